Context: an optimization exercise on an open-source flow, tuned for small area, a short achievable clock period and few clock cycles. The choices shown serve that exercise and are no tape-out recipe.
Function was checked by simulation only, so behaviour that the tests miss may differ from the original.
The runs stand in the order in which they began. Some may have run side by side, so a run need not build on the results above it, and the first need not be the original design.
Some runs may be left out. An edit can pass the tests and still lose a function that they never use.
Power is estimated from default activity; no workload was simulated.

File: design/flow/design.v
module pple (
    input  wire        clk,
    input  wire        rst,
    input  wire        host_wr,
    input  wire        host_rd,
    input  wire [11:0] host_addr,
    input  wire [31:0] host_wdata,
    output reg  [31:0] host_rdata,
    output wire        busy,
    output reg         mem_req,
    output reg         mem_we,
    output reg  [11:0] mem_addr,
    output reg  [31:0] mem_wdata,
    input  wire        mem_gnt,
    input  wire [31:0] mem_rdata
);
    localparam [13:0] MEM_WORDS = 14'd4096;
    localparam [7:0] OK          = 8'd0;
    localparam [7:0] ERR_CMD     = 8'd1;
    localparam [7:0] ERR_PAL     = 8'd2;
    localparam [7:0] ERR_DEPTH   = 8'd3;
    localparam [7:0] ERR_DIM     = 8'd4;
    localparam [7:0] ERR_PARAM   = 8'd5;
    localparam [7:0] ERR_RANGE   = 8'd6;
    localparam [7:0] ERR_ADDR    = 8'd7;
    localparam [7:0] ERR_OVERLAP = 8'd8;
    localparam [7:0] OP_NOP    = 8'h00;
    localparam [7:0] OP_GETPIX = 8'h01;
    localparam [7:0] OP_SETPIX = 8'h02;
    localparam [7:0] OP_UNPACK = 8'h10;
    localparam [7:0] OP_EXPAND = 8'h11;
    localparam [7:0] OP_NARROW = 8'h12;
    localparam [7:0] OP_THRESH = 8'h13;
    localparam [7:0] OP_MAP    = 8'h20;
    localparam [7:0] OP_MAPM   = 8'h21;
    localparam [3:0] S_IDLE   = 4'd0;
    localparam [3:0] S_CHECK  = 4'd1;
    localparam [3:0] S_SETUP  = 4'd2;
    localparam [3:0] S_SRD    = 4'd3;
    localparam [3:0] S_SRDW   = 4'd4;
    localparam [3:0] S_MRD    = 4'd5;
    localparam [3:0] S_MRDW   = 4'd6;
    localparam [3:0] S_PIX    = 4'd7;
    localparam [3:0] S_WR     = 4'd8;
    localparam [3:0] S_NEXT   = 4'd9;
    localparam [3:0] S_DONE   = 4'd10;
    reg [31:0] cmd_r;
    reg [7:0]  status;
    reg [8:1]  faults;
    reg [31:0] seq;
    reg [31:0] x_r, y_r, val_r, nlev_r;
    reg [31:0] vmap0, vmap1, vmap2, vmap3;
    reg [31:0] src_base, src_w, src_h;
    reg [5:0]  src_d;
    reg [31:0] dst_base, dst_w, dst_h;
    reg [5:0]  dst_d;
    reg        dst_pal;
    reg [31:0] msk_base, msk_w, msk_h;
    reg [7:0]  lut [0:255];
    reg [3:0]  state;
    assign busy = (state != S_IDLE);
    function legal_depth(input [5:0] d);
        legal_depth = (d == 6'd1) || (d == 6'd2) || (d == 6'd4) ||
                      (d == 6'd8) || (d == 6'd16) || (d == 6'd32);
    endfunction
    function [2:0] log2d(input [5:0] d);
        case (d)
            6'd1:    log2d = 3'd0;
            6'd2:    log2d = 3'd1;
            6'd4:    log2d = 3'd2;
            6'd8:    log2d = 3'd3;
            6'd16:   log2d = 3'd4;
            default: log2d = 3'd5;
        endcase
    endfunction
    function [31:0] wpl(input [31:0] w, input [5:0] d);
        reg [37:0] bits;
        begin
            bits = {6'd0, w} << log2d(d);
            bits = bits + 38'd31;
            wpl  = legal_depth(d) ? bits[36:5] : 32'd0;
        end
    endfunction
    function in_mem(input [31:0] base, input [31:0] h, input [31:0] wp);
        reg [25:0] size;
        reg [32:0] last;
        begin
            size = h[12:0] * wp[12:0];
            last = {1'b0, base} + {7'd0, size};
            in_mem = (h[31:13] == 0) && (wp[31:13] == 0) && (last <= {19'd0, MEM_WORDS});
        end
    endfunction
    function overlap(input [31:0] ab, input [31:0] ah, input [31:0] aw,
                     input [31:0] bb, input [31:0] bh, input [31:0] bw);
        reg [25:0] sa, sb;
        begin
            sa = ah[12:0] * aw[12:0];
            sb = bh[12:0] * bw[12:0];
            overlap = ({1'b0, ab} < {1'b0, bb} + {7'd0, sb}) &&
                      ({1'b0, bb} < {1'b0, ab} + {7'd0, sa});
        end
    endfunction
    wire [31:0] src_wpl = wpl(src_w, src_d);
    wire [31:0] dst_wpl = wpl(dst_w, dst_d);
    wire [31:0] msk_wpl = wpl(msk_w, 6'd1);
    wire [7:0] op   = cmd_r[7:0];
    wire [1:0] rs   = cmd_r[9:8];
    wire       flag = cmd_r[8];
    reg decode_ok;
    always @(*) begin
        case (op)
            OP_NOP, OP_UNPACK, OP_EXPAND, OP_MAP, OP_MAPM:
                decode_ok = (cmd_r[31:8] == 0);
            OP_GETPIX, OP_SETPIX:
                decode_ok = (cmd_r[31:10] == 0) && (rs != 2'd3);
            OP_NARROW, OP_THRESH:
                decode_ok = (cmd_r[31:9] == 0);
            default:
                decode_ok = 1'b0;
        endcase
    end
    reg [31:0] r_base, r_w, r_h, r_wpl;
    reg [5:0]  r_d;
    always @(*) begin
        case (rs)
            2'd0:    begin r_base = src_base; r_w = src_w; r_h = src_h; r_d = src_d;  r_wpl = src_wpl; end
            2'd1:    begin r_base = dst_base; r_w = dst_w; r_h = dst_h; r_d = dst_d;  r_wpl = dst_wpl; end
            default: begin r_base = msk_base; r_w = msk_w; r_h = msk_h; r_d = 6'd1;   r_wpl = msk_wpl; end
        endcase
    end
    wire src_dims = (src_w != 0) && (src_h != 0);
    wire dst_dims = (dst_w != 0) && (dst_h != 0);
    wire msk_dims = (msk_w != 0) && (msk_h != 0);
    wire src_in   = in_mem(src_base, src_h, src_wpl);
    wire dst_in   = in_mem(dst_base, dst_h, dst_wpl);
    wire msk_in   = in_mem(msk_base, msk_h, msk_wpl);
    wire r_in     = in_mem(r_base, r_h, r_wpl);
    wire sd_ovl   = overlap(src_base, src_h, src_wpl, dst_base, dst_h, dst_wpl);
    wire dm_ovl   = overlap(dst_base, dst_h, dst_wpl, msk_base, msk_h, msk_wpl);
    reg pair_ok;
    always @(*) begin
        case (op)
            OP_UNPACK: pair_ok = (src_d == 6'd1 && (dst_d == 6'd2 || dst_d == 6'd4 ||
                                                    dst_d == 6'd8 || dst_d == 6'd16)) ||
                                 (src_d == 6'd2 && dst_d == 6'd8);
            OP_EXPAND: pair_ok = (src_d == 6'd2 || src_d == 6'd4) && dst_d == 6'd8;
            OP_NARROW: pair_ok = (src_d == 6'd16) && dst_d == 6'd8;
            default:   pair_ok = (src_d == 6'd8) && (dst_d == 6'd1 || dst_d == 6'd2 ||
                                                     dst_d == 6'd4 || dst_d == 6'd8);
        endcase
    end
    wire [8:0] max_levels = 9'd1 << dst_d[3:0];
    wire thresh_param_bad = (dst_d != 6'd1) &&
                            ((nlev_r < 32'd2) || (nlev_r > {23'd0, max_levels}) || flag);
    reg [7:0] check_code;
    always @(*) begin
        check_code = OK;
        if (!decode_ok)
            check_code = ERR_CMD;
        else begin
            case (op)
                OP_NOP: check_code = OK;
                OP_GETPIX, OP_SETPIX: begin
                    if (!legal_depth(r_d))                      check_code = ERR_DEPTH;
                    else if (r_w == 0 || r_h == 0)              check_code = ERR_DIM;
                    else if (x_r >= r_w || y_r >= r_h)          check_code = ERR_RANGE;
                    else if (!r_in)                             check_code = ERR_ADDR;
                end
                OP_UNPACK, OP_EXPAND, OP_NARROW, OP_THRESH: begin
                    if (!pair_ok)                               check_code = ERR_DEPTH;
                    else if (!src_dims || dst_w != src_w || dst_h != src_h)
                                                                check_code = ERR_DIM;
                    else if (op == OP_THRESH && thresh_param_bad)
                                                                check_code = ERR_PARAM;
                    else if (!src_in || !dst_in)                check_code = ERR_ADDR;
                    else if (sd_ovl)                            check_code = ERR_OVERLAP;
                end
                OP_MAP: begin
                    if (dst_pal)                                check_code = ERR_PAL;
                    else if (dst_d != 6'd8 && dst_d != 6'd32)   check_code = ERR_DEPTH;
                    else if (!dst_dims)                         check_code = ERR_DIM;
                    else if (!dst_in)                           check_code = ERR_ADDR;
                end
                default: begin  
                    if (dst_pal)                                check_code = ERR_PAL;
                    else if (dst_d != 6'd8 && dst_d != 6'd32)   check_code = ERR_DEPTH;
                    else if (!dst_dims || !msk_dims)            check_code = ERR_DIM;
                    else if (!dst_in || !msk_in)                check_code = ERR_ADDR;
                    else if (dm_ovl)                            check_code = ERR_OVERLAP;
                end
            endcase
        end
    end
    wire is_pix  = (op == OP_GETPIX) || (op == OP_SETPIX);
    wire is_map  = (op == OP_MAP) || (op == OP_MAPM);
    wire is_mapm = (op == OP_MAPM);
    wire [2:0]  rd_l   = is_pix ? log2d(r_d) : is_map ? log2d(dst_d) : log2d(src_d);
    wire [2:0]  wr_l   = is_pix ? log2d(r_d) : log2d(dst_d);
    wire [12:0] rd_wpl = is_pix ? r_wpl[12:0] : is_map ? dst_wpl[12:0] : src_wpl[12:0];
    wire [12:0] wr_wpl = is_pix ? r_wpl[12:0] : dst_wpl[12:0];
    wire [17:0] loop_w = is_map ? dst_w[17:0] : src_w[17:0];
    wire [12:0] loop_h = is_map ? dst_h[12:0] : src_h[12:0];
    reg [17:0] xc;           
    reg [12:0] yc;           
    reg [12:0] srow;         
    reg [12:0] drow;         
    reg [12:0] mrow;         
    reg [31:0] sword;        
    reg [31:0] mword;        
    reg [31:0] dword;        
    reg [1:0]  chan;         
    wire [4:0] s_slot = xc[4:0] & (5'h1f >> rd_l);
    wire [4:0] d_slot = xc[4:0] & (5'h1f >> wr_l);
    wire [17:0] s_widx = xc >> (3'd5 - rd_l);
    wire [17:0] d_widx = xc >> (3'd5 - wr_l);
    wire [5:0] s_shift = 6'd32 - ({1'b0, s_slot} + 6'd1 << rd_l);
    wire [5:0] d_shift = 6'd32 - ({1'b0, d_slot} + 6'd1 << wr_l);
    wire [31:0] s_mask = (rd_l == 3'd5) ? 32'hffffffff : ((32'd1 << (6'd1 << rd_l)) - 32'd1);
    wire [31:0] d_mask = (wr_l == 3'd5) ? 32'hffffffff : ((32'd1 << (6'd1 << wr_l)) - 32'd1);
    wire        d_last = (d_slot == (5'h1f >> wr_l)) || (xc == loop_w - 18'd1);
    wire        x_last = (xc == loop_w - 18'd1);
    wire        y_last = (yc == loop_h - 13'd1);
    wire [31:0] spix = (sword >> s_shift) & s_mask;
    wire        m_inside = ({14'd0, xc} < msk_w) && ({19'd0, yc} < msk_h);
    wire        m_bit    = mword[5'd31 - xc[4:0]];
    wire        sel      = !is_mapm || (m_inside && m_bit);
    wire [8:0]  tn      = (dst_d == 6'd1) ? 9'd2 : nlev_r[8:0];
    wire [8:0]  tn1     = tn - 9'd1;
    wire [16:0] tprod   = spix[7:0] * tn1[7:0] + 17'd127;
    wire [16:0] tq_full = (tprod + 17'd1 + (tprod >> 8)) >> 8;
    wire [7:0]  tq      = tq_full[7:0];
    reg [31:0] conv_out;
    always @(*) begin
        case (op)
            OP_UNPACK: begin
                case (spix[1:0])
                    2'd0:    conv_out = vmap0 & d_mask;
                    2'd1:    conv_out = vmap1 & d_mask;
                    2'd2:    conv_out = vmap2 & d_mask;
                    default: conv_out = vmap3 & d_mask;
                endcase
            end
            OP_EXPAND:
                conv_out = (src_d == 6'd2) ? spix * 32'd85 : {24'd0, spix[3:0], spix[3:0]};
            OP_NARROW:
                conv_out = flag ? {24'd0, spix[15:8]} : {24'd0, spix[7:0]};
            default:  
                conv_out = (flag && dst_d == 6'd1) ? {31'd0, ~tq[0]} : {24'd0, tq};
        endcase
    end
    reg  [7:0] lut_in;
    always @(*) begin
        if (wr_l == 3'd5) begin
            case (chan)
                2'd0:    lut_in = sword[31:24];
                2'd1:    lut_in = sword[23:16];
                default: lut_in = sword[15:8];
            endcase
        end else
            lut_in = spix[7:0];
    end
    wire [7:0] lut_out = lut[lut_in];
    wire [31:0] dbase = (d_slot == 5'd0 && (wr_l != 3'd5 || chan == 2'd0)) ?
                        (is_map ? sword : 32'd0) : dword;
    always @(posedge clk) begin
        if (host_wr && !host_rd && !busy && host_addr[11:10] == 2'b10 && !rst)
            lut[host_addr[9:2]] <= host_wdata[7:0];
    end
    always @(posedge clk) begin
        if (rst) begin
            cmd_r    <= 32'd0;
            status   <= 8'd0;
            faults   <= 8'd0;
            seq      <= 32'd0;
            x_r      <= 32'd0;
            y_r      <= 32'd0;
            val_r    <= 32'd0;
            nlev_r   <= 32'd0;
            vmap0    <= 32'd0;
            vmap1    <= 32'd0;
            vmap2    <= 32'd0;
            vmap3    <= 32'd0;
            src_base <= 32'd0;
            src_w    <= 32'd0;
            src_h    <= 32'd0;
            src_d    <= 6'd0;
            dst_base <= 32'd0;
            dst_w    <= 32'd0;
            dst_h    <= 32'd0;
            dst_d    <= 6'd0;
            dst_pal  <= 1'b0;
            msk_base <= 32'd0;
            msk_w    <= 32'd0;
            msk_h    <= 32'd0;
            host_rdata <= 32'd0;
            state    <= S_IDLE;
            mem_req  <= 1'b0;
            mem_we   <= 1'b0;
            mem_addr <= 12'd0;
            mem_wdata <= 32'd0;
            xc       <= 18'd0;
            yc       <= 13'd0;
            srow     <= 13'd0;
            drow     <= 13'd0;
            mrow     <= 13'd0;
            sword    <= 32'd0;
            mword    <= 32'd0;
            dword    <= 32'd0;
            chan     <= 2'd0;
        end else begin
            case (state)
                S_IDLE: begin
                    if (host_rd) begin
                        case (host_addr[11:2])
                            10'h000: host_rdata <= cmd_r;
                            10'h001: host_rdata <= {24'd0, status};
                            10'h002: host_rdata <= {23'd0, faults, 1'b0};
                            10'h003: host_rdata <= seq;
                            10'h004: host_rdata <= x_r;
                            10'h005: host_rdata <= y_r;
                            10'h006: host_rdata <= val_r;
                            10'h007: host_rdata <= nlev_r;
                            10'h008: host_rdata <= vmap0;
                            10'h009: host_rdata <= vmap1;
                            10'h00a: host_rdata <= vmap2;
                            10'h00b: host_rdata <= vmap3;
                            10'h010: host_rdata <= src_base;
                            10'h011: host_rdata <= src_w;
                            10'h012: host_rdata <= src_h;
                            10'h013: host_rdata <= {26'd0, src_d};
                            10'h014: host_rdata <= src_wpl;
                            10'h018: host_rdata <= dst_base;
                            10'h019: host_rdata <= dst_w;
                            10'h01a: host_rdata <= dst_h;
                            10'h01b: host_rdata <= {23'd0, dst_pal, 2'd0, dst_d};
                            10'h01c: host_rdata <= dst_wpl;
                            10'h020: host_rdata <= msk_base;
                            10'h021: host_rdata <= msk_w;
                            10'h022: host_rdata <= msk_h;
                            10'h024: host_rdata <= msk_wpl;
                            default: host_rdata <= (host_addr[11:10] == 2'b10) ? {24'd0, lut[host_addr[9:2]]} : 32'd0;
                        endcase
                    end else if (host_wr) begin
                        case (host_addr[11:2])
                            10'h000: begin
                                cmd_r <= host_wdata;
                                seq   <= seq + 32'd1;
                                state <= S_CHECK;
                            end
                            10'h002: faults   <= faults & ~host_wdata[8:1];
                            10'h004: x_r      <= host_wdata;
                            10'h005: y_r      <= host_wdata;
                            10'h006: val_r    <= host_wdata;
                            10'h007: nlev_r   <= host_wdata;
                            10'h008: vmap0    <= host_wdata;
                            10'h009: vmap1    <= host_wdata;
                            10'h00a: vmap2    <= host_wdata;
                            10'h00b: vmap3    <= host_wdata;
                            10'h010: src_base <= host_wdata;
                            10'h011: src_w    <= host_wdata;
                            10'h012: src_h    <= host_wdata;
                            10'h013: src_d    <= host_wdata[5:0];
                            10'h018: dst_base <= host_wdata;
                            10'h019: dst_w    <= host_wdata;
                            10'h01a: dst_h    <= host_wdata;
                            10'h01b: begin
                                dst_d   <= host_wdata[5:0];
                                dst_pal <= host_wdata[8];
                            end
                            10'h020: msk_base <= host_wdata;
                            10'h021: msk_w    <= host_wdata;
                            10'h022: msk_h    <= host_wdata;
                            default: ;
                        endcase
                    end
                end
                S_CHECK: begin
                    if (check_code != OK) begin
                        status <= check_code;
                        faults[check_code[3:0]] <= 1'b1;
                        state  <= S_IDLE;
                    end else if (op == OP_NOP) begin
                        status <= OK;
                        state  <= S_IDLE;
                    end else
                        state <= S_SETUP;
                end
                S_SETUP: begin
                    chan <= 2'd0;
                    dword <= 32'd0;
                    if (is_pix) begin
                        xc   <= x_r[17:0];
                        yc   <= 13'd0;
                        srow <= r_base[12:0] + y_r[12:0] * r_wpl[12:0];
                        drow <= r_base[12:0] + y_r[12:0] * r_wpl[12:0];
                    end else begin
                        xc   <= 18'd0;
                        yc   <= 13'd0;
                        srow <= is_map ? dst_base[12:0] : src_base[12:0];
                        drow <= dst_base[12:0];
                        mrow <= msk_base[12:0];
                    end
                    state <= S_SRD;
                end
                S_SRD: begin
                    if (s_slot != 5'd0 && !is_pix) begin
                        state <= S_MRD;
                    end else begin
                        mem_req  <= 1'b1;
                        mem_we   <= 1'b0;
                        mem_addr <= srow[11:0] + s_widx[11:0];
                        if (mem_req && mem_gnt) begin
                            mem_req <= 1'b0;
                            state   <= S_SRDW;
                        end
                    end
                end
                S_SRDW: begin
                    sword <= mem_rdata;
                    state <= S_MRD;
                end
                S_MRD: begin
                    if (!is_mapm || !m_inside || xc[4:0] != 5'd0) begin
                        state <= S_PIX;
                    end else begin
                        mem_req  <= 1'b1;
                        mem_we   <= 1'b0;
                        mem_addr <= mrow[11:0] + xc[16:5];
                        if (mem_req && mem_gnt) begin
                            mem_req <= 1'b0;
                            state   <= S_MRDW;
                        end
                    end
                end
                S_MRDW: begin
                    mword <= mem_rdata;
                    state <= S_PIX;
                end
                S_PIX: begin
                    case (op)
                        OP_GETPIX: begin
                            val_r <= spix;
                            state <= S_DONE;
                        end
                        OP_SETPIX: begin
                            dword <= (sword & ~(d_mask << d_shift)) | ((val_r & d_mask) << d_shift);
                            state <= S_WR;
                        end
                        OP_MAP, OP_MAPM: begin
                            if (wr_l == 3'd5) begin
                                case (chan)
                                    2'd0: dword <= sel ? {lut_out, dbase[23:0]} : dbase;
                                    2'd1: dword <= sel ? {dbase[31:24], lut_out, dbase[15:0]} : dbase;
                                    default: dword <= sel ? {dbase[31:16], lut_out, dbase[7:0]} : dbase;
                                endcase
                                chan <= chan + 2'd1;
                                if (chan == 2'd2) begin
                                    chan  <= 2'd0;
                                    state <= S_WR;
                                end
                            end else begin
                                dword <= sel ? ((dbase & ~(32'hff << d_shift)) | ({24'd0, lut_out} << d_shift))
                                             : dbase;
                                state <= d_last ? S_WR : S_NEXT;
                            end
                        end
                        default: begin
                            dword <= dbase | (conv_out << d_shift);
                            state <= d_last ? S_WR : S_NEXT;
                        end
                    endcase
                end
                S_WR: begin
                    mem_req   <= 1'b1;
                    mem_we    <= 1'b1;
                    mem_addr  <= drow[11:0] + d_widx[11:0];
                    mem_wdata <= dword;
                    if (mem_req && mem_gnt) begin
                        mem_req <= 1'b0;
                        mem_we  <= 1'b0;
                        state   <= is_pix ? S_DONE : S_NEXT;
                    end
                end
                S_NEXT: begin
                    if (x_last) begin
                        xc   <= 18'd0;
                        yc   <= yc + 13'd1;
                        srow <= srow + rd_wpl;
                        drow <= drow + wr_wpl;
                        mrow <= mrow + msk_wpl[12:0];
                        state <= y_last ? S_DONE : S_SRD;
                    end else begin
                        xc    <= xc + 18'd1;
                        state <= S_SRD;
                    end
                end
                S_DONE: begin
                    status <= OK;
                    state  <= S_IDLE;
                end
                default: state <= S_IDLE;
            endcase
        end
    end
endmodule
File: design/flow/run.sh
#!/bin/bash
# synth_recipe.tcl (not shown) runs the flow's synth.tcl, then flattens the netlist and writes it again
# the make line also repeats each setting of config.mk as NAME=value (left out here)
make -C /OpenROAD-flow-scripts/flow DESIGN_CONFIG=/design/flow/config.mk WORK_HOME=/design/flow/orfs CLKGATE_MAP_FILE= SYNTH_SCRIPT=/design/flow/synth_recipe.tcl finish
File: design/flow/config.mk
export PLATFORM = sky130hd
export DESIGN_NAME = pple
export DESIGN_NICKNAME = pple
export VERILOG_FILES = /design/flow/design.v
export SDC_FILE = /design/flow/constraint.sdc
export NUM_CORES = 4
export LEC_CHECK = 0
export CAP_MARGIN = 20
export CORE_MARGIN = 2
export CORE_UTILIZATION = 30
export PLACE_DENSITY = 0.4
export SLEW_MARGIN = 20
File: design/flow/constraint.sdc
create_clock -name core_clock -period 17.0 [get_ports {clk}]
set_input_delay 3.4000 -clock core_clock [delete_from_list [all_inputs] [get_ports {clk}]]
set_output_delay 3.4000 -clock core_clock [all_outputs]
set_load 0.01 [all_outputs]
==> results by group, run 1 <==
Critical path
  • Max FO, Critical Path: 17
  • Top cell family by delay on the critical path: compound AO/OA/AOI/OAI gates
  • Worst stage delay on the critical path: between 0.9 and 1 ns
  • Startpoint Class: flop
  • CP max-delay cell: o21ai_1
  • WP data arrival: about 17 ns
  • Flop2flop setup slack: 0.58 ns
  • Critical path class: reg -> reg
  • CP endpoint kind: flop
  • Critical Path RT: 17.95 ns
  • CP bufs+invs: 9

CTS
  • Root buffer cell: clkbuf_16
  • CTS tree: done
  • Later-pin clock latency in the skew report: approximately 1.1 ns
  • Post-CTS sizing: 0
  • H-tree lvl count: 5
  • Clock transition at path regs: 0.06 ns
  • TritonCTS Buffers: around 360
  • Clk sinks: ~3k
  • Hold-fix buffers at CTS: 0
  • Post-CTS setup buffer count: 0
  • Max clock buf depth: 4

STA
  • Fin crit share: 0.966
  • Hold violation total from the final report: 0
  • Slew Viols, Final: 0
  • WHS: 0.453 ns
  • Worst Tran Pin Value: roughly 1.3 ns
  • FMAX: between 60 and 70 MHz
  • Tmin final: 16.42 ns
  • Max-Slew Margin vs Limit: 0.161
  • RSZ-0062 raised after global routing: no
  • Skew final: 0.0761 ns
  • Setup violations, final: 0
  • Setup tns final: 0 ns

Synth
  • Largest area contributor in the netlist: edfxtp_1
  • Compound-gate portion of the synthesized area: 0.130
  • Largest cells by area after synthesis: edfxtp_1 30%, dfxtp_1 8.7%, mux4_2 8.2%
  • Number of flops mapped to enable cells by yosys: 2048
  • Post-synthesis xor/xnor area fraction: 0.0204
  • Avg Synthesized Cell Area: roughly 10 um2
  • Ys async rst share: 0
  • Ys Warns: 1
  • Mux contribution to synthesized area: 0.131
  • Count of different cell masters after synthesis: 133
  • Synth Flop Type: edfxtp_1
  • Post-synthesis simple-gate area fraction: 0.147
  • Adder-cell share of the synthesized area: 0.123
  • Seq cells post-synth: a little under 3k
  • Synth top area share: 0.304
  • Largest family of logic cells by synthesized area: simple AND/OR/NAND/NOR gates
  • Post-synthesis instance total: slightly above 20k
  • Post-synth design cell area: ~200000 um2
  • Seq/Total Area, Yosys: 0.391

Final layout
  • Proportion of layout cells with a drive suffix above 1: 0.129
  • P&R area growth vs syn: 13.0%
  • Fill count: 68.6k
  • Post-Layout Inst Area: 229000 um2
  • Post-Layout Cell Count: 29.4k
  • Largest register FFs: between 2k and 2.5k
  • Core Util, Final: 0.340
  • Nets: 21.7k

Global routing
  • Largest net degree at the start of global routing: 162
  • Tot GR Track Use: 0.308
  • Vias in the first global route: around 170k
  • Most Used Layer, Global Route: met2
  • Gr ovfl total: 0
  • Global-route wire length before repair: ~1500 mm
  • M1 GR Usage: 0.400
  • Global Route met2 Usage: 0.476
  • Initial antenna violation count: between 80 and 90
  • Grt met3 use: 0.0589

Route
  • Post-route ant nets: 0
  • Pre-antenna DRT Iters: 9
  • Vias per cell: about 5.9
  • Drt drc: 0
  • DR WL/cell: about 37 um
  • Vias: between 150k and 200k
  • Post-Route WL: ~1100 mm
  • DRT iter0 DRCs: 23.0k

Floorplan
  • Initial Utilization: 0.301
  • I/O pins: 160
  • Die Height: 825 um
  • Cell Rows: about 300
  • Die width: between 800 and 900 um
  • Die area: around 680000 um2
  • Floorplan core area: 672000 um2

Run
  • Max_cap viols: 0

Placed design
  • Placed Cells: between 20k and 30k
  • DP Area: ~220000 um2
  • I/O Buffers: around 160
  • Post-detail-place hpwl: just under 800 mm
  • Final RePlAce weighted congestion: between 0.9 and 1

Power and ir drop
  • Power Density: ~70 nW/um2
  • VDD IR max: about 0.080 mV
  • P_leak: 82.3 nW

Status
  • Status: finished clean

Hold path
  • Worst hold path type: reg -> reg
[where the power goes]
part	internal, mW	leakage, nW	switching, mW
clock network	4.33	5.64	3.51
logic	0.238	51.1	0.581
registers	7.62	25.5	0.0137
total	12.2	82.3	4.11
[cell families after synthesis]
group                    count (synthesis)
flip-flops                            2928
AO/OA/AOI/OAI                         3998
multiplexers                          1724
other                                    1
adder cells (fa/ha/maj)               1556
AND/OR/NAND/NOR                       6645
buffers and inverters                 2878
XOR/XNOR                               469
[placed cells by master (no fill, tap or decap), types with 487 or more instances in the layout]
| master | Yosys | routed |
|---|---|---|
| nand3_1 | 491 | 487 |
| o21ai_0 | 531 | 514 |
| ha_1 | 831 | 828 |
| fa_1 | 725 | 725 |
| inv_1 | 1359 | 1356 |
| nor2_1 | 1171 | 1098 |
| a21oi_1 | 1370 | 1360 |
| nand2_1 | 3381 | 3357 |
| edfxtp_1 | 2048 | 2048 |
| mux2i_1 | 909 | 909 |
| dfxtp_1 | 880 | 875 |
| buf_4 | 69 | 849 |
| mux4_2 | 736 | 736 |
[per-stage QoR]
step                      setup WS, ns  power [mW]
after floorplan                   3.58        8.14
after global placement           0.667        8.59
after detailed placement         0.694        8.59
after CTS                        0.584        16.4
after global routing            0.0153        16.6
final                            0.579        16.3
[final cells by class]
class                   count  area (um2)  share of cell area
diodes                     60         150            0.000657
clock buffers             462        9830              0.0430
clock inverters           195        1770             0.00774
inverters                1376        5170              0.0226
multi-input cells       14400      113000               0.494
flip-flops and latches   2928       79100               0.346
well taps                8938       11200              0.0489
repair buffers           1029        8390              0.0367
[per-layer routing]
metal | vias to the layer above | routed length [um]
met2 | 9061 | 480000
met5 | - | 181
met4 | 24 | 80000
met1 | 89000 | 437000
met3 | 2156 | 89600
li1 | 73000 | -
[tightest hold or removal path, stage by stage (launching register included)]
cell and delay (ns):
dfxtp_1 0.31, nand2_1 0.05, a21oi_1 0.05
[cell usage after synthesis, types with 191 or more instances]
master	count
and3_1	253
dfxtp_1	880
mux4_2	736
nand3_1	491
clkbuf_1	1057
mux2i_1	909
ha_1	831
nor2_1	1171
a21oi_1	1370
xor2_1	191
xnor2_1	275
o21ai_0	531
nand4_1	209
nand2_1	3381
inv_1	1359
nor3_1	256
a22oi_1	260
fa_1	725
edfxtp_1	2048
and2_1	221
[path summary, 6_finish.rpt]
path,from,end,depth (start not counted)
hold / removal,mword[13],mword[13],2
hold reg to reg,mword[13],mword[13],2
setup reg to reg,dst_d[2],faults[4],54
setup / recovery,dst_d[2],faults[4],54
Testbench counts, summed over its fixed seeds: cycles 1,343,934.
==> run 2: changes to the inputs <==
==> design/flow/design.v (replaced) <==
module pple (
    input  wire        clk,
    input  wire        rst,
    input  wire        host_wr,
    input  wire        host_rd,
    input  wire [11:0] host_addr,
    input  wire [31:0] host_wdata,
    output reg  [31:0] host_rdata,
    output wire        busy,
    output reg         mem_req,
    output reg         mem_we,
    output reg  [11:0] mem_addr,
    output reg  [31:0] mem_wdata,
    input  wire        mem_gnt,
    input  wire [31:0] mem_rdata
);
    localparam [13:0] MEM_WORDS = 14'd4096;
    localparam integer DEPTH = 3;
    localparam [7:0] OK          = 8'd0;
    localparam [7:0] ERR_CMD     = 8'd1;
    localparam [7:0] ERR_PAL     = 8'd2;
    localparam [7:0] ERR_DEPTH   = 8'd3;
    localparam [7:0] ERR_DIM     = 8'd4;
    localparam [7:0] ERR_PARAM   = 8'd5;
    localparam [7:0] ERR_RANGE   = 8'd6;
    localparam [7:0] ERR_ADDR    = 8'd7;
    localparam [7:0] ERR_OVERLAP = 8'd8;
    localparam [7:0] OP_NOP    = 8'h00;
    localparam [7:0] OP_GETPIX = 8'h01;
    localparam [7:0] OP_SETPIX = 8'h02;
    localparam [7:0] OP_UNPACK = 8'h10;
    localparam [7:0] OP_EXPAND = 8'h11;
    localparam [7:0] OP_NARROW = 8'h12;
    localparam [7:0] OP_THRESH = 8'h13;
    localparam [7:0] OP_MAP    = 8'h20;
    localparam [7:0] OP_MAPM   = 8'h21;
    localparam [2:0] S_IDLE = 3'd0;
    localparam [2:0] S_CHK1 = 3'd1;
    localparam [2:0] S_MUL  = 3'd2;
    localparam [2:0] S_CHK2 = 3'd3;
    localparam [2:0] S_RUN  = 3'd4;
    localparam [2:0] CV_UNP1 = 3'd0;    
    localparam [2:0] CV_UNP2 = 3'd1;    
    localparam [2:0] CV_EXP2 = 3'd2;    
    localparam [2:0] CV_EXP4 = 3'd3;    
    localparam [2:0] CV_NAR  = 3'd4;    
    localparam [2:0] CV_THR1 = 3'd5;    
    localparam [2:0] CV_THRN = 3'd6;    
    reg [31:0] cmd_r;
    reg [7:0]  status;
    reg [8:1]  faults;
    reg [31:0] seq;
    reg [31:0] x_r, y_r, val_r, nlev_r;
    reg [31:0] vmap0, vmap1, vmap2, vmap3;
    reg [31:0] src_base, src_w, src_h;
    reg [5:0]  src_d;
    reg [31:0] dst_base, dst_w, dst_h;
    reg [5:0]  dst_d;
    reg        dst_pal;
    reg [31:0] msk_base, msk_w, msk_h;
    reg [7:0]  lut [0:255];
    reg [2:0]  state;
    reg        busy_r;
    assign busy = busy_r;
    function legal_depth(input [5:0] d);
        legal_depth = (d == 6'd1) || (d == 6'd2) || (d == 6'd4) ||
                      (d == 6'd8) || (d == 6'd16) || (d == 6'd32);
    endfunction
    function [2:0] log2d(input [5:0] d);
        case (d)
            6'd1:    log2d = 3'd0;
            6'd2:    log2d = 3'd1;
            6'd4:    log2d = 3'd2;
            6'd8:    log2d = 3'd3;
            6'd16:   log2d = 3'd4;
            default: log2d = 3'd5;
        endcase
    endfunction
    function [31:0] wpl(input [31:0] w, input [5:0] d);
        reg [37:0] bits;
        begin
            bits = {6'd0, w} << log2d(d);
            bits = bits + 38'd31;
            wpl  = legal_depth(d) ? bits[36:5] : 32'd0;
        end
    endfunction
    wire [31:0] src_wpl = wpl(src_w, src_d);
    wire [31:0] dst_wpl = wpl(dst_w, dst_d);
    wire [31:0] msk_wpl = wpl(msk_w, 6'd1);
    wire [7:0] op   = cmd_r[7:0];
    wire [1:0] rs   = cmd_r[9:8];
    wire       flag = cmd_r[8];
    reg decode_ok;
    always @(*) begin
        case (op)
            OP_NOP, OP_UNPACK, OP_EXPAND, OP_MAP, OP_MAPM:
                decode_ok = (cmd_r[31:8] == 0);
            OP_GETPIX, OP_SETPIX:
                decode_ok = (cmd_r[31:10] == 0) && (rs != 2'd3);
            OP_NARROW, OP_THRESH:
                decode_ok = (cmd_r[31:9] == 0);
            default:
                decode_ok = 1'b0;
        endcase
    end
    reg [31:0] r_base, r_w, r_h, r_wpl;
    reg [5:0]  r_d;
    always @(*) begin
        case (rs)
            2'd0:    begin r_base = src_base; r_w = src_w; r_h = src_h; r_d = src_d;  r_wpl = src_wpl; end
            2'd1:    begin r_base = dst_base; r_w = dst_w; r_h = dst_h; r_d = dst_d;  r_wpl = dst_wpl; end
            default: begin r_base = msk_base; r_w = msk_w; r_h = msk_h; r_d = 6'd1;   r_wpl = msk_wpl; end
        endcase
    end
    wire is_pix  = (op == OP_GETPIX) || (op == OP_SETPIX);
    wire is_conv = (op == OP_UNPACK) || (op == OP_EXPAND) || (op == OP_NARROW) || (op == OP_THRESH);
    wire is_map  = (op == OP_MAP) || (op == OP_MAPM);
    wire is_mapm = (op == OP_MAPM);
    wire src_dims = (src_w != 0) && (src_h != 0);
    wire dst_dims = (dst_w != 0) && (dst_h != 0);
    wire msk_dims = (msk_w != 0) && (msk_h != 0);
    reg pair_ok;
    always @(*) begin
        case (op)
            OP_UNPACK: pair_ok = (src_d == 6'd1 && (dst_d == 6'd2 || dst_d == 6'd4 ||
                                                    dst_d == 6'd8 || dst_d == 6'd16)) ||
                                 (src_d == 6'd2 && dst_d == 6'd8);
            OP_EXPAND: pair_ok = (src_d == 6'd2 || src_d == 6'd4) && dst_d == 6'd8;
            OP_NARROW: pair_ok = (src_d == 6'd16) && dst_d == 6'd8;
            default:   pair_ok = (src_d == 6'd8) && (dst_d == 6'd1 || dst_d == 6'd2 ||
                                                     dst_d == 6'd4 || dst_d == 6'd8);
        endcase
    end
    wire [8:0] max_levels = 9'd1 << dst_d[3:0];
    wire thresh_param_bad = (dst_d != 6'd1) &&
                            ((nlev_r < 32'd2) || (nlev_r > {23'd0, max_levels}) || flag);
    reg [7:0] pre_code;
    always @(*) begin
        pre_code = OK;
        if (!decode_ok)
            pre_code = ERR_CMD;
        else begin
            case (op)
                OP_NOP: pre_code = OK;
                OP_GETPIX, OP_SETPIX: begin
                    if (!legal_depth(r_d))                      pre_code = ERR_DEPTH;
                    else if (r_w == 0 || r_h == 0)              pre_code = ERR_DIM;
                    else if (x_r >= r_w || y_r >= r_h)          pre_code = ERR_RANGE;
                end
                OP_UNPACK, OP_EXPAND, OP_NARROW, OP_THRESH: begin
                    if (!pair_ok)                               pre_code = ERR_DEPTH;
                    else if (!src_dims || dst_w != src_w || dst_h != src_h)
                                                                pre_code = ERR_DIM;
                    else if (op == OP_THRESH && thresh_param_bad)
                                                                pre_code = ERR_PARAM;
                end
                OP_MAP: begin
                    if (dst_pal)                                pre_code = ERR_PAL;
                    else if (dst_d != 6'd8 && dst_d != 6'd32)   pre_code = ERR_DEPTH;
                    else if (!dst_dims)                         pre_code = ERR_DIM;
                end
                default: begin  
                    if (dst_pal)                                pre_code = ERR_PAL;
                    else if (dst_d != 6'd8 && dst_d != 6'd32)   pre_code = ERR_DEPTH;
                    else if (!dst_dims || !msk_dims)            pre_code = ERR_DIM;
                end
            endcase
        end
    end
    reg [31:0] a_base, a_h, a_wpl, b_base, b_h, b_wpl;
    always @(*) begin
        if (is_pix) begin
            a_base = r_base;   a_h = r_h;   a_wpl = r_wpl;
            b_base = r_base;   b_h = y_r;   b_wpl = r_wpl;
        end else if (is_conv) begin
            a_base = src_base; a_h = src_h; a_wpl = src_wpl;
            b_base = dst_base; b_h = dst_h; b_wpl = dst_wpl;
        end else begin
            a_base = dst_base; a_h = dst_h; a_wpl = dst_wpl;
            b_base = msk_base; b_h = msk_h; b_wpl = msk_wpl;
        end
    end
    reg  [25:0] prod_a, prod_b;
    reg  [1:0]  mk;
    wire        small_h = (a_h[12:4] == 9'd0) && (b_h[12:4] == 9'd0);
    wire [15:0] a_h16 = {3'd0, a_h[12:0]};
    wire [15:0] b_h16 = {3'd0, b_h[12:0]};
    wire [1:0]  nib_i = (state == S_CHK1) ? (small_h ? 2'd0 : 2'd3) : mk;
    wire [3:0]  nib_a = a_h16[{nib_i, 2'b00} +: 4];
    wire [3:0]  nib_b = b_h16[{nib_i, 2'b00} +: 4];
    wire [25:0] acc_a = (state == S_CHK1) ? 26'd0 : {prod_a[21:0], 4'd0};
    wire [25:0] acc_b = (state == S_CHK1) ? 26'd0 : {prod_b[21:0], 4'd0};
    wire [25:0] mul_a = acc_a + a_wpl[12:0] * nib_a;
    wire [25:0] mul_b = acc_b + b_wpl[12:0] * nib_b;
    wire a_ok = (a_h[31:13] == 0) && (a_wpl[31:13] == 0);
    wire b_ok = (b_h[31:13] == 0) && (b_wpl[31:13] == 0);
    wire [32:0] a_end = {1'b0, a_base} + {7'd0, prod_a};
    wire [32:0] b_end = {1'b0, b_base} + {7'd0, prod_b};
    wire a_in = a_ok && (a_end <= {19'd0, MEM_WORDS});
    wire b_in = b_ok && (b_end <= {19'd0, MEM_WORDS});
    wire ab_ovl = ({1'b0, a_base} < b_end) && ({1'b0, b_base} < a_end);
    reg [7:0] fin_code;
    always @(*) begin
        fin_code = OK;
        if (is_pix) begin
            if (!a_in) fin_code = ERR_ADDR;
        end else if (op == OP_MAP) begin
            if (!a_in) fin_code = ERR_ADDR;
        end else begin
            if (!a_in || !b_in) fin_code = ERR_ADDR;
            else if (ab_ovl)    fin_code = ERR_OVERLAP;
        end
    end
    reg        m_conv, m_map, m_mapm, m_pix, m_get, m_d32;
    reg [31:0] fd [0:DEPTH-1];
    reg [11:0] fa [0:DEPTH-1];
    reg [3:0]  fs [0:DEPTH-1];
    reg [1:0]  cnt;
    reg        rv, rv_mask;          
    reg [11:0] rv_addr;
    reg [3:0]  rv_sel;
    reg        bus_mask;             
    reg [3:0]  bus_sel;
    reg        wpend;                
    reg [11:0] waddr;
    reg [11:0] rg_addr;
    reg [12:0] rg_cnt;
    reg        rg_done;
    reg [12:0] rg_y, rg_wc;
    reg [17:0] rg_x;
    reg [11:0] mrow;
    reg [31:0] mword;
    reg        mw_valid, mw_wait;
    reg [3:0]  pad_sel;
    reg        cu_done;
    reg [2:0]  cv;
    reg [2:0]  ldd;
    reg [4:0]  pin;
    reg [4:0]  rot_oh;
    reg [3:0]  sps_m1;
    reg [2:0]  spd_m1;
    reg [5:0]  ob;
    reg        expn;
    reg        inv;
    reg        wb;
    reg [7:0]  thr_m;
    reg [17:0] cu_rem;
    reg [12:0] cu_rows;
    reg [3:0]  ss;
    reg [2:0]  g;
    reg [4:0]  pos;
    reg [31:0] acc;
    reg [11:0] cu_daddr;
    reg        mp;
    reg [15:0] hr;
    reg [4:0]  amt;
    reg [4:0]  amt2;
    reg        pph;
    reg [31:0] pmask;
    wire [31:0] hd = fd[0];
    wire        hv = (cnt != 2'd0);
    wire [7:0] idx0 = !busy_r ? host_addr[9:2] : (mp ? hd[15:8] : hd[31:24]);
    wire [7:0] idx1 = mp ? hd[7:0] : hd[23:16];
    wire [7:0] lut0 = lut[idx0];
    wire [7:0] lut1 = lut[idx1];
    wire free       = !mem_req || mem_gnt;
    wire wslot_free = !wpend && !(mem_req && mem_we && !mem_gnt);
    wire rv_data    = rv && !rv_mask;
    wire        lin_mode = m_conv || m_pix;
    wire [12:0] d_wpl13  = dst_wpl[12:0];
    wire        last_wc  = (rg_wc == d_wpl13 - 13'd1);
    wire        last_y   = (rg_y == dst_h[12:0] - 13'd1);
    wire        y_out    = (msk_h[31:13] == 0) && ({19'd0, rg_y} >= msk_h);
    wire [31:0] x32      = {14'd0, rg_x};
    wire        x_out    = (x32 >= msk_w);
    wire [3:0]  m_in;
    assign m_in[3] = (x32 < msk_w);
    assign m_in[2] = (x32 + 32'd1 < msk_w);
    assign m_in[1] = (x32 + 32'd2 < msk_w);
    assign m_in[0] = (x32 + 32'd3 < msk_w);
    wire [3:0]  pad_now  = last_wc ? pad_sel : 4'hf;
    wire [3:0]  msel     = m_in & {mword[31], mword[30], mword[29], mword[28]};
    wire [3:0]  sel8     = pad_now & (m_mapm ? msel : 4'hf);
    wire        sel32    = !m_mapm || (m_in[3] && mword[31]);
    wire [3:0]  rsel     = m_d32 ? {4{sel32}} : sel8;
    wire rg_skiprow  = m_mapm && x_out;
    wire rg_needmask = m_mapm && !mw_valid;
    wire map_active  = m_map && !rg_done && !(m_mapm && y_out);
    wire want_mask   = map_active && !rg_skiprow && rg_needmask && !mw_wait;
    wire want_data   = lin_mode ? (rg_cnt != 13'd0)
                                : (map_active && !rg_skiprow && !rg_needmask && (rsel != 4'd0));
    wire       pop;
    wire [2:0] occ    = {1'b0, cnt} + {2'd0, rv_data} + {2'd0, (mem_req && !mem_we && !bus_mask)};
    wire       credit = (occ < DEPTH + {2'd0, pop});
    wire rd_go_data = (state == S_RUN) && free && !wpend && want_data && credit;
    wire rd_go_mask = (state == S_RUN) && free && !wpend && want_mask && !want_data;
    wire rd_go      = rd_go_data || rd_go_mask;
    wire [11:0] rd_addr = rd_go_mask ? (mrow + rg_x[16:5]) : rg_addr;
    function [7:0] tq(input [7:0] s, input [7:0] m);
        reg [16:0] p, f;
        begin
            p  = s * m + 17'd127;
            f  = (p + 17'd1 + (p >> 8)) >> 8;
            tq = f[7:0];
        end
    endfunction
    wire [7:0] q0 = tq(hd[31:24], thr_m);
    wire [7:0] q1 = tq(hd[23:16], thr_m);
    reg [31:0] sv;
    integer p;
    always @(*) begin
        sv = 32'd0;
        case (cv)
            CV_UNP1: begin
                case (ldd)
                    3'd1: for (p = 0; p < 16; p = p + 1)
                              sv[31-2*p -: 2] = hd[31-p] ? vmap1[1:0] : vmap0[1:0];
                    3'd2: for (p = 0; p < 8; p = p + 1)
                              sv[31-4*p -: 4] = hd[31-p] ? vmap1[3:0] : vmap0[3:0];
                    3'd3: for (p = 0; p < 4; p = p + 1)
                              sv[31-8*p -: 8] = hd[31-p] ? vmap1[7:0] : vmap0[7:0];
                    default: for (p = 0; p < 2; p = p + 1)
                              sv[31-16*p -: 16] = hd[31-p] ? vmap1[15:0] : vmap0[15:0];
                endcase
            end
            CV_UNP2: begin
                for (p = 0; p < 4; p = p + 1)
                    case (hd[31-2*p -: 2])
                        2'd0:    sv[31-8*p -: 8] = vmap0[7:0];
                        2'd1:    sv[31-8*p -: 8] = vmap1[7:0];
                        2'd2:    sv[31-8*p -: 8] = vmap2[7:0];
                        default: sv[31-8*p -: 8] = vmap3[7:0];
                    endcase
            end
            CV_EXP2: begin
                for (p = 0; p < 4; p = p + 1)
                    sv[31-8*p -: 8] = {4{hd[31-2*p -: 2]}};
            end
            CV_EXP4: begin
                for (p = 0; p < 4; p = p + 1)
                    sv[31-8*p -: 8] = {2{hd[31-4*p -: 4]}};
            end
            CV_NAR:
                sv = wb ? {hd[31:24], hd[15:8], 16'd0} : {hd[23:16], hd[7:0], 16'd0};
            CV_THR1:
                sv = {hd[31] ^ inv, hd[23] ^ inv, hd[15] ^ inv, hd[7] ^ inv, 28'd0};
            default: begin
                case (ldd)
                    3'd1:    sv = {q0[1:0], q1[1:0], 28'd0};
                    3'd2:    sv = {q0[3:0], q1[3:0], 24'd0};
                    default: sv = {q0, q1, 16'd0};
                endcase
            end
        endcase
    end
    wire        row_end  = (cu_rem <= {13'd0, pin});
    wire [5:0]  vbits    = row_end ? ({1'b0, cu_rem[4:0]} << ldd) : 6'd32;
    wire [31:0] tmask    = ~(32'hffffffff >> vbits);
    wire [31:0] svm      = sv & tmask;
    wire [31:0] placed   = svm >> pos;
    wire        cv_wr    = expn || (g == spd_m1) || row_end;
    wire        cv_pop   = (ss == sps_m1) || row_end;
    wire [31:0] cv_word  = expn ? svm : (acc | placed);
    wire [3:0]  hsel = fs[0];
    wire [31:0] map_word = m_d32 ? {hr, lut0, hd[7:0]}
                                 : {hsel[3] ? hr[15:8] : hd[31:24],
                                    hsel[2] ? hr[7:0]  : hd[23:16],
                                    hsel[1] ? lut0     : hd[15:8],
                                    hsel[0] ? lut1     : hd[7:0]};
    wire cv_step  = m_conv && hv && !cu_done && (!cv_wr || wslot_free);
    wire map_step = m_map && hv && (!mp || wslot_free);
    wire pix_rot  = m_pix && hv && !cu_done && (amt != 5'd0);
    wire pix_fin  = m_pix && hv && !cu_done && (amt == 5'd0) && (m_get || pph) && (m_get || wslot_free);
    wire pix_ins  = m_pix && hv && !cu_done && (amt == 5'd0) && !m_get && !pph;
    wire        cu_wr    = (state == S_RUN) &&
                           ((cv_step && cv_wr) || (map_step && mp) || (pix_fin && !m_get));
    wire [31:0] cu_word  = m_conv ? cv_word : m_map ? map_word : hd;
    wire [11:0] cu_waddr = m_conv ? cu_daddr : fa[0];
    assign pop = (state == S_RUN) && ((cv_step && cv_pop) || (map_step && mp) || pix_fin);
    wire [4:0]  amt_oh  = amt & (~amt + 5'd1);
    wire [4:0]  rot_sel = m_pix ? amt_oh : rot_oh;
    wire        rot_now = (state == S_RUN) && ((cv_step && !cv_pop) || pix_rot);
    reg  [31:0] hd_rot;
    always @(*) begin
        case (rot_sel)
            5'b00001: hd_rot = {hd[30:0], hd[31]};
            5'b00010: hd_rot = {hd[29:0], hd[31:30]};
            5'b00100: hd_rot = {hd[27:0], hd[31:28]};
            5'b01000: hd_rot = {hd[23:0], hd[31:24]};
            default:  hd_rot = {hd[15:0], hd[31:16]};
        endcase
    end
    wire all_done = (m_map ? rg_done : cu_done) && (cnt == 2'd0) && !rv && !wpend &&
                    (!mem_req || (mem_gnt && mem_we));
    always @(posedge clk) begin
        if (host_wr && !host_rd && !busy_r && host_addr[11:10] == 2'b10 && !rst)
            lut[host_addr[9:2]] <= host_wdata[7:0];
    end
    integer i;
    always @(posedge clk) begin
        if (rst) begin
            cnt <= 2'd0;
        end else begin
            cnt <= cnt - {1'b0, pop} + {1'b0, rv_data};
        end
        for (i = 0; i < DEPTH; i = i + 1) begin
            if (pop) begin
                if (i + 1 < cnt) begin
                    fd[i] <= fd[(i + 1) % DEPTH];
                    fa[i] <= fa[(i + 1) % DEPTH];
                    fs[i] <= fs[(i + 1) % DEPTH];
                end else if (rv_data && i + 1 == cnt) begin
                    fd[i] <= mem_rdata;
                    fa[i] <= rv_addr;
                    fs[i] <= rv_sel;
                end
            end else if (rv_data && i == cnt) begin
                fd[i] <= mem_rdata;
                fa[i] <= rv_addr;
                fs[i] <= rv_sel;
            end else if (i == 0 && rot_now) begin
                fd[0] <= hd_rot;
            end else if (i == 0 && pix_ins && state == S_RUN) begin
                fd[0] <= (hd & ~pmask) | (val_r & pmask);
            end
        end
    end
    wire [2:0]  pl     = log2d(r_d);
    wire [5:0]  pd     = 6'd1 << pl;
    wire [4:0]  pr1    = ((x_r[4:0] << pl) + pd[4:0]);
    wire [31:0] pxw    = x_r >> (3'd5 - pl);
    wire [2:0]  sl     = log2d(src_d);
    wire [2:0]  dl     = log2d(dst_d);
    always @(posedge clk) begin
        if (rst) begin
            cmd_r    <= 32'd0;
            status   <= 8'd0;
            faults   <= 8'd0;
            seq      <= 32'd0;
            x_r      <= 32'd0;
            y_r      <= 32'd0;
            val_r    <= 32'd0;
            nlev_r   <= 32'd0;
            vmap0    <= 32'd0;
            vmap1    <= 32'd0;
            vmap2    <= 32'd0;
            vmap3    <= 32'd0;
            src_base <= 32'd0;
            src_w    <= 32'd0;
            src_h    <= 32'd0;
            src_d    <= 6'd0;
            dst_base <= 32'd0;
            dst_w    <= 32'd0;
            dst_h    <= 32'd0;
            dst_d    <= 6'd0;
            dst_pal  <= 1'b0;
            msk_base <= 32'd0;
            msk_w    <= 32'd0;
            msk_h    <= 32'd0;
            host_rdata <= 32'd0;
            state    <= S_IDLE;
            busy_r   <= 1'b0;
            mem_req  <= 1'b0;
            mem_we   <= 1'b0;
            mem_addr <= 12'd0;
            mem_wdata <= 32'd0;
            rv       <= 1'b0;
            rv_mask  <= 1'b0;
            wpend    <= 1'b0;
            m_conv   <= 1'b0;
            m_map    <= 1'b0;
            m_mapm   <= 1'b0;
            m_pix    <= 1'b0;
            m_get    <= 1'b0;
            rg_done  <= 1'b1;
            rg_cnt   <= 13'd0;
            cu_done  <= 1'b1;
            mp       <= 1'b0;
            mw_valid <= 1'b0;
            mw_wait  <= 1'b0;
        end else begin
            rv      <= mem_req && mem_gnt && !mem_we;
            rv_mask <= bus_mask;
            rv_addr <= mem_addr;
            rv_sel  <= bus_sel;
            if (rv && rv_mask) begin
                mword    <= mem_rdata;
                mw_valid <= 1'b1;
                mw_wait  <= 1'b0;
            end
            case (state)
                S_IDLE: begin
                    if (host_rd) begin
                        case (host_addr[11:2])
                            10'h000: host_rdata <= cmd_r;
                            10'h001: host_rdata <= {24'd0, status};
                            10'h002: host_rdata <= {23'd0, faults, 1'b0};
                            10'h003: host_rdata <= seq;
                            10'h004: host_rdata <= x_r;
                            10'h005: host_rdata <= y_r;
                            10'h006: host_rdata <= val_r;
                            10'h007: host_rdata <= nlev_r;
                            10'h008: host_rdata <= vmap0;
                            10'h009: host_rdata <= vmap1;
                            10'h00a: host_rdata <= vmap2;
                            10'h00b: host_rdata <= vmap3;
                            10'h010: host_rdata <= src_base;
                            10'h011: host_rdata <= src_w;
                            10'h012: host_rdata <= src_h;
                            10'h013: host_rdata <= {26'd0, src_d};
                            10'h014: host_rdata <= src_wpl;
                            10'h018: host_rdata <= dst_base;
                            10'h019: host_rdata <= dst_w;
                            10'h01a: host_rdata <= dst_h;
                            10'h01b: host_rdata <= {23'd0, dst_pal, 2'd0, dst_d};
                            10'h01c: host_rdata <= dst_wpl;
                            10'h020: host_rdata <= msk_base;
                            10'h021: host_rdata <= msk_w;
                            10'h022: host_rdata <= msk_h;
                            10'h024: host_rdata <= msk_wpl;
                            default: host_rdata <= (host_addr[11:10] == 2'b10) ? {24'd0, lut0} : 32'd0;
                        endcase
                    end else if (host_wr) begin
                        case (host_addr[11:2])
                            10'h000: begin
                                cmd_r  <= host_wdata;
                                seq    <= seq + 32'd1;
                                state  <= S_CHK1;
                                busy_r <= 1'b1;
                            end
                            10'h002: faults   <= faults & ~host_wdata[8:1];
                            10'h004: x_r      <= host_wdata;
                            10'h005: y_r      <= host_wdata;
                            10'h006: val_r    <= host_wdata;
                            10'h007: nlev_r   <= host_wdata;
                            10'h008: vmap0    <= host_wdata;
                            10'h009: vmap1    <= host_wdata;
                            10'h00a: vmap2    <= host_wdata;
                            10'h00b: vmap3    <= host_wdata;
                            10'h010: src_base <= host_wdata;
                            10'h011: src_w    <= host_wdata;
                            10'h012: src_h    <= host_wdata;
                            10'h013: src_d    <= host_wdata[5:0];
                            10'h018: dst_base <= host_wdata;
                            10'h019: dst_w    <= host_wdata;
                            10'h01a: dst_h    <= host_wdata;
                            10'h01b: begin
                                dst_d   <= host_wdata[5:0];
                                dst_pal <= host_wdata[8];
                            end
                            10'h020: msk_base <= host_wdata;
                            10'h021: msk_w    <= host_wdata;
                            10'h022: msk_h    <= host_wdata;
                            default: ;
                        endcase
                    end
                end
                S_CHK1: begin
                    prod_a <= mul_a;
                    prod_b <= mul_b;
                    mk     <= 2'd2;
                    if (pre_code != OK) begin
                        status <= pre_code;
                        faults[pre_code[3:0]] <= 1'b1;
                        state  <= S_IDLE;
                        busy_r <= 1'b0;
                    end else if (op == OP_NOP) begin
                        status <= OK;
                        state  <= S_IDLE;
                        busy_r <= 1'b0;
                    end else
                        state <= small_h ? S_CHK2 : S_MUL;
                end
                S_MUL: begin
                    prod_a <= mul_a;
                    prod_b <= mul_b;
                    mk     <= mk - 2'd1;
                    if (mk == 2'd0)
                        state <= S_CHK2;
                end
                S_CHK2: begin
                    if (fin_code != OK) begin
                        status <= fin_code;
                        faults[fin_code[3:0]] <= 1'b1;
                        state  <= S_IDLE;
                        busy_r <= 1'b0;
                    end else begin
                        state   <= S_RUN;
                        m_conv  <= is_conv;
                        m_map   <= is_map;
                        m_mapm  <= is_mapm;
                        m_pix   <= is_pix;
                        m_get   <= (op == OP_GETPIX);
                        m_d32   <= (dst_d == 6'd32);
                        rg_addr <= is_pix ? (r_base[11:0] + prod_b[11:0] + pxw[11:0]) :
                                   is_map ? dst_base[11:0] : src_base[11:0];
                        rg_cnt  <= is_pix ? 13'd1 : is_conv ? prod_a[12:0] : 13'd0;
                        rg_done <= !is_map;
                        rg_y    <= 13'd0;
                        rg_wc   <= 13'd0;
                        rg_x    <= 18'd0;
                        mrow    <= msk_base[11:0];
                        mw_valid <= 1'b0;
                        mw_wait  <= 1'b0;
                        case (dst_w[1:0])
                            2'd1:    pad_sel <= 4'b1000;
                            2'd2:    pad_sel <= 4'b1100;
                            2'd3:    pad_sel <= 4'b1110;
                            default: pad_sel <= 4'b1111;
                        endcase
                        cu_done  <= is_map;
                        mp       <= 1'b0;
                        cu_rem   <= src_w[17:0];
                        cu_rows  <= src_h[12:0];
                        cu_daddr <= dst_base[11:0];
                        ss       <= 4'd0;
                        g        <= 3'd0;
                        pos      <= 5'd0;
                        acc      <= 32'd0;
                        ldd      <= dl;
                        inv      <= flag;
                        wb       <= flag;
                        thr_m    <= (dst_d == 6'd1) ? 8'd1 : (nlev_r[7:0] - 8'd1);
                        amt      <= pr1;
                        amt2     <= 5'd0 - pr1;
                        pph      <= 1'b0;
                        pmask    <= (pl == 3'd5) ? 32'hffffffff : ((32'd1 << pd) - 32'd1);
                        expn     <= 1'b1;
                        spd_m1   <= 3'd0;
                        ob       <= 6'd32;
                        case (op)
                            OP_UNPACK: begin
                                if (src_d == 6'd1) begin
                                    cv     <= CV_UNP1;
                                    pin    <= 5'd16 >> (dl - 3'd1);
                                    rot_oh <= 5'd16 >> (dl - 3'd1);
                                    sps_m1 <= (4'd1 << dl) - 4'd1;
                                end else begin
                                    cv     <= CV_UNP2;
                                    pin    <= 5'd4;
                                    rot_oh <= 5'd8;
                                    sps_m1 <= 4'd3;
                                end
                            end
                            OP_EXPAND: begin
                                cv     <= (src_d == 6'd2) ? CV_EXP2 : CV_EXP4;
                                pin    <= 5'd4;
                                rot_oh <= (src_d == 6'd2) ? 5'd8 : 5'd16;
                                sps_m1 <= (src_d == 6'd2) ? 4'd3 : 4'd1;
                            end
                            OP_NARROW: begin
                                cv     <= CV_NAR;
                                pin    <= 5'd2;
                                rot_oh <= 5'd16;
                                sps_m1 <= 4'd0;
                                expn   <= 1'b0;
                                spd_m1 <= 3'd1;
                                ob     <= 6'd16;
                            end
                            default: begin  
                                expn <= 1'b0;
                                if (dst_d == 6'd1) begin
                                    cv     <= CV_THR1;
                                    pin    <= 5'd4;
                                    rot_oh <= 5'd16;
                                    sps_m1 <= 4'd0;
                                    spd_m1 <= 3'd7;
                                    ob     <= 6'd4;
                                end else begin
                                    cv     <= CV_THRN;
                                    pin    <= 5'd2;
                                    rot_oh <= 5'd16;
                                    sps_m1 <= 4'd1;
                                    spd_m1 <= (dst_d == 6'd2) ? 3'd7 : (dst_d == 6'd4) ? 3'd3 : 3'd1;
                                    ob     <= {1'b0, dst_d[3:0], 1'b0};
                                end
                            end
                        endcase
                    end
                end
                S_RUN: begin
                    if (free) begin
                        if (wpend) begin
                            mem_req  <= 1'b1;
                            mem_we   <= 1'b1;
                            mem_addr <= waddr;
                            wpend    <= 1'b0;
                        end else if (rd_go) begin
                            mem_req  <= 1'b1;
                            mem_we   <= 1'b0;
                            mem_addr <= rd_addr;
                            bus_mask <= rd_go_mask;
                            bus_sel  <= rsel;
                            if (cu_wr) begin
                                wpend <= 1'b1;
                                waddr <= cu_waddr;
                            end
                        end else if (cu_wr) begin
                            mem_req  <= 1'b1;
                            mem_we   <= 1'b1;
                            mem_addr <= cu_waddr;
                        end else begin
                            mem_req  <= 1'b0;
                            mem_we   <= 1'b0;
                        end
                    end else if (cu_wr) begin
                        wpend <= 1'b1;
                        waddr <= cu_waddr;
                    end
                    if (cu_wr)
                        mem_wdata <= cu_word;
                    if (lin_mode) begin
                        if (rd_go_data) begin
                            rg_addr <= rg_addr + 12'd1;
                            rg_cnt  <= rg_cnt - 13'd1;
                        end
                    end else if (m_map && !rg_done) begin
                        if (m_mapm && y_out) begin
                            rg_done <= 1'b1;
                        end else if (rg_skiprow || (!rg_needmask && (rd_go_data || rsel == 4'd0))) begin
                            if (rg_skiprow || last_wc) begin
                                if (last_y)
                                    rg_done <= 1'b1;
                                rg_y     <= rg_y + 13'd1;
                                rg_wc    <= 13'd0;
                                rg_x     <= 18'd0;
                                rg_addr  <= rg_addr + d_wpl13[11:0] - rg_wc[11:0];
                                mrow     <= mrow + msk_wpl[11:0];
                                mw_valid <= 1'b0;
                            end else begin
                                rg_wc   <= rg_wc + 13'd1;
                                rg_addr <= rg_addr + 12'd1;
                                if (m_d32) begin
                                    rg_x  <= rg_x + 18'd1;
                                    mword <= {mword[30:0], 1'b0};
                                    if (rg_x[4:0] == 5'd31) mw_valid <= 1'b0;
                                end else begin
                                    rg_x  <= rg_x + 18'd4;
                                    mword <= {mword[27:0], 4'd0};
                                    if (rg_x[4:2] == 3'd7) mw_valid <= 1'b0;
                                end
                            end
                        end else if (rd_go_mask) begin
                            mw_wait <= 1'b1;
                        end
                    end
                    if (cv_step) begin
                        if (row_end) begin
                            cu_rem  <= src_w[17:0];
                            cu_rows <= cu_rows - 13'd1;
                            if (cu_rows == 13'd1)
                                cu_done <= 1'b1;
                            ss  <= 4'd0;
                            g   <= 3'd0;
                            pos <= 5'd0;
                        end else begin
                            cu_rem <= cu_rem - {13'd0, pin};
                            ss  <= cv_pop ? 4'd0 : ss + 4'd1;
                            g   <= cv_wr ? 3'd0 : g + 3'd1;
                            pos <= cv_wr ? 5'd0 : pos + ob[4:0];
                        end
                        if (cv_wr) begin
                            acc      <= 32'd0;
                            cu_daddr <= cu_daddr + 12'd1;
                        end else
                            acc <= cv_word;
                    end
                    if (map_step) begin
                        mp <= !mp;
                        if (!mp)
                            hr <= {lut0, lut1};
                    end
                    if (pix_rot)
                        amt <= amt & ~amt_oh;
                    if (pix_ins) begin
                        pph <= 1'b1;
                        amt <= amt2;
                    end
                    if (pix_fin) begin
                        cu_done <= 1'b1;
                        if (m_get)
                            val_r <= hd & pmask;
                    end
                    if (all_done) begin
                        state   <= S_IDLE;
                        busy_r  <= 1'b0;
                        status  <= OK;
                        m_conv  <= 1'b0;
                        m_map   <= 1'b0;
                        m_mapm  <= 1'b0;
                        m_pix   <= 1'b0;
                    end
                end
                default: state <= S_IDLE;
            endcase
        end
    end
endmodule
==> run 2 against run 1 <==
Compared with the run above: still clean on timing, DRC and antenna; wire length is 18% lower; sequential share of layout area is 7.3 points higher; global-route usage is 4.5 points lower; sequential cell count is 380 higher; count of clock-buffer cells in the layout is 76 higher; non-clock buffer count is 332 lower; synthesized cell count is 16% lower; via count is 14% lower; core utilization hardly changed; register-to-register slack better by 5.0 ns.
==> results by group, run 2 <==
Route
  • Pre-antenna DRT Iters: 6 (-3)
  • Post-Route WL: 887 mm (-18%)
  • Drt drc: 0 (unchanged)
  • DRT iter0 DRCs: 16.8k (-27%)
  • DR WL/cell: 34.6 um (-6.3%)
  • Vias per cell: 5.79 (-1.8%)
  • Post-route ant nets: 0 (unchanged)
  • Vias: 148k (-14%)

Final layout
  • Largest register FFs: 2048 (unchanged)
  • P&R area growth vs syn: 13.2%
  • Post-Layout Cell Count: 25.6k (-13%)
  • Most frequent cells in the layout: 2565 x edfxtp_1, 2190 x nand2_1, 1228 x a21oi_1
  • Proportion of layout cells with a drive suffix above 1: 0.161 (+0.0320)
  • Nets: 17.4k (-20%)
  • Core Util, Final: 0.340 (about the same)
  • Most common cell after layout, fill and taps aside: edfxtp_1

Power and ir drop
  • P_leak: 72.7 nW (-12%)
  • VDD IR max: 0.0872 mV (+8.5%)
  • Power Density: 83.9 nW/um2 (+18%)
  • Total power: 18.4 mW (+13%)
  • Internal: 14.0 mW (+15%)
  • Net Sw Frac: 0.237 (-0.0148)
  • Switching pwr: 4.36 mW (+6.2%)
  • Sequential group share of total power: 0.474 (+0.005)
  • Combinational cell fraction of total power: 0.042 (-0.008)
  • Clk network pwr share: 0.484 (+0.003)

Floorplan
  • Die area: 652000 um2 (-4.3%)
  • Floorplan core area: 644000 um2 (-4.1%)
  • Die width: 807 um (-2.2%)
  • I/O pins: 160 (unchanged)
  • Cell Rows: 295 (-2.0%)
  • Initial Utilization: 0.301 (-0.000688)
  • Die Height: 807 um (-2.2%)

CTS
  • Root buffer cell: clkbuf_16
  • TritonCTS Buffers: 403 (+11%)
  • H-tree lvl count: 5 (unchanged)
  • Max clock buf depth: 4 (unchanged)
  • Post-CTS setup buffer count: 0 (unchanged)
  • Later-pin clock latency in the skew report: 1.13 ns (+0.05 ns)
  • Post-CTS sizing: 0 (unchanged)
  • CTS tree: done
  • Clk sinks: 3308 (+13%)
  • Clock transition at path regs: 0.06 ns (about the same)
  • Hold-fix buffers at CTS: 0 (unchanged)

Hold path
  • Worst hold path type: reg -> reg

Synth
  • Post-synth design cell area: 194000 um2 (-4.4%)
  • Synth top cells by count: 2565 x edfxtp_1, 2212 x nand2_1, 1234 x a21oi_1
  • Ys async rst share: 0 (unchanged)
  • Largest cells by area after synthesis: edfxtp_1 40%, mux4_2 13%, dfxtp_1 7.7%
  • Post-synthesis instance total: 17.0k (-16%)
  • Largest area contributor in the netlist: edfxtp_1
  • Synth top area share: 0.398 (+0.0940)
  • Number of flops mapped to enable cells by yosys: 2565 (+25%)
  • Most frequent cell after synthesis: edfxtp_1
  • Avg Synthesized Cell Area: 11.4 um2 (+14%)
  • Ys Warns: 4 (+3)
  • Count of different cell masters after synthesis: 119 (-11%)
  • Seq cells post-synth: 3308 (+13%)
  • Seq/Total Area, Yosys: 0.475 (+0.0838)
  • Synth Flop Type: edfxtp_1

Global routing
  • Vias in the first global route: 144k (-13%)
  • Global-route wire length before repair: 1210 mm (-17%)
  • Gr ovfl total: 0 (unchanged)
  • Initial antenna violation count: 67 (-23%)
  • Largest net degree at the start of global routing: 173 (+6.8%)
  • Tot GR Track Use: 0.263 (-0.0449)

Run
  • Max_cap viols: 0 (unchanged)

STA
  • Setup violations, final: 0 (unchanged)
  • RSZ-0062 raised after global routing: no
  • Tmin final: 11.45 ns (-4.97 ns)
  • Max-Slew Margin vs Limit: 0.107 (-0.0538)
  • Setup tns final: 0 ns (unchanged)
  • Fin crit share: 0.674 (-0.292)
  • Slew Viols, Final: 0 (unchanged)
  • Skew final: 0.0720 ns (-0.00414 ns)
  • Worst Tran Pin Value: 1.33 ns (+0.0753 ns)
  • Hold violation total from the final report: 0 (unchanged)
  • FMAX: 87.3 MHz (+43%)

Critical path
  • Critical path class: reg -> reg
  • CP bufs+invs: 2 (-7)
  • CP endpoint kind: flop
  • CP Cell Sequence: nor4_1, nand3_4, or2_2, o221a_2, ha_1, nor2b_1, o31a_1, o21ai_0, a31oi_1, a211oi_1, nor2_1, a311o_1, xnor2_1, ha_1, nand4_1, a311oi_1, o221ai_1, a221o_1, a21oi_1, nor4b_2, or4b_2, buf_4, nor2_4, buf_4
  • CP max-delay cell: nor4_1
  • Startpoint Class: flop
  • Worst stage delay on the critical path: 0.94 ns (+0.03 ns)
  • Critical Path RT: 17.67 ns (-0.28 ns)
  • Max FO, Critical Path: 53 (+36)
  • Top cell family by delay on the critical path: simple AND/OR/NAND/NOR gates
  • WP data arrival: 12.12 ns (-5.25 ns)

Placed design
  • I/O Buffers: 157 (unchanged)
  • Placed Cells: 24.8k (-13%)
  • Final RePlAce weighted congestion: 0.982 (-0.42%)
  • Post-detail-place hpwl: 620 mm (-22%)

Status
  • Status: finished clean
## run 2: power groups by stage
stage                     combinational [mW]  sequential, mW  clock (mW)
after floorplan                        0.351            8.87           0
after global placement                 0.773            8.87           0
after detailed placement               0.773            8.87           0
after CTS                              0.773            8.70        9.05
after global routing                   0.802            8.70        9.33
final                                  0.773            8.70        8.90
## run 2: final cells by class
cell class,instances,area [um2]
clock buffer,538,11000
sequential,3308,91900
tap,8613,10800
fill,64200,425000
inverter,441,1660
antenna,34,85.1
clock inverter,205,2290
timing repair buffer,697,5990
multi-input combinational,11800,95500
## run 2: logic make-up after synthesis
logic type,Yosys count,synth area share
adders and majority gates,692,0.0518
muxes,1824,0.166
AOI/OAI and AO/OA,3812,0.132
xor gates and xnor gates,522,0.0237
other,1,0.0000194
DFF,3308,0.475
buffers and inverters,1867,0.0370
and+or+nand+nor,4930,0.115
## run 2: final timing paths
check        cells past startpoint  slack (ns)        from         to
max                             24        5.55    cmd_r[4]   thr_m[4]
min                              0        0.42  bus_sel[1]  rv_sel[1]
max reg2reg                     24        5.55    cmd_r[4]   thr_m[4]
min reg2reg                      0        0.42  bus_sel[1]  rv_sel[1]
## run 2: layer usage
layer / routed length (um) / track usage
met3: 61000 / 0.0431
met4: 52500 / 0.131
met5: 319 / 0
met2: 406000 / 0.420
met1: 367000 / 0.347
## run 2: per-stage QoR
step | worst slack, ns | hold WS, ns | area [um2]
4_1_cts | 5.80 | 0.427 | 219000
3_3_place_gp | 5.84 | 0.409 | 206000
5_1_grt | 5.31 | 0.432 | 219000
3_5_place_dp | 5.90 | 0.416 | 206000
2_1_floorplan | 5.84 | 0.400 | 194000
6_report | 5.55 | 0.419 | 219000
Testbench counts for the RTL of run 2, summed over its fixed seeds: cycles 185,753.
==> run 3: changes to the inputs <==
==> design/flow/design.v (replaced) <==
module pple (
    input  wire        clk,
    input  wire        rst,
    input  wire        host_wr,
    input  wire        host_rd,
    input  wire [11:0] host_addr,
    input  wire [31:0] host_wdata,
    output wire [31:0] host_rdata,
    output wire        busy,
    output reg         mem_req,
    output reg         mem_we,
    output reg  [11:0] mem_addr,
    output reg  [31:0] mem_wdata,
    input  wire        mem_gnt,
    input  wire [31:0] mem_rdata
);
    localparam [13:0] MEM_WORDS = 14'd4096;
    localparam integer DEPTH = 3;
    localparam [7:0] OK          = 8'd0;
    localparam [7:0] ERR_CMD     = 8'd1;
    localparam [7:0] ERR_PAL     = 8'd2;
    localparam [7:0] ERR_DEPTH   = 8'd3;
    localparam [7:0] ERR_DIM     = 8'd4;
    localparam [7:0] ERR_PARAM   = 8'd5;
    localparam [7:0] ERR_RANGE   = 8'd6;
    localparam [7:0] ERR_ADDR    = 8'd7;
    localparam [7:0] ERR_OVERLAP = 8'd8;
    localparam [7:0] OP_NOP    = 8'h00;
    localparam [7:0] OP_GETPIX = 8'h01;
    localparam [7:0] OP_SETPIX = 8'h02;
    localparam [7:0] OP_UNPACK = 8'h10;
    localparam [7:0] OP_EXPAND = 8'h11;
    localparam [7:0] OP_NARROW = 8'h12;
    localparam [7:0] OP_THRESH = 8'h13;
    localparam [7:0] OP_MAP    = 8'h20;
    localparam [7:0] OP_MAPM   = 8'h21;
    localparam [2:0] S_IDLE = 3'd0;
    localparam [2:0] S_CHK1 = 3'd1;
    localparam [2:0] S_MUL  = 3'd2;
    localparam [2:0] S_CHK2 = 3'd3;
    localparam [2:0] S_RUN  = 3'd4;
    localparam [2:0] CV_UNP1 = 3'd0;    
    localparam [2:0] CV_UNP2 = 3'd1;    
    localparam [2:0] CV_EXP2 = 3'd2;    
    localparam [2:0] CV_EXP4 = 3'd3;    
    localparam [2:0] CV_NAR  = 3'd4;    
    localparam [2:0] CV_THR1 = 3'd5;    
    localparam [2:0] CV_THRN = 3'd6;    
    reg [31:0] cmd_r;
    reg [7:0]  status;
    reg [8:1]  faults;
    reg [31:0] seq;
    reg [31:0] x_r, y_r, val_r, nlev_r;
    reg [31:0] vmap0, vmap1, vmap2, vmap3;
    reg [31:0] src_base, src_w, src_h;
    reg [5:0]  src_d;
    reg [31:0] dst_base, dst_w, dst_h;
    reg [5:0]  dst_d;
    reg        dst_pal;
    reg [31:0] msk_base, msk_w, msk_h;
    reg [2047:0] lutv;               
    reg [2:0]  state;
    reg        busy_r;
    assign busy = busy_r;
    function legal_depth(input [5:0] d);
        legal_depth = (d == 6'd1) || (d == 6'd2) || (d == 6'd4) ||
                      (d == 6'd8) || (d == 6'd16) || (d == 6'd32);
    endfunction
    function [2:0] log2d(input [5:0] d);
        case (d)
            6'd1:    log2d = 3'd0;
            6'd2:    log2d = 3'd1;
            6'd4:    log2d = 3'd2;
            6'd8:    log2d = 3'd3;
            6'd16:   log2d = 3'd4;
            default: log2d = 3'd5;
        endcase
    endfunction
    function [31:0] wpl(input [31:0] w, input [5:0] d);
        reg [37:0] bits;
        begin
            bits = {6'd0, w} << log2d(d);
            bits = bits + 38'd31;
            wpl  = legal_depth(d) ? bits[36:5] : 32'd0;
        end
    endfunction
    function [31:0] lut_groups(input [2047:0] v, input [7:0] ix);
        reg [15:0] hi, lo;
        integer k;
        begin
            for (k = 0; k < 16; k = k + 1) begin
                hi[k] = (ix[7:4] == k);
                lo[k] = (ix[3:0] == k);
            end
            lut_groups = 32'd0;
            for (k = 0; k < 256; k = k + 1)
                lut_groups[8*(k/64) +: 8] = lut_groups[8*(k/64) +: 8] |
                                            (v[8*k +: 8] & {8{hi[k/16] & lo[k%16]}});
        end
    endfunction
    wire [31:0] src_wpl = wpl(src_w, src_d);
    wire [31:0] dst_wpl = wpl(dst_w, dst_d);
    wire [31:0] msk_wpl = wpl(msk_w, 6'd1);
    reg [12:0] swq, dwq, mwq;        
    reg        swb, dwb, mwb;        
    always @(posedge clk) begin
        swq <= src_wpl[12:0];
        dwq <= dst_wpl[12:0];
        mwq <= msk_wpl[12:0];
        swb <= (src_wpl[31:13] != 0);
        dwb <= (dst_wpl[31:13] != 0);
        mwb <= (msk_wpl[31:13] != 0);
    end
    wire [7:0] op   = cmd_r[7:0];
    wire [1:0] rs   = cmd_r[9:8];
    wire       flag = cmd_r[8];
    reg decode_ok;
    always @(*) begin
        case (op)
            OP_NOP, OP_UNPACK, OP_EXPAND, OP_MAP, OP_MAPM:
                decode_ok = (cmd_r[31:8] == 0);
            OP_GETPIX, OP_SETPIX:
                decode_ok = (cmd_r[31:10] == 0) && (rs != 2'd3);
            OP_NARROW, OP_THRESH:
                decode_ok = (cmd_r[31:9] == 0);
            default:
                decode_ok = 1'b0;
        endcase
    end
    reg [31:0] r_base, r_w, r_h;
    reg [12:0] r_wq;
    reg        r_wb;
    reg [5:0]  r_d;
    always @(*) begin
        case (rs)
            2'd0:    begin r_base = src_base; r_w = src_w; r_h = src_h; r_d = src_d; r_wq = swq; r_wb = swb; end
            2'd1:    begin r_base = dst_base; r_w = dst_w; r_h = dst_h; r_d = dst_d; r_wq = dwq; r_wb = dwb; end
            default: begin r_base = msk_base; r_w = msk_w; r_h = msk_h; r_d = 6'd1;  r_wq = mwq; r_wb = mwb; end
        endcase
    end
    wire is_pix  = (op == OP_GETPIX) || (op == OP_SETPIX);
    wire is_conv = (op == OP_UNPACK) || (op == OP_EXPAND) || (op == OP_NARROW) || (op == OP_THRESH);
    wire is_map  = (op == OP_MAP) || (op == OP_MAPM);
    wire is_mapm = (op == OP_MAPM);
    wire src_dims = (src_w != 0) && (src_h != 0);
    wire dst_dims = (dst_w != 0) && (dst_h != 0);
    wire msk_dims = (msk_w != 0) && (msk_h != 0);
    reg pair_ok;
    always @(*) begin
        case (op)
            OP_UNPACK: pair_ok = (src_d == 6'd1 && (dst_d == 6'd2 || dst_d == 6'd4 ||
                                                    dst_d == 6'd8 || dst_d == 6'd16)) ||
                                 (src_d == 6'd2 && dst_d == 6'd8);
            OP_EXPAND: pair_ok = (src_d == 6'd2 || src_d == 6'd4) && dst_d == 6'd8;
            OP_NARROW: pair_ok = (src_d == 6'd16) && dst_d == 6'd8;
            default:   pair_ok = (src_d == 6'd8) && (dst_d == 6'd1 || dst_d == 6'd2 ||
                                                     dst_d == 6'd4 || dst_d == 6'd8);
        endcase
    end
    wire [8:0] max_levels = 9'd1 << dst_d[3:0];
    wire thresh_param_bad = (dst_d != 6'd1) &&
                            ((nlev_r < 32'd2) || (nlev_r > {23'd0, max_levels}) || flag);
    reg [7:0] pre_code;
    always @(*) begin
        pre_code = OK;
        if (!decode_ok)
            pre_code = ERR_CMD;
        else begin
            case (op)
                OP_NOP: pre_code = OK;
                OP_GETPIX, OP_SETPIX: begin
                    if (!legal_depth(r_d))                      pre_code = ERR_DEPTH;
                    else if (r_w == 0 || r_h == 0)              pre_code = ERR_DIM;
                    else if (x_r >= r_w || y_r >= r_h)          pre_code = ERR_RANGE;
                end
                OP_UNPACK, OP_EXPAND, OP_NARROW, OP_THRESH: begin
                    if (!pair_ok)                               pre_code = ERR_DEPTH;
                    else if (!src_dims || dst_w != src_w || dst_h != src_h)
                                                                pre_code = ERR_DIM;
                    else if (op == OP_THRESH && thresh_param_bad)
                                                                pre_code = ERR_PARAM;
                end
                OP_MAP: begin
                    if (dst_pal)                                pre_code = ERR_PAL;
                    else if (dst_d != 6'd8 && dst_d != 6'd32)   pre_code = ERR_DEPTH;
                    else if (!dst_dims)                         pre_code = ERR_DIM;
                end
                default: begin  
                    if (dst_pal)                                pre_code = ERR_PAL;
                    else if (dst_d != 6'd8 && dst_d != 6'd32)   pre_code = ERR_DEPTH;
                    else if (!dst_dims || !msk_dims)            pre_code = ERR_DIM;
                end
            endcase
        end
    end
    reg [31:0] a_base, a_h, b_base, b_h;
    reg [12:0] a_wq, b_wq;
    reg        a_wb, b_wb;
    always @(*) begin
        if (m_pix) begin
            a_base = r_base;   a_h = r_h;   a_wq = r_wq; a_wb = r_wb;
            b_base = r_base;   b_h = y_r;   b_wq = r_wq; b_wb = r_wb;
        end else if (m_conv) begin
            a_base = src_base; a_h = src_h; a_wq = swq;  a_wb = swb;
            b_base = dst_base; b_h = dst_h; b_wq = dwq;  b_wb = dwb;
        end else begin
            a_base = dst_base; a_h = dst_h; a_wq = dwq;  a_wb = dwb;
            b_base = msk_base; b_h = msk_h; b_wq = mwq;  b_wb = mwb;
        end
    end
    reg  [25:0] prod_a, prod_b;
    reg         a_ok, b_ok;
    reg  [1:0]  mk;
    wire        small_h = (a_h[12:4] == 9'd0) && (b_h[12:4] == 9'd0);
    wire [15:0] a_h16 = {3'd0, a_h[12:0]};
    wire [15:0] b_h16 = {3'd0, b_h[12:0]};
    wire [1:0]  nib_i = (state == S_CHK1) ? 2'd0 : mk;
    wire [3:0]  nib_a = a_h16[{nib_i, 2'b00} +: 4];
    wire [3:0]  nib_b = b_h16[{nib_i, 2'b00} +: 4];
    wire        mul0  = (state == S_CHK1) || (mk == 2'd3);
    wire [25:0] acc_a = mul0 ? 26'd0 : {prod_a[21:0], 4'd0};
    wire [25:0] acc_b = mul0 ? 26'd0 : {prod_b[21:0], 4'd0};
    wire [25:0] mul_a = acc_a + a_wq * nib_a;
    wire [25:0] mul_b = acc_b + b_wq * nib_b;
    wire [32:0] a_end = {1'b0, a_base} + {7'd0, prod_a};
    wire [32:0] b_end = {1'b0, b_base} + {7'd0, prod_b};
    wire a_in = a_ok && (a_end <= {19'd0, MEM_WORDS});
    wire b_in = b_ok && (b_end <= {19'd0, MEM_WORDS});
    wire ab_ovl = ({1'b0, a_base} < b_end) && ({1'b0, b_base} < a_end);
    reg [7:0] fin_code;
    always @(*) begin
        fin_code = OK;
        if (is_pix) begin
            if (!a_in) fin_code = ERR_ADDR;
        end else if (op == OP_MAP) begin
            if (!a_in) fin_code = ERR_ADDR;
        end else begin
            if (!a_in || !b_in) fin_code = ERR_ADDR;
            else if (ab_ovl)    fin_code = ERR_OVERLAP;
        end
    end
    reg        m_conv, m_map, m_mapm, m_pix, m_get, m_d32;
    reg [31:0] fd [0:DEPTH-1];
    reg [11:0] fa [0:DEPTH-1];
    reg [3:0]  fs [0:DEPTH-1];
    reg [1:0]  cnt;
    reg [1:0]  wq_n;
    reg [31:0] wbuf;
    reg [11:0] qa0, qa1;
    reg        rv, rv_mask;          
    reg [11:0] rv_addr;
    reg [3:0]  rv_sel;
    reg        bus_mask;             
    reg [3:0]  bus_sel;
    reg [11:0] rg_addr;
    reg [12:0] rg_cnt;
    reg        rg_done;
    reg [12:0] yrem;
    reg [18:0] mrem;
    reg [4:0]  xlo;
    reg [11:0] mrow, maddr;
    reg [31:0] xw;
    wire [31:0] mword = xw;
    reg        mw_valid, mw_wait;
    reg [3:0]  pad_sel;
    wire [18:0] mw_cap = (msk_w[31:18] != 0) ? 19'h40000 : {1'b0, msk_w[17:0]};
    reg        cu_done;
    reg [2:0]  cv;
    reg [2:0]  ldd;
    reg [4:0]  pin;
    reg [4:0]  rot_oh;
    reg [3:0]  sps_m1;
    reg [2:0]  spd_m1;
    reg [5:0]  ob;
    reg        expn;
    reg        inv;
    reg        wb;
    reg [7:0]  thr_m;
    reg [17:0] cu_rem;
    reg        row_end;
    reg [5:0]  vbr;
    wire [31:0] tmask = ~(32'hffffffff >> vbr);
    reg [3:0]  ss;
    reg [2:0]  g;
    reg [4:0]  pos;
    reg        mp;
    reg [4:0]  amt;
    reg [4:0]  amt2;
    reg        pph;
    reg [2:0]  pl_r;
    wire [5:0]  pd_r = 6'd1 << pl_r;
    wire [31:0] pmask = ~(32'hffffffff << pd_r) | {32{pl_r == 3'd5}};
    reg        s2_v, s2_wr;
    wire [31:0] s2_sv = xw;
    reg [4:0]  s2_pos;
    reg [31:0] acc;
    wire [15:0] hr = acc[15:0];
    reg [11:0] cu_daddr;
    wire [31:0] hd = fd[0];
    wire        hv = (cnt != 2'd0);
    wire [7:0]  idx0 = !busy_r ? host_addr[9:2] : (mp ? hd[15:8] : hd[31:24]);
    wire [7:0]  idx1 = mp ? hd[7:0] : hd[23:16];
    wire [31:0] lg0  = lut_groups(lutv, idx0);
    wire [31:0] lg1  = lut_groups(lutv, idx1);
    wire [7:0]  lut0 = lg0[7:0] | lg0[15:8] | lg0[23:16] | lg0[31:24];
    wire [7:0]  lut1 = lg1[7:0] | lg1[15:8] | lg1[23:16] | lg1[31:24];
    reg [31:0] rdata_q;
    reg        lrd_sel;
    assign host_rdata = lrd_sel ? {24'd0, rdata_q[7:0] | rdata_q[15:8] | rdata_q[23:16] | rdata_q[31:24]}
                                : rdata_q;
    wire free     = !mem_req || mem_gnt;
    wire wr_taken = mem_req && mem_we && mem_gnt;
    wire rv_data  = rv && !rv_mask;
    wire q_room   = (wq_n != 2'd2);
    wire        go2      = (state == S_CHK2) && (fin_code == OK) && !m_pix;
    wire        rg_active = (state == S_RUN) || go2;
    wire [12:0] rg_cnt_cur = (state == S_CHK2) ? prod_a[12:0] : rg_cnt;
    wire        lin_mode = m_conv || m_pix;
    wire        last_wc  = (cu_rem == 18'd0);
    wire        last_y   = (yrem == 13'd0);
    wire        y_out    = (rg_cnt == 13'd0);
    wire        x_out    = (mrem == 19'd0);
    wire [3:0]  m_in     = {mrem != 19'd0, mrem > 19'd1, mrem > 19'd2, mrem > 19'd3};
    wire [3:0]  pad_now  = last_wc ? pad_sel : 4'hf;
    wire [3:0]  msel     = m_in & mword[31:28];
    wire [3:0]  sel8     = pad_now & (m_mapm ? msel : 4'hf);
    wire        sel32    = !m_mapm || (m_in[3] && mword[31]);
    wire [3:0]  rsel     = m_d32 ? {4{sel32}} : sel8;
    wire rg_skiprow  = m_mapm && x_out;
    wire rg_needmask = m_mapm && !mw_valid;
    wire map_active  = m_map && !rg_done && !(m_mapm && y_out);
    wire want_mask   = map_active && !rg_skiprow && rg_needmask && !mw_wait;
    wire want_data   = lin_mode ? (rg_cnt_cur != 13'd0)
                                : (map_active && !rg_skiprow && !rg_needmask && (rsel != 4'd0));
    wire       pop;
    wire [2:0] occ    = {1'b0, cnt} + {2'd0, rv_data} + {2'd0, (mem_req && !mem_we && !bus_mask)};
    wire       credit = (occ < DEPTH + {2'd0, pop});
    wire       rd_ok  = rg_active && ((want_data && credit) || want_mask);
    wire       wr_any  = (wq_n != 2'd0) || cu_push;
    wire       use_rd  = rd_ok && !(wq_n == 2'd2);
    wire       rd_go   = free && use_rd;
    wire       rd_go_data = rd_go && want_data && credit;
    wire       rd_go_mask = rd_go && !(want_data && credit);
    wire [11:0] rd_addr = (want_data && credit) ? rg_addr : maddr;
    function [7:0] tq(input [7:0] s, input [7:0] m);
        reg [16:0] p, f;
        begin
            p  = s * m + 17'd127;
            f  = (p + 17'd1 + (p >> 8)) >> 8;
            tq = f[7:0];
        end
    endfunction
    wire [7:0] q0 = tq(hd[31:24], thr_m);
    wire [7:0] q1 = tq(hd[23:16], thr_m);
    reg [31:0] sv;
    integer p;
    always @(*) begin
        sv = 32'd0;
        case (cv)
            CV_UNP1: begin
                case (ldd)
                    3'd1: for (p = 0; p < 16; p = p + 1)
                              sv[31-2*p -: 2] = hd[31-p] ? vmap1[1:0] : vmap0[1:0];
                    3'd2: for (p = 0; p < 8; p = p + 1)
                              sv[31-4*p -: 4] = hd[31-p] ? vmap1[3:0] : vmap0[3:0];
                    3'd3: for (p = 0; p < 4; p = p + 1)
                              sv[31-8*p -: 8] = hd[31-p] ? vmap1[7:0] : vmap0[7:0];
                    default: for (p = 0; p < 2; p = p + 1)
                              sv[31-16*p -: 16] = hd[31-p] ? vmap1[15:0] : vmap0[15:0];
                endcase
            end
            CV_UNP2: begin
                for (p = 0; p < 4; p = p + 1)
                    case (hd[31-2*p -: 2])
                        2'd0:    sv[31-8*p -: 8] = vmap0[7:0];
                        2'd1:    sv[31-8*p -: 8] = vmap1[7:0];
                        2'd2:    sv[31-8*p -: 8] = vmap2[7:0];
                        default: sv[31-8*p -: 8] = vmap3[7:0];
                    endcase
            end
            CV_EXP2: begin
                for (p = 0; p < 4; p = p + 1)
                    sv[31-8*p -: 8] = {4{hd[31-2*p -: 2]}};
            end
            CV_EXP4: begin
                for (p = 0; p < 4; p = p + 1)
                    sv[31-8*p -: 8] = {2{hd[31-4*p -: 4]}};
            end
            CV_NAR:
                sv = wb ? {hd[31:24], hd[15:8], 16'd0} : {hd[23:16], hd[7:0], 16'd0};
            CV_THR1:
                sv = {hd[31] ^ inv, hd[23] ^ inv, hd[15] ^ inv, hd[7] ^ inv, 28'd0};
            default: begin
                case (ldd)
                    3'd1:    sv = {q0[1:0], q1[1:0], 28'd0};
                    3'd2:    sv = {q0[3:0], q1[3:0], 24'd0};
                    default: sv = {q0, q1, 16'd0};
                endcase
            end
        endcase
    end
    wire        cv_wr   = expn || (g == spd_m1) || row_end;
    wire        cv_pop  = (ss == sps_m1) || row_end;
    wire        s2_go   = s2_v && (!s2_wr || q_room);
    wire        cv_step = m_conv && hv && !cu_done && (!s2_v || s2_go);
    wire [17:0] rem_nx  = row_end ? src_w[17:0] : (cu_rem - {13'd0, pin});
    wire        re_nx   = (rem_nx <= {13'd0, pin});
    wire [5:0]  vb_nx   = re_nx ? ({1'b0, rem_nx[4:0]} << ldd) : 6'd32;
    wire [31:0] s2_word = acc | (s2_sv >> s2_pos);
    wire [3:0]  hsel = fs[0];
    wire [31:0] map_word = m_d32 ? {hr, lut0, hd[7:0]}
                                 : {hsel[3] ? hr[15:8] : hd[31:24],
                                    hsel[2] ? hr[7:0]  : hd[23:16],
                                    hsel[1] ? lut0     : hd[15:8],
                                    hsel[0] ? lut1     : hd[7:0]};
    wire map_step = m_map && hv && (!mp || q_room);
    wire pix_rot  = m_pix && hv && !cu_done && (amt != 5'd0);
    wire pix_fin  = m_pix && hv && !cu_done && (amt == 5'd0) && (m_get || pph) && (m_get || q_room);
    wire pix_ins  = m_pix && hv && !cu_done && (amt == 5'd0) && !m_get && !pph;
    wire        run      = (state == S_RUN);
    wire        cu_push  = run && ((s2_go && s2_wr) || (map_step && mp) || (pix_fin && !m_get));
    wire [31:0] cu_word  = m_conv ? s2_word : m_map ? map_word : hd;
    wire [11:0] cu_waddr = m_conv ? cu_daddr : fa[0];
    assign pop = run && ((cv_step && cv_pop) || (map_step && mp) || pix_fin);
    wire [4:0]  amt_oh  = amt & (~amt + 5'd1);
    wire [4:0]  rot_sel = m_pix ? amt_oh : rot_oh;
    wire        rot_now = run && ((cv_step && !cv_pop) || pix_rot);
    reg  [31:0] hd_rot;
    always @(*) begin
        case (rot_sel)
            5'b00001: hd_rot = {hd[30:0], hd[31]};
            5'b00010: hd_rot = {hd[29:0], hd[31:30]};
            5'b00100: hd_rot = {hd[27:0], hd[31:28]};
            5'b01000: hd_rot = {hd[23:0], hd[31:24]};
            default:  hd_rot = {hd[15:0], hd[31:16]};
        endcase
    end
    wire work_done = m_map ? rg_done : (cu_done && !s2_v);
    wire all_done  = work_done && (cnt == 2'd0) && !rv && !cu_push &&
                     !(mem_req && !mem_we) &&
                     ((wq_n == 2'd0) || (wq_n == 2'd1 && wr_taken));
    wire [15:0] whi, wlo;
    genvar gk;
    generate
        for (gk = 0; gk < 16; gk = gk + 1) begin : g_wdec
            assign whi[gk] = (host_addr[9:6] == gk);
            assign wlo[gk] = (host_addr[5:2] == gk);
        end
    endgenerate
    wire lut_we = host_wr && !host_rd && !busy_r && (host_addr[11:10] == 2'b10) && !rst;
    integer j;
    always @(posedge clk) begin
        for (j = 0; j < 256; j = j + 1)
            if (lut_we && whi[j/16] && wlo[j%16])
                lutv[8*j +: 8] <= host_wdata[7:0];
    end
    integer i;
    always @(posedge clk) begin
        if (rst) begin
            cnt <= 2'd0;
        end else begin
            cnt <= cnt - {1'b0, pop} + {1'b0, rv_data};
        end
        for (i = 0; i < DEPTH; i = i + 1) begin
            if (pop) begin
                if (i + 1 < cnt) begin
                    fd[i] <= fd[(i + 1) % DEPTH];
                    fa[i] <= fa[(i + 1) % DEPTH];
                    fs[i] <= fs[(i + 1) % DEPTH];
                end else if (rv_data && i + 1 == cnt) begin
                    fd[i] <= mem_rdata;
                    fa[i] <= rv_addr;
                    fs[i] <= rv_sel;
                end
            end else if (rv_data && i == cnt) begin
                fd[i] <= mem_rdata;
                fa[i] <= rv_addr;
                fs[i] <= rv_sel;
            end else if (i == 0 && rot_now) begin
                fd[0] <= hd_rot;
            end else if (i == 0 && pix_ins && run) begin
                fd[0] <= (hd & ~pmask) | (val_r & pmask);
            end
        end
    end
    always @(posedge clk) begin
        if (rst) begin
            wq_n    <= 2'd0;
            mem_req <= 1'b0;
            mem_we  <= 1'b0;
            rv      <= 1'b0;
            rv_mask <= 1'b0;
        end else begin
            rv      <= mem_req && mem_gnt && !mem_we;
            rv_mask <= bus_mask;
            rv_addr <= mem_addr;
            rv_sel  <= bus_sel;
            wq_n <= wq_n - {1'b0, wr_taken} + {1'b0, cu_push};
            if ((wq_n == 2'd0 && cu_push) || (wr_taken && (wq_n == 2'd2 || cu_push))) begin
                mem_wdata <= (wr_taken && wq_n == 2'd2) ? wbuf : cu_word;
                qa0       <= (wr_taken && wq_n == 2'd2) ? qa1 : cu_waddr;
            end
            if (wq_n == 2'd1 && cu_push) begin
                wbuf <= cu_word;
                qa1  <= cu_waddr;
            end
            if (free) begin
                if (rd_go) begin
                    mem_req  <= 1'b1;
                    mem_we   <= 1'b0;
                    mem_addr <= rd_addr;
                    bus_mask <= !(want_data && credit);
                    bus_sel  <= rsel;
                end else if (wr_taken ? (wq_n == 2'd2 || cu_push) : wr_any) begin
                    mem_req  <= 1'b1;
                    mem_we   <= 1'b1;
                    mem_addr <= wr_taken ? ((wq_n == 2'd2) ? qa1 : cu_waddr)
                                         : ((wq_n != 2'd0) ? qa0 : cu_waddr);
                end else begin
                    mem_req  <= 1'b0;
                    mem_we   <= 1'b0;
                end
            end
        end
    end
    wire [2:0]  pl     = log2d(r_d);
    wire [5:0]  pd     = 6'd1 << pl;
    wire [4:0]  pr1    = ((x_r[4:0] << pl) + pd[4:0]);
    wire [31:0] pxw    = x_r >> (3'd5 - pl);
    wire [2:0]  sl     = log2d(src_d);
    wire [2:0]  dl     = log2d(dst_d);
    wire [9:0]  ra     = host_addr[11:2];
    always @(posedge clk) begin
        if (rst) begin
            cmd_r    <= 32'd0;
            status   <= 8'd0;
            faults   <= 8'd0;
            seq      <= 32'd0;
            x_r      <= 32'd0;
            y_r      <= 32'd0;
            val_r    <= 32'd0;
            nlev_r   <= 32'd0;
            vmap0    <= 32'd0;
            vmap1    <= 32'd0;
            vmap2    <= 32'd0;
            vmap3    <= 32'd0;
            src_base <= 32'd0;
            src_w    <= 32'd0;
            src_h    <= 32'd0;
            src_d    <= 6'd0;
            dst_base <= 32'd0;
            dst_w    <= 32'd0;
            dst_h    <= 32'd0;
            dst_d    <= 6'd0;
            dst_pal  <= 1'b0;
            msk_base <= 32'd0;
            msk_w    <= 32'd0;
            msk_h    <= 32'd0;
            rdata_q  <= 32'd0;
            lrd_sel  <= 1'b0;
            state    <= S_IDLE;
            busy_r   <= 1'b0;
            m_conv   <= 1'b0;
            m_map    <= 1'b0;
            m_mapm   <= 1'b0;
            m_pix    <= 1'b0;
            m_get    <= 1'b0;
            rg_done  <= 1'b1;
            rg_cnt   <= 13'd0;
            cu_done  <= 1'b1;
            s2_v     <= 1'b0;
            mp       <= 1'b0;
            mw_valid <= 1'b0;
            mw_wait  <= 1'b0;
        end else begin
            if (rv && rv_mask) begin
                xw       <= mem_rdata;
                mw_valid <= 1'b1;
                mw_wait  <= 1'b0;
            end
            case (state)
                S_IDLE: begin
                    if (host_rd) begin
                        lrd_sel <= (host_addr[11:10] == 2'b10);
                        case (ra)
                            10'h000: rdata_q <= cmd_r;
                            10'h001: rdata_q <= {24'd0, status};
                            10'h002: rdata_q <= {23'd0, faults, 1'b0};
                            10'h003: rdata_q <= seq;
                            10'h004: rdata_q <= x_r;
                            10'h005: rdata_q <= y_r;
                            10'h006: rdata_q <= val_r;
                            10'h007: rdata_q <= nlev_r;
                            10'h008: rdata_q <= vmap0;
                            10'h009: rdata_q <= vmap1;
                            10'h00a: rdata_q <= vmap2;
                            10'h00b: rdata_q <= vmap3;
                            10'h010: rdata_q <= src_base;
                            10'h011: rdata_q <= src_w;
                            10'h012: rdata_q <= src_h;
                            10'h013: rdata_q <= {26'd0, src_d};
                            10'h014: rdata_q <= src_wpl;
                            10'h018: rdata_q <= dst_base;
                            10'h019: rdata_q <= dst_w;
                            10'h01a: rdata_q <= dst_h;
                            10'h01b: rdata_q <= {23'd0, dst_pal, 2'd0, dst_d};
                            10'h01c: rdata_q <= dst_wpl;
                            10'h020: rdata_q <= msk_base;
                            10'h021: rdata_q <= msk_w;
                            10'h022: rdata_q <= msk_h;
                            10'h024: rdata_q <= msk_wpl;
                            default: rdata_q <= (host_addr[11:10] == 2'b10) ? lg0 : 32'd0;
                        endcase
                    end else if (host_wr) begin
                        case (ra)
                            10'h000: begin
                                cmd_r  <= host_wdata;
                                m_conv <= (host_wdata[7:2] == 6'b000100);
                                m_map  <= (host_wdata[7:1] == 7'b0010000);
                                m_mapm <= (host_wdata[7:0] == OP_MAPM);
                                m_pix  <= (host_wdata[7:0] == OP_GETPIX) || (host_wdata[7:0] == OP_SETPIX);
                                m_get  <= (host_wdata[7:0] == OP_GETPIX);
                                seq    <= seq + 32'd1;
                                state  <= S_CHK1;
                                busy_r <= 1'b1;
                            end
                            10'h002: faults   <= faults & ~host_wdata[8:1];
                            10'h004: x_r      <= host_wdata;
                            10'h005: y_r      <= host_wdata;
                            10'h006: val_r    <= host_wdata;
                            10'h007: nlev_r   <= host_wdata;
                            10'h008: vmap0    <= host_wdata;
                            10'h009: vmap1    <= host_wdata;
                            10'h00a: vmap2    <= host_wdata;
                            10'h00b: vmap3    <= host_wdata;
                            10'h010: src_base <= host_wdata;
                            10'h011: src_w    <= host_wdata;
                            10'h012: src_h    <= host_wdata;
                            10'h013: src_d    <= host_wdata[5:0];
                            10'h018: dst_base <= host_wdata;
                            10'h019: dst_w    <= host_wdata;
                            10'h01a: dst_h    <= host_wdata;
                            10'h01b: begin
                                dst_d   <= host_wdata[5:0];
                                dst_pal <= host_wdata[8];
                            end
                            10'h020: msk_base <= host_wdata;
                            10'h021: msk_w    <= host_wdata;
                            10'h022: msk_h    <= host_wdata;
                            default: ;
                        endcase
                    end
                end
                S_CHK1: begin
                    prod_a <= mul_a;
                    prod_b <= mul_b;
                    a_ok   <= (a_h[31:13] == 0) && !a_wb;
                    b_ok   <= (b_h[31:13] == 0) && !b_wb;
                    mk     <= 2'd3;
                    if (pre_code != OK) begin
                        status <= pre_code;
                        faults[pre_code[3:0]] <= 1'b1;
                        state  <= S_IDLE;
                        busy_r <= 1'b0;
                    end else if (op == OP_NOP) begin
                        status <= OK;
                        state  <= S_IDLE;
                        busy_r <= 1'b0;
                    end else
                        state <= small_h ? S_CHK2 : S_MUL;
                    m_d32    <= (dst_d == 6'd32);
                    rg_done  <= !is_map;
                    rg_addr  <= is_map ? dst_base[11:0] : src_base[11:0];
                    yrem     <= dst_h[12:0] - 13'd1;
                    rg_cnt   <= (msk_h[31:13] != 0) ? 13'h1fff : msk_h[12:0];
                    mrem     <= (msk_w[31:18] != 0) ? 19'h40000 : {1'b0, msk_w[17:0]};
                    xlo      <= 5'd0;
                    mrow     <= msk_base[11:0];
                    maddr    <= msk_base[11:0];
                    mw_valid <= 1'b0;
                    mw_wait  <= 1'b0;
                    case (dst_w[1:0])
                        2'd1:    pad_sel <= 4'b1000;
                        2'd2:    pad_sel <= 4'b1100;
                        2'd3:    pad_sel <= 4'b1110;
                        default: pad_sel <= 4'b1111;
                    endcase
                    cu_done  <= is_map;
                    mp       <= 1'b0;
                    s2_v     <= 1'b0;
                    cu_rem   <= is_map ? {5'd0, dwq - 13'd1} : src_w[17:0];
                    row_end  <= 1'b0;
                    vbr      <= 6'd32;
                    cu_daddr <= dst_base[11:0];
                    ss       <= 4'd0;
                    g        <= 3'd0;
                    pos      <= 5'd0;
                    acc      <= 32'd0;
                    ldd      <= dl;
                    inv      <= flag;
                    wb       <= flag;
                    thr_m    <= (dst_d == 6'd1) ? 8'd1 : (nlev_r[7:0] - 8'd1);
                    amt      <= pr1;
                    amt2     <= 5'd0 - pr1;
                    pph      <= 1'b0;
                    pl_r     <= pl;
                    expn     <= 1'b1;
                    spd_m1   <= 3'd0;
                    ob       <= 6'd32;
                    case (op)
                        OP_UNPACK: begin
                            if (src_d == 6'd1) begin
                                cv     <= CV_UNP1;
                                pin    <= 5'd16 >> (dl - 3'd1);
                                rot_oh <= 5'd16 >> (dl - 3'd1);
                                sps_m1 <= (4'd1 << dl) - 4'd1;
                            end else begin
                                cv     <= CV_UNP2;
                                pin    <= 5'd4;
                                rot_oh <= 5'd8;
                                sps_m1 <= 4'd3;
                            end
                        end
                        OP_EXPAND: begin
                            cv     <= (src_d == 6'd2) ? CV_EXP2 : CV_EXP4;
                            pin    <= 5'd4;
                            rot_oh <= (src_d == 6'd2) ? 5'd8 : 5'd16;
                            sps_m1 <= (src_d == 6'd2) ? 4'd3 : 4'd1;
                        end
                        OP_NARROW: begin
                            cv     <= CV_NAR;
                            pin    <= 5'd2;
                            rot_oh <= 5'd16;
                            sps_m1 <= 4'd0;
                            expn   <= 1'b0;
                            spd_m1 <= 3'd1;
                            ob     <= 6'd16;
                        end
                        default: begin  
                            expn <= 1'b0;
                            if (dst_d == 6'd1) begin
                                cv     <= CV_THR1;
                                pin    <= 5'd4;
                                rot_oh <= 5'd16;
                                sps_m1 <= 4'd0;
                                spd_m1 <= 3'd7;
                                ob     <= 6'd4;
                            end else begin
                                cv     <= CV_THRN;
                                pin    <= 5'd2;
                                rot_oh <= 5'd16;
                                sps_m1 <= 4'd1;
                                spd_m1 <= (dst_d == 6'd2) ? 3'd7 : (dst_d == 6'd4) ? 3'd3 : 3'd1;
                                ob     <= {1'b0, dst_d[3:0], 1'b0};
                            end
                        end
                    endcase
                end
                S_MUL: begin
                    prod_a <= mul_a;
                    prod_b <= mul_b;
                    mk     <= mk - 2'd1;
                    if (mk == 2'd0)
                        state <= S_CHK2;
                end
                S_CHK2: begin
                    if (m_pix)
                        rg_addr <= r_base[11:0] + prod_b[11:0] + pxw[11:0];
                    if (m_pix)
                        rg_cnt  <= 13'd1;
                    else if (m_conv)
                        rg_cnt  <= prod_a[12:0];
                    row_end <= (src_w[17:0] <= {13'd0, pin});
                    vbr     <= (src_w[17:0] <= {13'd0, pin}) ? ({1'b0, src_w[4:0]} << ldd) : 6'd32;
                    if (fin_code != OK) begin
                        status <= fin_code;
                        faults[fin_code[3:0]] <= 1'b1;
                        state  <= S_IDLE;
                        busy_r <= 1'b0;
                    end else
                        state  <= S_RUN;
                end
                S_RUN: begin
                    if (cv_step) begin
                        row_end <= re_nx;
                        vbr     <= vb_nx;
                        cu_rem  <= rem_nx;
                        if (row_end) begin
                            yrem    <= yrem - 13'd1;
                            if (yrem == 13'd0)
                                cu_done <= 1'b1;
                            ss  <= 4'd0;
                            g   <= 3'd0;
                            pos <= 5'd0;
                        end else begin
                            ss  <= cv_pop ? 4'd0 : ss + 4'd1;
                            g   <= cv_wr ? 3'd0 : g + 3'd1;
                            pos <= cv_wr ? 5'd0 : pos + ob[4:0];
                        end
                        s2_v   <= 1'b1;
                        xw     <= sv & tmask;
                        s2_pos <= pos;
                        s2_wr  <= cv_wr;
                    end else if (s2_go)
                        s2_v <= 1'b0;
                    if (s2_go) begin
                        if (s2_wr) begin
                            acc      <= 32'd0;
                            cu_daddr <= cu_daddr + 12'd1;
                        end else
                            acc <= s2_word;
                    end
                    if (map_step) begin
                        mp <= !mp;
                        if (!mp)
                            acc[15:0] <= {lut0, lut1};
                    end
                    if (pix_rot)
                        amt <= amt & ~amt_oh;
                    if (pix_ins) begin
                        pph <= 1'b1;
                        amt <= amt2;
                    end
                    if (pix_fin) begin
                        cu_done <= 1'b1;
                        if (m_get)
                            val_r <= hd & pmask;
                    end
                    if (all_done) begin
                        state   <= S_IDLE;
                        busy_r  <= 1'b0;
                        status  <= OK;
                        m_conv  <= 1'b0;
                        m_map   <= 1'b0;
                        m_mapm  <= 1'b0;
                        m_pix   <= 1'b0;
                    end
                end
                default: state <= S_IDLE;
            endcase
            if (rg_active) begin
                    if (lin_mode) begin
                        if (rd_go_data) begin
                            rg_addr <= rg_addr + 12'd1;
                            rg_cnt  <= rg_cnt_cur - 13'd1;
                        end
                    end else if (m_map && !rg_done) begin
                        if (m_mapm && y_out) begin
                            rg_done <= 1'b1;
                        end else if (rg_skiprow || (!rg_needmask && (rd_go_data || rsel == 4'd0))) begin
                            if (rg_skiprow || last_wc) begin
                                if (last_y)
                                    rg_done <= 1'b1;
                                yrem     <= yrem - 13'd1;
                                rg_cnt   <= rg_cnt - 13'd1;
                                cu_rem   <= {5'd0, dwq - 13'd1};
                                mrem     <= mw_cap;
                                xlo      <= 5'd0;
                                rg_addr  <= rg_addr + cu_rem[11:0] + 12'd1;
                                mrow     <= mrow + mwq[11:0];
                                maddr    <= mrow + mwq[11:0];
                                mw_valid <= 1'b0;
                            end else begin
                                cu_rem  <= cu_rem - 18'd1;
                                rg_addr <= rg_addr + 12'd1;
                                if (m_d32) begin
                                    mrem  <= (mrem == 19'd0) ? 19'd0 : mrem - 19'd1;
                                    xlo   <= xlo + 5'd1;
                                    xw    <= {mword[30:0], 1'b0};
                                    if (xlo == 5'd31) begin
                                        mw_valid <= 1'b0;
                                        maddr    <= maddr + 12'd1;
                                    end
                                end else begin
                                    mrem  <= (mrem < 19'd4) ? 19'd0 : mrem - 19'd4;
                                    xlo   <= xlo + 5'd4;
                                    xw    <= {mword[27:0], 4'd0};
                                    if (xlo[4:2] == 3'd7) begin
                                        mw_valid <= 1'b0;
                                        maddr    <= maddr + 12'd1;
                                    end
                                end
                            end
                        end else if (rd_go_mask) begin
                            mw_wait <= 1'b1;
                        end
                    end
            end
        end
    end
endmodule
==> design/flow/flow/run.sh (new file) <==
#!/bin/bash
# Layout flow: the standard ORFS flow (standard.sh, unchanged synthesis and
# steps), with a larger setup-repair margin so that repair_timing keeps sizing
# the critical paths well below the 17 ns clock. The SDC is not changed.
set -uo pipefail
bash standard.sh SETUP_SLACK_MARGIN=12 finish > standard_flow.log 2>&1
rc=$?
tail -20 standard_flow.log
exit $rc
==> design/flow/standard.sh (new file) <==
#!/bin/bash
# synth_recipe.tcl (not shown) runs the flow's synth.tcl, then flattens the netlist and writes it again
# the make line also repeats each setting of config.mk as NAME=value (left out here)
make -C /OpenROAD-flow-scripts/flow DESIGN_CONFIG=/design/flow/config.mk WORK_HOME=/design/flow/orfs CLKGATE_MAP_FILE= SYNTH_SCRIPT=/design/flow/synth_recipe.tcl "${@:-finish}"
--- a/design/flow/config.mk
+++ b/design/flow/config.mk
@@ -8,5 +8,5 @@
 export CAP_MARGIN = 20
 export CORE_MARGIN = 2
-export CORE_UTILIZATION = 30
-export PLACE_DENSITY = 0.4
+export CORE_UTILIZATION = 50
+export PLACE_DENSITY = 0.6
 export SLEW_MARGIN = 20
removed: design/flow/run.sh
==> run 3 against run 2 <==
Compared with the run above: the run now fails in global routing; synthesized cell count increased by 7.3%; synthesized area decreased by 4.1%.
==> results by group, run 3 <==
Synth
  • Synth Flop Type: edfxtp_1
  • Most frequent cell after synthesis: edfxtp_1
  • Ys async rst share: 0 (unchanged)
  • Avg Synthesized Cell Area: 10.2 um2 (-11%)
  • Post-synth design cell area: 186000 um2 (-4.1%)
  • Synth top area share: 0.423 (+0.0248)
  • Largest cells by area after synthesis: edfxtp_1 42%, dfxtp_1 8.0%, a22oi_1 5.4%
  • Largest area contributor in the netlist: edfxtp_1
  • Synth top cells by count: 2614 x edfxtp_1, 2304 x nand2_1, 1595 x nor2_1
  • Post-synthesis instance total: 18.2k (+7.3%)
  • Seq cells post-synth: 3358 (+1.5%)
  • Number of flops mapped to enable cells by yosys: 2614 (+1.9%)
  • Seq/Total Area, Yosys: 0.503 (+0.0282)
  • Ys Warns: 4 (unchanged)
  • Count of different cell masters after synthesis: 111 (-6.7%)

Placed design
  • Final RePlAce weighted congestion: 1.53 (+56%)
  • Post-detail-place hpwl: 1180 mm (+90%)
  • I/O Buffers: 157 (unchanged)

Floorplan
  • Die Height: 613 um (-24%)
  • Die width: 613 um (-24%)
  • I/O pins: 160 (unchanged)
  • Cell Rows: 223 (-24%)
  • Initial Utilization: 0.503 (+0.202)

Status
  • First Err: [ERROR GRT-0116] Global routing finished with congestion. Check the congestion regions in the DRC Viewer.
  • Status: stopped before the end
  • Fail Step: global routing

CTS
  • H-tree lvl count: 5 (unchanged)
  • Root buffer cell: clkbuf_16
  • Hold-fix buffers at CTS: 0 (unchanged)
  • Clk sinks: 3358 (+1.5%)
  • Max clock buf depth: 4 (unchanged)
  • TritonCTS Buffers: 362 (-10%)

Global routing
  • Global-route wire length before repair: 2600 mm
  • Vias in the first global route: 241k
  • Largest net degree at the start of global routing: about 190
  • Gr ovfl total: 24.0k
  • Tot GR Track Use: 0.998
run 3: metal layers:
metal | global-route usage | GRT overflow
met2 | 1.18 | 16200
met5 | 0.746 | 173
met1 | 0.934 | 1386
met4 | 1.03 | 5010
met3 | 0.879 | 1183
run 3: worst max-delay path by stage:
| stage | start | end | slack [ns] |
|---|---|---|---|
| after floorplan | flop | xw[27] | 10.14 |
| after global placement | host_addr[6] | mem_wdata[11] | 6.46 |
| after detailed placement | host_addr[6] | mem_wdata[11] | 6.43 |
| after CTS | thr_m[0] | xw[30] | 9.89 |
run 3: stage by stage:
| stage | setup slack (ns) | cells | instance area [um2] |
|---|---|---|---|
| 2_1_floorplan | 10.14 | 18200 | 192000 |
| 3_3_place_gp | 6.46 | 22900 | 200000 |
| 3_5_place_dp | 6.43 | 22900 | 200000 |
| 4_1_cts | 9.89 | 24600 | 237000 |
run 3: kinds of logic after synthesis:
kind of cell    share of synthesized area
simple gates                        0.141
compound gates                      0.207
flops                               0.503
buf+inv                            0.0344
mux                                0.0453
fa+ha+maj                          0.0471
xor+xnor                           0.0223
run 3: what timing repair did:
action / CTS
pin swaps: 715
gates cloned: 93
setup endpoints to repair: 3176
resized for setup: 2807
hold endpoints to repair: 0
setup buffers: 1016
run 3: power by group through the flow:
stage	Sequential [mW]	Combinational (mW)	Clock (mW)
2_1_floorplan	9.04	0.328	0
3_3_place_gp	9.06	0.784	0
3_5_place_dp	9.06	0.791	0
4_1_cts	8.88	1.00	8.44
Testbench counts for the RTL of run 3, summed over its fixed seeds: cycles 183,875.
==> run 4: changes to the inputs <==
--- a/design/flow/design.v
+++ b/design/flow/design.v
@@ -409,17 +409,19 @@
     wire [31:0] s2_word = acc | (s2_sv >> s2_pos);
     wire [3:0]  hsel = fs[0];
-    wire [31:0] map_word = m_d32 ? {hr, lut0, hd[7:0]}
-                                 : {hsel[3] ? hr[15:8] : hd[31:24],
-                                    hsel[2] ? hr[7:0]  : hd[23:16],
-                                    hsel[1] ? lut0     : hd[15:8],
-                                    hsel[0] ? lut1     : hd[7:0]};
-    wire map_step = m_map && hv && (!mp || q_room);
+    reg  [15:0] mlo;
+    reg  [11:0] mwa;
+    reg         mpend;
+    wire [31:0] map_word = {hr, mlo};
+    wire [15:0] map_hi = m_d32 ? {lut0, lut1} : {hsel[3] ? lut0 : hd[31:24], hsel[2] ? lut1 : hd[23:16]};
+    wire [15:0] map_lo = m_d32 ? {lut0, hd[7:0]} : {hsel[1] ? lut0 : hd[15:8], hsel[0] ? lut1 : hd[7:0]};
+    wire map_push = m_map && mpend && q_room;
+    wire map_step = m_map && hv && (mp || !mpend || q_room);
     wire pix_rot  = m_pix && hv && !cu_done && (amt != 5'd0);
     wire pix_fin  = m_pix && hv && !cu_done && (amt == 5'd0) && (m_get || pph) && (m_get || q_room);
     wire pix_ins  = m_pix && hv && !cu_done && (amt == 5'd0) && !m_get && !pph;
     wire        run      = (state == S_RUN);
-    wire        cu_push  = run && ((s2_go && s2_wr) || (map_step && mp) || (pix_fin && !m_get));
+    wire        cu_push  = run && ((s2_go && s2_wr) || map_push || (pix_fin && !m_get));
     wire [31:0] cu_word  = m_conv ? s2_word : m_map ? map_word : hd;
-    wire [11:0] cu_waddr = m_conv ? cu_daddr : fa[0];
+    wire [11:0] cu_waddr = m_conv ? cu_daddr : m_map ? mwa : fa[0];
     assign pop = run && ((cv_step && cv_pop) || (map_step && mp) || pix_fin);
     wire [4:0]  amt_oh  = amt & (~amt + 5'd1);
@@ -437,5 +439,5 @@
     end
     wire work_done = m_map ? rg_done : (cu_done && !s2_v);
-    wire all_done  = work_done && (cnt == 2'd0) && !rv && !cu_push &&
+    wire all_done  = work_done && (cnt == 2'd0) && !rv && !cu_push && !mpend &&
                      !(mem_req && !mem_we) &&
                      ((wq_n == 2'd0) || (wq_n == 2'd1 && wr_taken));
@@ -448,11 +450,25 @@
         end
     endgenerate
-    wire lut_we = host_wr && !host_rd && !busy_r && (host_addr[11:10] == 2'b10) && !rst;
+    reg        lw_v;
+    reg [7:0]  lw_a, lw_d;
+    always @(posedge clk) begin
+        lw_v <= host_wr && !busy_r && (host_addr[11:10] == 2'b10) && !rst;
+        lw_a <= host_addr[9:2];
+        lw_d <= host_wdata[7:0];
+    end
+    wire [15:0] lhi, llo;
+    generate
+        for (gk = 0; gk < 16; gk = gk + 1) begin : g_ldec
+            assign lhi[gk] = (lw_a[7:4] == gk);
+            assign llo[gk] = (lw_a[3:0] == gk);
+        end
+    endgenerate
     integer j;
     always @(posedge clk) begin
         for (j = 0; j < 256; j = j + 1)
-            if (lut_we && whi[j/16] && wlo[j%16])
-                lutv[8*j +: 8] <= host_wdata[7:0];
+            if (lw_v && lhi[j/16] && llo[j%16])
+                lutv[8*j +: 8] <= lw_d;
     end
+    wire lw_hit = lw_v && (lw_a == host_addr[9:2]);
     integer i;
     always @(posedge clk) begin
@@ -571,4 +587,5 @@
             s2_v     <= 1'b0;
             mp       <= 1'b0;
+            mpend    <= 1'b0;
             mw_valid <= 1'b0;
             mw_wait  <= 1'b0;
@@ -610,7 +627,8 @@
                             10'h022: rdata_q <= msk_h;
                             10'h024: rdata_q <= msk_wpl;
-                            default: rdata_q <= (host_addr[11:10] == 2'b10) ? lg0 : 32'd0;
+                            default: rdata_q <= (host_addr[11:10] != 2'b10) ? 32'd0 : lw_hit ? {24'd0, lw_d} : lg0;
                         endcase
-                    end else if (host_wr) begin
+                    end
+                    if (host_wr) begin
                         case (ra)
                             10'h000: begin
@@ -688,4 +706,5 @@
                     cu_done  <= is_map;
                     mp       <= 1'b0;
+            mpend    <= 1'b0;
                     s2_v     <= 1'b0;
                     cu_rem   <= is_map ? {5'd0, dwq - 13'd1} : src_w[17:0];
@@ -811,8 +830,15 @@
                             acc <= s2_word;
                     end
+                    if (map_push)
+                        mpend <= 1'b0;
                     if (map_step) begin
                         mp <= !mp;
                         if (!mp)
-                            acc[15:0] <= {lut0, lut1};
+                            acc[15:0] <= map_hi;
+                        else begin
+                            mlo   <= map_lo;
+                            mwa   <= fa[0];
+                            mpend <= 1'b1;
+                        end
                     end
                     if (pix_rot)
--- a/design/flow/flow/run.sh
+++ b/design/flow/flow/run.sh
@@ -4,5 +4,5 @@
 # the critical paths well below the 17 ns clock. The SDC is not changed.
 set -uo pipefail
-bash standard.sh SETUP_SLACK_MARGIN=12 finish > standard_flow.log 2>&1
+bash standard.sh SETUP_SLACK_MARGIN=10 finish > standard_flow.log 2>&1
 rc=$?
 tail -20 standard_flow.log
==> run 4 against run 3 <==
Compared with the run above: the flow again stops in global routing; synthesized area increased by 0.56%; synthesized cell count decreased by 1.1%.
==> results by group, run 4 <==
CTS
  • Clk sinks: 3404 (+1.4%)
  • H-tree lvl count: 5 (unchanged)
  • Hold-fix buffers at CTS: 0 (unchanged)
  • Root buffer cell: clkbuf_16
  • TritonCTS Buffers: 376 (+3.9%)
  • Max clock buf depth: 4 (unchanged)

Floorplan
  • Cell Rows: 224 (+0.45%)
  • I/O pins: 160 (unchanged)
  • Die Height: 615 um (+0.28%)
  • Die width: 615 um (+0.28%)
  • Initial Utilization: 0.502 (-0.000576)

Status
  • Fail Step: global routing
  • Status: stopped before the end
  • First Err: [ERROR GRT-0116] Global routing finished with congestion. Check the congestion regions in the DRC Viewer.

Synth
  • Number of flops mapped to enable cells by yosys: 2642 (+1.1%)
  • Post-synthesis instance total: 18.0k (-1.1%)
  • Adder-cell share of the synthesized area: 0.0469 (-0.000263)
  • Compound-gate portion of the synthesized area: 0.211 (+0.00389)
  • Synth top cells by count: 2642 x edfxtp_1, 2261 x nand2_1, 1671 x nor2_1
  • Mux contribution to synthesized area: 0.0435 (-0.00181)
  • Post-synthesis xor/xnor area fraction: 0.0208 (-0.00157)
  • Most frequent cell after synthesis: edfxtp_1
  • Count of different cell masters after synthesis: 105 (-5.4%)
  • Largest family of logic cells by synthesized area: compound AO/OA/AOI/OAI gates
  • Ys Warns: 4 (unchanged)
  • Largest area contributor in the netlist: edfxtp_1
  • Avg Synthesized Cell Area: 10.4 um2 (+1.7%)
  • Synth top area share: 0.425 (+0.00215)
  • Synth Flop Type: edfxtp_1
  • Post-synthesis simple-gate area fraction: 0.141 (-0.000445)
  • Post-synth design cell area: 187000 um2 (+0.56%)
  • Seq cells post-synth: 3404 (+1.4%)
  • Largest cells by area after synthesis: edfxtp_1 42%, dfxtp_1 8.2%, nand2_1 4.5%
  • Seq/Total Area, Yosys: 0.507 (+0.00363)
  • Ys async rst share: 0 (unchanged)

Placed design
  • Post-detail-place hpwl: 1180 mm (+0.21%)
  • Placed Cells: 23.0k (+0.64%)
  • Final RePlAce weighted congestion: 1.51 (-1.3%)
  • DP Area: 201000 um2 (about the same)
  • I/O Buffers: 157 (unchanged)

Global routing
  • Global-route wire length before repair: between 2000 and 3000 mm
  • Vias in the first global route: approximately 230k
  • Largest net degree at the start of global routing: between 150 and 200
  • Tot GR Track Use: 0.956
  • Gr ovfl total: roughly 17k
run 4: timing repair:
item                                    in CTS
endpoints found under the setup margin     260
gates cloned                                16
pin swaps                                  180
setup buffers                              236
resized for setup                          908
run 4: how the worst max path moves through the flow:
stage / startpoint / endpoint / slack (ns) / cells after the start
CTS: flop / xw[21] / 9.64 / 31
detailed placement: m_conv / mem_addr[8] / 6.52 / 25
global placement: host_addr[9] / rdata_q[11] / 6.50 / 14
floorplan: m_conv / mem_addr[0] / 9.98 / 34
run 4: routing by layer:
layer,GRT overflow,track usage
met5,111,0.696
met2,10500,1.09
met3,781,0.853
met1,942,0.926
met4,4178,0.971
run 4: power groups by stage:
stage          Clock (mW)  Sequential (mW)  Combinational [mW]
3_3_place_gp            0             9.20               0.641
4_1_cts              8.49             9.03               0.717
3_5_place_dp            0             9.21               0.649
2_1_floorplan           0             9.22               0.246
run 4: stage by stage:
| step | setup WS (ns) | hold slack, ns | power (mW) |
|---|---|---|---|
| floorplan | 9.98 | 0.400 | 9.47 |
| global placement | 6.50 | 0.433 | 9.85 |
| detailed placement | 6.52 | 0.414 | 9.85 |
| CTS | 9.64 | 0.454 | 18.2 |
run 4: cell families after synthesis:
logic type / after synthesis
AND/OR/NAND/NOR: 5812
AO/OA/AOI/OAI: 5473
flip-flops: 3404
buffers and inverters: 1520
multiplexers: 736
adder cells (fa/ha/maj): 596
XOR/XNOR: 443
Testbench counts for the RTL of run 4, summed over its fixed seeds: cycles 184,550.
==> run 5: changes to the inputs <==
--- a/design/flow/config.mk
+++ b/design/flow/config.mk
@@ -8,5 +8,5 @@
 export CAP_MARGIN = 20
 export CORE_MARGIN = 2
-export CORE_UTILIZATION = 50
-export PLACE_DENSITY = 0.6
+export CORE_UTILIZATION = 30
+export PLACE_DENSITY = 0.4
 export SLEW_MARGIN = 20
==> run 5 against run 4 <==
Compared with the run above: the flow again stops in global routing; synthesized cell count did not move; synthesized area did not move.
==> results by group, run 5 <==
Synth
  • Most frequent cell after synthesis: edfxtp_1
  • Adder-cell share of the synthesized area: 0.0469 (unchanged)
  • Ys Warns: 4 (unchanged)
  • Seq/Total Area, Yosys: 0.507 (unchanged)
  • Synth Flop Type: edfxtp_1
  • Count of different cell masters after synthesis: 105 (unchanged)
  • Post-synthesis xor/xnor area fraction: 0.0208 (unchanged)
  • Post-synth design cell area: 187000 um2 (unchanged)
  • Synth top area share: 0.425 (unchanged)
  • Ys async rst share: 0 (unchanged)
  • Avg Synthesized Cell Area: 10.4 um2 (unchanged)
  • Post-synthesis simple-gate area fraction: 0.141 (unchanged)
  • Seq cells post-synth: 3404 (unchanged)
  • Largest cells by area after synthesis: edfxtp_1 42%, dfxtp_1 8.2%, nand2_1 4.5%
  • Post-synthesis instance total: 18.0k (unchanged)
  • Mux contribution to synthesized area: 0.0435 (unchanged)
  • Number of flops mapped to enable cells by yosys: 2642 (unchanged)
  • Largest area contributor in the netlist: edfxtp_1
  • Synth top cells by count: 2642 x edfxtp_1, 2261 x nand2_1, 1671 x nor2_1
  • Compound-gate portion of the synthesized area: 0.211 (unchanged)
  • Largest family of logic cells by synthesized area: compound AO/OA/AOI/OAI gates

Floorplan
  • Initial Utilization: 0.301 (-0.201)
  • I/O pins: 160 (unchanged)
  • Die Height: 793 um (+29%)
  • Cell Rows: 289 (+29%)
  • Die width: 793 um (+29%)

Global routing
  • Global-route wire length before repair: about 2800 mm
  • Tot GR Track Use: 0.687
  • Largest net degree at the start of global routing: 169
  • Vias in the first global route: between 200k and 250k
  • Gr ovfl total: roughly 370

Placed design
  • Post-detail-place hpwl: 1570 mm (+33%)
  • I/O Buffers: 157 (unchanged)
  • Final RePlAce weighted congestion: 1.27 (-16%)

Status
  • Status: stopped before the end
  • First Err: [ERROR GRT-0116] Global routing finished with congestion. Check the congestion regions in the DRC Viewer.
  • Fail Step: global routing

CTS
  • H-tree lvl count: 5 (unchanged)
  • TritonCTS Buffers: 414 (+10%)
  • Clk sinks: 3404 (unchanged)
  • Max clock buf depth: 4 (unchanged)
  • Root buffer cell: clkbuf_16
run 5: layer usage:
| metal | overflow | track usage |
|---|---|---|
| met5 | 0 | 0.254 |
| met4 | 165 | 0.672 |
| met3 | 6 | 0.524 |
| met2 | 201 | 0.845 |
| met1 | 1 | 0.703 |
run 5: logic make-up after synthesis:
family / after synthesis
flip-flops: 3404
multiplexers: 736
XOR/XNOR: 443
AND/OR/NAND/NOR: 5812
AO/OA/AOI/OAI: 5473
buffers and inverters: 1520
adder cells (fa/ha/maj): 596
run 5: what timing repair did:
action,in CTS
pin swaps,221
setup buffers,328
endpoints found under the hold margin,0
cloned,30
hold buffers,0
setup endpoints to repair,309
gates resized for setup,976
run 5: power groups by stage:
stage | registers (mW) | clock network (mW) | logic, mW
floorplan | 9.22 | 0 | 0.246
global placement | 9.21 | 0 | 0.757
detailed placement | 9.21 | 0 | 0.760
CTS | 9.03 | 9.41 | 0.812
run 5: per-stage QoR:
stage               setup slack [ns]  power [mW]  cells  utilization  cell area, um2
CTS                             9.52        19.3  27700        0.373          231000
floorplan                       9.98        9.47  18000            -          187000
detailed placement              6.04        9.97  26600        0.337          209000
global placement                6.06        9.96  26600        0.337          209000
run 5: worst min path at each step:
stage	endpoint	slack (ns)
floorplan	rv_sel[0]	0.40
CTS	mwa[10]	0.45
detailed placement	mwa[8]	0.44
global placement	mwa[0]	0.43
==> run 6: changes to the inputs <==
--- a/design/flow/design.v
+++ b/design/flow/design.v
@@ -85,5 +85,5 @@
         end
     endfunction
-    function [31:0] lut_groups(input [2047:0] v, input [7:0] ix);
+    function [63:0] lut_groups(input [2047:0] v, input [7:0] ix);
         reg [15:0] hi, lo;
         integer k;
@@ -93,7 +93,7 @@
                 lo[k] = (ix[3:0] == k);
             end
-            lut_groups = 32'd0;
+            lut_groups = 64'd0;
             for (k = 0; k < 256; k = k + 1)
-                lut_groups[8*(k/64) +: 8] = lut_groups[8*(k/64) +: 8] |
+                lut_groups[8*(k/32) +: 8] = lut_groups[8*(k/32) +: 8] |
                                             (v[8*k +: 8] & {8{hi[k/16] & lo[k%16]}});
         end
@@ -299,14 +299,16 @@
     wire [31:0] hd = fd[0];
     wire        hv = (cnt != 2'd0);
-    wire [7:0]  idx0 = !busy_r ? host_addr[9:2] : (mp ? hd[15:8] : hd[31:24]);
-    wire [7:0]  idx1 = mp ? hd[7:0] : hd[23:16];
-    wire [31:0] lg0  = lut_groups(lutv, idx0);
-    wire [31:0] lg1  = lut_groups(lutv, idx1);
-    wire [7:0]  lut0 = lg0[7:0] | lg0[15:8] | lg0[23:16] | lg0[31:24];
-    wire [7:0]  lut1 = lg1[7:0] | lg1[15:8] | lg1[23:16] | lg1[31:24];
-    reg [31:0] rdata_q;
+    wire [7:0]  idx0 = !busy_r ? host_addr[9:2] : hd[31:24];
+    wire [7:0]  idx1 = hd[23:16];
+    wire [63:0] lg0  = lut_groups(lutv, idx0);
+    wire [63:0] lg1  = lut_groups(lutv, idx1);
+    function [7:0] or8(input [63:0] x);
+        or8 = x[7:0] | x[15:8] | x[23:16] | x[31:24] | x[39:32] | x[47:40] | x[55:48] | x[63:56];
+    endfunction
+    wire [7:0]  lut0 = or8(lg0);
+    wire [7:0]  lut1 = or8(lg1);
+    reg [63:0] rdata_q;
     reg        lrd_sel;
-    assign host_rdata = lrd_sel ? {24'd0, rdata_q[7:0] | rdata_q[15:8] | rdata_q[23:16] | rdata_q[31:24]}
-                                : rdata_q;
+    assign host_rdata = lrd_sel ? {24'd0, or8(rdata_q)} : rdata_q[31:0];
     wire free     = !mem_req || mem_gnt;
     wire wr_taken = mem_req && mem_we && mem_gnt;
@@ -343,14 +345,14 @@
     wire       rd_go_mask = rd_go && !(want_data && credit);
     wire [11:0] rd_addr = (want_data && credit) ? rg_addr : maddr;
-    function [7:0] tq(input [7:0] s, input [7:0] m);
+    function [7:0] tq(input [15:0] sm);
         reg [16:0] p, f;
         begin
-            p  = s * m + 17'd127;
+            p  = {1'b0, sm} + 17'd127;
             f  = (p + 17'd1 + (p >> 8)) >> 8;
             tq = f[7:0];
         end
     endfunction
-    wire [7:0] q0 = tq(hd[31:24], thr_m);
-    wire [7:0] q1 = tq(hd[23:16], thr_m);
+    wire [15:0] p0 = hd[31:24] * thr_m;
+    wire [15:0] p1 = hd[23:16] * thr_m;
     reg [31:0] sv;
     integer p;
@@ -391,11 +393,6 @@
             CV_THR1:
                 sv = {hd[31] ^ inv, hd[23] ^ inv, hd[15] ^ inv, hd[7] ^ inv, 28'd0};
-            default: begin
-                case (ldd)
-                    3'd1:    sv = {q0[1:0], q1[1:0], 28'd0};
-                    3'd2:    sv = {q0[3:0], q1[3:0], 24'd0};
-                    default: sv = {q0, q1, 16'd0};
-                endcase
-            end
+            default:
+                sv = {p0, p1};
         endcase
     end
@@ -407,5 +404,18 @@
     wire        re_nx   = (rem_nx <= {13'd0, pin});
     wire [5:0]  vb_nx   = re_nx ? ({1'b0, rem_nx[4:0]} << ldd) : 6'd32;
-    wire [31:0] s2_word = acc | (s2_sv >> s2_pos);
+    reg  [5:0]  s2_vb;
+    wire [7:0]  q0 = tq(s2_sv[31:16]);
+    wire [7:0]  q1 = tq(s2_sv[15:0]);
+    reg  [31:0] sv2;
+    always @(*) begin
+        if (cv != CV_THRN)
+            sv2 = s2_sv;
+        else case (ldd)
+            3'd1:    sv2 = {q0[1:0], q1[1:0], 28'd0};
+            3'd2:    sv2 = {q0[3:0], q1[3:0], 24'd0};
+            default: sv2 = {q0, q1, 16'd0};
+        endcase
+    end
+    wire [31:0] s2_word = acc | ((sv2 & ~(32'hffffffff >> s2_vb)) >> s2_pos);
     wire [3:0]  hsel = fs[0];
     reg  [15:0] mlo;
@@ -414,5 +424,5 @@
     wire [31:0] map_word = {hr, mlo};
     wire [15:0] map_hi = m_d32 ? {lut0, lut1} : {hsel[3] ? lut0 : hd[31:24], hsel[2] ? lut1 : hd[23:16]};
-    wire [15:0] map_lo = m_d32 ? {lut0, hd[7:0]} : {hsel[1] ? lut0 : hd[15:8], hsel[0] ? lut1 : hd[7:0]};
+    wire [15:0] map_lo = m_d32 ? {lut0, hd[23:16]} : {hsel[1] ? lut0 : hd[31:24], hsel[0] ? lut1 : hd[23:16]};
     wire map_push = m_map && mpend && q_room;
     wire map_step = m_map && hv && (mp || !mpend || q_room);
@@ -426,6 +436,6 @@
     assign pop = run && ((cv_step && cv_pop) || (map_step && mp) || pix_fin);
     wire [4:0]  amt_oh  = amt & (~amt + 5'd1);
-    wire [4:0]  rot_sel = m_pix ? amt_oh : rot_oh;
-    wire        rot_now = run && ((cv_step && !cv_pop) || pix_rot);
+    wire [4:0]  rot_sel = m_pix ? amt_oh : m_map ? 5'b10000 : rot_oh;
+    wire        rot_now = run && ((cv_step && !cv_pop) || pix_rot || (map_step && !mp));
     reg  [31:0] hd_rot;
     always @(*) begin
@@ -573,5 +583,5 @@
             msk_w    <= 32'd0;
             msk_h    <= 32'd0;
-            rdata_q  <= 32'd0;
+            rdata_q  <= 64'd0;
             lrd_sel  <= 1'b0;
             state    <= S_IDLE;
@@ -627,5 +637,5 @@
                             10'h022: rdata_q <= msk_h;
                             10'h024: rdata_q <= msk_wpl;
-                            default: rdata_q <= (host_addr[11:10] != 2'b10) ? 32'd0 : lw_hit ? {24'd0, lw_d} : lg0;
+                            default: rdata_q <= (host_addr[11:10] != 2'b10) ? 64'd0 : lw_hit ? {56'd0, lw_d} : lg0;
                         endcase
                     end
@@ -818,5 +828,6 @@
                         end
                         s2_v   <= 1'b1;
-                        xw     <= sv & tmask;
+                        xw     <= sv;
+                        s2_vb  <= vbr;
                         s2_pos <= pos;
                         s2_wr  <= cv_wr;
==> run 6 against run 5 <==
Compared with the run above: the flow again stops in global routing; synthesized area up 1.5%; synthesized cell count rose by 2.4%.
==> results by group, run 6 <==
CTS
  • Hold-fix buffers at CTS: 0 (unchanged)
  • Clk sinks: 3442 (+1.1%)
  • Root buffer cell: clkbuf_16
  • H-tree lvl count: 5 (unchanged)
  • TritonCTS Buffers: 421 (+1.7%)
  • Max clock buf depth: 4 (unchanged)

Synth
  • Synth top cells by count: 2648 x edfxtp_1, 2403 x nand2_1, 1444 x nor2_1
  • Avg Synthesized Cell Area: 10.3 um2 (-0.94%)
  • Number of flops mapped to enable cells by yosys: 2648 (+0.23%)
  • Ys Warns: 4 (unchanged)
  • Largest cells by area after synthesis: edfxtp_1 42%, dfxtp_1 8.4%, nand2_1 4.8%
  • Seq/Total Area, Yosys: 0.504 (-0.00292)
  • Synth Flop Type: edfxtp_1
  • Synth top area share: 0.420 (-0.00513)
  • Largest area contributor in the netlist: edfxtp_1
  • Ys async rst share: 0 (unchanged)
  • Post-synthesis instance total: 18.4k (+2.4%)
  • Count of different cell masters after synthesis: 123 (+17%)
  • Seq cells post-synth: 3442 (+1.1%)
  • Post-synth design cell area: 189000 um2 (+1.5%)
  • Most frequent cell after synthesis: edfxtp_1

Status
  • First Err: [ERROR GRT-0116] Global routing finished with congestion. Check the congestion regions in the DRC Viewer.
  • Status: stopped before the end
  • Fail Step: global routing

Global routing
  • Global-route wire length before repair: about 2900 mm
  • Tot GR Track Use: 0.693
  • Largest net degree at the start of global routing: 102
  • Gr ovfl total: 586
  • Vias in the first global route: roughly 210k

Placed design
  • Post-detail-place hpwl: 1510 mm (-3.5%)
  • Final RePlAce weighted congestion: 1.27 (-0.26%)
  • I/O Buffers: 157 (unchanged)

Floorplan
  • Initial Utilization: 0.301 (about the same)
  • Die Height: 799 um (+0.72%)
  • Cell Rows: 291 (+0.69%)
  • Die width: 799 um (+0.72%)
  • I/O pins: 160 (unchanged)
-- run 6: cell types whose count changed after synthesis, moves of 63 or more --
cell / delta
a221o_1: +199
a221oi_1: -399
a22oi_1: +67
a31oi_1: +83
buf_1: +66
clkbuf_1: +132
nand2_1: +142
nand3_1: +80
nand4_1: -76
nor2_1: -227
nor3_1: +86
o22ai_1: +63
-- run 6: worst max path at each step --
| stage | cells after the start | from | to |
|---|---|---|---|
| 2_1_floorplan | 36 | cmd_r[8] | mrem[2] |
| 3_3_place_gp | 19 | host_addr[3] | rdata_q[23] |
| 3_5_place_dp | 16 | host_addr[3] | acc[11] |
| 4_1_cts | 16 | host_addr[6] | acc[9] |
-- run 6: power by group through the flow --
stage	clock [mW]	combinational [mW]	sequential [mW]
after global placement	0	0.906	9.30
after detailed placement	0	0.905	9.30
after CTS	9.49	0.977	9.12
after floorplan	0	0.340	9.31
-- run 6: metal layers --
layer / GRT overflow / track usage
met4: 275 / 0.646
met5: 1 / 0.292
met2: 302 / 0.850
met1: 3 / 0.711
met3: 5 / 0.543
-- run 6: what timing repair did --
item / 4_1_cts
cloned: 33
setup buffers: 159
pin swaps: 101
endpoints found under the setup margin: 308
gates resized for setup: 598
-- run 6: per-stage QoR --
step	std cells	cell area, um2	setup slack [ns]	hold WS [ns]	util
after CTS	27800	228000	9.96	0.454	0.363
after detailed placement	26800	209000	6.62	0.443	0.333
after global placement	26800	209000	6.50	0.433	0.333
after floorplan	18400	190000	10.02	0.400	-
-- run 6: cells by family after synthesis --
family	Yosys count	share of synthesized area
simple gates	5784	0.137
compound gates	5662	0.216
flops	3442	0.504
buf+inv	1757	0.0356
mux	706	0.0401
fa+ha+maj	583	0.0448
xor+xnor	485	0.0224
Testbench counts for the RTL of run 6, summed over its fixed seeds: cycles 184,550.
==> run 7: changes to the inputs <==
--- a/design/flow/design.v
+++ b/design/flow/design.v
@@ -59,5 +59,5 @@
     reg        dst_pal;
     reg [31:0] msk_base, msk_w, msk_h;
-    reg [2047:0] lutv;               
+    reg [7:0]  lut [0:255];
     reg [2:0]  state;
     reg        busy_r;
@@ -85,18 +85,4 @@
         end
     endfunction
-    function [63:0] lut_groups(input [2047:0] v, input [7:0] ix);
-        reg [15:0] hi, lo;
-        integer k;
-        begin
-            for (k = 0; k < 16; k = k + 1) begin
-                hi[k] = (ix[7:4] == k);
-                lo[k] = (ix[3:0] == k);
-            end
-            lut_groups = 64'd0;
-            for (k = 0; k < 256; k = k + 1)
-                lut_groups[8*(k/32) +: 8] = lut_groups[8*(k/32) +: 8] |
-                                            (v[8*k +: 8] & {8{hi[k/16] & lo[k%16]}});
-        end
-    endfunction
     wire [31:0] src_wpl = wpl(src_w, src_d);
     wire [31:0] dst_wpl = wpl(dst_w, dst_d);
@@ -223,15 +209,17 @@
     wire [25:0] mul_a = acc_a + a_wq * nib_a;
     wire [25:0] mul_b = acc_b + b_wq * nib_b;
-    wire [32:0] a_end = {1'b0, a_base} + {7'd0, prod_a};
-    wire [32:0] b_end = {1'b0, b_base} + {7'd0, prod_b};
-    wire a_in = a_ok && (a_end <= {19'd0, MEM_WORDS});
-    wire b_in = b_ok && (b_end <= {19'd0, MEM_WORDS});
-    wire ab_ovl = ({1'b0, a_base} < b_end) && ({1'b0, b_base} < a_end);
+    reg  [12:0] ab_q, bb_q;
+    reg         abig_q, bbig_q;
+    wire [13:0] a_end = {1'b0, ab_q} + {1'b0, prod_a[12:0]};
+    wire [13:0] b_end = {1'b0, bb_q} + {1'b0, prod_b[12:0]};
+    wire a_in = a_ok && !abig_q && (prod_a[25:13] == 0) && (a_end <= MEM_WORDS);
+    wire b_in = b_ok && !bbig_q && (prod_b[25:13] == 0) && (b_end <= MEM_WORDS);
+    wire ab_ovl = ({1'b0, ab_q} < b_end) && ({1'b0, bb_q} < a_end);
     reg [7:0] fin_code;
     always @(*) begin
         fin_code = OK;
-        if (is_pix) begin
+        if (m_pix) begin
             if (!a_in) fin_code = ERR_ADDR;
-        end else if (op == OP_MAP) begin
+        end else if (m_map && !m_mapm) begin
             if (!a_in) fin_code = ERR_ADDR;
         end else begin
@@ -301,14 +289,8 @@
     wire [7:0]  idx0 = !busy_r ? host_addr[9:2] : hd[31:24];
     wire [7:0]  idx1 = hd[23:16];
-    wire [63:0] lg0  = lut_groups(lutv, idx0);
-    wire [63:0] lg1  = lut_groups(lutv, idx1);
-    function [7:0] or8(input [63:0] x);
-        or8 = x[7:0] | x[15:8] | x[23:16] | x[31:24] | x[39:32] | x[47:40] | x[55:48] | x[63:56];
-    endfunction
-    wire [7:0]  lut0 = or8(lg0);
-    wire [7:0]  lut1 = or8(lg1);
-    reg [63:0] rdata_q;
-    reg        lrd_sel;
-    assign host_rdata = lrd_sel ? {24'd0, or8(rdata_q)} : rdata_q[31:0];
+    wire [7:0]  lut0 = lut[idx0];
+    wire [7:0]  lut1 = lut[idx1];
+    reg [31:0] rdata_q;
+    assign host_rdata = rdata_q;
     wire free     = !mem_req || mem_gnt;
     wire wr_taken = mem_req && mem_we && mem_gnt;
@@ -452,12 +434,4 @@
                      !(mem_req && !mem_we) &&
                      ((wq_n == 2'd0) || (wq_n == 2'd1 && wr_taken));
-    wire [15:0] whi, wlo;
-    genvar gk;
-    generate
-        for (gk = 0; gk < 16; gk = gk + 1) begin : g_wdec
-            assign whi[gk] = (host_addr[9:6] == gk);
-            assign wlo[gk] = (host_addr[5:2] == gk);
-        end
-    endgenerate
     reg        lw_v;
     reg [7:0]  lw_a, lw_d;
@@ -467,16 +441,7 @@
         lw_d <= host_wdata[7:0];
     end
-    wire [15:0] lhi, llo;
-    generate
-        for (gk = 0; gk < 16; gk = gk + 1) begin : g_ldec
-            assign lhi[gk] = (lw_a[7:4] == gk);
-            assign llo[gk] = (lw_a[3:0] == gk);
-        end
-    endgenerate
-    integer j;
     always @(posedge clk) begin
-        for (j = 0; j < 256; j = j + 1)
-            if (lw_v && lhi[j/16] && llo[j%16])
-                lutv[8*j +: 8] <= lw_d;
+        if (lw_v)
+            lut[lw_a] <= lw_d;
     end
     wire lw_hit = lw_v && (lw_a == host_addr[9:2]);
@@ -583,6 +548,5 @@
             msk_w    <= 32'd0;
             msk_h    <= 32'd0;
-            rdata_q  <= 64'd0;
-            lrd_sel  <= 1'b0;
+            rdata_q  <= 32'd0;
             state    <= S_IDLE;
             busy_r   <= 1'b0;
@@ -609,5 +573,4 @@
                 S_IDLE: begin
                     if (host_rd) begin
-                        lrd_sel <= (host_addr[11:10] == 2'b10);
                         case (ra)
                             10'h000: rdata_q <= cmd_r;
@@ -637,5 +600,5 @@
                             10'h022: rdata_q <= msk_h;
                             10'h024: rdata_q <= msk_wpl;
-                            default: rdata_q <= (host_addr[11:10] != 2'b10) ? 64'd0 : lw_hit ? {56'd0, lw_d} : lg0;
+                            default: rdata_q <= (host_addr[11:10] != 2'b10) ? 32'd0 : lw_hit ? {24'd0, lw_d} : {24'd0, lut0};
                         endcase
                     end
@@ -684,4 +647,8 @@
                     prod_b <= mul_b;
                     a_ok   <= (a_h[31:13] == 0) && !a_wb;
+                    ab_q   <= a_base[12:0];
+                    bb_q   <= b_base[12:0];
+                    abig_q <= (a_base[31:13] != 0);
+                    bbig_q <= (b_base[31:13] != 0);
                     b_ok   <= (b_h[31:13] == 0) && !b_wb;
                     mk     <= 2'd3;
@@ -795,5 +762,5 @@
                 S_CHK2: begin
                     if (m_pix)
-                        rg_addr <= r_base[11:0] + prod_b[11:0] + pxw[11:0];
+                        rg_addr <= ab_q[11:0] + prod_b[11:0] + pxw[11:0];
                     if (m_pix)
                         rg_cnt  <= 13'd1;
--- a/design/flow/config.mk
+++ b/design/flow/config.mk
@@ -11,2 +11,3 @@
 export PLACE_DENSITY = 0.4
 export SLEW_MARGIN = 20
+export TNS_END_PERCENT = 10
==> run 7 against run 6 <==
Compared with the run above: now clean on timing, DRC and antenna; synthesized cell count decreased by 8.6%; synthesized area increased by 2.8%.
==> results by group, run 7 <==
STA
  • Fin crit share: 0.436
  • Max-Slew Margin vs Limit: 0.134
  • Tmin final: between 7 and 8 ns
  • Setup violations, final: 0
  • Worst Tran Pin Value: 1.30 ns
  • FMAX: roughly 130 MHz
  • Slew Viols, Final: 0
  • Setup tns final: 0 ns
  • Final WS setup: 9.59 ns
  • Hold violation total from the final report: 0
  • RSZ-0062 raised after global routing: yes
  • Skew final: roughly 0.13 ns

Route
  • Drt drc: 0
  • Post-route ant nets: 0
  • Pre-antenna DRT Iters: 10
  • DRT iter0 DRCs: between 15k and 20k
  • Post-Route WL: about 900 mm
  • Vias: between 150k and 200k
  • Vias per cell: just under 6
  • DR WL/cell: around 35 um

Critical path
  • Worst stage delay on the critical path: around 0.7 ns
  • Startpoint Class: primary input
  • CP Cell Sequence: buf_2, buf_4, nor2b_1, nand2_1, nor2_4, buf_4, a22o_1, a221oi_1, nand4_1, a221oi_1, nand4_1, a211o_1, a22o_1
  • Critical path class: in -> reg
  • CP bufs+invs: 3
  • CP max-delay cell: nand4_1
  • Critical Path RT: around 18 ns
  • CP endpoint kind: flop
  • Max FO, Critical Path: 34
  • WP data arrival: 8.36 ns
  • Top cell family by delay on the critical path: compound AO/OA/AOI/OAI gates

Placed design
  • I/O Buffers: 157 (unchanged)
  • Final RePlAce weighted congestion: 0.984 (-22%)
  • Pre-CTS WS: 7.14 ns (+0.516 ns)
  • Post-detail-place hpwl: 618 mm (-59%)

Synth
  • Number of flops mapped to enable cells by yosys: 2676 (+1.1%)
  • Synth top cells by count: 2676 x edfxtp_1, 2453 x nand2_1, 1281 x a21oi_1
  • Seq cells post-synth: 3445 (+0.087%)
  • Largest area contributor in the netlist: edfxtp_1
  • Post-synth design cell area: 195000 um2 (+2.8%)
  • Post-synthesis simple-gate area fraction: 0.118 (-0.0193)
  • Ys Warns: 4 (unchanged)
  • Adder-cell share of the synthesized area: 0.0395 (-0.00539)
  • Largest cells by area after synthesis: edfxtp_1 41%, mux4_2 14%, dfxtp_1 7.9%
  • Avg Synthesized Cell Area: 11.6 um2 (+12%)
  • Synth Flop Type: edfxtp_1
  • Most frequent cell after synthesis: edfxtp_1
  • Post-synthesis xor/xnor area fraction: 0.0203 (-0.00215)
  • Compound-gate portion of the synthesized area: 0.120 (-0.0959)
  • Post-synthesis instance total: 16.8k (-8.6%)
  • Count of different cell masters after synthesis: 95 (-23%)
  • Largest family of logic cells by synthesized area: multiplexers
  • Seq/Total Area, Yosys: 0.492 (-0.0119)
  • Ys async rst share: 0 (unchanged)
  • Mux contribution to synthesized area: 0.175 (+0.135)
  • Synth top area share: 0.413 (-0.00702)

Floorplan
  • Cell Rows: 295 (+1.4%)
  • Initial Utilization: 0.301 (about the same)
  • Floorplan core area: about 650000 um2
  • I/O pins: 160 (unchanged)
  • Die Height: 810 um (+1.4%)
  • Die width: 810 um (+1.4%)
  • Die area: 655000 um2

Power and ir drop
  • Power Density: between 80 and 90 nW/um2
  • P_leak: 73.5 nW
  • Total power: around 19 mW
  • VDD IR max: just under 0.09 mV

CTS
  • Clock transition at path regs: 0.06 ns
  • TritonCTS Buffers: 411 (-2.4%)
  • H-tree lvl count: 5 (unchanged)
  • CTS tree: done
  • Root buffer cell: clkbuf_16
  • Clk sinks: 3445 (+0.087%)
  • Later-pin clock latency in the skew report: 1.12 ns
  • Max clock buf depth: 4 (unchanged)

Global routing
  • Largest net degree at the start of global routing: between 150 and 200
  • Vias in the first global route: 143k
  • Initial antenna violation count: 98
  • Tot GR Track Use: 0.261
  • Gr ovfl total: 0
  • Global-route wire length before repair: 1220 mm

Status
  • Status: finished clean

Final layout
  • Fill count: 64.0k
  • Nets: roughly 17k
  • Proportion of layout cells with a drive suffix above 1: 0.177
  • P&R area growth vs syn: 14.4%
  • Largest register FFs: roughly 2.0k
  • Most frequent cells in the layout: 2676 x edfxtp_1, 2422 x nand2_1, 1243 x a21oi_1
  • Most common cell after layout, fill and taps aside: edfxtp_1

Run
  • Max_cap viols: 0

Hold path
  • Worst hold path type: reg -> reg
[run 7: cell count changes after synthesis, sizes merged, moves of 89 or more]
| cell | delta |
|---|---|
| a211oi | +134 |
| a221o | -181 |
| nand4 | -199 |
| a22oi | -514 |
| nor2 | -440 |
| nor3 | -89 |
| a22o | -808 |
| mux4 | +1207 |
| and2 | +102 |
| a221oi | -475 |
[run 7: metal layers]
metal / up-vias / GRT usage / part of all wire
met2: 6985 / 0.397 / 0.44
met5: - / 0.00124 / 0.00043
met1: 78500 / 0.357 / 0.42
met3: 1503 / 0.0536 / 0.081
met4: 44 / 0.125 / 0.058
li1: 63900 / - / -
[run 7: timing repair]
action | CTS | global route
cloned | 12 | 9
setup endpoints to repair | 165 | 128
hold buffers | 0 | 0
resized for setup | 145 | 100
pin swaps | 19 | 14
setup buffers | 27 | 6
[run 7: worst register-to-register path: cells and delay by family (launching register included)]
kind            cells  cell delay, ns
fa+ha+maj           2            0.64
simple gates       10            2.25
buf+inv             4            0.81
mux                 1            0.23
compound gates     11            2.60
flops               1            0.42
[run 7: final cells by class]
cell class                      instances  area (um2)  area share
Sequential cell                      3445       95800       0.430
Timing Repair Buffer                  755        7190      0.0323
Clock buffer                          527       11100      0.0500
Multi-Input combinational cell      11600       93500       0.420
Tap cell                             8613       10800      0.0484
Antenna cell                           41         103    0.000461
Inverter                              409        1540     0.00693
Clock inverter                        231        2570      0.0115
[run 7: metrics by stage]
stage                      util  hold slack, ns  instances  instance area, um2
after floorplan               -           0.400      16800              195000
after global placement    0.320           0.435      24700              207000
after detailed placement  0.320           0.440      24700              207000
after CTS                 0.343           0.451      25500              222000
after global routing      0.345           0.466      25600              223000
final                     0.345           0.453      25600              223000
[run 7: report_power, final]
group          switching, mW  leakage (nW)  total, mW  internal, mW
combinational          0.639          36.4      0.947         0.308
clock                   3.92          6.66       9.16          5.23
sequential            0.0646          30.5       9.13          9.07
total                   4.63          73.5       19.2          14.6
[run 7: cell families after synthesis]
group / after synthesis
and+or+nand+nor: 5116
AOI/OAI and AO/OA: 3635
DFF: 3445
muxes: 1844
buffers and inverters: 1821
adders and majority gates: 518
xor gates and xnor gates: 449
[run 7: path summary, 6_finish.rpt]
check,from,endpoint,slack (ns),cells past startpoint
max,host_addr[3],rdata_q[12],9.59,13
min,rdata_q[18],rdata_q[18],0.45,1
max reg2reg,cmd_r[8],faults[7],10.01,28
min reg2reg,rdata_q[18],rdata_q[18],0.45,1
Testbench counts for the RTL of run 7, summed over its fixed seeds: cycles 184,550.
==> run 8: changes to the inputs <==
==> design/flow/run.sh (new file) <==
#!/bin/bash
# synth_recipe.tcl (not shown) runs the flow's synth.tcl, then flattens the netlist and writes it again
# the make line also repeats each setting of config.mk as NAME=value (left out here)
make -C /OpenROAD-flow-scripts/flow DESIGN_CONFIG=/design/flow/config.mk WORK_HOME=/design/flow/orfs CLKGATE_MAP_FILE= SYNTH_SCRIPT=/design/flow/synth_recipe.tcl finish
--- a/design/flow/config.mk
+++ b/design/flow/config.mk
@@ -10,4 +10,4 @@
 export CORE_UTILIZATION = 30
 export PLACE_DENSITY = 0.4
+export SETUP_SLACK_MARGIN = 5
 export SLEW_MARGIN = 20
-export TNS_END_PERCENT = 10
removed: design/flow/flow/run.sh
removed: design/flow/standard.sh
==> run 8 against run 7 <==
Compared with the run above: still clean on timing, DRC and antenna; non-clock buffer count shrank 67; wire length shrank 0.85%; register-to-register slack lost 2.4 ns; worst hold slack lost 0.027 ns; sequential share of layout area grew 0.40 points; synthesized cell count is the same; die area is the same; first-iteration DRC count grew 4.2%; clock skew grew 0.0094 ns; largest power group is now registers; highest routed layer unchanged.
==> results by group, run 8 <==
Power and ir drop
  • Net Sw Frac: 0.240 (-0.000379)
  • Internal: 14.5 mW (-0.42%)
  • Total power: 19.1 mW (-0.47%)
  • P_leak: 72.7 nW (-1.1%)
  • Power Density: 86.8 nW/um2 (+0.46%)
  • Combinational cell fraction of total power: 0.046 (-0.003)
  • Clk network pwr share: 0.477 (about the same)
  • VDD IR max: 0.0810 mV (-8.8%)
  • Sequential group share of total power: 0.477 (+0.002)
  • Switching pwr: 4.60 mW (-0.63%)

Placed design
  • Post-detail-place hpwl: 615 mm (-0.43%)
  • I/O Buffers: 157 (unchanged)
  • Final RePlAce weighted congestion: 0.985 (about the same)

Synth
  • Seq cells post-synth: 3445 (unchanged)
  • Ys Warns: 4 (unchanged)
  • Largest area contributor in the netlist: edfxtp_1
  • Largest cells by area after synthesis: edfxtp_1 41%, mux4_2 14%, dfxtp_1 7.9%
  • Post-synth design cell area: 195000 um2 (unchanged)
  • Ys async rst share: 0 (unchanged)
  • Avg Synthesized Cell Area: 11.6 um2 (unchanged)
  • Post-synthesis instance total: 16.8k (unchanged)
  • Count of different cell masters after synthesis: 95 (unchanged)
  • Synth Flop Type: edfxtp_1
  • Synth top area share: 0.413 (unchanged)
  • Synth top cells by count: 2676 x edfxtp_1, 2453 x nand2_1, 1281 x a21oi_1
  • Most frequent cell after synthesis: edfxtp_1
  • Seq/Total Area, Yosys: 0.492 (unchanged)
  • Number of flops mapped to enable cells by yosys: 2676 (unchanged)

Route
  • Post-Route WL: 884 mm (-0.85%)
  • DRT iter0 DRCs: 19.9k (+4.2%)
  • DR WL/cell: 34.6 um (-0.56%)
  • Pre-antenna DRT Iters: 9 (-1)
  • Drt drc: 0 (unchanged)
  • Vias per cell: 5.91 (+0.25%)
  • Vias: 151k (-0.031%)
  • Post-route ant nets: 0 (unchanged)

CTS
  • Hold-fix buffers at CTS: 0 (unchanged)
  • TritonCTS Buffers: 414 (+0.73%)
  • Clk sinks: 3445 (unchanged)
  • CTS tree: done
  • Root buffer cell: clkbuf_16
  • Max clock buf depth: 4 (unchanged)
  • H-tree lvl count: 5 (unchanged)
  • Clock transition at path regs: 0.06 ns (about the same)
  • Post-CTS setup buffer count: 0 (-100%)
  • Post-CTS sizing: 0 (-100%)
  • Later-pin clock latency in the skew report: 1.09 ns (-0.03 ns)

STA
  • Setup tns final: 0 ns (unchanged)
  • Worst Tran Pin Value: 1.26 ns (-0.0402 ns)
  • FMAX: 107 MHz (-21%)
  • Fin crit share: 0.551 (+0.115)
  • Slew Viols, Final: 0 (unchanged)
  • Max-Slew Margin vs Limit: 0.161 (+0.0278)
  • Hold violation total from the final report: 0 (unchanged)
  • Setup violations, final: 0 (unchanged)
  • Skew final: 0.136 ns (+0.00936 ns)
  • RSZ-0062 raised after global routing: no
  • Tmin final: 9.37 ns (+1.96 ns)

Final layout
  • Fill count: 64.0k (-0.019%)
  • Register area: 95800 um2 (about the same)
  • Largest register FFs: 2048 (unchanged)
  • P&R area growth vs syn: 13.3%
  • Most frequent cells in the layout: 2676 x edfxtp_1, 2430 x nand2_1, 1269 x a21oi_1
  • Area taken by multi-input logic gates: 92900 um2 (-0.68%)
  • Proportion of layout cells with a drive suffix above 1: 0.165 (-0.0115)
  • Most common cell after layout, fill and taps aside: edfxtp_1
  • Nets: 17.1k (-0.38%)

Status
  • Status: finished clean

Run
  • Max_cap viols: 0 (unchanged)

Floorplan
  • Die area: 655000 um2 (unchanged)
  • Floorplan core area: 646000 um2 (unchanged)
  • Die width: 810 um (unchanged)
  • I/O pins: 160 (unchanged)
  • Initial Utilization: 0.301 (unchanged)
  • Die Height: 810 um (unchanged)
  • Cell Rows: 295 (unchanged)

Global routing
  • Gr ovfl total: 0 (unchanged)
  • Global-route wire length before repair: 1210 mm (-0.33%)
  • Largest net degree at the start of global routing: 195 (+7.7%)
  • Vias in the first global route: 143k (+0.20%)
  • Tot GR Track Use: 0.260 (-0.00166)
  • Initial antenna violation count: 89 (-9.2%)

Critical path
  • Flop2flop setup slack: 7.63 ns (-2.38 ns)
  • Most frequent CP cell: nor2_1
  • CP endpoint kind: flop
  • Max FO, Critical Path: 47 (+38%)
  • CP max-delay cell: buf_4
  • WP data arrival: 10.35 ns (+1.99 ns)
  • Worst stage delay on the critical path: 0.93 ns (+0.23 ns)
  • Critical path class: reg -> reg
  • Critical Path RT: 17.98 ns (+0.03 ns)
  • Startpoint Class: flop

Hold path
  • Worst hold path type: reg -> reg
==> run 8: cell count changes in the layout (fill, tap and decap cells not counted), sizes merged <==
cell / before / now
bufbuf: 11 / 0
clkinvlp: 23 / 7
inv: 412 / 416
clkdlybuf4s50: 135 / 138
mux2: 173 / 172
clkbuf: 537 / 547
clkinv: 166 / 162
diode: 41 / 35
clkdlybuf4s15: 4 / 0
bufinv: 39 / 38
buf: 595 / 548
==> run 8: power groups by stage <==
stage               registers [mW]  clock network (mW)  logic [mW]
floorplan                     9.32                   0       0.477
global placement              9.31                   0       0.877
detailed placement            9.31                   0       0.878
CTS                           9.13                9.30       0.879
global route                  9.13                9.59       0.930
finish                        9.14                9.13       0.884
==> run 8: cell type report <==
class / instances / share of cell area
sequential: 3445 / 0.434
multi-input combinational: 11600 / 0.421
clock inverter: 214 / 0.0112
clock buffer: 545 / 0.0505
inverter: 409 / 0.00698
tap: 8613 / 0.0488
antenna: 35 / 0.000397
timing repair buffer: 688 / 0.0267
==> run 8: per-layer routing <==
| layer | vias to the layer above | track usage | part of all wire |
|---|---|---|---|
| met3 | 1447 | 0.0511 | 0.083 |
| li1 | 63700 | - | - |
| met1 | 78300 | 0.362 | 0.43 |
| met5 | - | 0 | 0.00027 |
| met4 | 36 | 0.112 | 0.051 |
| met2 | 7311 | 0.394 | 0.44 |
==> run 8: final timing paths <==
kind                                 start  cells after the start         to
worst min register to register  bus_sel[1]                      0  rv_sel[1]
worst max-delay path              cmd_r[8]                     28  faults[7]
worst min-delay path            bus_sel[1]                      0  rv_sel[1]
worst max register to register    cmd_r[8]                     28  faults[7]
==> run 8: logic make-up after synthesis <==
logic type,synth area share
DFF,0.492
and+or+nand+nor,0.118
AOI/OAI and AO/OA,0.120
muxes,0.175
xor gates and xnor gates,0.0203
adders and majority gates,0.0395
buffers and inverters,0.0353
==> run 8: critical path: cells and delay by family, from the launching register on <==
| family | cells | cell delay [ns] |
|---|---|---|
| AO/OA/AOI/OAI | 9 | 3.48 |
| AND/OR/NAND/NOR | 11 | 2.06 |
| buffers and inverters | 3 | 1.29 |
| adder cells (fa/ha/maj) | 3 | 0.95 |
| flip-flops | 1 | 0.90 |
| XOR/XNOR | 1 | 0.28 |
| multiplexers | 1 | 0.27 |
==> run 8: through the flow <==
stage           util  cell area (um2)  hold WS, ns  worst slack, ns  cells
2_1_floorplan      -           195000        0.400             8.05  16800
3_3_place_gp   0.320           207000        0.408             6.52  24700
3_5_place_dp   0.320           207000        0.405             6.58  24700
4_1_cts        0.341           220000        0.419             7.69  25500
5_1_grt        0.341           221000        0.426             7.25  25500
6_report       0.342           221000        0.426             7.63  25500
==> run 9: changes to the inputs <==
==> design/flow/flow/run.sh (new file) <==
#!/bin/bash
# Layout flow: the standard ORFS flow (standard.sh, unchanged synthesis and
# steps), with a larger setup-repair margin so that repair_timing keeps sizing
# the critical paths well below the 17 ns clock. The SDC is not changed.
set -uo pipefail
bash standard.sh SETUP_SLACK_MARGIN=11 finish > standard_flow.log 2>&1
rc=$?
tail -20 standard_flow.log
exit $rc
==> design/flow/standard.sh (new file) <==
#!/bin/bash
# synth_recipe.tcl (not shown) runs the flow's synth.tcl, then flattens the netlist and writes it again
# the make line also repeats each setting of config.mk as NAME=value (left out here)
make -C /OpenROAD-flow-scripts/flow DESIGN_CONFIG=/design/flow/config.mk WORK_HOME=/design/flow/orfs CLKGATE_MAP_FILE= SYNTH_SCRIPT=/design/flow/synth_recipe.tcl "${@:-finish}"
--- a/design/flow/config.mk
+++ b/design/flow/config.mk
@@ -8,6 +8,6 @@
 export CAP_MARGIN = 20
 export CORE_MARGIN = 2
-export CORE_UTILIZATION = 30
-export PLACE_DENSITY = 0.4
-export SETUP_SLACK_MARGIN = 5
+export CORE_UTILIZATION = 40
+export PLACE_DENSITY = 0.5
 export SLEW_MARGIN = 20
+export TNS_END_PERCENT = 10
removed: design/flow/run.sh
==> run 9 against run 8 <==
Compared with the run above: non-clock buffer count up 330; combinational power up 28%; clock skew down 0.056 ns; maximum frequency up 42%; clock power down 3.9%; first-iteration DRC count up 11%; critical path depth down 13; largest cell class is now multi-input combinational cells; sequential cell count unchanged; sequential share of layout area down 1.1 points; register-to-register slack better by 3.0 ns; setup slack better by 2.8 ns.
==> results by group, run 9 <==
STA
  • RSZ-0062 raised after global routing: yes
  • Max-Slew Margin vs Limit: 0.116 (-0.0456)
  • Hold violation total from the final report: 0 (unchanged)
  • Fin crit share: 0.387 (-0.164)
  • Skew final: 0.0794 ns (-0.0564 ns)
  • Worst Tran Pin Value: 1.31 ns (+0.0518 ns)
  • FMAX: 152 MHz (+42%)
  • Setup tns final: 0 ns (unchanged)
  • Tmin final: 6.58 ns (-2.79 ns)
  • Setup violations, final: 0 (unchanged)
  • Slew Viols, Final: 0 (unchanged)

Synth
  • Post-synthesis xor/xnor area fraction: 0.0203 (unchanged)
  • Synth top cells by count: 2676 x edfxtp_1, 2453 x nand2_1, 1281 x a21oi_1
  • Synth Flop Type: edfxtp_1
  • Number of flops mapped to enable cells by yosys: 2676 (unchanged)
  • Largest area contributor in the netlist: edfxtp_1
  • Adder-cell share of the synthesized area: 0.0395 (unchanged)
  • Synth top area share: 0.413 (unchanged)
  • Compound-gate portion of the synthesized area: 0.120 (unchanged)
  • Ys Warns: 4 (unchanged)
  • Ys async rst share: 0 (unchanged)
  • Post-synth design cell area: 195000 um2 (unchanged)
  • Mux contribution to synthesized area: 0.175 (unchanged)
  • Avg Synthesized Cell Area: 11.6 um2 (unchanged)
  • Most frequent cell after synthesis: edfxtp_1
  • Post-synthesis instance total: 16.8k (unchanged)
  • Count of different cell masters after synthesis: 95 (unchanged)
  • Largest family of logic cells by synthesized area: multiplexers
  • Seq cells post-synth: 3445 (unchanged)
  • Post-synthesis simple-gate area fraction: 0.118 (unchanged)
  • Seq/Total Area, Yosys: 0.492 (unchanged)
  • Largest cells by area after synthesis: edfxtp_1 41%, mux4_2 14%, dfxtp_1 7.9%

Power and ir drop
  • Power Density: 84.1 nW/um2 (-3.1%)
  • Internal: 14.5 mW (-0.10%)
  • Combinational cell fraction of total power: 0.059 (+0.013)
  • Net Sw Frac: 0.236 (-0.00404)
  • P_leak: 76.0 nW (+4.5%)
  • Switching pwr: 4.49 mW (-2.3%)
  • VDD IR max: 0.127 mV (+57%)
  • Total power: 19.0 mW (-0.63%)
  • Clk network pwr share: 0.461 (-0.016)
  • Sequential group share of total power: 0.480 (+0.003)

Critical path
  • CP endpoint kind: flop
  • Startpoint Class: primary input
  • R2r endpoint: acc[5]
  • Cell count along the critical path: 15 (-46%)
  • Worst stage delay on the critical path: 0.81 ns (-0.12 ns)
  • Reg2reg path depth: 10 (-64%)
  • Crit path capture: rdata_q[7]
  • WP data arrival: 7.44 ns (-2.91 ns)
  • Max FO, Critical Path: 18 (-62%)
  • Critical path class: in -> reg
  • Critical Path RT: 17.85 ns (-0.13 ns)
  • Critical path launch point: host_addr[3]
  • CP Cell Sequence: buf_8, buf_16, nor2b_4, buf_12, nand2_8, buf_4, nor2_1, a222oi_1, nand3_1, a221oi_2, nand3_1, a211oi_2, o221ai_1, nand2_1, a31oi_1
  • CP max-delay cell: a211oi_2
  • Flop2flop setup slack: 10.67 ns (+3.04 ns)
  • CP bufs+invs: 4 (+1)
  • Most frequent CP cell: nand3_1
  • Top cell family by delay on the critical path: compound AO/OA/AOI/OAI gates

Placed design
  • I/O Buffers: 157 (unchanged)
  • Post-detail-place hpwl: 567 mm (-7.9%)
  • Placed Cells: 22.5k (-9.0%)
  • Final RePlAce weighted congestion: 1.03 (+4.5%)

Route
  • Post-route ant nets: 0 (unchanged)
  • DR WL/cell: 36.0 um (+4.0%)
  • Pre-antenna DRT Iters: 10 (+1)
  • DRT iter0 DRCs: 22.0k (+11%)
  • Vias: 155k (+2.6%)
  • Drt drc: 0 (unchanged)
  • Vias per cell: 6.54 (+11%)
  • Post-Route WL: 852 mm (-3.6%)

CTS
  • Later-pin clock latency in the skew report: 1.08 ns (about the same)
  • Clk sinks: 3445 (unchanged)
  • TritonCTS Buffers: 391 (-5.6%)
  • Hold-fix buffers at CTS: 0 (unchanged)
  • Clock transition at path regs: 0.06 ns (about the same)
  • Max clock buf depth: 4 (unchanged)
  • CTS tree: done
  • H-tree lvl count: 5 (unchanged)
  • Root buffer cell: clkbuf_16

Floorplan
  • Die width: 702 um (-13%)
  • Floorplan core area: 486000 um2 (-25%)
  • Initial Utilization: 0.401 (+0.0995)
  • Die Height: 702 um (-13%)
  • I/O pins: 160 (unchanged)
  • Die area: 492000 um2 (-25%)
  • Cell Rows: 256 (-13%)

Global routing
  • Vias in the first global route: 146k (+2.2%)
  • Tot GR Track Use: 0.338 (+0.0783)
  • Global-route wire length before repair: 1180 mm (-2.6%)
  • Largest net degree at the start of global routing: 208 (+6.7%)
  • Initial antenna violation count: 110 (+24%)
  • Gr ovfl total: 0 (unchanged)

Run
  • Max_cap viols: 0 (unchanged)

Final layout
  • Register area: 95800 um2 (about the same)
  • Most common cell after layout, fill and taps aside: edfxtp_1
  • Most frequent cells in the layout: 2676 x edfxtp_1, 2415 x nand2_1, 1232 x mux4_2
  • Fill count: 44.1k (-31%)
  • Proportion of layout cells with a drive suffix above 1: 0.208 (+0.0429)
  • Area taken by multi-input logic gates: 96100 um2 (+3.5%)
  • Largest register FFs: 2048 (unchanged)
  • P&R area growth vs syn: 16.2%
  • Nets: 17.4k (+1.8%)
  • Post-Layout Cell Count: 23.7k (-7.2%)

Status
  • Status: finished clean

Hold path
  • Worst hold path type: reg -> reg
-- run 9: cell type report --
type                            instances  area share
Sequential cell                      3445       0.423
Clock inverter                        196      0.0102
Tap cell                             6450      0.0357
Clock buffer                          514      0.0472
Multi-Input combinational cell      11600       0.425
Inverter                              409     0.00691
Timing Repair Buffer                 1018      0.0510
Antenna cell                           65    0.000719
-- run 9: repair_timing --
item,CTS,global route
hold endpoints to repair,0,0
endpoints found under the setup margin,820,318
setup buffers,288,47
pin swaps,202,41
cloned,71,2
resized for setup,889,88
-- run 9: worst min path at each step --
| stage | from | endpoint | slack [ns] | cells after the start |
|---|---|---|---|---|
| after global placement | fa[0][9] | mwa[9] | 0.43 | 0 |
| after detailed placement | mem_addr[8] | rv_addr[8] | 0.44 | 0 |
| final | fa[0][3] | mwa[3] | 0.45 | 0 |
| after global routing | fa[0][3] | mwa[3] | 0.45 | 0 |
| after CTS | fa[0][3] | mwa[3] | 0.45 | 0 |
| after floorplan | bus_sel[0] | rv_sel[0] | 0.40 | 0 |
-- run 9: stage by stage --
step           setup WS (ns)   util  hold WS, ns  instance area [um2]
6_report               10.42  0.466        0.453               226000
5_1_grt                10.57  0.466        0.452               226000
4_1_cts                10.75  0.464        0.451               225000
3_5_place_dp            6.85  0.419        0.437               203000
3_3_place_gp            6.85  0.419        0.430               203000
2_1_floorplan          10.25      -        0.400               195000
-- run 9: kinds of logic after synthesis --
kind of cell	count (synthesis)
buffers and inverters	1821
DFF	3445
adders and majority gates	518
xor gates and xnor gates	449
AOI/OAI and AO/OA	3635
muxes	1844
and+or+nand+nor	5116
-- run 9: per-layer routing --
metal / wire, um / vias up / global-route usage
met5: 352 / - / 0
met3: 87800 / 2264 / 0.0863
li1: - / 64300 / -
met1: 321000 / 78900 / 0.432
met2: 376000 / 9230 / 0.509
met4: 68000 / 56 / 0.223
-- run 9: power by group through the flow --
stage	Combinational (mW)	Sequential, mW	Clock (mW)
5_1_grt	1.16	9.13	9.15
4_1_cts	1.08	9.13	8.83
3_3_place_gp	0.849	9.31	0
2_1_floorplan	0.494	9.32	0
6_report	1.13	9.13	8.77
3_5_place_dp	0.852	9.31	0

## separate check: timing with driven ports
The results above use ideal ports. As a check the final layouts listed here were re-extracted and re-timed, cells and wires unchanged. Step 1, drivers: a clkbuf_16 drives clk and a buf_2 each remaining input, both assumed. Step 2 also shifts input and output timing later by t, the mid clock arrival at the registers, as if the neighbouring blocks saw the same clock. Three values: ideal, step 1, step 2; two values: the first two.
| run | t (ns) | slack for setup (ns) | worst setup path after step 2 | cell pins on the clock port's net |
|---|---|---|---|---|
| run 1 | 1.167 | 0.579 / 0.579 / 0.579 | register to register | 1 |
| run 2 | 1.191 | 5.548 / 5.548 / 5.548 | register to register | 1 |
| run 7 | 1.167 | 9.586 / 9.478 / 8.312 | input to register | 1 |
| run 8 | 1.159 | 7.626 / 7.626 / 6.664 | input to register | 1 |
| run 9 | 1.151 | 10.418 / 10.398 / 9.247 | input to register | 1 |
After both steps every run listed still meets setup and hold. The setup slack of run 7, which loses most, moves by -0.108 ns with the drivers and by -1.274 ns with both steps.
